Context: an optimization exercise on an open-source flow, tuned for small area, a short achievable clock period and few clock cycles. The choices shown serve that exercise and are no tape-out recipe.
The RTL was checked by simulation tests, not by an equivalence proof against the original design.
The runs stand in the order in which they began. Some may have run side by side, so a run need not build on the results above it, and the first need not be the original design.
Some runs may be left out. An edit can pass the tests and still lose a function that they never use.
No activity file was given, so power comes from the tool's default toggle rates.

[design/flow/run.sh]
#!/bin/bash
# synth_recipe.tcl (not shown) runs the flow's synth.tcl, then flattens the netlist and writes it again
# the make line also repeats each setting of config.mk as NAME=value (left out here)
make -C /OpenROAD-flow-scripts/flow DESIGN_CONFIG=/design/flow/config.mk WORK_HOME=/design/flow/orfs CLKGATE_MAP_FILE= SYNTH_SCRIPT=/design/flow/synth_recipe.tcl finish
[design/flow/config.mk]
export PLATFORM = sky130hd
export DESIGN_NAME = gf2_isirr
export DESIGN_NICKNAME = gf2_isirr
export VERILOG_FILES = /design/flow/design.v
export SDC_FILE = /design/flow/constraint.sdc
export NUM_CORES = 8
export LEC_CHECK = 0
export CAP_MARGIN = 20
export CORE_MARGIN = 2
export CORE_UTILIZATION = 30
export PLACE_DENSITY = 0.5
export SLEW_MARGIN = 20
[design/flow/constraint.sdc]
create_clock -name core_clock -period 12.0 [get_ports {clk}]
set_input_delay 2.4000 -clock core_clock [delete_from_list [all_inputs] [get_ports {clk}]]
set_output_delay 2.4000 -clock core_clock [all_outputs]
set_load 0.01 [all_outputs]
[design/flow/design.v]
module gf2_isirr (
    input  wire        clk,
    input  wire        rst,
    input  wire        start,
    input  wire [63:0] f,
    input  wire [5:0]  n,
    output wire        busy,
    output reg         done,
    output reg         err,
    output reg         irr,
    output reg  [6:0]  missed
);
    localparam integer KD = 8;      
    localparam integer J  = 2;      
    localparam integer T  = 4;      
    localparam integer NQ = 64 / KD;
    localparam [3:0] S_IDLE  = 4'd0,
                     S_CHECK = 4'd1,
                     S_GCD0  = 4'd2,
                     S_DINIT = 4'd3,
                     S_SQ    = 4'd4,
                     S_GCD1  = 4'd5,
                     S_DIVS  = 4'd6,
                     S_DIV   = 4'd7,
                     S_DEG   = 4'd8,
                     S_CNT   = 4'd9;
    reg [3:0]  st;
    reg        bsy;
    reg [63:0] F;            
    reg [63:0] A, B;         
    reg [63:0] H;            
    reg [5:0]  nr;           
    reg [7:0]  dl;           
    reg [5:0]  m;            
    reg [3:0]  kq;           
    reg [3:0]  cnt;          
    reg [5:0]  dd;           
    reg [5:0]  t;            
    reg [6:0]  r;            
    assign busy = bsy;
    function [5:0] deg64;
        input [63:0] v;
        integer i;
        begin
            deg64 = 6'd0;
            for (i = 0; i < 64; i = i + 1)
                if (v[i]) deg64 = i[5:0];
        end
    endfunction
    wire [5:0] deg_f = deg64(F);
    function [135:0] gstep;       
        input [63:0] a;
        input [63:0] b;
        input [7:0]  dlt;
        reg          sw;
        reg [63:0]   a1, bx;
        reg [7:0]    d1;
        reg [2:0]    s;
        integer      i;
        begin
            sw = b[0] & dlt[7];
            a1 = sw ? b : a;
            bx = b[0] ? (a ^ b) : b;
            d1 = sw ? (8'd0 - dlt) : dlt;
            s  = T[2:0];
            for (i = T - 1; i >= 1; i = i - 1)
                if (bx[i]) s = i[2:0];
            gstep = {d1 - {5'd0, s}, a1, bx >> s};
        end
    endfunction
    reg [63:0] ga, gb;
    reg [7:0]  gd;
    integer    gj;
    always @* begin
        ga = A; gb = B; gd = dl;
        for (gj = 0; gj < J; gj = gj + 1)
            {gd, ga, gb} = gstep(ga, gb, gd);
    end
    reg [KD-1:0]   q;
    reg [KD+63:0]  qf;
    integer        mi, mj;
    always @* begin
        for (mi = 0; mi < KD; mi = mi + 1) begin
            q[mi] = A[mi];
            for (mj = 0; mj < mi; mj = mj + 1)
                q[mi] = q[mi] ^ (q[mj] & F[mi - mj]);
        end
        qf = {(KD+64){1'b0}};
        for (mi = 0; mi < KD; mi = mi + 1)
            qf = qf ^ ({{KD{1'b0}}, F & {64{q[mi]}}} << mi);
    end
    wire [127:0] wx   = {B, A} ^ {{(64-KD){1'b0}}, qf};
    wire [127:0] wsh  = {{KD{1'b0}}, wx[127:KD]};
    wire [127:0] wdiv = {q, wx[127:KD]};
    reg [127:0] sp;
    integer si;
    always @* begin
        sp = 128'd0;
        for (si = 0; si < 64; si = si + 1)
            sp[2*si] = H[si];
    end
    wire [3:0]  kq_of_m  = {1'b0, m[5:3]} + {3'd0, |m[2:0]};    
    wire [63:0] onek     = 64'd1 << {kq[2:0] - 3'd1, 3'b111};   
    wire [5:0]  m_n      = F[0] ? nr : nr - 6'd1;               
    wire [3:0]  kq_n     = {1'b0, m_n[5:3]} + {3'd0, |m_n[2:0]};
    wire [5:0]  kn1      = {kq_n[2:0] - 3'd1, 3'b111};          
    wire [5:0]  dd1      = dd + 6'd1;
    wire        more     = ({dd1, 1'b0} <= {1'b0, m});          
    wire [4:0]  cnt2     = {kq, 1'b0} - {1'b0, kq_of_m};
    wire [6:0]  rfin     = r + {6'd0, (m != 6'd0)};
    always @(posedge clk) begin
        if (rst) begin
            st     <= S_IDLE;
            bsy    <= 1'b0;
            done   <= 1'b0;
            err    <= 1'b0;
            irr    <= 1'b0;
            missed <= 7'd0;
        end else begin
            done <= 1'b0;
            case (st)
                S_IDLE: begin
                    F  <= f;
                    A  <= f;
                    B  <= (f & 64'hAAAAAAAAAAAAAAAA) >> 1;
                    nr <= n;
                    if (start) begin
                        st  <= S_CHECK;
                        bsy <= 1'b1;
                    end
                end
                S_CHECK: begin
                    if (nr == 6'd0 || deg_f != nr) begin
                        done <= 1'b1; err <= 1'b1; irr <= 1'b0; missed <= 7'd0;
                        st <= S_IDLE; bsy <= 1'b0;
                    end else if (B == 64'd0 || (!A[0] && !B[0])) begin
                        done <= 1'b1; err <= 1'b0; irr <= 1'b0; missed <= 7'd0;
                        st <= S_IDLE; bsy <= 1'b0;
                    end else begin
                        if (!A[0]) begin
                            A  <= B;
                            B  <= A;
                            dl <= 8'd1;
                        end else begin
                            dl <= 8'hFF;
                        end
                        st <= S_GCD0;
                    end
                end
                S_GCD0: begin
                    if (B == 64'd0) begin
                        if (A == 64'd1) begin
                            st <= S_DINIT;
                        end else begin
                            done <= 1'b1; err <= 1'b0; irr <= 1'b0; missed <= 7'd0;
                            st <= S_IDLE; bsy <= 1'b0;
                        end
                    end else begin
                        A <= ga; B <= gb; dl <= gd;
                    end
                end
                S_DINIT: begin
                    if (!F[0]) F <= F >> 1;
                    m  <= m_n;
                    r  <= F[0] ? 7'd0 : 7'd1;
                    kq <= kq_n;
                    dd <= 6'd1;
                    if (m_n < 6'd2) begin
                        done <= 1'b1; err <= 1'b0;
                        irr    <= ((F[0] ? 7'd0 : 7'd1) + {6'd0, m_n != 6'd0}) == 7'd1;
                        missed <= (F[0] ? 7'd0 : 7'd1) + {6'd0, m_n != 6'd0};
                        st <= S_IDLE; bsy <= 1'b0;
                    end else begin
                        {B, A} <= 128'd1 << {kn1, 1'b0};
                        cnt <= kq_n;
                        st  <= S_SQ;
                    end
                end
                S_SQ: begin
                    {B, A} <= wsh;
                    cnt    <= cnt - 4'd1;
                    if (cnt == 4'd1) begin
                        H  <= wsh[63:0];
                        A  <= F;
                        B  <= wsh[63:0] ^ onek;
                        dl <= {1'b0, kq, 3'b000} - 8'd1 - {2'b0, m};
                        st <= S_GCD1;
                    end
                end
                S_GCD1: begin
                    if (B == 64'd0) begin
                        if (A == 64'd1) begin
                            dd <= dd1;
                            if (more) begin
                                {B, A} <= sp;
                                cnt    <= kq;
                                st     <= S_SQ;
                            end else begin
                                done <= 1'b1; err <= 1'b0;
                                irr <= (rfin == 7'd1); missed <= rfin;
                                st <= S_IDLE; bsy <= 1'b0;
                            end
                        end else begin
                            st <= S_DIVS;
                        end
                    end else begin
                        A <= ga; B <= gb; dl <= gd;
                    end
                end
                S_DIVS: begin
                    F   <= A;
                    A   <= F;
                    B   <= 64'd0;
                    cnt <= NQ[3:0];
                    st  <= S_DIV;
                end
                S_DIV: begin
                    {B, A} <= wdiv;
                    cnt    <= cnt - 4'd1;
                    if (cnt == 4'd1) begin
                        F  <= wdiv[127:64];
                        st <= S_DEG;
                    end
                end
                S_DEG: begin
                    t  <= m - deg_f;
                    m  <= deg_f;
                    st <= S_CNT;
                end
                S_CNT: begin
                    r <= r + 7'd1;
                    t <= t - dd;
                    if (t == dd) begin
                        dd <= dd1;
                        if (more) begin
                            {B, A} <= sp;
                            cnt    <= cnt2[3:0];
                            kq     <= kq_of_m;
                            st     <= S_SQ;
                        end else begin
                            done <= 1'b1; err <= 1'b0;
                            irr <= ((r + 7'd1 + {6'd0, (m != 6'd0)}) == 7'd1);
                            missed <= r + 7'd1 + {6'd0, (m != 6'd0)};
                            st <= S_IDLE; bsy <= 1'b0;
                        end
                    end
                end
                default: begin
                    st <= S_IDLE; bsy <= 1'b0;
                end
            endcase
        end
    end
endmodule
==> flow_metrics.py, run 1 <==
metrics = {
    "sta": {
        "hold_viol": 0,
        "fin_crit_ns": 7.46,
        "rsz0062_at_grt": "false",
        "setup_tns_ns": 0,
        "tightest_slew_ns": 1.18,
        "fmax_mhz": 134,
        "drv_slew": 0,
        "relSlewSlack_pct": 21.6,
        "timing.final.crit_share_pct": 62.1,
        "setup_viol": 0,
        "clock_skew_ns": 0.0510,
    },
    "die": {
        "core_um2": 123000,
        "die_h_um": 356,
        "initial_utilization_pct": 30.1,
        "dieArea_um2": 127000,
        "rows": 129,
        "fp.dieW_um": 356,
        "ios": 84,
    },
    "status": {
        "status": "timing/DRC/antenna clean",
    },
    "min_path": {
        "min_path_type": "reg2reg",
    },
    "yosys": {
        "synth_nets": 4924,
        "yosys.area_share.simple_pct": 19.6,
        "muxShareOfSynthArea_pct": 8.36,
        "synth.distinct_cells": 96,
        "yosys.area_share.adder_pct": 1.81,
        "synthFlopType": "edfxtp_1",
        "synth_comb_area_leader": "compound AO/OA/AOI/OAI gates",
        "synth-edff-count": 303,
        "ys_ff_latch": 318,
        "synth_area_um2": 37200,
        "synth_top_cells_by_area": "edfxtp_1 24%, xnor2_1 12%, nand2_1 8.0%",
        "synth_xor_area_share_pct": 15.4,
        "syn_inst": 4801,
        "synthArstFlopShare_pct": 0,
        "yosysSeqAreaShare_pct": 25.3,
        "synth_compound_area_share_pct": 22.9,
        "synth_top_area_cell": "edfxtp_1",
        "syn_avg_cell_area_um2": 7.74,
        "yosysWarnings": 1,
        "synth_top_area_share_pct": 24.5,
    },
    "critical_path": {
        "start_kind": "register",
        "worstPathArrival_ns": 7.83,
        "path_class": "reg2reg",
        "cp_data_required_time_ns": 12.38,
        "crit_path_end_kind": "register",
        "cp_max_fo": 63,
    },
    "drt": {
        "first_iter_violations": 7461,
        "drc": 0,
        "vias": 40300,
        "viasPerCell": 6.49,
        "dr.pass1.iters": 14,
        "wl_per_cell_um": 32.8,
        "wirelength_um": 203000,
        "postRouteAntennaNets": 0,
    },
    "place": {
        "gp_congestion": 1.02,
        "dp_hpwl_um": 140000,
        "portBuffers": 83,
    },
    "clocking": {
        "post-cts-setup-buffer-count": 0,
        "cts.path.max_buffers": 3,
        "htree_levels": 2,
        "holdBufCountCts": 0,
        "cts_made_buffers": 46,
        "clkSinkCount": 318,
        "clk_latency_ns": 0.67,
        "clkTransAtPathRegs_ns": 0.06,
        "cts-resized-gates": 0,
        "root_buffer": "clkbuf_16",
        "cts_tree": "done",
    },
    "global_route": {
        "antenna_found_initial": 10,
        "met2_usage_pct": 44.1,
        "overflow": 0,
        "met1_usage_pct": 39.4,
        "grt_pass1_vias": 37000,
        "met3_usage_pct": 10.3,
        "grt_usage_pct": 30.9,
        "grt_busiest_layer": "met2",
        "grt_max_degree": 96,
        "grt_first_pass_wirelength_um": 286000,
    },
    "layout": {
        "syn_to_final_growth_pct": 9.67,
        "nets": 4647,
        "layout_common_cells": "788 x nand2_1, 522 x xnor2_1, 365 x nor2_1, 303 x edfxtp_1, 295 x o21ai_0",
        "layout_commonest_cell": "nand2_1",
        "drive_gt1_share_pct": 7.81,
        "final_util_pct": 33.0,
    },
    "job": {
        "drv_cap": 0,
    },
    "power": {
        "power.leakage_nw": 14.1,
        "p_per_area_nw_per_um2": 246,
        "ir_drop_v": 0.000160,
    },
}
-- synth_stat cells (all sizes together) (12+ instances only) --
master     n
a21o      13
a22oi     23
or3       28
inv       95
nand2b    19
o2111ai   25
o22a      14
xor2     111
buf      156
mux4      28
a21boi    14
nand3    150
xnor2    530
a222oi   159
nor4      73
dfxtp     15
nor2b     21
nor2     378
a221oi    56
nand4     30
nand2    791
a211oi    54
o211ai    66
edfxtp   303
and2      21
or2       22
ha        44
mux2i    213
nor3      70
a31oi     33
o21ai    316
o22ai     16
mux2      30
and3      25
o221ai    57
o31ai     16
a211o     12
clkbuf   378
a21oi    262
-- worst paths after layout --
kind,depth (start not counted),start,end,slack [ns]
setup / recovery,19,B[0],B[59],4.54
hold / removal,2,missed[1],missed[1],0.47
setup reg to reg,19,B[0],B[59],4.54
hold reg to reg,2,missed[1],missed[1],0.47
-- power by group --
part,total [mW],leakage (nW),internal [mW],switching (mW)
Clock,1.44,0.739,0.829,0.610
Combinational,6.80,10.3,2.25,4.55
Sequential,1.78,2.99,1.51,0.276
Total,10.0,14.1,4.59,5.44
-- logic make-up (layout without fill, tap and decap cells) --
kind of cell	count (synthesis)	count (layout)
fa+ha+maj	50	50
simple gates	1662	1662
other cells	0	11
buf+inv	629	387
flops	318	318
xor+xnor	643	643
mux	271	271
compound gates	1228	1228
-- per-layer routing --
layer | vias up | wire length [um]
met5 | - | 195
met1 | 19400 | 77100
met2 | 3218 | 82300
met4 | 12 | 16200
met3 | 698 | 27500
li1 | 17000 | -
-- sequential cells by signal, indices dropped and copies added, names as in the netlist --
register,count
irr,1
kq,4
r,7
dl,8
cnt,4
st,4
err,1
bsy,1
dd,6
m,6
nr,6
B,64
F,64
H,64
done,1
A,64
missed,7
t,6
-- cell type report --
cell class	count	area (um2)
fill	13100	82600
multi-input combinational	3854	25600
sequential	318	9400
tap	1637	2050
timing repair buffer	209	1790
clock buffer	58	1260
inverter	95	359
clock inverter	25	259
antenna	11	27.5
-- worst max-delay path, cell delays in order, from the launching register on --
cell and delay (ns):
edfxtp_1 0.32, buf_4 0.41, buf_4 0.71, and3_1 0.31
a22o_2 0.14, buf_4 0.63, nor2_4 0.10, inv_4 0.23
buf_4 0.62, mux2i_2 0.45, xor2_1 0.19, a211oi_4 0.56
a21oi_4 0.11, inv_2 0.65, buf_4 0.54, mux2i_1 0.23
o22ai_1 0.15, mux2_2 0.32, a21oi_1 0.26, o21ai_0 0.13
-- through the flow --
step           instances  instance area, um2  hold WS [ns]  power, mW  setup slack (ns)
2_1_floorplan       4801               37200         0.424       5.99              4.11
5_1_grt             6200               40700         0.516       10.2              4.12
4_1_cts             6196               40700         0.486       9.70              4.60
3_3_place_gp        6113               39200         0.449       8.23              4.72
3_5_place_dp        6113               39200         0.479       8.25              4.68
6_report            6207               40700         0.475       10.0              4.54
Testbench counts, summed over its fixed seeds: cycles 74,594.
==> inputs of run 2 (changes only) <==
==> design/flow/design.v (replaced) <==
module gf2_isirr (
    input  wire        clk,
    input  wire        rst,
    input  wire        start,
    input  wire [63:0] f,
    input  wire [5:0]  n,
    output wire        busy,
    output reg         done,
    output reg         err,
    output reg         irr,
    output reg  [6:0]  missed
);
    localparam integer KD = 4;      
    localparam integer KL = 2;      
    localparam integer J  = 2;      
    localparam integer T  = 4;      
    localparam integer NQ = 64 / KD;
    localparam [3:0] S_IDLE  = 4'd0,
                     S_CHECK = 4'd1,
                     S_GCD0  = 4'd2,
                     S_DINIT = 4'd3,
                     S_LOOP  = 4'd5,
                     S_DIV   = 4'd6,
                     S_DEG   = 4'd7,
                     S_CNT   = 4'd8;
    reg [3:0]   st;
    reg         bsy;
    reg [63:0]  F;           
    reg [63:0]  A, B;        
    reg [127:0] W;           
    reg [5:0]   nr;          
    reg [7:0]   dl;          
    reg         g1;          
    reg         gz;          
    reg [5:0]   m;           
    reg [5:0]   kq;          
    reg [5:0]   cnt;         
    reg [5:0]   dd;          
    reg [5:0]   t;           
    reg [6:0]   r;           
    reg [KD-1:0] finv;       
    assign busy = bsy;
    function [5:0] deg64;
        input [63:0] v;
        integer i;
        begin
            deg64 = 6'd0;
            for (i = 0; i < 64; i = i + 1)
                if (v[i]) deg64 = i[5:0];
        end
    endfunction
    wire [5:0] deg_f = deg64(F);
    localparam integer L  = J * T;
    localparam integer CO = J * T;
    localparam integer NC = 2 * CO + 1;
    reg [L-1:0] anl_n, bnl_n;
    reg [NC:0] lt;
    integer    li, lb;
    reg [8:0]  kv;
    reg        lres;
    always @* begin
        for (li = 0; li <= NC; li = li + 1) begin
            kv = li - CO;                   
            lres = 1'b0;
            for (lb = 0; lb < 8; lb = lb + 1) begin
                if ((lb == 7 ? ~kv[7] : kv[lb]) == 1'b1)
                    lres = (lb == 7 ? ~dl[7] : dl[lb]) ? lres : 1'b1;
                else
                    lres = (lb == 7 ? ~dl[7] : dl[lb]) ? 1'b0 : lres;
            end
            lt[li] = lres;
        end
    end
    reg [J-1:0]   cx, csw;        
    reg [J*T-1:0] cs;             
    reg           cneg, dneg;
    reg [NC-1:0]  ch, chn;
    reg [L-1:0]   na, nb, nbx;
    reg [T-1:0]   s1h;
    integer       cj, ci, ck;
    always @* begin
        na = ~anl_n; nb = ~bnl_n;
        cneg = 1'b0;
        ch = {NC{1'b0}}; ch[CO] = 1'b1;
        cx = {J{1'b0}}; csw = {J{1'b0}}; cs = {(J*T){1'b0}};
        for (cj = 0; cj < J; cj = cj + 1) begin
            dneg = 1'b0;
            for (ck = 0; ck < NC; ck = ck + 1)
                dneg = dneg | (ch[ck] & (cneg ? ~lt[ck + 1] : lt[2*CO - ck]));
            cx[cj]  = nb[0];
            csw[cj] = nb[0] & dneg;
            nbx = nb[0] ? (na ^ nb) : nb;
            if (csw[cj]) na = nb;
            s1h = {T{1'b0}};
            s1h[T-1] = 1'b1;
            for (ci = T - 1; ci >= 1; ci = ci - 1)
                if (nbx[ci]) begin s1h = {T{1'b0}}; s1h[ci-1] = 1'b1; end
            cs[cj*T +: T] = s1h;
            nb = {L{1'b0}};
            for (ci = 1; ci <= T; ci = ci + 1)
                nb = nb | ((nbx >> ci) & {L{s1h[ci-1]}});
            if (csw[cj]) begin
                cneg = ~cneg;
                for (ck = 0; ck < NC; ck = ck + 1)
                    chn[ck] = ch[NC - 1 - ck];
                ch = chn;
            end
            chn = {NC{1'b0}};
            for (ci = 1; ci <= T; ci = ci + 1)
                chn = chn | ((ch >> ci) & {NC{s1h[ci-1]}});
            ch = chn;
        end
    end
    reg [7:0] cc;
    integer   cb;
    always @* begin
        cc = 8'd0;
        for (cb = 0; cb < NC; cb = cb + 1)
            if (ch[cb]) cc = cc | (cb - CO);
    end
    wire [7:0] dneg_v = ~dl + 8'd1;
    wire [7:0] dsel   = cneg ? dneg_v : dl;
    reg  [7:0] pg_p, pg_g, gd;
    integer    pi, pd;
    always @* begin
        pg_p = dsel ^ cc;
        pg_g = dsel & cc;
        for (pd = 1; pd < 8; pd = pd * 2)
            for (pi = 7; pi >= 0; pi = pi - 1)
                if (pi >= pd) begin
                    pg_g[pi] = pg_g[pi] | (pg_p[pi] & pg_g[pi - pd]);
                    pg_p[pi] = pg_p[pi] & pg_p[pi - pd];
                end
        gd = (dsel ^ cc) ^ {pg_g[6:0], 1'b0};
    end
    reg [63:0] ga, gb, gx;
    integer    gj, gk;
    always @* begin
        ga = A; gb = B;
        for (gj = 0; gj < J; gj = gj + 1) begin
            gx = gb ^ (ga & {64{(gj == 0) ? B[0] : cx[gj]}});
            if (csw[gj]) ga = gb;
            gb = 64'd0;
            for (gk = 1; gk <= T; gk = gk + 1)
                gb = gb | ((gx >> gk) & {64{cs[gj*T + gk - 1]}});
        end
    end
    reg [KD-1:0]   q;
    reg [KD+63:0]  qf;
    integer        mi, mj;
    always @* begin
        for (mi = 0; mi < KD; mi = mi + 1) begin
            q[mi] = 1'b0;
            for (mj = 0; mj <= mi; mj = mj + 1)
                q[mi] = q[mi] ^ (W[mj] & finv[mi - mj]);
        end
        qf = {(KD+64){1'b0}};
        for (mi = 0; mi < KD; mi = mi + 1)
            qf = qf ^ ({{KD{1'b0}}, F & {64{q[mi]}}} << mi);
    end
    wire [127:0] wx = W ^ {{(64-KD){1'b0}}, qf};
    wire [127:0] wm = {((st == S_DIV) ? q : {KD{1'b0}}), wx[127:KD]};
    function [KD-1:0] inv_lo;
        input [KD-1:0] p;
        integer i, j;
        begin
            inv_lo = {KD{1'b0}};
            inv_lo[0] = 1'b1;
            for (i = 1; i < KD; i = i + 1)
                for (j = 1; j <= i; j = j + 1)
                    inv_lo[i] = inv_lo[i] ^ (p[j] & inv_lo[i - j]);
        end
    endfunction
    reg [127:0] sp;
    integer si;
    always @* begin
        sp = 128'd0;
        for (si = 0; si < 64; si = si + 1)
            sp[2*si] = W[si];
    end
    wire [6:0]  kq_of_m7 = ({1'b0, m} + KD - 1) >> KL;        
    wire [5:0]  kq_of_m  = kq_of_m7[5:0];
    wire [6:0]  kk       = {1'b0, kq} << KL;                  
    wire [5:0]  km1      = kk[5:0] - 6'd1;                    
    wire [63:0] onek     = 64'd1 << km1;                      
    wire [5:0]  m_n      = F[0] ? nr : nr - 6'd1;             
    wire [6:0]  kq_n7    = ({1'b0, m_n} + KD - 1) >> KL;
    wire [5:0]  kq_n     = kq_n7[5:0];
    wire [6:0]  kn7      = {1'b0, kq_n} << KL;
    wire [5:0]  kn1      = kn7[5:0] - 6'd1;                   
    wire [5:0]  dd1      = dd + 6'd1;
    wire        more     = ({dd1, 1'b0} <= {1'b0, m});        
    wire [6:0]  rfin     = r + {6'd0, (m != 6'd0)};
    wire        cz       = (cnt == 6'd0);
    wire        gfin     = g1 | gz;
    wire chk_err  = (nr == 6'd0) || (deg_f != nr);
    wire chk_red  = (B == 64'd0) || (!A[0] && !B[0]);
    wire dinit_fin = (m_n < 6'd2);
    wire [6:0] dinit_r = (F[0] ? 7'd0 : 7'd1) + {6'd0, m_n != 6'd0};
    always @(posedge clk) begin
        if (rst) begin
            st     <= S_IDLE;
            bsy    <= 1'b0;
            done   <= 1'b0;
            err    <= 1'b0;
            irr    <= 1'b0;
            missed <= 7'd0;
        end else begin
            done <= 1'b0;
            case (st)
                S_IDLE: begin
                    if (start) begin
                        st  <= S_CHECK;
                        bsy <= 1'b1;
                    end
                end
                S_CHECK: begin
                    if (chk_err) begin
                        done <= 1'b1; err <= 1'b1; irr <= 1'b0; missed <= 7'd0;
                        st <= S_IDLE; bsy <= 1'b0;
                    end else if (chk_red) begin
                        done <= 1'b1; err <= 1'b0; irr <= 1'b0; missed <= 7'd0;
                        st <= S_IDLE; bsy <= 1'b0;
                    end else begin
                        st <= S_GCD0;
                    end
                end
                S_GCD0: begin
                    if (g1) begin
                        st <= S_DINIT;
                    end else if (gz) begin
                        done <= 1'b1; err <= 1'b0; irr <= 1'b0; missed <= 7'd0;
                        st <= S_IDLE; bsy <= 1'b0;
                    end
                end
                S_DINIT: begin
                    if (dinit_fin) begin
                        done <= 1'b1; err <= 1'b0;
                        irr    <= (dinit_r == 7'd1);
                        missed <= dinit_r;
                        st <= S_IDLE; bsy <= 1'b0;
                    end else begin
                        st <= S_LOOP;
                    end
                end
                S_LOOP: begin
                    if (g1 && !more) begin
                        done <= 1'b1; err <= 1'b0;
                        irr <= (rfin == 7'd1); missed <= rfin;
                        st <= S_IDLE; bsy <= 1'b0;
                    end else if (gfin && !g1 && cz) begin
                        st <= S_DIV;
                    end
                end
                S_DIV: begin
                    if (cnt == 6'd1) st <= S_DEG;
                end
                S_DEG: st <= S_CNT;
                S_CNT: begin
                    if (t == dd) st <= S_LOOP;
                end
                default: begin
                    st <= S_IDLE; bsy <= 1'b0;
                end
            endcase
        end
    end
    reg [63:0] a_nx, b_nx;
    reg        ab_ld;
    always @* begin
        a_nx = A; b_nx = B; ab_ld = 1'b0;
        case (st)
            S_IDLE: begin
                a_nx = f;
                b_nx = (f & 64'hAAAAAAAAAAAAAAAA) >> 1;
            end
            S_CHECK: begin
                ab_ld = 1'b1;
                if (!A[0]) begin a_nx = B; b_nx = A; end
            end
            S_GCD0: begin
                a_nx = ga; b_nx = gb;
            end
            S_DINIT: begin
                ab_ld = 1'b1;
            end
            S_LOOP: begin
                if (g1 && cz) begin
                    ab_ld = 1'b1;
                    a_nx  = F;
                    b_nx  = W[63:0] ^ onek;
                end else if (gfin && !g1 && cz) begin
                    b_nx = W[63:0];
                end else begin
                    a_nx = ga; b_nx = gb;
                end
            end
            S_CNT: begin
                ab_ld = 1'b1;
            end
            default: ;
        endcase
    end
    always @(posedge clk) begin
        A     <= a_nx;
        B     <= b_nx;
        anl_n <= ~a_nx[L-1:0];
        bnl_n <= ~b_nx[L-1:0];
        if (ab_ld) begin
            g1 <= 1'b0;
            gz <= 1'b0;
        end else begin
            g1 <= g1 | (A == 64'd1);
            gz <= gz | (B == 64'd0);
        end
        case (st)
            S_IDLE: begin
                F  <= f;
                nr <= n;
            end
            S_CHECK: begin
                dl <= A[0] ? 8'hFF : 8'd1;
            end
            S_GCD0: begin
                dl <= gd;
            end
            S_DINIT: begin
                if (!F[0]) F <= F >> 1;
                finv <= inv_lo(F[0] ? F[KD-1:0] : F[KD:1]);
                m  <= m_n;
                r  <= F[0] ? 7'd0 : 7'd1;
                kq <= kq_n;
                dd <= 6'd0;
                W   <= 128'd1 << {kn1, 1'b0};
                cnt <= kq_n;
                g1 <= 1'b1;
            end
            S_LOOP: begin
                if (!cz) begin
                    W   <= wm;
                    cnt <= cnt - 6'd1;
                end
                if (g1 && cz) begin
                    dl  <= {1'b0, kk} - 8'd1 - {2'b0, m};
                    W   <= sp;
                    cnt <= kq;
                    dd  <= dd1;
                end else if (gfin && !g1 && cz) begin
                    W    <= {64'd0, F};
                    F    <= A;
                    finv <= inv_lo(A[KD-1:0]);
                    cnt  <= NQ[5:0];
                end else begin
                    dl <= gd;
                end
            end
            S_DIV: begin
                W   <= wm;
                cnt <= cnt - 6'd1;
                if (cnt == 6'd1) F <= wm[127:64];
            end
            S_DEG: begin
                finv <= inv_lo(F[KD-1:0]);
                t  <= m - deg_f;
                m  <= deg_f;
            end
            S_CNT: begin
                r <= r + 7'd1;
                t <= t - dd;
                if (t == dd) begin
                    W   <= {64'd0, B};
                    cnt <= kq - kq_of_m;
                    kq  <= kq_of_m;
                    g1  <= 1'b1;
                end
            end
            default: ;
        endcase
    end
endmodule
==> design/flow/flow/run.sh (new file) <==
#!/bin/bash
set -euo pipefail
bash standard.sh finish SETUP_SLACK_MARGIN=7.5 > standard.log 2>&1
==> design/flow/standard.sh (new file) <==
#!/bin/bash
# synth_recipe.tcl (not shown) runs the flow's synth.tcl, then flattens the netlist and writes it again
# the make line also repeats each setting of config.mk as NAME=value (left out here)
make -C /OpenROAD-flow-scripts/flow DESIGN_CONFIG=/design/flow/config.mk WORK_HOME=/design/flow/orfs CLKGATE_MAP_FILE= SYNTH_SCRIPT=/design/flow/synth_recipe.tcl "${@:-finish}"
removed: design/flow/run.sh
==> flow_metrics.py, run 2 <==
metrics = {
    "status": {
        "status": "timing/DRC/antenna clean",
    },
    "power": {
        "p_int_mw": 3.72,
        "p_per_area_nw_per_um2": 165,
        "ir_drop_v": 0.000105,
        "clockPowerShare_pct": 26.0,
        "seqPwrFrac_pct": 29.4,
        "p_sw_mw": 2.78,
        "swShare_pct": 42.7,
        "p_comb_share_pct": 44.5,
        "power.leakage_nw": 13.9,
    },
    "yosys": {
        "synthArstFlopShare_pct": 0,
        "synth_top_cells_by_area": "edfxtp_1 32%, xnor2_1 7.1%, nand2_1 7.0%",
        "yosysSeqAreaShare_pct": 34.4,
        "synth_top_area_cell": "edfxtp_1",
        "ys_ff_latch": 405,
        "synth-edff-count": 358,
        "yosysWarnings": 1,
        "syn_avg_cell_area_um2": 8.23,
        "synth_top_area_share_pct": 31.7,
        "synth_most_common_cell": "nand2_1",
        "synthFlopType": "edfxtp_1",
        "synth_common_cells": "634 x nand2_1, 484 x nor2_1, 358 x edfxtp_1",
        "syn_inst": 4126,
        "synth.distinct_cells": 86,
        "synth_nets": 4253,
        "synth_area_um2": 34000,
    },
    "die": {
        "core_um2": 112000,
        "rows": 123,
        "fp.dieW_um": 340,
        "die_h_um": 340,
        "dieArea_um2": 116000,
        "ios": 84,
        "initial_utilization_pct": 30.2,
    },
    "sta": {
        "setup_viol": 0,
        "timing.final.crit_share_pct": 40.8,
        "relSlewSlack_pct": 19.4,
        "fmax_mhz": 204,
        "drv_slew": 0,
        "tightest_slew_ns": 1.20,
        "clock_skew_ns": 0.0340,
        "setup_tns_ns": 0,
        "hold_viol": 0,
        "fin_crit_ns": 4.89,
        "rsz0062_at_grt": "true",
    },
    "critical_path": {
        "cpPeakStageDelay_ns": 0.39,
        "startpoint": "bnl_n[0]",
        "cp_max_fo": 11,
        "cpMostUsedCell": "a21oi_2",
        "path_class": "reg2reg",
        "cp_top_family": "simple AND/OR/NAND/NOR gates",
        "cp_data_required_time_ns": 12.38,
        "path_cells": "buf_4 > nor2b_4 > buf_12 > buf_16 > mux2_4 > a31o_4 > and3_4 > nor2_4 > nor3_1 > or3b_1 > a221o_1 > ha_1 > a21o_1 > a21oi_2 > o21bai_1 > a21oi_2 > o21bai_1 > a21oi_2 > xor2_1 > nor3_1 > mux2i_1 > nand2_1",
        "r2r_start": "bnl_n[0]",
        "start_kind": "register",
        "slowest_stage": "dfxtp_4",
        "worstPathArrival_ns": 5.27,
        "crit_path_end_kind": "register",
        "crit_buf_inv": 3,
    },
    "clocking": {
        "cts_made_buffers": 51,
        "clk_latency_ns": 0.64,
        "clkSinkCount": 405,
        "root_buffer": "clkbuf_16",
        "clkTransAtPathRegs_ns": 0.06,
        "cts_tree": "done",
        "htree_levels": 2,
        "cts.path.max_buffers": 3,
    },
    "global_route": {
        "grt_pass1_vias": 31800,
        "met1_usage_pct": 40.8,
        "met3_usage_pct": 7.02,
        "antenna_found_initial": 2,
        "grt_usage_pct": 28.7,
        "met2_usage_pct": 41.7,
        "overflow": 0,
        "grt_busiest_layer": "met2",
        "grt_first_pass_wirelength_um": 245000,
        "grt_max_degree": 131,
    },
    "min_path": {
        "min_path_type": "reg2reg",
        "hp-start": "missed[4]",
    },
    "layout": {
        "layout_common_cells": "627 x nand2_1, 472 x nor2_1, 358 x edfxtp_1, 295 x a21oi_1, 268 x xnor2_1",
        "fin_cells": 5604,
        "nets": 4180,
        "layout_commonest_cell": "nand2_1",
        "drive_gt1_share_pct": 9.99,
        "fillers": 11700,
        "largest_reg_flops": 128,
        "top_register": "W",
        "syn_to_final_growth_pct": 16.1,
    },
    "drt": {
        "viasPerCell": 6.32,
        "first_iter_violations": 6388,
        "wl_per_cell_um": 30.9,
        "drc": 0,
        "vias": 35400,
        "wirelength_um": 173000,
        "postRouteAntennaNets": 0,
        "dr.pass1.iters": 8,
    },
    "place": {
        "gp_congestion": 0.969,
        "dp_hpwl_um": 117000,
        "portBuffers": 83,
        "dpl.cell_count": 5397,
    },
    "job": {
        "drv_cap": 0,
    },
}
## run 2: cell types whose count changed after synthesis, moves of 55 or more
cell	change
xnor2_1	-248
nand2_1	-157
mux2i_1	-118
nand3_1	-114
nor2_1	+107
clkbuf_1	-89
xor2_1	+67
buf_1	-62
edfxtp_1	+55
## run 2: power by group through the flow
stage / combinational (mW) / sequential [mW] / clock (mW)
floorplan: 1.82 / 1.76 / 0
global placement: 2.42 / 1.93 / 0
detailed placement: 2.41 / 1.93 / 0
CTS: 2.76 / 1.90 / 1.69
global route: 3.05 / 1.92 / 1.75
finish: 2.89 / 1.91 / 1.69
## run 2: kinds of logic (layout without fill, tap and decap cells)
logic type | after synthesis | after routing | share of synthesized area [%]
and+or+nand+nor | 1422 | 1427 | 17.9
AOI/OAI and AO/OA | 1245 | 1247 | 25.7
buffers and inverters | 448 | 411 | 5.27
other | 0 | 8 | 0
DFF | 405 | 405 | 34.4
adders and majority gates | 54 | 54 | 2.10
muxes | 100 | 100 | 2.97
xor gates and xnor gates | 452 | 452 | 11.7
## run 2: worst paths after layout
path	to	slack [ns]	cells past startpoint
min	missed[4]	0.45	2
min reg2reg	missed[4]	0.45	2
max	dl[7]	7.11	22
max reg2reg	dl[7]	7.11	22
## run 2: layout make-up
cell class	instances	area (um2)	share of cell area (%)
diodes	8	20.0	0.0508
clock buffers	65	1420	3.59
clock inverters	31	342	0.866
inverters	61	231	0.587
multi-input cells	3280	21300	54.0
flip-flops and latches	405	11700	29.7
well taps	1500	1880	4.76
repair buffers	254	2560	6.49
## run 2: per-layer routing
layer  up-vias  part of all wire [%]
met2      2456                    42
met3       335                    12
met5         -                0.0075
met4         2                   4.0
li1      15200                     -
met1     17400                    42
## run 2: worst reg2reg max path: stages, from the launching register on
cell      delay (ns)
dfxtp_4         0.39
buf_4           0.17
nor2b_4         0.15
buf_12          0.14
buf_16          0.13
mux2_4          0.33
a31o_4          0.24
and3_4          0.23
nor2_4          0.39
nor3_1          0.17
or3b_1          0.39
a221o_1         0.33
ha_1            0.30
a21o_1          0.17
a21oi_2         0.14
o21bai_1        0.10
a21oi_2         0.15
o21bai_1        0.10
a21oi_2         0.15
xor2_1          0.20
nor3_1          0.06
mux2i_1         0.15
nand2_1         0.06
## run 2: what timing repair did
action	CTS	global route
setup buffers	79	9
gates resized for setup	139	21
pin swaps	51	14
endpoints found under the setup margin	178	113
hold buffers	0	0
hold endpoints to repair	0	0
gates cloned	14	1
## run 2: stage by stage
| stage | cell area, um2 | total power, mW | setup slack [ns] | util (%) | hold WS (ns) |
|---|---|---|---|---|---|
| after floorplan | 34100 | 3.58 | 7.50 | - | 0.470 |
| after global placement | 36000 | 4.35 | 5.32 | 32.0 | 0.440 |
| after detailed placement | 36000 | 4.33 | 5.30 | 32.0 | 0.446 |
| after CTS | 39200 | 6.35 | 7.13 | 34.9 | 0.453 |
| after global routing | 39400 | 6.72 | 6.87 | 35.1 | 0.473 |
| final | 39400 | 6.50 | 7.11 | 35.1 | 0.450 |
Testbench counts for the RTL of run 2, summed over its fixed seeds: cycles 65,067.
==> inputs of run 3 (changes only) <==
--- a/design/flow/design.v
+++ b/design/flow/design.v
@@ -111,27 +111,17 @@
             ch = chn;
         end
     end
-    reg [7:0] cc;
+    reg [7:0] gd;
+    reg [7:0] cand;
     integer   cb;
     always @* begin
-        cc = 8'd0;
-        for (cb = 0; cb < NC; cb = cb + 1)
-            if (ch[cb]) cc = cc | (cb - CO);
-    end
-    wire [7:0] dneg_v = ~dl + 8'd1;
-    wire [7:0] dsel   = cneg ? dneg_v : dl;
-    reg  [7:0] pg_p, pg_g, gd;
-    integer    pi, pd;
-    always @* begin
-        pg_p = dsel ^ cc;
-        pg_g = dsel & cc;
-        for (pd = 1; pd < 8; pd = pd * 2)
-            for (pi = 7; pi >= 0; pi = pi - 1)
-                if (pi >= pd) begin
-                    pg_g[pi] = pg_g[pi] | (pg_p[pi] & pg_g[pi - pd]);
-                    pg_p[pi] = pg_p[pi] & pg_p[pi - pd];
-                end
-        gd = (dsel ^ cc) ^ {pg_g[6:0], 1'b0};
+        gd = 8'd0;
+        for (cb = 0; cb < NC; cb = cb + 1) begin
+            cand = dl + (cb - CO);
+            gd = gd | (cand & {8{ch[cb] & ~cneg}});
+            cand = (~dl) + (cb - CO + 1);
+            gd = gd | (cand & {8{ch[cb] & cneg}});
+        end
     end
     reg [63:0] ga, gb, gx;
     integer    gj, gk;
==> design/flow/flow/run.sh (replaced) <==
#!/bin/bash
set -euo pipefail
bash standard.sh finish SETUP_SLACK_MARGIN=8.5 > standard.log 2>&1
==> flow_metrics.py, run 3 <==
metrics = {
    "status": {
        "status": "timing/DRC/antenna clean",
    },
    "yosys": {
        "synthArstFlopShare_pct": 0,
        "synth-edff-count": 358,
        "yosys.area_share.simple_pct": 19.4,
        "synth_common_cells": "658 x nand2_1, 490 x nor2_1, 358 x edfxtp_1",
        "muxShareOfSynthArea_pct": 2.81,
        "ys_ff_latch": 405,
        "syn_avg_cell_area_um2": 8.07,
        "synth_top_area_share_pct": 30.0,
        "synth_most_common_cell": "nand2_1",
        "yosysWarnings": 1,
        "synth_comb_area_leader": "compound AO/OA/AOI/OAI gates",
        "synth_compound_area_share_pct": 26.5,
        "synth_nets": 4583,
        "yosysSeqAreaShare_pct": 32.6,
        "syn_inst": 4449,
        "synth.distinct_cells": 106,
        "synth_top_cells_by_area": "edfxtp_1 30%, nand2_1 6.9%, xnor2_1 6.8%",
        "synth_top_area_cell": "edfxtp_1",
        "yosys.area_share.adder_pct": 2.21,
        "synth_area_um2": 35900,
        "synth_xor_area_share_pct": 11.2,
        "synthFlopType": "edfxtp_1",
    },
    "sta": {
        "tightest_slew_ns": 1.42,
        "rsz0062_at_grt": "true",
        "fmax_mhz": 247,
        "holdWs_ns": 0.474,
        "timing.final.crit_share_pct": 33.7,
        "fin_crit_ns": 4.05,
        "clock_skew_ns": 0.0372,
        "setup_viol": 0,
        "setup_tns_ns": 0,
        "hold_viol": 0,
        "relSlewSlack_pct": 4.60,
        "drv_slew": 0,
    },
    "clocking": {
        "clk_latency_ns": 0.67,
        "cts.path.max_buffers": 3,
        "htree_levels": 2,
        "clkSinkCount": 405,
        "clkTransAtPathRegs_ns": 0.08,
        "cts_tree": "done",
        "root_buffer": "clkbuf_16",
        "cts_made_buffers": 51,
    },
    "drt": {
        "wirelength_um": 222000,
        "drc": 0,
        "dr.pass1.iters": 14,
        "vias": 42100,
        "wl_per_cell_um": 35.2,
        "first_iter_violations": 8071,
        "postRouteAntennaNets": 0,
        "viasPerCell": 6.68,
    },
    "critical_path": {
        "crit_buf_inv": 3,
        "slowest_stage": "or3b_4",
        "cp_max_fo": 10,
        "path_class": "reg2reg",
        "cp_top_family": "simple AND/OR/NAND/NOR gates",
        "cpPeakStageDelay_ns": 0.47,
        "worstPathArrival_ns": 4.46,
        "crit_path_end_kind": "register",
        "start_kind": "register",
        "path_cells": "buf_12 > or3b_4 > nand2_8 > nor2_1 > a221oi_4 > xor2_4 > buf_4 > mux2i_2 > buf_4 > nand2_4 > a31o_2 > o2bb2ai_1 > or4_1 > o32a_1",
        "startpoint": "bnl_n[0]",
        "cpMostUsedCell": "buf_4",
        "r2r_start": "bnl_n[0]",
        "cp_data_required_time_ns": 12.41,
    },
    "global_route": {
        "antenna_found_initial": 7,
        "overflow": 0,
        "grt_pass1_vias": 37500,
        "grt_first_pass_wirelength_um": 293000,
        "grt_usage_pct": 33.1,
        "grt_max_degree": 134,
    },
    "layout": {
        "syn_to_final_growth_pct": 31.9,
        "top_register": "W",
        "layout_commonest_cell": "nand2_1",
        "largest_reg_flops": 128,
        "final_cell_area_um2": 47300,
        "layout_common_cells": "648 x nand2_1, 461 x nor2_1, 358 x edfxtp_1, 300 x buf_4, 261 x xnor2_1",
        "nets": 4784,
        "drive_gt1_share_pct": 22.2,
    },
    "place": {
        "portBuffers": 83,
        "dp_hpwl_um": 131000,
        "gp_congestion": 0.982,
        "placed_area_um2": 38300,
    },
    "job": {
        "drv_cap": 0,
    },
    "die": {
        "fp.dieW_um": 350,
        "die_h_um": 350,
        "dieArea_um2": 122000,
        "rows": 126,
        "initial_utilization_pct": 30.3,
        "ios": 84,
        "core_um2": 118000,
    },
    "min_path": {
        "min_path_type": "reg2reg",
        "hp-start": "missed[2]",
    },
}
## run 3: routing by layer
| metal | up-vias | part of all wire, % | global-route usage [%] |
|---|---|---|---|
| met1 | 20300 | 36 | 42.3 |
| met3 | 1031 | 14 | 8.96 |
| met4 | 4 | 8.9 | 21.2 |
| met2 | 3749 | 41 | 49.2 |
| met5 | - | 0.015 | 0 |
| li1 | 17000 | - | - |
## run 3: worst reg2reg max path, delay by kind of cell (launching register included)
kind / cells / cell delay, ns
buffers and inverters: 3 / 0.53
multiplexers: 1 / 0.26
AND/OR/NAND/NOR: 5 / 1.21
AO/OA/AOI/OAI: 4 / 1.14
flip-flops: 1 / 0.40
XOR/XNOR: 1 / 0.28
## run 3: repair_timing
action                     in CTS  in global routing
setup endpoints to repair     495                268
gates cloned                   36                 22
setup buffers                 228                100
gates resized for setup       458                359
pin swaps                     106                154
hold buffers                    0                  0
## run 3: cell type report
class	instances	area, um2
timing repair buffer	546	6220
sequential	405	11700
fill	11800	71100
clock buffer	71	1480
multi-input combinational	3568	25300
inverter	78	328
tap	1600	2000
antenna	7	17.5
clock inverter	25	251
## run 3: kinds of logic after synthesis
family,after synthesis
buffers and inverters,490
and+or+nand+nor,1582
xor gates and xnor gates,458
muxes,98
DFF,405
adders and majority gates,61
AOI/OAI and AO/OA,1355
## run 3: through the flow
| stage | std cells | setup WS [ns] | utilization [%] |
|---|---|---|---|
| 3_5_place_dp | 5811 | 5.79 | 32.3 |
| 5_1_grt | 6293 | 7.89 | 40.0 |
| 4_1_cts | 6171 | 8.02 | 37.6 |
| 2_1_floorplan | 4449 | 7.91 | - |
| 6_report | 6300 | 7.95 | 40.0 |
| 3_3_place_gp | 5808 | 5.78 | 32.3 |
## run 3: final timing paths
check,end,slack [ns],depth (start not counted)
setup / recovery,dl[4],7.95,14
hold / removal,missed[2],0.47,2
setup reg to reg,dl[4],7.95,14
hold reg to reg,missed[2],0.47,2
Testbench counts for the RTL of run 3, summed over its fixed seeds: cycles 65,067.
Power of run 3 is left out: the tool's default activity adds up to more than one toggle a clock period on the data nets, which glitch-free logic cannot reach.
==> inputs of run 4 (changes only) <==
--- a/design/flow/design.v
+++ b/design/flow/design.v
@@ -39,6 +39,7 @@
     reg [5:0]   t;           
     reg [6:0]   r;           
     reg [KD-1:0] finv;       
+    reg         wz;          
     assign busy = bsy;
     function [5:0] deg64;
         input [63:0] v;
@@ -149,7 +150,7 @@
             qf = qf ^ ({{KD{1'b0}}, F & {64{q[mi]}}} << mi);
     end
     wire [127:0] wx = W ^ {{(64-KD){1'b0}}, qf};
-    wire [127:0] wm = {((st == S_DIV) ? q : {KD{1'b0}}), wx[127:KD]};
+    wire [127:0] wm = {{KD{1'b0}}, wx[127:KD]};
     function [KD-1:0] inv_lo;
         input [KD-1:0] p;
         integer i, j;
@@ -184,7 +185,8 @@
     wire        cz       = (cnt == 6'd0);
     wire        gfin     = g1 | gz;
     wire chk_err  = (nr == 6'd0) || (deg_f != nr);
-    wire chk_red  = (B == 64'd0) || (!A[0] && !B[0]);
+    wire [63:0] fder = (F & 64'hAAAAAAAAAAAAAAAA) >> 1;       
+    wire chk_red  = (fder == 64'd0) || (!F[0] && !F[1]);
     wire dinit_fin = (m_n < 6'd2);
     wire [6:0] dinit_r = (F[0] ? 7'd0 : 7'd1) + {6'd0, m_n != 6'd0};
     always @(posedge clk) begin
@@ -243,7 +245,7 @@
                     end
                 end
                 S_DIV: begin
-                    if (cnt == 6'd1) st <= S_DEG;
+                    if (wz) st <= S_DEG;
                 end
                 S_DEG: st <= S_CNT;
                 S_CNT: begin
@@ -260,13 +262,10 @@
     always @* begin
         a_nx = A; b_nx = B; ab_ld = 1'b0;
         case (st)
-            S_IDLE: begin
-                a_nx = f;
-                b_nx = (f & 64'hAAAAAAAAAAAAAAAA) >> 1;
-            end
             S_CHECK: begin
                 ab_ld = 1'b1;
-                if (!A[0]) begin a_nx = B; b_nx = A; end
+                a_nx  = F[0] ? F : fder;
+                b_nx  = F[0] ? fder : F;
             end
             S_GCD0: begin
                 a_nx = ga; b_nx = gb;
@@ -280,11 +279,14 @@
                     a_nx  = F;
                     b_nx  = W[63:0] ^ onek;
                 end else if (gfin && !g1 && cz) begin
-                    b_nx = W[63:0];
+                    a_nx = W[63:0];
                 end else begin
                     a_nx = ga; b_nx = gb;
                 end
             end
+            S_DIV: begin
+                if (cnt[5:4] == 2'b00) b_nx[{cnt[3:0], 2'b00} +: KD] = q;
+            end
             S_CNT: begin
                 ab_ld = 1'b1;
             end
@@ -309,7 +311,7 @@
                 nr <= n;
             end
             S_CHECK: begin
-                dl <= A[0] ? 8'hFF : 8'd1;
+                dl <= F[0] ? 8'hFF : 8'd1;
             end
             S_GCD0: begin
                 dl <= gd;
@@ -339,15 +341,17 @@
                     W    <= {64'd0, F};
                     F    <= A;
                     finv <= inv_lo(A[KD-1:0]);
-                    cnt  <= NQ[5:0];
+                    cnt  <= 6'd0;
+                    wz   <= 1'b0;
                 end else begin
                     dl <= gd;
                 end
             end
             S_DIV: begin
                 W   <= wm;
-                cnt <= cnt - 6'd1;
-                if (cnt == 6'd1) F <= wm[127:64];
+                cnt <= cnt + 6'd1;
+                wz  <= (W[63:0] == 64'd0);
+                if (wz) F <= B;
             end
             S_DEG: begin
                 finv <= inv_lo(F[KD-1:0]);
@@ -358,7 +362,7 @@
                 r <= r + 7'd1;
                 t <= t - dd;
                 if (t == dd) begin
-                    W   <= {64'd0, B};
+                    W   <= {64'd0, A};
                     cnt <= kq - kq_of_m;
                     kq  <= kq_of_m;
                     g1  <= 1'b1;
==> flow_metrics.py, run 4 <==
metrics = {
    "status": {
        "status": "timing/DRC/antenna clean",
    },
    "critical_path": {
        "cp_data_required_time_ns": 12.38,
        "slowest_stage": "nor4_4",
        "path_cells": "buf_4 > ha_4 > ha_1 > a31oi_2 > nor4_4 > a211oi_4 > buf_6 > a21oi_4 > buf_12 > nor2_1 > a31o_2 > a2111o_1 > nor4bb_2 > o221a_2 > a31oi_1",
        "cp_top_family": "compound AO/OA/AOI/OAI gates",
        "cp_max_fo": 8,
        "start_kind": "register",
        "crit_path_end_kind": "register",
        "worstPathArrival_ns": 4.36,
        "cpPeakStageDelay_ns": 0.47,
        "crit_buf_inv": 3,
        "path_class": "reg2reg",
    },
    "die": {
        "core_um2": 118000,
        "dieArea_um2": 122000,
        "die_h_um": 350,
        "ios": 84,
        "initial_utilization_pct": 30.3,
        "rows": 126,
        "fp.dieW_um": 350,
    },
    "global_route": {
        "grt_pass1_vias": 38900,
        "grt_first_pass_wirelength_um": 296000,
        "antenna_found_initial": 15,
        "grt_usage_pct": 33.3,
        "overflow": 0,
        "grt_max_degree": 81,
    },
    "clocking": {
        "cts_tree": "done",
        "cts_made_buffers": 49,
        "root_buffer": "clkbuf_16",
        "htree_levels": 2,
        "cts.path.max_buffers": 3,
        "holdBufCountCts": 0,
        "clk_latency_ns": 0.68,
        "clkTransAtPathRegs_ns": 0.08,
        "clkSinkCount": 374,
    },
    "drt": {
        "first_iter_violations": 7603,
        "vias": 42300,
        "dr.pass1.iters": 13,
        "wl_per_cell_um": 33.9,
        "drc": 0,
        "wl_met3_um": 29600,
        "top_layer": "met5",
        "wirelength_um": 216000,
        "viasPerCell": 6.64,
        "postRouteAntennaNets": 0,
        "dr_wl_met2_um": 89100,
        "wl_met1_um": 77800,
    },
    "yosys": {
        "synth_area_um2": 35900,
        "ys_ff_latch": 374,
        "synth_top_cells_by_area": "edfxtp_1 27%, nand2_1 8.6%, xnor2_1 7.5%",
        "syn_avg_cell_area_um2": 7.94,
        "synth-edff-count": 327,
        "synthArstFlopShare_pct": 0,
        "synthFlopType": "edfxtp_1",
        "synth_nets": 4656,
        "synth_top_area_share_pct": 27.4,
        "yosysSeqAreaShare_pct": 30.0,
        "synth_top_area_cell": "edfxtp_1",
        "syn_inst": 4518,
        "synth.distinct_cells": 92,
        "synth_most_common_cell": "nand2_1",
        "yosysWarnings": 1,
        "synth_common_cells": "820 x nand2_1, 403 x nor2_1, 338 x clkbuf_1",
    },
    "layout": {
        "layout_commonest_cell": "nand2_1",
        "nets": 4852,
        "largest_reg_flops": 96,
        "top_register": "W",
        "syn_to_final_growth_pct": 30.6,
        "drive_gt1_share_pct": 21.7,
        "layout_common_cells": "794 x nand2_1, 360 x nor2_1, 327 x edfxtp_1, 312 x buf_4, 292 x xnor2_1",
        "fillers": 11800,
    },
    "place": {
        "dp_hpwl_um": 138000,
        "portBuffers": 83,
        "gp_congestion": 1.02,
    },
    "sta": {
        "relSlewSlack_pct": 15.4,
        "holdWs_ns": 0.480,
        "fmax_mhz": 251,
        "setup_tns_ns": 0,
        "drv_slew": 0,
        "timing.final.crit_share_pct": 33.2,
        "rsz0062_at_grt": "true",
        "clock_skew_ns": 0.0663,
        "fin_crit_ns": 3.98,
        "tightest_slew_ns": 1.27,
        "hold_viol": 0,
        "setup_viol": 0,
    },
    "min_path": {
        "min_path_type": "reg2reg",
    },
    "job": {
        "drv_cap": 0,
    },
}
[run 4: cell families after synthesis]
| family | share of synthesized area [%] |
|---|---|
| adder cells (fa/ha/maj) | 2.35 |
| flip-flops | 30.0 |
| AO/OA/AOI/OAI | 25.9 |
| AND/OR/NAND/NOR | 19.9 |
| buffers and inverters | 5.13 |
| XOR/XNOR | 11.6 |
| multiplexers | 5.20 |
[run 4: metal layers]
metal | vias to the layer above | global-route usage, %
met5 | - | 0
met1 | 20200 | 40.9
met3 | 1113 | 11.0
met4 | 18 | 23.2
li1 | 17300 | -
met2 | 3638 | 49.1
[run 4: path summary, 6_finish.rpt]
kind | from | slack [ns] | endpoint | cells after the start
worst max register to register | dl[1] | 8.02 | dl[5] | 15
worst max-delay path | dl[1] | 8.02 | dl[5] | 15
worst min register to register | missed[6] | 0.48 | missed[6] | 2
worst min-delay path | missed[6] | 0.48 | missed[6] | 2
[run 4: final cells by class]
cell class	instances	area, um2	share of cell area [%]
Multi-Input combinational cell	3667	26400	56.4
Sequential cell	374	10800	23.0
Timing Repair Buffer	545	5710	12.2
Tap cell	1600	2000	4.27
Clock buffer	55	1270	2.71
Clock inverter	37	342	0.729
Inverter	77	320	0.683
Antenna cell	9	22.5	0.0481
[run 4: worst register-to-register path: cells and delay by family, from the launching register on]
kind | cells | cell delay (ns)
compound gates | 7 | 1.42
simple gates | 3 | 0.96
flops | 1 | 0.45
fa+ha+maj | 2 | 0.39
buf+inv | 3 | 0.51
[run 4: metrics by stage]
stage	cells	setup slack (ns)	area, um2	utilization, %
5_1_grt	6357	7.97	46800	39.6
3_3_place_gp	5898	6.68	38500	32.5
3_5_place_dp	5898	6.62	38500	32.5
4_1_cts	6262	8.18	44400	37.5
2_1_floorplan	4518	8.39	36200	-
6_report	6364	8.02	46900	39.6
[run 4: timing repair]
action,CTS,global route
endpoints found under the setup margin,370,257
resized for setup,452,344
gates cloned,20,8
setup buffers,252,85
pin swaps,94,154
Testbench counts for the RTL of run 4, summed over its fixed seeds: cycles 63,186.
Power of run 4 is left out for the same reason.
==> inputs of run 5 (changes only) <==
--- a/design/flow/design.v
+++ b/design/flow/design.v
@@ -30,8 +30,8 @@
     reg [127:0] W;           
     reg [5:0]   nr;          
     reg [7:0]   dl;          
-    reg         g1;          
-    reg         gz;          
+    reg         g1r;         
+    reg         gzr;         
     reg [5:0]   m;           
     reg [5:0]   kq;          
     reg [5:0]   cnt;         
@@ -183,6 +183,8 @@
     wire        more     = ({dd1, 1'b0} <= {1'b0, m});        
     wire [6:0]  rfin     = r + {6'd0, (m != 6'd0)};
     wire        cz       = (cnt == 6'd0);
+    wire        g1       = g1r | (A == 64'd1) | (B == 64'd1);
+    wire        gz       = gzr | (B == 64'd0);
     wire        gfin     = g1 | gz;
     wire chk_err  = (nr == 6'd0) || (deg_f != nr);
     wire [63:0] fder = (F & 64'hAAAAAAAAAAAAAAAA) >> 1;       
@@ -299,11 +301,11 @@
         anl_n <= ~a_nx[L-1:0];
         bnl_n <= ~b_nx[L-1:0];
         if (ab_ld) begin
-            g1 <= 1'b0;
-            gz <= 1'b0;
+            g1r <= 1'b0;
+            gzr <= 1'b0;
         end else begin
-            g1 <= g1 | (A == 64'd1);
-            gz <= gz | (B == 64'd0);
+            g1r <= g1;
+            gzr <= gz;
         end
         case (st)
             S_IDLE: begin
@@ -325,7 +327,7 @@
                 dd <= 6'd0;
                 W   <= 128'd1 << {kn1, 1'b0};
                 cnt <= kq_n;
-                g1 <= 1'b1;
+                g1r <= 1'b1;
             end
             S_LOOP: begin
                 if (!cz) begin
@@ -365,7 +367,7 @@
                     W   <= {64'd0, A};
                     cnt <= kq - kq_of_m;
                     kq  <= kq_of_m;
-                    g1  <= 1'b1;
+                    g1r <= 1'b1;
                 end
             end
             default: ;
==> design/flow/flow/run.sh (replaced) <==
#!/bin/bash
set -euo pipefail
bash standard.sh finish SETUP_SLACK_MARGIN=7.5 > standard.log 2>&1
==> flow_metrics.py, run 5 <==
metrics = {
    "status": {
        "status": "timing/DRC/antenna clean",
    },
    "sta": {
        "tightest_slew_ns": 1.32,
        "fin_crit_ns": 4.52,
        "setup_tns_ns": 0,
        "clock_skew_ns": 0.0390,
        "setup_slack_ns": 7.48,
        "fmax_mhz": 221,
        "hold_viol": 0,
        "rsz0062_at_grt": "true",
        "relSlewSlack_pct": 11.7,
        "timing.final.crit_share_pct": 37.7,
        "setup_viol": 0,
        "drv_slew": 0,
    },
    "die": {
        "die_h_um": 346,
        "initial_utilization_pct": 30.2,
        "ios": 84,
        "dieArea_um2": 120000,
        "rows": 125,
        "fp.dieW_um": 346,
        "core_um2": 116000,
    },
    "yosys": {
        "synth_area_um2": 35100,
        "synth_top_area_cell": "edfxtp_1",
        "synth_top_area_share_pct": 28.0,
        "synth_common_cells": "846 x nand2_1, 327 x edfxtp_1, 306 x clkbuf_1, 306 x nor2_1, 294 x xnor2_1",
        "ys_ff_latch": 374,
        "syn_inst": 4374,
        "synthArstFlopShare_pct": 0,
        "synth_most_common_cell": "nand2_1",
        "yosysSeqAreaShare_pct": 30.7,
        "synth_nets": 4514,
        "synth_top_cells_by_area": "edfxtp_1 28%, nand2_1 9.1%, xnor2_1 7.3%",
        "synthFlopType": "edfxtp_1",
        "yosysWarnings": 1,
        "syn_avg_cell_area_um2": 8.02,
        "synth.distinct_cells": 112,
        "synth-edff-count": 327,
    },
    "clocking": {
        "htree_levels": 2,
        "cts_tree": "done",
        "cts_made_buffers": 50,
        "clkSinkCount": 374,
        "holdBufCountCts": 0,
        "clkTransAtPathRegs_ns": 0.06,
        "clk_latency_ns": 0.68,
        "cts.path.max_buffers": 3,
        "root_buffer": "clkbuf_16",
    },
    "layout": {
        "fillers": 12200,
        "syn_to_final_growth_pct": 15.8,
        "top_register": "W",
        "drive_gt1_share_pct": 10.3,
        "layout_commonest_cell": "nand2_1",
        "nets": 4458,
        "largest_reg_flops": 96,
        "layout_common_cells": "838 x nand2_1, 327 x edfxtp_1, 292 x xnor2_1, 287 x nor2_1, 265 x a21oi_1",
    },
    "job": {
        "drv_cap": 0,
    },
    "place": {
        "gp_congestion": 1.00,
        "portBuffers": 83,
        "pre_cts_ws_ns": 6.17,
        "dp_hpwl_um": 127000,
    },
    "critical_path": {
        "cpPeakStageDelay_ns": 0.91,
        "cpMostUsedCell": "buf_4",
        "ff2ff_path_depth": 11,
        "start_kind": "register",
        "slowest_stage": "a222oi_1",
        "cp_top_family": "simple AND/OR/NAND/NOR gates",
        "crit_buf_inv": 3,
        "worstPathArrival_ns": 4.89,
        "r2r_slack_ns": 7.48,
        "cp_max_fo": 70,
        "crit_path_end_kind": "register",
        "path_class": "reg2reg",
        "path_cells": "nor4_2 > buf_4 > nand4_1 > nor4_4 > a211oi_1 > buf_4 > nand2b_2 > nor2_4 > buf_6 > a222oi_1 > o221ai_1",
        "cp_data_required_time_ns": 12.37,
        "worstReg2RegEnd": "W[30]",
        "r2r_start": "A[12]",
    },
    "global_route": {
        "antenna_found_initial": 8,
        "grt_max_degree": 71,
        "overflow": 0,
        "grt_usage_pct": 30.0,
        "grt_first_pass_wirelength_um": 266000,
        "grt_pass1_vias": 35100,
    },
    "drt": {
        "wirelength_um": 191000,
        "wl_per_cell_um": 32.5,
        "first_iter_violations": 6428,
        "postRouteAntennaNets": 0,
        "viasPerCell": 6.52,
        "vias": 38400,
        "dr.pass1.iters": 13,
        "drc": 0,
    },
    "power": {
        "p_per_area_nw_per_um2": 190,
        "power.leakage_nw": 14.3,
        "ir_drop_v": 0.000162,
    },
    "min_path": {
        "min_path_type": "reg2reg",
        "hp-start": "irr",
        "hold_path_depth": 2,
        "hold_path_end": "irr",
    },
}
## run 5: through the flow
stage               util [%]  total power [mW]  std cells  hold slack (ns)  cell area (um2)
floorplan                  -              4.12       4374            0.453            35100
global placement        32.2              5.40       5706            0.466            37400
detailed placement      32.2              5.39       5706            0.476            37400
CTS                     34.4              7.29       5838            0.484            39900
global route            35.0              7.90       5885            0.510            40600
finish                  35.0              7.70       5887            0.483            40600
## run 5: what timing repair did
action	CTS	global route
setup buffers	32	38
pin swaps	10	12
resized for setup	96	57
setup endpoints to repair	381	254
gates cloned	6	8
## run 5: power breakdown
part           switching [mW]  internal (mW)  total, mW
sequential              0.184           1.51       1.69
combinational            2.90           1.47       4.37
clock                   0.706          0.934       1.64
total                    3.79           3.92       7.70
## run 5: how the worst max path moves through the flow
stage	from	end	slack (ns)	cells past startpoint
final	A[12]	W[30]	7.48	11
after global routing	A[12]	dl[7]	7.48	14
after CTS	dl[7]	dl[1]	7.50	14
after detailed placement	bnl_n[0]	dl[2]	6.17	13
after global placement	bnl_n[0]	dl[2]	6.17	13
after floorplan	B[9]	F[10]	7.63	10
## run 5: tightest hold or removal path: stages (launching register included)
cell and delay [ns]:
dfxtp_1 0.31, nand2b_1 0.06, mux2i_1 0.06
## run 5: final cells by class
type,count,area (um2),area share (%)
inverter,73,290,0.714
tap,1524,1910,4.69
clock inverter,34,374,0.920
timing repair buffer,273,2640,6.50
antenna,3,7.51,0.0185
multi-input combinational,3546,23300,57.4
clock buffer,60,1340,3.30
sequential,374,10800,26.5
## run 5: metal layers
metal,GRT usage [%],routed length [um],vias up
li1,-,-,16300
met1,38.7,72600,18500
met2,43.9,79900,2904
met3,8.71,24300,651
met4,18.4,14500,14
met5,0.880,237,-
## run 5: logic make-up (layout without fill, tap and decap cells)
logic type      count (synthesis)  after routing  share of synthesized area (%)
flops                         374            374                           30.7
other cells                     0              3                              0
buf+inv                       459            440                           5.11
compound gates               1310           1311                           26.9
simple gates                 1587           1590                           20.0
xor+xnor                      476            476                           11.9
mux                           101            102                           2.97
fa+ha+maj                      67             67                           2.47
Testbench counts for the RTL of run 5, summed over its fixed seeds: cycles 58,862.
==> inputs of run 6 (changes only) <==
--- a/design/flow/design.v
+++ b/design/flow/design.v
@@ -55,6 +55,7 @@
     localparam integer CO = J * T;
     localparam integer NC = 2 * CO + 1;
     reg [L-1:0] anl_n, bnl_n;
+    reg [L-1:0] dxr;             
     reg [NC:0] lt;
     integer    li, lb;
     reg [8:0]  kv;
@@ -72,46 +73,60 @@
             lt[li] = lres;
         end
     end
-    reg [J-1:0]   cx, csw;        
-    reg [J*T-1:0] cs;             
-    reg           cneg, dneg;
-    reg [NC-1:0]  ch, chn;
-    reg [L-1:0]   na, nb, nbx;
-    reg [T-1:0]   s1h;
-    integer       cj, ci, ck;
-    always @* begin
-        na = ~anl_n; nb = ~bnl_n;
-        cneg = 1'b0;
-        ch = {NC{1'b0}}; ch[CO] = 1'b1;
-        cx = {J{1'b0}}; csw = {J{1'b0}}; cs = {(J*T){1'b0}};
-        for (cj = 0; cj < J; cj = cj + 1) begin
-            dneg = 1'b0;
-            for (ck = 0; ck < NC; ck = ck + 1)
-                dneg = dneg | (ch[ck] & (cneg ? ~lt[ck + 1] : lt[2*CO - ck]));
-            cx[cj]  = nb[0];
-            csw[cj] = nb[0] & dneg;
-            nbx = nb[0] ? (na ^ nb) : nb;
-            if (csw[cj]) na = nb;
-            s1h = {T{1'b0}};
-            s1h[T-1] = 1'b1;
-            for (ci = T - 1; ci >= 1; ci = ci - 1)
-                if (nbx[ci]) begin s1h = {T{1'b0}}; s1h[ci-1] = 1'b1; end
-            cs[cj*T +: T] = s1h;
-            nb = {L{1'b0}};
-            for (ci = 1; ci <= T; ci = ci + 1)
-                nb = nb | ((nbx >> ci) & {L{s1h[ci-1]}});
-            if (csw[cj]) begin
-                cneg = ~cneg;
+    localparam integer CW = NC + 1 + J * T + 2 * J;
+    function [CW-1:0] chain;
+        input [L-1:0]  a0;
+        input [L-1:0]  b0;
+        input [NC:0]   lt;
+        reg [L-1:0]    na, nb, nbx;
+        reg [J-1:0]    cx, csw;
+        reg [J*T-1:0]  cs;
+        reg            cneg, dneg;
+        reg [NC-1:0]   ch, chn;
+        reg [T-1:0]    s1h;
+        integer        cj, ci, ck;
+        begin
+            na = a0; nb = b0;
+            cneg = 1'b0;
+            ch = {NC{1'b0}}; ch[CO] = 1'b1;
+            cx = {J{1'b0}}; csw = {J{1'b0}}; cs = {(J*T){1'b0}};
+            for (cj = 0; cj < J; cj = cj + 1) begin
+                dneg = 1'b0;
                 for (ck = 0; ck < NC; ck = ck + 1)
-                    chn[ck] = ch[NC - 1 - ck];
+                    dneg = dneg | (ch[ck] & (cneg ? ~lt[ck + 1] : lt[2*CO - ck]));
+                cx[cj]  = nb[0];
+                csw[cj] = nb[0] & dneg;
+                nbx = nb[0] ? (na ^ nb) : nb;
+                if (csw[cj]) na = nb;
+                s1h = {T{1'b0}};
+                s1h[T-1] = 1'b1;
+                for (ci = T - 1; ci >= 1; ci = ci - 1)
+                    if (nbx[ci]) begin s1h = {T{1'b0}}; s1h[ci-1] = 1'b1; end
+                cs[cj*T +: T] = s1h;
+                nb = {L{1'b0}};
+                for (ci = 1; ci <= T; ci = ci + 1)
+                    nb = nb | ((nbx >> ci) & {L{s1h[ci-1]}});
+                if (csw[cj]) begin
+                    cneg = ~cneg;
+                    for (ck = 0; ck < NC; ck = ck + 1)
+                        chn[ck] = ch[NC - 1 - ck];
+                    ch = chn;
+                end
+                chn = {NC{1'b0}};
+                for (ci = 1; ci <= T; ci = ci + 1)
+                    chn = chn | ((ch >> ci) & {NC{s1h[ci-1]}});
                 ch = chn;
             end
-            chn = {NC{1'b0}};
-            for (ci = 1; ci <= T; ci = ci + 1)
-                chn = chn | ((ch >> ci) & {NC{s1h[ci-1]}});
-            ch = chn;
+            chain = {cneg, ch, cs, csw, cx};
         end
-    end
+    endfunction
+    wire [CW-1:0] chc = chain(~anl_n, ~bnl_n, lt);
+    wire [CW-1:0] chd = chain(dxr ^ ~bnl_n, ~bnl_n, lt);
+    wire [J-1:0]   cx   = chc[J-1:0];
+    wire [J-1:0]   csw  = chc[2*J-1:J];
+    wire [J*T-1:0] cs   = chc[2*J+J*T-1:2*J];
+    wire [NC-1:0]  ch   = chd[2*J+J*T+NC-1:2*J+J*T];
+    wire           cneg = chd[CW-1];
     reg [7:0] gd;
     reg [7:0] cand;
     integer   cb;
@@ -300,6 +315,7 @@
         B     <= b_nx;
         anl_n <= ~a_nx[L-1:0];
         bnl_n <= ~b_nx[L-1:0];
+        dxr   <= a_nx[L-1:0] ^ b_nx[L-1:0];
         if (ab_ld) begin
             g1r <= 1'b0;
             gzr <= 1'b0;
==> flow_metrics.py, run 6 <==
metrics = {
    "yosys": {
        "synthFlopType": "edfxtp_1",
        "yosys.area_share.simple_pct": 20.0,
        "yosysWarnings": 1,
        "ys_ff_latch": 381,
        "synth_common_cells": "783 x nand2_1, 346 x o21ai_0, 345 x nor2_1",
        "synth-edff-count": 327,
        "synth_top_area_share_pct": 27.4,
        "yosys.area_share.adder_pct": 2.38,
        "synth_nets": 4644,
        "synth_most_common_cell": "nand2_1",
        "synth_top_cells_by_area": "edfxtp_1 27%, xnor2_1 8.3%, nand2_1 8.2%",
        "synth_compound_area_share_pct": 25.9,
        "synth_area_um2": 35900,
        "synth_comb_area_leader": "compound AO/OA/AOI/OAI gates",
        "synth_top_area_cell": "edfxtp_1",
        "synth_xor_area_share_pct": 12.3,
        "yosysSeqAreaShare_pct": 30.4,
        "syn_inst": 4505,
        "synthArstFlopShare_pct": 0,
        "muxShareOfSynthArea_pct": 3.66,
        "synth.distinct_cells": 109,
        "syn_avg_cell_area_um2": 7.97,
    },
    "drt": {
        "wl_per_cell_um": 32.5,
        "vias": 39700,
        "postRouteAntennaNets": 0,
        "wirelength_um": 197000,
        "drc": 0,
        "dr.pass1.iters": 13,
        "viasPerCell": 6.54,
        "first_iter_violations": 7414,
    },
    "critical_path": {
        "r2r_slack_ns": 7.27,
        "ff2ff_path_depth": 13,
        "path_class": "reg2reg",
        "start_kind": "register",
        "r2r_start": "A[35]",
        "crit_path_end_kind": "register",
        "startpoint": "A[35]",
        "cp_max_fo": 17,
        "worstPathArrival_ns": 5.25,
        "worstReg2RegEnd": "dxr[1]",
        "cp_data_required_time_ns": 12.52,
    },
    "clocking": {
        "cts_made_buffers": 51,
        "cts_tree": "done",
        "clkTransAtPathRegs_ns": 0.07,
        "htree_levels": 2,
        "clkSinkCount": 381,
        "cts.path.max_buffers": 3,
        "root_buffer": "clkbuf_16",
        "clk_latency_ns": 0.68,
    },
    "die": {
        "fp.dieW_um": 350,
        "ios": 84,
        "core_um2": 118000,
        "die_h_um": 350,
        "dieArea_um2": 122000,
        "rows": 126,
        "initial_utilization_pct": 30.3,
    },
    "global_route": {
        "grt_usage_pct": 31.0,
        "overflow": 0,
        "grt_pass1_vias": 36000,
        "antenna_found_initial": 9,
        "grt_first_pass_wirelength_um": 277000,
        "grt_max_degree": 79,
    },
    "sta": {
        "setup_viol": 0,
        "holdWs_ns": 0.464,
        "clock_skew_ns": 0.0535,
        "timing.final.crit_share_pct": 39.4,
        "hold_viol": 0,
        "setup_tns_ns": 0,
        "fmax_mhz": 211,
        "fin_crit_ns": 4.73,
        "rsz0062_at_grt": "true",
        "setup_slack_ns": 7.27,
        "tightest_slew_ns": 1.18,
        "relSlewSlack_pct": 20.6,
        "drv_slew": 0,
    },
    "layout": {
        "top_register": "W",
        "layout_commonest_cell": "nand2_1",
        "layout_common_cells": "773 x nand2_1, 343 x o21ai_0, 336 x xnor2_1, 335 x nor2_1, 327 x edfxtp_1",
        "largest_reg_flops": 96,
        "drive_gt1_share_pct": 8.88,
        "fillers": 12500,
        "syn_to_final_growth_pct": 14.0,
        "nets": 4558,
        "final_cell_area_um2": 40900,
    },
    "min_path": {
        "min_path_type": "reg2reg",
        "hold_path_depth": 2,
        "hp-start": "irr",
        "hold_path_end": "irr",
    },
    "power": {
        "power.leakage_nw": 14.1,
        "p_per_area_nw_per_um2": 192,
        "p_comb_share_pct": 56.5,
        "p_total_mw": 7.87,
        "p_sw_mw": 3.98,
        "p_int_mw": 3.89,
        "ir_drop_v": 0.000172,
        "clockPowerShare_pct": 21.2,
        "seqPwrFrac_pct": 22.2,
        "swShare_pct": 50.6,
    },
    "place": {
        "pre_cts_ws_ns": 6.48,
        "portBuffers": 83,
        "placed_area_um2": 38400,
        "dp_hpwl_um": 133000,
        "gp_congestion": 1.02,
    },
    "job": {
        "drv_cap": 0,
    },
    "status": {
        "status": "timing/DRC/antenna clean",
    },
}
## run 6: power by group through the flow
| stage | registers, mW | logic, mW | clock network, mW |
|---|---|---|---|
| 4_1_cts | 1.74 | 4.12 | 1.67 |
| 6_report | 1.75 | 4.45 | 1.67 |
| 3_3_place_gp | 1.77 | 3.99 | 0 |
| 3_5_place_dp | 1.77 | 3.97 | 0 |
| 2_1_floorplan | 1.64 | 2.77 | 0 |
| 5_1_grt | 1.75 | 4.62 | 1.72 |
## run 6: critical path: stages (launching register included)
cell and delay [ns]:
edfxtp_1 0.50, nor4_4 0.48, nand4_1 0.62, o41ai_4 0.49
buf_4 0.18, nor2_1 0.03, o21a_1 0.13, nand2b_4 0.27
o21ai_4 0.47, buf_4 0.44, nand2_1 0.28, a211oi_1 0.38
nor2_1 0.17, xnor2_1 0.15
## run 6: logic make-up after synthesis
kind of cell,Yosys count
and+or+nand+nor,1603
AOI/OAI and AO/OA,1336
xor gates and xnor gates,501
buffers and inverters,488
DFF,381
muxes,130
adders and majority gates,66
## run 6: how the worst max path moves through the flow
| stage | to | slack (ns) | cells after the start |
|---|---|---|---|
| finish | dxr[1] | 7.27 | 13 |
| global route | dl[5] | 7.43 | 16 |
| global placement | B[24] | 6.30 | 14 |
| detailed placement | B[24] | 6.48 | 14 |
| floorplan | W[100] | 6.65 | 7 |
| CTS | dl[5] | 7.36 | 16 |
## run 6: area by class of cell
| type | count | area (um2) | area share, % |
|---|---|---|---|
| multi-input cells | 3640 | 23700 | 57.9 |
| flip-flops and latches | 381 | 10900 | 26.6 |
| repair buffers | 254 | 2230 | 5.44 |
| well taps | 1600 | 2000 | 4.89 |
| clock buffers | 68 | 1440 | 3.51 |
| inverters | 91 | 357 | 0.871 |
| clock inverters | 26 | 283 | 0.691 |
| diodes | 2 | 5.00 | 0.0122 |
## run 6: per-layer routing
metal  GRT usage [%]  vias to the layer above  share of wire, %
met4            20.0                       10               7.9
met2            43.5                     3291                40
li1                -                    16600                 -
met5          0.0392                        -             0.035
met1            41.2                    19100                39
met3            8.89                      711                14
## run 6: stage by stage
step | cells | util [%]
floorplan | 4505 | -
global placement | 5919 | 32.4
detailed placement | 5919 | 32.4
CTS | 6022 | 34.1
global route | 6060 | 34.6
finish | 6062 | 34.6
## run 6: repair_timing
item                                    4_1_cts  5_1_grt
cloned                                        3        1
endpoints found under the setup margin      384      321
setup buffers                                 6       35
resized for setup                            49       53
hold buffers                                  0        0
pin swaps                                     6       10
endpoints found under the hold margin         0        0
Testbench counts for the RTL of run 6, summed over its fixed seeds: cycles 58,862.
==> inputs of run 7 (changes only) <==
--- a/design/flow/design.v
+++ b/design/flow/design.v
@@ -18,7 +18,6 @@
     localparam [3:0] S_IDLE  = 4'd0,
                      S_CHECK = 4'd1,
                      S_GCD0  = 4'd2,
-                     S_DINIT = 4'd3,
                      S_LOOP  = 4'd5,
                      S_DIV   = 4'd6,
                      S_DEG   = 4'd7,
@@ -55,7 +54,6 @@
     localparam integer CO = J * T;
     localparam integer NC = 2 * CO + 1;
     reg [L-1:0] anl_n, bnl_n;
-    reg [L-1:0] dxr;             
     reg [NC:0] lt;
     integer    li, lb;
     reg [8:0]  kv;
@@ -73,60 +71,46 @@
             lt[li] = lres;
         end
     end
-    localparam integer CW = NC + 1 + J * T + 2 * J;
-    function [CW-1:0] chain;
-        input [L-1:0]  a0;
-        input [L-1:0]  b0;
-        input [NC:0]   lt;
-        reg [L-1:0]    na, nb, nbx;
-        reg [J-1:0]    cx, csw;
-        reg [J*T-1:0]  cs;
-        reg            cneg, dneg;
-        reg [NC-1:0]   ch, chn;
-        reg [T-1:0]    s1h;
-        integer        cj, ci, ck;
-        begin
-            na = a0; nb = b0;
-            cneg = 1'b0;
-            ch = {NC{1'b0}}; ch[CO] = 1'b1;
-            cx = {J{1'b0}}; csw = {J{1'b0}}; cs = {(J*T){1'b0}};
-            for (cj = 0; cj < J; cj = cj + 1) begin
-                dneg = 1'b0;
+    reg [J-1:0]   cx, csw;        
+    reg [J*T-1:0] cs;             
+    reg           cneg, dneg;
+    reg [NC-1:0]  ch, chn;
+    reg [L-1:0]   na, nb, nbx;
+    reg [T-1:0]   s1h;
+    integer       cj, ci, ck;
+    always @* begin
+        na = ~anl_n; nb = ~bnl_n;
+        cneg = 1'b0;
+        ch = {NC{1'b0}}; ch[CO] = 1'b1;
+        cx = {J{1'b0}}; csw = {J{1'b0}}; cs = {(J*T){1'b0}};
+        for (cj = 0; cj < J; cj = cj + 1) begin
+            dneg = 1'b0;
+            for (ck = 0; ck < NC; ck = ck + 1)
+                dneg = dneg | (ch[ck] & (cneg ? ~lt[ck + 1] : lt[2*CO - ck]));
+            cx[cj]  = nb[0];
+            csw[cj] = nb[0] & dneg;
+            nbx = nb[0] ? (na ^ nb) : nb;
+            if (csw[cj]) na = nb;
+            s1h = {T{1'b0}};
+            s1h[T-1] = 1'b1;
+            for (ci = T - 1; ci >= 1; ci = ci - 1)
+                if (nbx[ci]) begin s1h = {T{1'b0}}; s1h[ci-1] = 1'b1; end
+            cs[cj*T +: T] = s1h;
+            nb = {L{1'b0}};
+            for (ci = 1; ci <= T; ci = ci + 1)
+                nb = nb | ((nbx >> ci) & {L{s1h[ci-1]}});
+            if (csw[cj]) begin
+                cneg = ~cneg;
                 for (ck = 0; ck < NC; ck = ck + 1)
-                    dneg = dneg | (ch[ck] & (cneg ? ~lt[ck + 1] : lt[2*CO - ck]));
-                cx[cj]  = nb[0];
-                csw[cj] = nb[0] & dneg;
-                nbx = nb[0] ? (na ^ nb) : nb;
-                if (csw[cj]) na = nb;
-                s1h = {T{1'b0}};
-                s1h[T-1] = 1'b1;
-                for (ci = T - 1; ci >= 1; ci = ci - 1)
-                    if (nbx[ci]) begin s1h = {T{1'b0}}; s1h[ci-1] = 1'b1; end
-                cs[cj*T +: T] = s1h;
-                nb = {L{1'b0}};
-                for (ci = 1; ci <= T; ci = ci + 1)
-                    nb = nb | ((nbx >> ci) & {L{s1h[ci-1]}});
-                if (csw[cj]) begin
-                    cneg = ~cneg;
-                    for (ck = 0; ck < NC; ck = ck + 1)
-                        chn[ck] = ch[NC - 1 - ck];
-                    ch = chn;
-                end
-                chn = {NC{1'b0}};
-                for (ci = 1; ci <= T; ci = ci + 1)
-                    chn = chn | ((ch >> ci) & {NC{s1h[ci-1]}});
+                    chn[ck] = ch[NC - 1 - ck];
                 ch = chn;
             end
-            chain = {cneg, ch, cs, csw, cx};
+            chn = {NC{1'b0}};
+            for (ci = 1; ci <= T; ci = ci + 1)
+                chn = chn | ((ch >> ci) & {NC{s1h[ci-1]}});
+            ch = chn;
         end
-    endfunction
-    wire [CW-1:0] chc = chain(~anl_n, ~bnl_n, lt);
-    wire [CW-1:0] chd = chain(dxr ^ ~bnl_n, ~bnl_n, lt);
-    wire [J-1:0]   cx   = chc[J-1:0];
-    wire [J-1:0]   csw  = chc[2*J-1:J];
-    wire [J*T-1:0] cs   = chc[2*J+J*T-1:2*J];
-    wire [NC-1:0]  ch   = chd[2*J+J*T+NC-1:2*J+J*T];
-    wire           cneg = chd[CW-1];
+    end
     reg [7:0] gd;
     reg [7:0] cand;
     integer   cb;
@@ -204,8 +188,6 @@
     wire chk_err  = (nr == 6'd0) || (deg_f != nr);
     wire [63:0] fder = (F & 64'hAAAAAAAAAAAAAAAA) >> 1;       
     wire chk_red  = (fder == 64'd0) || (!F[0] && !F[1]);
-    wire dinit_fin = (m_n < 6'd2);
-    wire [6:0] dinit_r = (F[0] ? 7'd0 : 7'd1) + {6'd0, m_n != 6'd0};
     always @(posedge clk) begin
         if (rst) begin
             st     <= S_IDLE;
@@ -236,22 +218,18 @@
                 end
                 S_GCD0: begin
                     if (g1) begin
-                        st <= S_DINIT;
+                        if (m < 6'd2) begin
+                            done <= 1'b1; err <= 1'b0;
+                            irr <= (rfin == 7'd1); missed <= rfin;
+                            st <= S_IDLE; bsy <= 1'b0;
+                        end else begin
+                            st <= S_LOOP;
+                        end
                     end else if (gz) begin
                         done <= 1'b1; err <= 1'b0; irr <= 1'b0; missed <= 7'd0;
                         st <= S_IDLE; bsy <= 1'b0;
                     end
                 end
-                S_DINIT: begin
-                    if (dinit_fin) begin
-                        done <= 1'b1; err <= 1'b0;
-                        irr    <= (dinit_r == 7'd1);
-                        missed <= dinit_r;
-                        st <= S_IDLE; bsy <= 1'b0;
-                    end else begin
-                        st <= S_LOOP;
-                    end
-                end
                 S_LOOP: begin
                     if (g1 && !more) begin
                         done <= 1'b1; err <= 1'b0;
@@ -287,9 +265,6 @@
             S_GCD0: begin
                 a_nx = ga; b_nx = gb;
             end
-            S_DINIT: begin
-                ab_ld = 1'b1;
-            end
             S_LOOP: begin
                 if (g1 && cz) begin
                     ab_ld = 1'b1;
@@ -315,7 +290,6 @@
         B     <= b_nx;
         anl_n <= ~a_nx[L-1:0];
         bnl_n <= ~b_nx[L-1:0];
-        dxr   <= a_nx[L-1:0] ^ b_nx[L-1:0];
         if (ab_ld) begin
             g1r <= 1'b0;
             gzr <= 1'b0;
@@ -330,11 +304,6 @@
             end
             S_CHECK: begin
                 dl <= F[0] ? 8'hFF : 8'd1;
-            end
-            S_GCD0: begin
-                dl <= gd;
-            end
-            S_DINIT: begin
                 if (!F[0]) F <= F >> 1;
                 finv <= inv_lo(F[0] ? F[KD-1:0] : F[KD:1]);
                 m  <= m_n;
@@ -343,7 +312,13 @@
                 dd <= 6'd0;
                 W   <= 128'd1 << {kn1, 1'b0};
                 cnt <= kq_n;
-                g1r <= 1'b1;
+            end
+            S_GCD0: begin
+                dl <= gd;
+                if (!cz) begin
+                    W   <= wm;
+                    cnt <= cnt - 6'd1;
+                end
             end
             S_LOOP: begin
                 if (!cz) begin
==> flow_metrics.py, run 7 <==
metrics = {
    "yosys": {
        "syn_avg_cell_area_um2": 7.85,
        "synth.distinct_cells": 96,
        "yosysWarnings": 1,
        "synth_area_um2": 38900,
        "synth_common_cells": "672 x nand2_1, 554 x nor2_1, 431 x a21oi_1",
        "synth_nets": 5084,
        "synthArstFlopShare_pct": 0,
        "synthFlopType": "edfxtp_1",
        "synth-edff-count": 359,
        "synth_top_area_cell": "edfxtp_1",
        "ys_ff_latch": 406,
        "synth_most_common_cell": "nand2_1",
        "synth_top_cells_by_area": "edfxtp_1 28%, xnor2_1 6.8%, nand2_1 6.5%",
        "synth_top_area_share_pct": 27.7,
        "syn_inst": 4948,
        "yosysSeqAreaShare_pct": 30.2,
    },
    "layout": {
        "drive_gt1_share_pct": 9.33,
        "layout_common_cells": "658 x nand2_1, 539 x nor2_1, 429 x a21oi_1, 359 x edfxtp_1, 296 x xnor2_1",
        "layout_commonest_cell": "nand2_1",
        "top_register": "W",
        "largest_reg_flops": 128,
        "syn_to_final_growth_pct": 14.1,
        "final_cell_area_um2": 44300,
        "nets": 4915,
    },
    "drt": {
        "vias": 43100,
        "wirelength_um": 222000,
        "viasPerCell": 6.57,
        "wl_per_cell_um": 33.9,
        "postRouteAntennaNets": 0,
        "drc": 0,
        "first_iter_violations": 7596,
        "dr.pass1.iters": 10,
    },
    "power": {
        "p_sw_mw": 5.45,
        "ir_drop_v": 0.000209,
        "p_per_area_nw_per_um2": 231,
        "swShare_pct": 53.3,
        "clockPowerShare_pct": 17.3,
        "p_comb_share_pct": 62.2,
        "power.leakage_nw": 15.9,
        "p_int_mw": 4.78,
        "seqPwrFrac_pct": 20.5,
    },
    "clocking": {
        "htree_levels": 2,
        "clkSinkCount": 406,
        "cts.path.max_buffers": 3,
        "clk_latency_ns": 0.72,
        "root_buffer": "clkbuf_16",
        "cts_made_buffers": 54,
        "clkTransAtPathRegs_ns": 0.06,
        "cts_tree": "done",
    },
    "min_path": {
        "min_path_type": "reg2reg",
    },
    "place": {
        "dp_hpwl_um": 147000,
        "portBuffers": 83,
        "gp_congestion": 1.01,
        "placed_area_um2": 41400,
    },
    "sta": {
        "tightest_slew_ns": 1.26,
        "setup_viol": 0,
        "fin_crit_ns": 4.53,
        "fmax_mhz": 221,
        "drv_slew": 0,
        "setup_tns_ns": 0,
        "relSlewSlack_pct": 16.1,
        "timing.final.crit_share_pct": 37.7,
        "rsz0062_at_grt": "true",
        "clock_skew_ns": 0.0564,
        "hold_viol": 0,
    },
    "critical_path": {
        "worstPathArrival_ns": 5.09,
        "cp_max_fo": 49,
        "r2r_start": "B[55]",
        "r2r_slack_ns": 7.47,
        "cp_data_required_time_ns": 12.57,
        "endpoint": "anl_n[4]",
        "startpoint": "B[55]",
        "crit_path_end_kind": "register",
        "start_kind": "register",
        "ff2ff_path_depth": 15,
        "path_class": "reg2reg",
        "worstReg2RegEnd": "anl_n[4]",
    },
    "die": {
        "initial_utilization_pct": 30.1,
        "core_um2": 129000,
        "rows": 132,
        "fp.dieW_um": 364,
        "die_h_um": 364,
        "ios": 84,
        "dieArea_um2": 132000,
    },
    "global_route": {
        "grt_usage_pct": 32.2,
        "grt_max_degree": 80,
        "antenna_found_initial": 10,
        "grt_pass1_vias": 39400,
        "grt_first_pass_wirelength_um": 308000,
        "overflow": 0,
    },
    "status": {
        "status": "timing/DRC/antenna clean",
    },
    "job": {
        "drv_cap": 0,
    },
}
[run 7: how the worst min path moves through the flow]
| stage | start | to | slack (ns) | cells past startpoint |
|---|---|---|---|---|
| 2_1_floorplan | missed[1] | missed[1] | 0.50 | 2 |
| 3_3_place_gp | missed[5] | missed[5] | 0.47 | 2 |
| 3_5_place_dp | missed[2] | missed[2] | 0.47 | 2 |
| 4_1_cts | missed[2] | missed[2] | 0.48 | 2 |
| 5_1_grt | missed[0] | missed[0] | 0.50 | 2 |
| 6_report | missed[2] | missed[2] | 0.47 | 2 |
[run 7: logic make-up (layout without fill, tap and decap cells)]
family	count (synthesis)	count (layout)	synth area share, %
AO/OA/AOI/OAI	1500	1501	26.2
AND/OR/NAND/NOR	1663	1668	18.5
adder cells (fa/ha/maj)	63	63	2.11
flip-flops	406	406	30.2
other	0	5	0
buffers and inverters	588	455	5.82
XOR/XNOR	476	476	10.7
multiplexers	252	252	6.52
[run 7: critical path: stages, from the launching register on]
cell and delay (ns):
edfxtp_1 0.68, nor4_2 0.14, nand4_1 0.18, nor4_4 0.09
a211oi_4 0.48, buf_6 0.37, nand2b_1 0.15, buf_4 0.39
nand2_2 0.22, buf_12 0.25, o21ai_4 0.40, buf_8 0.48
a222oi_1 0.17, nand3_1 0.13, o21a_1 0.15, inv_1 0.04
[run 7: stage by stage]
step	util, %	cells	hold WS, ns	power, mW	setup slack [ns]
after floorplan	-	4948	0.496	5.85	7.53
after global placement	32.1	6423	0.467	7.91	5.83
after detailed placement	32.1	6423	0.469	7.90	5.75
after CTS	34.0	6551	0.479	9.81	7.48
after global routing	34.4	6565	0.503	10.6	7.44
final	34.4	6568	0.473	10.2	7.47
[run 7: cell type report]
type | instances | area, um2
antenna | 5 | 12.5
clock buffer | 70 | 1530
clock inverter | 28 | 298
fill | 13500 | 84600
inverter | 104 | 394
multi-input combinational | 3960 | 25800
sequential | 406 | 11700
tap | 1742 | 2180
timing repair buffer | 253 | 2360
[run 7: routing by layer]
layer  track usage, %  wire length (um)
met5           0.0726                51
met4             22.2             19300
met3             11.4             31800
met2             46.2             89500
met1             40.2             81600
[run 7: power by group through the flow]
stage,clock network [mW],logic [mW],registers (mW)
after floorplan,0,4.01,1.84
after global placement,0,5.82,2.09
after detailed placement,0,5.81,2.09
after global routing,1.83,6.64,2.09
after CTS,1.78,5.98,2.06
final,1.77,6.36,2.09
[run 7: repair_timing]
| action | in CTS | in global routing |
|---|---|---|
| pin swaps | 10 | 5 |
| gates cloned | 6 | 1 |
| setup buffers | 24 | 11 |
| setup endpoints to repair | 399 | 363 |
| resized for setup | 92 | 82 |
| hold buffers | 0 | 0 |
Testbench counts for the RTL of run 7, summed over its fixed seeds: cycles 56,973.
==> inputs of run 8 (changes only) <==
==> design/flow/flow/run.sh (replaced) <==
#!/bin/bash
set -euo pipefail
bash standard.sh finish SETUP_SLACK_MARGIN=8 > standard.log 2>&1
==> flow_metrics.py, run 8 <==
metrics = {
    "sta": {
        "tightest_slew_ns": 1.38,
        "setup_slack_ns": 7.84,
        "hold_viol": 0,
        "drv_slew": 0,
        "fmax_mhz": 240,
        "timing.final.crit_share_pct": 34.7,
        "setup_viol": 0,
        "holdWs_ns": 0.470,
        "relSlewSlack_pct": 7.75,
        "rsz0062_at_grt": "true",
        "clock_skew_ns": 0.0523,
        "setup_tns_ns": 0,
        "fin_crit_ns": 4.16,
    },
    "power": {
        "p_per_area_nw_per_um2": 233,
        "power.leakage_nw": 17.0,
        "p_total_mw": 10.9,
        "ir_drop_v": 0.000170,
    },
    "clocking": {
        "clk_latency_ns": 0.72,
        "clkSinkCount": 406,
        "holdBufCountCts": 0,
        "cts_made_buffers": 56,
        "clkTransAtPathRegs_ns": 0.06,
        "htree_levels": 2,
        "cts_tree": "done",
        "cts.path.max_buffers": 3,
        "root_buffer": "clkbuf_16",
    },
    "yosys": {
        "synth_area_um2": 38900,
        "synth_top_area_cell": "edfxtp_1",
        "ys_ff_latch": 406,
        "synth_common_cells": "672 x nand2_1, 554 x nor2_1, 431 x a21oi_1",
        "yosysWarnings": 1,
        "muxShareOfSynthArea_pct": 6.52,
        "synth_top_cells_by_area": "edfxtp_1 28%, xnor2_1 6.8%, nand2_1 6.5%",
        "yosys.area_share.simple_pct": 18.5,
        "syn_avg_cell_area_um2": 7.85,
        "synth_top_area_share_pct": 27.7,
        "yosysSeqAreaShare_pct": 30.2,
        "synth_comb_area_leader": "compound AO/OA/AOI/OAI gates",
        "synth_most_common_cell": "nand2_1",
        "synth.distinct_cells": 96,
        "synth_nets": 5084,
        "syn_inst": 4948,
        "yosys.area_share.adder_pct": 2.11,
        "synth_xor_area_share_pct": 10.7,
        "synthArstFlopShare_pct": 0,
        "synthFlopType": "edfxtp_1",
        "synth-edff-count": 359,
        "synth_compound_area_share_pct": 26.2,
    },
    "critical_path": {
        "cpMostUsedCell": "buf_4",
        "slowest_stage": "a221oi_2",
        "path_class": "reg2reg",
        "crit_path_end_kind": "register",
        "cp_top_family": "buffers and inverters",
        "start_kind": "register",
        "cp_data_required_time_ns": 12.41,
        "cpPeakStageDelay_ns": 0.64,
        "crit_buf_inv": 5,
        "worstPathArrival_ns": 4.58,
        "path_cells": "nor4_2 > buf_4 > nand4_1 > nor4_4 > a211oi_4 > buf_4 > nand2b_4 > buf_6 > nor2_4 > buf_12 > clkbuf_16 > a221oi_2 > o211ai_1",
        "cp_max_fo": 31,
    },
    "die": {
        "die_h_um": 364,
        "fp.dieW_um": 364,
        "dieArea_um2": 132000,
        "core_um2": 129000,
        "ios": 84,
        "rows": 132,
        "initial_utilization_pct": 30.1,
    },
    "drt": {
        "viasPerCell": 6.59,
        "postRouteAntennaNets": 0,
        "vias": 44400,
        "dr.pass1.iters": 11,
        "wirelength_um": 234000,
        "drc": 0,
        "wl_per_cell_um": 34.7,
        "first_iter_violations": 8267,
    },
    "min_path": {
        "min_path_type": "reg2reg",
    },
    "place": {
        "gp_congestion": 1.01,
        "dpl.cell_count": 6422,
        "dp_hpwl_um": 147000,
        "pre_cts_ws_ns": 5.43,
        "placed_area_um2": 41400,
        "portBuffers": 83,
    },
    "layout": {
        "top_register": "W",
        "final_util_pct": 36.2,
        "fin_cells": 6728,
        "layout_common_cells": "653 x nand2_1, 538 x nor2_1, 428 x a21oi_1, 359 x edfxtp_1, 294 x xnor2_1",
        "final_cell_area_um2": 46700,
        "layout_commonest_cell": "nand2_1",
        "nets": 5061,
        "syn_to_final_growth_pct": 20.2,
        "largest_reg_flops": 128,
        "drive_gt1_share_pct": 13.0,
    },
    "job": {
        "drv_cap": 0,
    },
    "status": {
        "status": "timing/DRC/antenna clean",
    },
    "global_route": {
        "antenna_found_initial": 24,
        "grt_max_degree": 67,
        "grt_pass1_vias": 40000,
        "overflow": 0,
        "grt_usage_pct": 33.5,
        "grt_first_pass_wirelength_um": 320000,
    },
}
[run 8: worst paths after layout]
kind,from,cells past startpoint,endpoint,slack (ns)
max reg2reg,A[13],13,W[30],7.84
min,irr,2,irr,0.47
min reg2reg,irr,2,irr,0.47
max,A[13],13,W[30],7.84
[run 8: report_power, final]
part,total [mW],switching [mW],internal [mW]
combinational,7.02,4.53,2.50
sequential,2.07,0.350,1.72
clock,1.80,0.763,1.03
[run 8: cell families after synthesis]
logic type	count (synthesis)
AO/OA/AOI/OAI	1500
flip-flops	406
AND/OR/NAND/NOR	1663
adder cells (fa/ha/maj)	63
buffers and inverters	588
XOR/XNOR	476
multiplexers	252
[run 8: per-layer routing]
layer / global-route usage [%] / part of all wire [%] / vias up
met4: 20.1 / 7.4 / 14
met3: 13.1 / 15 / 899
met2: 47.3 / 40 / 3651
met5: 0 / 0.091 / -
met1: 42.7 / 38 / 21500
li1: - / - / 18200
[run 8: what timing repair did]
| action | CTS | global route |
|---|---|---|
| endpoints found under the setup margin | 570 | 367 |
| gates cloned | 22 | 7 |
| pin swaps | 30 | 39 |
| gates resized for setup | 231 | 115 |
| setup buffers | 77 | 80 |
[run 8: worst min-delay path, delay by kind of cell, from the launching register on]
family | cells | cell delay [ns]
flops | 1 | 0.30
mux | 1 | 0.06
simple gates | 1 | 0.06
[run 8: layout make-up]
class                   count  area, um2
fillers                 13300      82300
repair buffers            392       4080
clock inverters            28        313
multi-input cells        3965      26400
diodes                     16       40.0
inverters                 104        408
flip-flops and latches    406      11700
clock buffers              75       1560
well taps                1742       2180
==> inputs of run 9 (changes only) <==
--- a/design/flow/design.v
+++ b/design/flow/design.v
@@ -38,6 +38,7 @@
     reg [5:0]   t;           
     reg [6:0]   r;           
     reg [KD-1:0] finv;       
+    reg         p1, p2;      
     reg         wz;          
     assign busy = bsy;
     function [5:0] deg64;
@@ -150,6 +151,7 @@
     end
     wire [127:0] wx = W ^ {{(64-KD){1'b0}}, qf};
     wire [127:0] wm = {{KD{1'b0}}, wx[127:KD]};
+    localparam [127:0] WMASK = {{32{2'b01}}, {64{1'b1}}};
     function [KD-1:0] inv_lo;
         input [KD-1:0] p;
         integer i, j;
@@ -187,7 +189,35 @@
     wire        gfin     = g1 | gz;
     wire chk_err  = (nr == 6'd0) || (deg_f != nr);
     wire [63:0] fder = (F & 64'hAAAAAAAAAAAAAAAA) >> 1;       
+    reg  [2:0]  fs3;                                           
+    integer     fi;                                            
+    always @* begin
+        fs3 = 3'd0;
+        for (fi = 0; fi < 64; fi = fi + 1)
+            fs3[fi % 3] = fs3[fi % 3] ^ F[fi];
+    end
     wire chk_red  = (fder == 64'd0) || (!F[0] && !F[1]);
+    wire fin_err = (st == S_CHECK) & chk_err;
+    wire fin_red = ((st == S_CHECK) & ~chk_err & chk_red) |
+                   ((st == S_GCD0) & ~g1 & gz);
+    wire fin_cnt = ((st == S_GCD0) & g1 & (m < 6'd2)) |
+                   ((st == S_LOOP) & g1 & ~more);
+    wire fin     = fin_err | fin_red | fin_cnt;
+    reg [3:0] st_nx;
+    always @* begin
+        st_nx = st;
+        case (st)
+            S_IDLE:  if (start) st_nx = S_CHECK;
+            S_CHECK: st_nx = S_GCD0;
+            S_GCD0:  if (g1) st_nx = S_LOOP;
+            S_LOOP:  if (gfin && !g1 && cz) st_nx = S_DIV;
+            S_DIV:   if (wz) st_nx = S_DEG;
+            S_DEG:   st_nx = S_CNT;
+            S_CNT:   if (t == dd) st_nx = S_LOOP;
+            default: st_nx = S_IDLE;
+        endcase
+        if (fin) st_nx = S_IDLE;
+    end
     always @(posedge clk) begin
         if (rst) begin
             st     <= S_IDLE;
@@ -197,171 +227,93 @@
             irr    <= 1'b0;
             missed <= 7'd0;
         end else begin
-            done <= 1'b0;
-            case (st)
-                S_IDLE: begin
-                    if (start) begin
-                        st  <= S_CHECK;
-                        bsy <= 1'b1;
-                    end
-                end
-                S_CHECK: begin
-                    if (chk_err) begin
-                        done <= 1'b1; err <= 1'b1; irr <= 1'b0; missed <= 7'd0;
-                        st <= S_IDLE; bsy <= 1'b0;
-                    end else if (chk_red) begin
-                        done <= 1'b1; err <= 1'b0; irr <= 1'b0; missed <= 7'd0;
-                        st <= S_IDLE; bsy <= 1'b0;
-                    end else begin
-                        st <= S_GCD0;
-                    end
-                end
-                S_GCD0: begin
-                    if (g1) begin
-                        if (m < 6'd2) begin
-                            done <= 1'b1; err <= 1'b0;
-                            irr <= (rfin == 7'd1); missed <= rfin;
-                            st <= S_IDLE; bsy <= 1'b0;
-                        end else begin
-                            st <= S_LOOP;
-                        end
-                    end else if (gz) begin
-                        done <= 1'b1; err <= 1'b0; irr <= 1'b0; missed <= 7'd0;
-                        st <= S_IDLE; bsy <= 1'b0;
-                    end
-                end
-                S_LOOP: begin
-                    if (g1 && !more) begin
-                        done <= 1'b1; err <= 1'b0;
-                        irr <= (rfin == 7'd1); missed <= rfin;
-                        st <= S_IDLE; bsy <= 1'b0;
-                    end else if (gfin && !g1 && cz) begin
-                        st <= S_DIV;
-                    end
-                end
-                S_DIV: begin
-                    if (wz) st <= S_DEG;
-                end
-                S_DEG: st <= S_CNT;
-                S_CNT: begin
-                    if (t == dd) st <= S_LOOP;
-                end
-                default: begin
-                    st <= S_IDLE; bsy <= 1'b0;
-                end
-            endcase
+            st   <= st_nx;
+            bsy  <= (st_nx != S_IDLE);
+            done <= fin;
+            if (fin) begin
+                err    <= fin_err;
+                irr    <= fin_cnt & (rfin == 7'd1);
+                missed <= fin_cnt ? rfin : 7'd0;
+            end
         end
     end
-    reg [63:0] a_nx, b_nx;
-    reg        ab_ld;
+    wire s_idle = (st == S_IDLE);
+    wire s_chk  = (st == S_CHECK);
+    wire s_g0   = (st == S_GCD0);
+    wire s_lp   = (st == S_LOOP);
+    wire s_div  = (st == S_DIV);
+    wire s_deg  = (st == S_DEG);
+    wire s_cnt  = (st == S_CNT);
+    wire syn    = s_lp & g1 & cz;
+    wire dvs    = s_lp & gfin & ~g1 & cz;
+    wire cend   = s_cnt & (t == dd);
+    wire step   = s_g0 | (s_lp & ~syn & ~dvs);
+    wire mstep  = ((s_g0 | s_lp) & ~cz) | s_div;
+    wire ab_ld  = s_chk | syn | s_cnt;
+    wire [63:0] a_chk = F[0] ? F : fder;
+    wire [63:0] b_chk = F[0] ? fder : F;
+    wire [63:0] a_syn = (dd == 6'd0) ? (p1 ? 64'd3 : 64'd1) :
+                        (dd == 6'd1) ? (p2 ? 64'd7 : 64'd1) : F;
+    wire [63:0] b_syn = (dd[5:1] == 5'd0) ? 64'd0 : (W[63:0] ^ onek);
+    reg  [63:0] b_div;
     always @* begin
-        a_nx = A; b_nx = B; ab_ld = 1'b0;
-        case (st)
-            S_CHECK: begin
-                ab_ld = 1'b1;
-                a_nx  = F[0] ? F : fder;
-                b_nx  = F[0] ? fder : F;
-            end
-            S_GCD0: begin
-                a_nx = ga; b_nx = gb;
-            end
-            S_LOOP: begin
-                if (g1 && cz) begin
-                    ab_ld = 1'b1;
-                    a_nx  = F;
-                    b_nx  = W[63:0] ^ onek;
-                end else if (gfin && !g1 && cz) begin
-                    a_nx = W[63:0];
-                end else begin
-                    a_nx = ga; b_nx = gb;
-                end
-            end
-            S_DIV: begin
-                if (cnt[5:4] == 2'b00) b_nx[{cnt[3:0], 2'b00} +: KD] = q;
-            end
-            S_CNT: begin
-                ab_ld = 1'b1;
-            end
-            default: ;
-        endcase
+        b_div = B;
+        if (cnt[5:4] == 2'b00) b_div[{cnt[3:0], 2'b00} +: KD] = q;
     end
+    wire [63:0] a_nx = s_chk ? a_chk : syn ? a_syn : dvs ? W[63:0] :
+                       step ? ga : A;
+    wire [63:0] b_nx = s_chk ? b_chk : syn ? b_syn : step ? gb :
+                       s_div ? b_div : B;
+    wire [127:0] w_nx = s_chk ? (128'd1 << {kn1, 1'b0}) : syn ? sp :
+                        dvs ? {64'd0, F} : cend ? {64'd0, A} :
+                        mstep ? (wm & WMASK) : W;
+    wire [5:0] cnt_nx = s_chk ? kq_n : syn ? kq : dvs ? 6'd0 :
+                        cend ? (kq - kq_of_m) :
+                        mstep ? (s_div ? cnt + 6'd1 : cnt - 6'd1) : cnt;
+    wire [7:0] dl_nx  = s_chk ? (F[0] ? 8'hFF : 8'd1) :
+                        syn ? ({1'b0, kk} - 8'd1 - {2'b0, m}) :
+                        step ? gd : dl;
     always @(posedge clk) begin
         A     <= a_nx;
         B     <= b_nx;
         anl_n <= ~a_nx[L-1:0];
         bnl_n <= ~b_nx[L-1:0];
-        if (ab_ld) begin
-            g1r <= 1'b0;
-            gzr <= 1'b0;
-        end else begin
-            g1r <= g1;
-            gzr <= gz;
+        W     <= w_nx;
+        cnt   <= cnt_nx;
+        dl    <= dl_nx;
+        if (cend)       g1r <= 1'b1;
+        else if (ab_ld) g1r <= 1'b0;
+        else            g1r <= g1;
+        if (ab_ld)      gzr <= 1'b0;
+        else            gzr <= gz;
+        if (s_idle) begin
+            F  <= f;
+            nr <= n;
+        end else if (s_chk) begin
+            if (!F[0]) F <= F >> 1;
+        end else if (dvs) begin
+            F <= A;
+        end else if (s_div & wz) begin
+            F <= B;
+        end
+        if (s_chk)      finv <= inv_lo(F[0] ? F[KD-1:0] : F[KD:1]);
+        else if (dvs)   finv <= inv_lo(A[KD-1:0]);
+        else if (s_deg) finv <= inv_lo(F[KD-1:0]);
+        if (s_chk)      m <= m_n;
+        else if (s_deg) m <= deg_f;
+        if (s_deg)      t <= m - deg_f;
+        else if (s_cnt) t <= t - dd;
+        if (s_chk)      r <= F[0] ? 7'd0 : 7'd1;
+        else if (s_cnt) r <= r + 7'd1;
+        if (s_chk)      kq <= kq_n;
+        else if (cend)  kq <= kq_of_m;
+        if (s_chk)      dd <= 6'd0;
+        else if (syn)   dd <= dd1;
+        if (dvs)        wz <= 1'b0;
+        else if (s_div) wz <= (W[63:0] == 64'd0);
+        if (s_chk) begin
+            p1 <= ~(^F);
+            p2 <= (fs3[0] == fs3[1]) && (fs3[1] == fs3[2]);
         end
-        case (st)
-            S_IDLE: begin
-                F  <= f;
-                nr <= n;
-            end
-            S_CHECK: begin
-                dl <= F[0] ? 8'hFF : 8'd1;
-                if (!F[0]) F <= F >> 1;
-                finv <= inv_lo(F[0] ? F[KD-1:0] : F[KD:1]);
-                m  <= m_n;
-                r  <= F[0] ? 7'd0 : 7'd1;
-                kq <= kq_n;
-                dd <= 6'd0;
-                W   <= 128'd1 << {kn1, 1'b0};
-                cnt <= kq_n;
-            end
-            S_GCD0: begin
-                dl <= gd;
-                if (!cz) begin
-                    W   <= wm;
-                    cnt <= cnt - 6'd1;
-                end
-            end
-            S_LOOP: begin
-                if (!cz) begin
-                    W   <= wm;
-                    cnt <= cnt - 6'd1;
-                end
-                if (g1 && cz) begin
-                    dl  <= {1'b0, kk} - 8'd1 - {2'b0, m};
-                    W   <= sp;
-                    cnt <= kq;
-                    dd  <= dd1;
-                end else if (gfin && !g1 && cz) begin
-                    W    <= {64'd0, F};
-                    F    <= A;
-                    finv <= inv_lo(A[KD-1:0]);
-                    cnt  <= 6'd0;
-                    wz   <= 1'b0;
-                end else begin
-                    dl <= gd;
-                end
-            end
-            S_DIV: begin
-                W   <= wm;
-                cnt <= cnt + 6'd1;
-                wz  <= (W[63:0] == 64'd0);
-                if (wz) F <= B;
-            end
-            S_DEG: begin
-                finv <= inv_lo(F[KD-1:0]);
-                t  <= m - deg_f;
-                m  <= deg_f;
-            end
-            S_CNT: begin
-                r <= r + 7'd1;
-                t <= t - dd;
-                if (t == dd) begin
-                    W   <= {64'd0, A};
-                    cnt <= kq - kq_of_m;
-                    kq  <= kq_of_m;
-                    g1r <= 1'b1;
-                end
-            end
-            default: ;
-        endcase
     end
 endmodule
==> design/flow/flow/run.sh (replaced) <==
#!/bin/bash
set -euo pipefail
bash standard.sh finish SETUP_SLACK_MARGIN=7.5 > standard.log 2>&1
==> flow_metrics.py, run 9 <==
metrics = {
    "status": {
        "status": "timing/DRC/antenna clean",
    },
    "global_route": {
        "overflow": 0,
        "grt_usage_pct": 30.2,
        "grt_max_degree": 72,
        "antenna_found_initial": 6,
        "grt_pass1_vias": 35300,
        "grt_first_pass_wirelength_um": 271000,
    },
    "yosys": {
        "syn_avg_cell_area_um2": 7.95,
        "synth-edff-count": 322,
        "synth_most_common_cell": "nand2_1",
        "synth_area_um2": 36000,
        "synth_common_cells": "695 x nand2_1, 383 x xnor2_1, 362 x nor2_1",
        "synth.distinct_cells": 97,
        "syn_inst": 4522,
        "synthArstFlopShare_pct": 0,
        "synth_top_cells_by_area": "edfxtp_1 27%, xnor2_1 9.3%, nand2_1 7.3%",
        "synth_top_area_share_pct": 26.9,
        "yosysWarnings": 1,
        "ys_ff_latch": 376,
        "synth_nets": 4677,
        "synth_top_area_cell": "edfxtp_1",
        "yosysSeqAreaShare_pct": 29.9,
        "synthFlopType": "edfxtp_1",
    },
    "critical_path": {
        "crit_path_end_kind": "register",
        "cp_data_required_time_ns": 12.48,
        "path_class": "reg2reg",
        "worstPathArrival_ns": 5.06,
        "start_kind": "register",
        "cp_max_fo": 58,
    },
    "die": {
        "rows": 127,
        "core_um2": 119000,
        "initial_utilization_pct": 30.1,
        "fp.dieW_um": 350,
        "die_h_um": 350,
        "ios": 84,
        "dieArea_um2": 123000,
    },
    "clocking": {
        "cts.path.max_buffers": 3,
        "root_buffer": "clkbuf_16",
        "cts_made_buffers": 52,
        "clk_latency_ns": 0.65,
        "clkSinkCount": 376,
        "cts_tree": "done",
        "holdBufCountCts": 0,
        "clkTransAtPathRegs_ns": 0.06,
        "htree_levels": 2,
    },
    "layout": {
        "layout_common_cells": "685 x nand2_1, 379 x xnor2_1, 346 x nor2_1, 322 x edfxtp_1, 316 x o21ai_0",
        "largest_reg_flops": 96,
        "fin_cells": 6132,
        "syn_to_final_growth_pct": 16.2,
        "layout_commonest_cell": "nand2_1",
        "nets": 4633,
        "drive_gt1_share_pct": 10.1,
        "top_register": "W",
    },
    "sta": {
        "clock_skew_ns": 0.0240,
        "hold_viol": 0,
        "tightest_slew_ns": 1.34,
        "fin_crit_ns": 4.58,
        "fmax_mhz": 218,
        "setup_tns_ns": 0,
        "setup_viol": 0,
        "relSlewSlack_pct": 10.0,
        "timing.final.crit_share_pct": 38.2,
        "drv_slew": 0,
        "rsz0062_at_grt": "true",
    },
    "drt": {
        "first_iter_violations": 6445,
        "viasPerCell": 6.36,
        "drc": 0,
        "wl_per_cell_um": 32.1,
        "dr.pass1.iters": 12,
        "postRouteAntennaNets": 0,
        "vias": 39000,
        "wirelength_um": 197000,
    },
    "place": {
        "portBuffers": 83,
        "dpl.cell_count": 5940,
        "gp_congestion": 0.984,
        "dp_hpwl_um": 131000,
    },
    "job": {
        "drv_cap": 0,
    },
    "min_path": {
        "min_path_type": "reg2reg",
    },
}
run 9: cell count changes in the layout (fill, tap and decap cells not counted), sizes merged, moves of 75 or more:
cell	before	now
a21oi	431	313
buf	292	217
mux2i	244	137
nor2	559	362
o21ai	254	330
xnor2	300	384
run 9: logic make-up (layout without fill, tap and decap cells):
logic type | Yosys count | in the layout | synth area share (%)
AOI/OAI and AO/OA | 1425 | 1426 | 26.8
xor gates and xnor gates | 557 | 557 | 13.6
adders and majority gates | 82 | 82 | 2.96
buffers and inverters | 503 | 494 | 5.38
DFF | 376 | 376 | 29.9
muxes | 140 | 140 | 3.94
other | 0 | 4 | 0
and+or+nand+nor | 1439 | 1441 | 17.5
run 9: what timing repair did:
action,in CTS,in global routing
gates resized for setup,96,85
setup endpoints to repair,534,354
pin swaps,14,21
endpoints found under the hold margin,0,0
gates cloned,3,7
setup buffers,49,37
run 9: final cells by class:
cell class,count,area (um2)
timing repair buffer,308,2880
antenna,4,10.0
sequential,376,10800
inverter,94,377
multi-input combinational,3646,24100
fill,12500,77700
clock buffer,76,1500
clock inverter,16,153
tap,1612,2020
run 9: final timing paths:
kind / to / cells past startpoint / startpoint / slack (ns)
setup / recovery: B[11] / 11 / B[25] / 7.42
hold / removal: missed[0] / 2 / missed[0] / 0.46
setup reg to reg: B[11] / 11 / B[25] / 7.42
hold reg to reg: missed[0] / 2 / missed[0] / 0.46
run 9: metrics by stage:
stage	worst slack (ns)	utilization [%]	cell area, um2	hold WS (ns)
global route	7.36	35.0	41800	0.475
finish	7.42	35.0	41800	0.464
detailed placement	5.56	32.3	38500	0.456
CTS	7.37	34.3	41000	0.467
floorplan	5.62	-	36000	0.484
global placement	5.62	32.2	38500	0.454
run 9: critical path: stages (launching register included):
cell and delay, ns:
edfxtp_1 0.56, nor4_1 0.49, nand4_1 0.40, nor4_4 0.54, buf_4 0.21, a211oi_4 0.16, or2_2 0.37, buf_4 0.24
a21oi_4 0.13, buf_4 0.67, a222oi_1 0.41, o21ai_0 0.16
run 9: per-layer routing:
layer  share of wire, %  track usage [%]  vias up
li1                   -                -    16600
met1                 40             41.9    19000
met2                 41             44.3     2847
met3                 13             7.49      547
met4                5.2             12.6       12
met5              0.039                0        -
Testbench counts for the RTL of run 9, summed over its fixed seeds: cycles 55,204.
Power of run 9 is not shown: default switching activity piles up to over one toggle a cycle in this logic, so the estimate is an artifact.
==> inputs of run 10 (changes only) <==
--- a/design/flow/design.v
+++ b/design/flow/design.v
@@ -27,7 +27,6 @@
     reg [63:0]  F;           
     reg [63:0]  A, B;        
     reg [127:0] W;           
-    reg [5:0]   nr;          
     reg [7:0]   dl;          
     reg         g1r;         
     reg         gzr;         
@@ -35,6 +34,7 @@
     reg [5:0]   kq;          
     reg [5:0]   cnt;         
     reg [5:0]   dd;          
+    reg [5:0]   dsq;         
     reg [5:0]   t;           
     reg [6:0]   r;           
     reg [KD-1:0] finv;       
@@ -175,7 +175,7 @@
     wire [6:0]  kk       = {1'b0, kq} << KL;                  
     wire [5:0]  km1      = kk[5:0] - 6'd1;                    
     wire [63:0] onek     = 64'd1 << km1;                      
-    wire [5:0]  m_n      = F[0] ? nr : nr - 6'd1;             
+    wire [5:0]  m_n      = F[0] ? m : m - 6'd1;               
     wire [6:0]  kq_n7    = ({1'b0, m_n} + KD - 1) >> KL;
     wire [5:0]  kq_n     = kq_n7[5:0];
     wire [6:0]  kn7      = {1'b0, kq_n} << KL;
@@ -187,7 +187,7 @@
     wire        g1       = g1r | (A == 64'd1) | (B == 64'd1);
     wire        gz       = gzr | (B == 64'd0);
     wire        gfin     = g1 | gz;
-    wire chk_err  = (nr == 6'd0) || (deg_f != nr);
+    wire chk_err  = (m == 6'd0) || (deg_f != m);
     wire [63:0] fder = (F & 64'hAAAAAAAAAAAAAAAA) >> 1;       
     reg  [2:0]  fs3;                                           
     integer     fi;                                            
@@ -244,10 +244,13 @@
     wire s_div  = (st == S_DIV);
     wire s_deg  = (st == S_DEG);
     wire s_cnt  = (st == S_CNT);
-    wire syn    = s_lp & g1 & cz;
+    wire fake   = (dd[5:1] == 5'd0);
+    wire syn    = s_lp & g1 & (fake | (cz & (dsq == dd1)));
     wire dvs    = s_lp & gfin & ~g1 & cz;
     wire cend   = s_cnt & (t == dd);
     wire step   = s_g0 | (s_lp & ~syn & ~dvs);
+    wire [5:0] tgt = fake ? 6'd3 : dd1;
+    wire sqr    = (s_g0 | s_lp) & cz & ~dvs & ((syn & ~fake) | (dsq < tgt));
     wire mstep  = ((s_g0 | s_lp) & ~cz) | s_div;
     wire ab_ld  = s_chk | syn | s_cnt;
     wire [63:0] a_chk = F[0] ? F : fder;
@@ -264,10 +267,10 @@
                        step ? ga : A;
     wire [63:0] b_nx = s_chk ? b_chk : syn ? b_syn : step ? gb :
                        s_div ? b_div : B;
-    wire [127:0] w_nx = s_chk ? (128'd1 << {kn1, 1'b0}) : syn ? sp :
+    wire [127:0] w_nx = s_chk ? (128'd1 << {kn1, 1'b0}) : sqr ? sp :
                         dvs ? {64'd0, F} : cend ? {64'd0, A} :
                         mstep ? (wm & WMASK) : W;
-    wire [5:0] cnt_nx = s_chk ? kq_n : syn ? kq : dvs ? 6'd0 :
+    wire [5:0] cnt_nx = s_chk ? kq_n : sqr ? kq : dvs ? 6'd0 :
                         cend ? (kq - kq_of_m) :
                         mstep ? (s_div ? cnt + 6'd1 : cnt - 6'd1) : cnt;
     wire [7:0] dl_nx  = s_chk ? (F[0] ? 8'hFF : 8'd1) :
@@ -288,7 +291,6 @@
         else            gzr <= gz;
         if (s_idle) begin
             F  <= f;
-            nr <= n;
         end else if (s_chk) begin
             if (!F[0]) F <= F >> 1;
         end else if (dvs) begin
@@ -299,7 +301,8 @@
         if (s_chk)      finv <= inv_lo(F[0] ? F[KD-1:0] : F[KD:1]);
         else if (dvs)   finv <= inv_lo(A[KD-1:0]);
         else if (s_deg) finv <= inv_lo(F[KD-1:0]);
-        if (s_chk)      m <= m_n;
+        if (s_idle)     m <= n;
+        else if (s_chk) m <= m_n;
         else if (s_deg) m <= deg_f;
         if (s_deg)      t <= m - deg_f;
         else if (s_cnt) t <= t - dd;
@@ -309,6 +312,8 @@
         else if (cend)  kq <= kq_of_m;
         if (s_chk)      dd <= 6'd0;
         else if (syn)   dd <= dd1;
+        if (s_chk)      dsq <= 6'd1;
+        else if (sqr)   dsq <= dsq + 6'd1;
         if (dvs)        wz <= 1'b0;
         else if (s_div) wz <= (W[63:0] == 64'd0);
         if (s_chk) begin
--- a/design/flow/config.mk
+++ b/design/flow/config.mk
@@ -7,6 +7,6 @@
 export LEC_CHECK = 0
 export CAP_MARGIN = 20
 export CORE_MARGIN = 2
-export CORE_UTILIZATION = 30
-export PLACE_DENSITY = 0.5
+export CORE_UTILIZATION = 45
+export PLACE_DENSITY = 0.6
 export SLEW_MARGIN = 20
==> flow_metrics.py, run 10 <==
metrics = {
    "drt": {
        "postRouteAntennaNets": 0,
        "drc": 0,
        "viasPerCell": 7.05,
        "vias": 40100,
        "dr.pass1.iters": 10,
        "wl_met3_um": 28900,
        "dr_wl_met2_um": 74700,
        "wirelength_um": 183000,
        "top_layer": "met5",
        "first_iter_violations": 7099,
        "wl_per_cell_um": 32.3,
        "wl_met1_um": 66600,
    },
    "sta": {
        "setup_viol": 0,
        "fmax_mhz": 220,
        "setup_slack_ns": 7.46,
        "fin_crit_ns": 4.54,
        "setup_tns_ns": 0,
        "clock_skew_ns": 0.0221,
        "relSlewSlack_pct": 21.5,
        "tightest_slew_ns": 1.18,
        "hold_viol": 0,
        "rsz0062_at_grt": "true",
        "timing.final.crit_share_pct": 37.8,
        "drv_slew": 0,
    },
    "critical_path": {
        "start_kind": "register",
        "cp_max_fo": 30,
        "path_class": "reg2reg",
        "crit_path_end_kind": "register",
        "cp_data_required_time_ns": 12.38,
        "worstPathArrival_ns": 4.92,
    },
    "global_route": {
        "antenna_found_initial": 8,
        "grt_first_pass_wirelength_um": 259000,
        "overflow": 0,
        "grt_usage_pct": 42.0,
        "grt_max_degree": 178,
        "grt_pass1_vias": 36300,
    },
    "layout": {
        "layout_commonest_cell": "nand2_1",
        "drive_gt1_share_pct": 11.0,
        "nets": 4735,
        "final_cell_area_um2": 41800,
        "layout_common_cells": "755 x nand2_1, 456 x nor2_1, 406 x xnor2_1, 319 x a21oi_1, 316 x edfxtp_1",
        "top_register": "W",
        "largest_reg_flops": 96,
        "fillers": 7690,
        "syn_to_final_growth_pct": 14.6,
    },
    "die": {
        "fp.dieW_um": 289,
        "rows": 104,
        "dieArea_um2": 83300,
        "initial_utilization_pct": 45.3,
        "core_um2": 80400,
        "ios": 84,
        "die_h_um": 289,
    },
    "yosys": {
        "synth_area_um2": 36500,
        "yosys.area_share.simple_pct": 18.4,
        "synth-edff-count": 316,
        "synth_xor_area_share_pct": 13.3,
        "muxShareOfSynthArea_pct": 4.68,
        "syn_avg_cell_area_um2": 7.88,
        "yosysWarnings": 1,
        "ys_ff_latch": 376,
        "syn_inst": 4624,
        "yosys.area_share.adder_pct": 3.05,
        "synth_most_common_cell": "nand2_1",
        "synth_nets": 4783,
        "synth_top_area_share_pct": 26.0,
        "yosysSeqAreaShare_pct": 29.3,
        "synth_comb_area_leader": "compound AO/OA/AOI/OAI gates",
        "synth_top_area_cell": "edfxtp_1",
        "synth_compound_area_share_pct": 25.9,
        "synth_common_cells": "764 x nand2_1, 467 x nor2_1, 410 x xnor2_1",
        "synth.distinct_cells": 100,
        "synthFlopType": "edfxtp_1",
        "synthArstFlopShare_pct": 0,
        "synth_top_cells_by_area": "edfxtp_1 26%, xnor2_1 9.8%, nand2_1 7.9%",
    },
    "clocking": {
        "clk_latency_ns": 0.64,
        "cts_made_buffers": 49,
        "clkSinkCount": 376,
        "htree_levels": 2,
        "cts.path.max_buffers": 3,
        "clkTransAtPathRegs_ns": 0.07,
        "cts_tree": "done",
        "root_buffer": "clkbuf_16",
    },
    "min_path": {
        "min_path_type": "reg2reg",
    },
    "place": {
        "portBuffers": 83,
        "dp_hpwl_um": 118000,
        "gp_congestion": 1.02,
        "pre_cts_ws_ns": 5.54,
        "placed_area_um2": 38100,
    },
    "status": {
        "status": "timing/DRC/antenna clean",
    },
    "job": {
        "drv_cap": 0,
    },
}
## run 10: cell type report
cell class                 instances  area (um2)  area share, %
multi-input combinational       3761       24900           59.5
clock inverter                    23         216          0.518
tap                             1060        1330           3.17
sequential                       376       10700           25.6
clock buffer                      69        1420           3.41
antenna                            6        15.0         0.0359
timing repair buffer             305        2900           6.94
inverter                          83         329          0.788
## run 10: what timing repair did
| action | in CTS | in global routing |
|---|---|---|
| setup buffers | 52 | 47 |
| endpoints found under the setup margin | 611 | 445 |
| cloned | 10 | 5 |
| hold buffers | 0 | 0 |
| gates resized for setup | 132 | 69 |
| endpoints found under the hold margin | 0 | 0 |
| pin swaps | 25 | 34 |
## run 10: worst max-delay path, stage by stage (launching register included)
cell	delay [ns]
edfxtp_1	0.53
nor4_1	0.56
nand4_1	0.33
o41ai_4	0.35
buf_4	0.21
a21oi_2	0.10
or3_1	0.38
buf_4	0.24
nor2_4	0.12
a21oi_1	0.08
nor4_4	0.43
clkbuf_16	0.25
nor3_2	0.05
buf_4	0.26
a221o_1	0.33
## run 10: per-layer routing
metal / GRT usage [%] / up-vias
met3: 14.5 / 810
met5: 0 / -
met2: 60.7 / 3526
li1: - / 16900
met1: 54.6 / 18900
met4: 23.7 / 10
## run 10: final timing paths
path | start | endpoint | slack, ns | cells after the start
setup / recovery | A[25] | W[78] | 7.46 | 14
hold / removal | missed[0] | missed[0] | 0.46 | 2
setup reg to reg | A[25] | W[78] | 7.46 | 14
hold reg to reg | missed[0] | missed[0] | 0.46 | 2
## run 10: logic make-up (layout without fill, tap and decap cells)
group                    Yosys count  after routing
XOR/XNOR                         553            553
multiplexers                     167            167
buffers and inverters            496            480
adder cells (fa/ha/maj)           86             86
flip-flops                       376            376
AO/OA/AOI/OAI                   1371           1372
AND/OR/NAND/NOR                 1575           1583
other                              0              6
## run 10: per-stage QoR
stage	instances	hold slack, ns	util, %
detailed placement	5471	0.452	47.4
global placement	5471	0.443	47.4
CTS	5625	0.460	50.8
floorplan	4624	0.460	-
finish	5683	0.458	52.0
global route	5679	0.472	51.9
Testbench counts for the RTL of run 10, summed over its fixed seeds: cycles 54,694.
Power of run 10 is left out for the same reason.
==> inputs of run 11 (changes only) <==
--- a/design/flow/design.v
+++ b/design/flow/design.v
@@ -34,7 +34,6 @@
     reg [5:0]   kq;          
     reg [5:0]   cnt;         
     reg [5:0]   dd;          
-    reg [5:0]   dsq;         
     reg [5:0]   t;           
     reg [6:0]   r;           
     reg [KD-1:0] finv;       
@@ -244,13 +243,10 @@
     wire s_div  = (st == S_DIV);
     wire s_deg  = (st == S_DEG);
     wire s_cnt  = (st == S_CNT);
-    wire fake   = (dd[5:1] == 5'd0);
-    wire syn    = s_lp & g1 & (fake | (cz & (dsq == dd1)));
+    wire syn    = s_lp & g1 & cz;
     wire dvs    = s_lp & gfin & ~g1 & cz;
     wire cend   = s_cnt & (t == dd);
     wire step   = s_g0 | (s_lp & ~syn & ~dvs);
-    wire [5:0] tgt = fake ? 6'd3 : dd1;
-    wire sqr    = (s_g0 | s_lp) & cz & ~dvs & ((syn & ~fake) | (dsq < tgt));
     wire mstep  = ((s_g0 | s_lp) & ~cz) | s_div;
     wire ab_ld  = s_chk | syn | s_cnt;
     wire [63:0] a_chk = F[0] ? F : fder;
@@ -267,10 +263,10 @@
                        step ? ga : A;
     wire [63:0] b_nx = s_chk ? b_chk : syn ? b_syn : step ? gb :
                        s_div ? b_div : B;
-    wire [127:0] w_nx = s_chk ? (128'd1 << {kn1, 1'b0}) : sqr ? sp :
+    wire [127:0] w_nx = s_chk ? (128'd1 << {kn1, 1'b0}) : syn ? sp :
                         dvs ? {64'd0, F} : cend ? {64'd0, A} :
                         mstep ? (wm & WMASK) : W;
-    wire [5:0] cnt_nx = s_chk ? kq_n : sqr ? kq : dvs ? 6'd0 :
+    wire [5:0] cnt_nx = s_chk ? kq_n : syn ? kq : dvs ? 6'd0 :
                         cend ? (kq - kq_of_m) :
                         mstep ? (s_div ? cnt + 6'd1 : cnt - 6'd1) : cnt;
     wire [7:0] dl_nx  = s_chk ? (F[0] ? 8'hFF : 8'd1) :
@@ -312,8 +308,6 @@
         else if (cend)  kq <= kq_of_m;
         if (s_chk)      dd <= 6'd0;
         else if (syn)   dd <= dd1;
-        if (s_chk)      dsq <= 6'd1;
-        else if (sqr)   dsq <= dsq + 6'd1;
         if (dvs)        wz <= 1'b0;
         else if (s_div) wz <= (W[63:0] == 64'd0);
         if (s_chk) begin
--- a/design/flow/config.mk
+++ b/design/flow/config.mk
@@ -7,6 +7,6 @@
 export LEC_CHECK = 0
 export CAP_MARGIN = 20
 export CORE_MARGIN = 2
-export CORE_UTILIZATION = 45
-export PLACE_DENSITY = 0.6
+export CORE_UTILIZATION = 30
+export PLACE_DENSITY = 0.5
 export SLEW_MARGIN = 20
==> flow_metrics.py, run 11 <==
metrics = {
    "critical_path": {
        "path_class": "reg2reg",
        "cpMostUsedCell": "a211oi_1",
        "cp_data_required_time_ns": 12.54,
        "crit_path_end_kind": "register",
        "path_cells": "inv_2 > ha_4 > nor3_4 > o31ai_2 > a211oi_1 > o31ai_1 > a211oi_1 > o31ai_1 > a211oi_1 > o311a_1 > o311ai_4 > a31oi_2 > o31ai_4 > buf_12 > ha_4 > nand4_1 > o21ai_2 > nand2_2 > nor3_4 > and3_4 > o21ai_1 > a31oi_1",
        "r2r_slack_ns": 7.40,
        "worstReg2RegEnd": "bsy",
        "startpoint": "F[2]",
        "slowest_stage": "edfxtp_1",
        "endpoint": "bsy",
        "worstPathArrival_ns": 5.14,
        "start_kind": "register",
        "ff2ff_path_depth": 22,
        "cpPeakStageDelay_ns": 0.44,
        "r2r_start": "F[2]",
        "cp_max_fo": 3,
    },
    "yosys": {
        "synth_most_common_cell": "nand2_1",
        "syn_inst": 4482,
        "synth_top_area_share_pct": 26.5,
        "synth_top_cells_by_area": "edfxtp_1 27%, xnor2_1 10%, nand2_1 7.1%",
        "yosysSeqAreaShare_pct": 29.5,
        "synthArstFlopShare_pct": 0,
        "synthFlopType": "edfxtp_1",
        "synth_common_cells": "676 x nand2_1, 420 x xnor2_1, 390 x nor2_1",
        "synth_area_um2": 35800,
        "synth.distinct_cells": 103,
        "syn_avg_cell_area_um2": 7.99,
        "synth_nets": 4635,
        "yosysWarnings": 1,
        "ys_ff_latch": 370,
        "synth-edff-count": 316,
        "synth_top_area_cell": "edfxtp_1",
    },
    "clocking": {
        "cts.path.max_buffers": 3,
        "htree_levels": 2,
        "clkTransAtPathRegs_ns": 0.07,
        "clk_latency_ns": 0.65,
        "cts_made_buffers": 49,
        "holdBufCountCts": 0,
        "cts_tree": "done",
        "clkSinkCount": 370,
        "root_buffer": "clkbuf_16",
    },
    "sta": {
        "tightest_slew_ns": 1.15,
        "hold_viol": 0,
        "relSlewSlack_pct": 22.9,
        "drv_slew": 0,
        "fmax_mhz": 218,
        "setup_tns_ns": 0,
        "timing.final.crit_share_pct": 38.3,
        "clock_skew_ns": 0.0243,
        "fin_crit_ns": 4.60,
        "rsz0062_at_grt": "true",
        "setup_viol": 0,
    },
    "die": {
        "rows": 126,
        "fp.dieW_um": 349,
        "core_um2": 118000,
        "initial_utilization_pct": 30.3,
        "dieArea_um2": 122000,
        "die_h_um": 349,
        "ios": 84,
    },
    "drt": {
        "first_iter_violations": 5956,
        "viasPerCell": 6.32,
        "postRouteAntennaNets": 0,
        "dr.pass1.iters": 14,
        "vias": 37700,
        "wl_per_cell_um": 30.0,
        "wirelength_um": 179000,
        "drc": 0,
    },
    "layout": {
        "top_register": "W",
        "largest_reg_flops": 96,
        "fillers": 12400,
        "drive_gt1_share_pct": 9.35,
        "nets": 4542,
        "layout_common_cells": "665 x nand2_1, 416 x xnor2_1, 376 x nor2_1, 339 x a21oi_1, 316 x edfxtp_1",
        "syn_to_final_growth_pct": 14.7,
        "layout_commonest_cell": "nand2_1",
    },
    "global_route": {
        "grt_pass1_vias": 35000,
        "antenna_found_initial": 7,
        "grt_usage_pct": 27.8,
        "grt_max_degree": 141,
        "overflow": 0,
        "grt_first_pass_wirelength_um": 254000,
    },
    "place": {
        "gp_congestion": 0.980,
        "dp_hpwl_um": 120000,
        "portBuffers": 83,
    },
    "job": {
        "drv_cap": 0,
    },
    "status": {
        "status": "timing/DRC/antenna clean",
    },
    "min_path": {
        "min_path_type": "reg2reg",
    },
}
[run 11: changes by cell type in the layout (fill, tap and decap cells not counted), moves of 19 or more]
cell / change
nand2_1: -90
nor2_1: -80
o22ai_1: -58
a22o_1: -19
and3_1: +21
o211ai_1: -61
a211oi_1: +26
a221o_1: -59
a21oi_1: +20
a222oi_1: +37
a21boi_0: +47
a22oi_1: +66
buf_4: -46
xor2_1: -23
[run 11: critical path, delay by kind of cell (launching register included)]
kind | cells | cell delay, ns
buf+inv | 2 | 0.28
flops | 1 | 0.44
compound gates | 13 | 2.75
fa+ha+maj | 2 | 0.27
simple gates | 5 | 0.75
[run 11: cell families (layout without fill, tap and decap cells)]
kind of cell / Yosys count / count (layout) / synth area share (%)
and+or+nand+nor: 1462 / 1464 / 17.9
AOI/OAI and AO/OA: 1369 / 1369 / 26.2
xor gates and xnor gates: 542 / 542 / 13.4
buffers and inverters: 492 / 435 / 5.37
DFF: 370 / 370 / 29.5
muxes: 167 / 167 / 4.75
adders and majority gates: 80 / 80 / 2.90
other: 0 / 3 / 0
[run 11: final cells by class]
cell class | count | area, um2 | area share, %
timing repair buffer | 257 | 2440 | 5.94
sequential | 370 | 10600 | 25.8
inverter | 89 | 345 | 0.841
antenna | 3 | 7.51 | 0.0183
multi-input combinational | 3622 | 24000 | 58.5
clock inverter | 22 | 358 | 0.872
tap | 1536 | 1920 | 4.68
clock buffer | 67 | 1370 | 3.33
[run 11: what timing repair did]
item	4_1_cts	5_1_grt
endpoints found under the setup margin	475	202
pin swaps	8	31
hold endpoints to repair	0	0
cloned	2	4
setup buffers	19	43
resized for setup	86	66
[run 11: how the worst min path moves through the flow]
stage | start | end | cells past startpoint
finish | missed[0] | missed[0] | 2
global placement | wz | wz | 2
CTS | missed[0] | missed[0] | 2
detailed placement | missed[0] | missed[0] | 2
floorplan | wz | wz | 2
global route | missed[0] | missed[0] | 2
[run 11: layer usage]
metal | GRT usage [%] | vias up | routed length [um]
met5 | 0 | - | 74
met4 | 13.2 | 10 | 9970
met3 | 5.75 | 449 | 19400
met2 | 41.8 | 2511 | 76300
met1 | 37.8 | 18400 | 73100
li1 | - | 16300 | -
[run 11: metrics by stage]
stage               worst slack, ns  area (um2)  hold WS, ns  utilization (%)  std cells
finish                         7.40       41000        0.469             34.7       5966
global route                   7.27       41000        0.497             34.7       5963
CTS                            7.43       40300        0.470             34.1       5916
detailed placement             6.36       38000        0.463             32.2       5806
global placement               5.83       38000        0.470             32.2       5805
floorplan                      7.52       35800        0.432                -       4482
Testbench counts for the RTL of run 11, summed over its fixed seeds: cycles 55,204.
Power of run 11 is left out for the same reason.
==> inputs of run 12 (changes only) <==
==> design/flow/flow/run.sh (replaced) <==
#!/bin/bash
set -euo pipefail
bash standard.sh finish SETUP_SLACK_MARGIN=8 > standard.log 2>&1
==> flow_metrics.py, run 12 <==
metrics = {
    "place": {
        "dp_hpwl_um": 120000,
        "gp_congestion": 0.979,
        "portBuffers": 83,
        "pre_cts_ws_ns": 6.25,
    },
    "drt": {
        "vias": 38900,
        "drc": 0,
        "wl_per_cell_um": 31.4,
        "postRouteAntennaNets": 0,
        "wirelength_um": 191000,
        "dr.pass1.iters": 7,
        "first_iter_violations": 6131,
        "viasPerCell": 6.41,
    },
    "yosys": {
        "synth_top_area_cell": "edfxtp_1",
        "synth_area_um2": 35800,
        "ys_ff_latch": 370,
        "synth_nets": 4635,
        "syn_inst": 4482,
        "synth-edff-count": 316,
        "yosysSeqAreaShare_pct": 29.5,
        "synth.distinct_cells": 103,
        "synth_top_area_share_pct": 26.5,
        "yosysWarnings": 1,
        "syn_avg_cell_area_um2": 7.99,
        "synth_top_cells_by_area": "edfxtp_1 27%, xnor2_1 10%, nand2_1 7.1%",
        "synthArstFlopShare_pct": 0,
        "synth_common_cells": "676 x nand2_1, 420 x xnor2_1, 390 x nor2_1",
        "synthFlopType": "edfxtp_1",
        "synth_most_common_cell": "nand2_1",
    },
    "layout": {
        "multi_input_area_um2": 24900,
        "drive_gt1_share_pct": 13.6,
        "nets": 4646,
        "layout_commonest_cell": "nand2_1",
        "ff_latch_area_um2": 10600,
        "largest_reg_flops": 96,
        "layout_common_cells": "660 x nand2_1, 412 x xnor2_1, 370 x nor2_1, 335 x a21oi_1, 316 x edfxtp_1",
        "syn_to_final_growth_pct": 20.2,
        "fillers": 12200,
        "top_register": "W",
    },
    "critical_path": {
        "crit_path_end_kind": "register",
        "cp_max_fo": 15,
        "path_class": "reg2reg",
        "cp_data_required_time_ns": 12.58,
        "start_kind": "register",
        "worstPathArrival_ns": 5.01,
    },
    "die": {
        "fp.dieW_um": 349,
        "core_um2": 118000,
        "die_h_um": 349,
        "initial_utilization_pct": 30.3,
        "ios": 84,
        "dieArea_um2": 122000,
        "rows": 126,
    },
    "global_route": {
        "grt_usage_pct": 29.3,
        "grt_first_pass_wirelength_um": 264000,
        "overflow": 0,
        "antenna_found_initial": 8,
        "grt_pass1_vias": 35100,
        "grt_max_degree": 76,
    },
    "sta": {
        "fin_crit_ns": 4.43,
        "drv_slew": 0,
        "rsz0062_at_grt": "true",
        "setup_tns_ns": 0,
        "tightest_slew_ns": 1.12,
        "setup_viol": 0,
        "timing.final.crit_share_pct": 36.9,
        "clock_skew_ns": 0.0333,
        "fmax_mhz": 226,
        "setup_slack_ns": 7.57,
        "relSlewSlack_pct": 25.4,
        "hold_viol": 0,
    },
    "clocking": {
        "cts_made_buffers": 49,
        "htree_levels": 2,
        "cts_tree": "done",
        "clk_latency_ns": 0.67,
        "clkSinkCount": 370,
        "clkTransAtPathRegs_ns": 0.06,
        "cts.path.max_buffers": 3,
        "root_buffer": "clkbuf_16",
    },
    "status": {
        "status": "timing/DRC/antenna clean",
    },
    "min_path": {
        "min_path_type": "reg2reg",
    },
    "job": {
        "drv_cap": 0,
    },
}
run 12: cell counts after synthesis:
Identical to the previous run, type by type.
run 12: path summary, 6_finish.rpt:
check        cells after the start   endpoint  slack, ns       from
max                             16        bsy       7.57      F[29]
max reg2reg                     16        bsy       7.57      F[29]
min                              2  missed[0]       0.46  missed[0]
min reg2reg                      2  missed[0]       0.46  missed[0]
run 12: area by class of cell:
class / count / share of cell area [%]
Antenna cell: 6 / 0.0349
Sequential cell: 370 / 24.6
Clock inverter: 22 / 0.381
Inverter: 89 / 0.817
Multi-Input combinational cell: 3631 / 57.9
Timing Repair Buffer: 352 / 8.63
Tap cell: 1536 / 4.47
Clock buffer: 66 / 3.19
run 12: logic make-up (layout without fill, tap and decap cells):
| group | Yosys count | after routing | share of synthesized area, % |
|---|---|---|---|
| compound gates | 1369 | 1372 | 26.2 |
| xor+xnor | 542 | 542 | 13.4 |
| fa+ha+maj | 80 | 80 | 2.90 |
| buf+inv | 492 | 529 | 5.37 |
| flops | 370 | 370 | 29.5 |
| mux | 167 | 167 | 4.75 |
| other cells | 0 | 6 | 0 |
| simple gates | 1462 | 1470 | 17.9 |
run 12: worst max-delay path, stage by stage, from the launching register on:
cell	delay, ns
edfxtp_1	0.69
or4_1	0.69
nor3b_1	0.48
a21oi_1	0.15
nor2_1	0.22
nor3_1	0.08
nor2_1	0.49
ha_1	0.28
and3_1	0.18
nand4_1	0.11
o21ai_2	0.16
nand2_1	0.09
nor3_2	0.12
buf_4	0.16
and3_4	0.21
nand2_2	0.05
a31oi_1	0.16
run 12: what timing repair did:
item                       4_1_cts  5_1_grt
hold buffers                     0        0
setup buffers                   69       72
pin swaps                       46       61
resized for setup              207      145
cloned                          18       11
setup endpoints to repair      624      288
run 12: stage by stage:
step / area [um2] / cells / hold slack, ns / utilization [%]
global placement: 38100 / 5808 / 0.446 / 32.2
finish: 43000 / 6072 / 0.457 / 36.4
global route: 43000 / 6066 / 0.489 / 36.4
CTS: 41500 / 5983 / 0.461 / 35.1
detailed placement: 38100 / 5808 / 0.454 / 32.2
floorplan: 35800 / 4482 / 0.432 / -
run 12: layer usage:
layer,track usage [%],up-vias,wire (um)
met2,43.1,2834,79100
met1,39.6,18900,75500
met5,0,-,38
met4,15.2,6,12400
met3,7.06,574,23800
li1,-,16600,-
Power of run 12 is left out for the same reason.
==> inputs of run 13 (changes only) <==
==> design/flow/flow/run.sh (replaced) <==
#!/bin/bash
set -euo pipefail
bash standard.sh finish SETUP_SLACK_MARGIN=7.5 > standard.log 2>&1
--- a/design/flow/config.mk
+++ b/design/flow/config.mk
@@ -8,5 +8,6 @@
 export CAP_MARGIN = 20
 export CORE_MARGIN = 2
 export CORE_UTILIZATION = 30
+export CTS_BUF_LIST = sky130_fd_sc_hd__clkbuf_8
 export PLACE_DENSITY = 0.5
 export SLEW_MARGIN = 20
==> flow_metrics.py, run 13 <==
metrics = {
    "yosys": {
        "synth_top_area_cell": "edfxtp_1",
        "synthFlopType": "edfxtp_1",
        "yosysWarnings": 1,
        "synthArstFlopShare_pct": 0,
        "ys_ff_latch": 370,
        "synth_most_common_cell": "nand2_1",
        "yosysSeqAreaShare_pct": 29.5,
        "synth_common_cells": "676 x nand2_1, 420 x xnor2_1, 390 x nor2_1",
        "synth.distinct_cells": 103,
        "synth_top_cells_by_area": "edfxtp_1 27%, xnor2_1 10%, nand2_1 7.1%",
        "synth_area_um2": 35800,
        "synth_top_area_share_pct": 26.5,
        "synth_nets": 4635,
        "syn_inst": 4482,
        "synth-edff-count": 316,
        "syn_avg_cell_area_um2": 7.99,
    },
    "clocking": {
        "root_buffer": "clkbuf_8",
        "cts_tree": "done",
        "cts_made_buffers": 74,
        "htree_levels": 3,
        "clkSinkCount": 370,
        "clk_latency_ns": 0.76,
        "cts.path.max_buffers": 3,
        "clkTransAtPathRegs_ns": 0.07,
    },
    "place": {
        "portBuffers": 83,
        "dp_hpwl_um": 120000,
        "gp_congestion": 0.980,
    },
    "min_path": {
        "hold_path_end": "missed[0]",
        "hold_path_depth": 2,
        "hp-start": "missed[0]",
        "min_path_type": "reg2reg",
    },
    "global_route": {
        "grt_first_pass_wirelength_um": 256000,
        "grt_max_degree": 141,
        "antenna_found_initial": 10,
        "overflow": 0,
        "grt_usage_pct": 28.0,
        "grt_pass1_vias": 35300,
    },
    "critical_path": {
        "cp_data_required_time_ns": 12.43,
        "slowest_stage": "edfxtp_1",
        "startpoint": "B[14]",
        "start_kind": "register",
        "r2r_start": "B[14]",
        "ff2ff_path_depth": 11,
        "r2r_slack_ns": 7.45,
        "cp_max_fo": 46,
        "path_cells": "nor4_1 > nand4_1 > nor4_1 > buf_4 > mux2i_1 > or2_0 > nor2_4 > buf_6 > buf_8 > mux2i_1 > o21ai_0",
        "crit_path_end_kind": "register",
        "path_class": "reg2reg",
        "worstPathArrival_ns": 4.97,
        "worstReg2RegEnd": "F[21]",
        "cpPeakStageDelay_ns": 0.56,
    },
    "drt": {
        "dr.pass1.iters": 10,
        "dr_wl_met2_um": 75700,
        "viasPerCell": 6.30,
        "postRouteAntennaNets": 0,
        "first_iter_violations": 6174,
        "wirelength_um": 179000,
        "top_layer": "met5",
        "vias": 37800,
        "wl_per_cell_um": 29.9,
        "wl_met1_um": 72600,
        "wl_met3_um": 20400,
        "drc": 0,
    },
    "sta": {
        "tightest_slew_ns": 1.17,
        "relSlewSlack_pct": 21.3,
        "setup_viol": 0,
        "fmax_mhz": 220,
        "clock_skew_ns": 0.0611,
        "setup_tns_ns": 0,
        "rsz0062_at_grt": "true",
        "drv_slew": 0,
        "timing.final.crit_share_pct": 37.9,
        "hold_viol": 0,
        "fin_crit_ns": 4.55,
    },
    "layout": {
        "top_register": "W",
        "multi_input_area_um2": 24100,
        "layout_commonest_cell": "nand2_1",
        "largest_reg_flops": 96,
        "nets": 4565,
        "syn_to_final_growth_pct": 13.8,
        "diodes": 0,
        "fillers": 12500,
        "layout_common_cells": "664 x nand2_1, 416 x xnor2_1, 376 x nor2_1, 338 x a21oi_1, 316 x edfxtp_1",
        "ff_latch_area_um2": 10600,
        "drive_gt1_share_pct": 10.0,
    },
    "die": {
        "dieArea_um2": 122000,
        "core_um2": 118000,
        "rows": 126,
        "fp.dieW_um": 349,
        "die_h_um": 349,
        "initial_utilization_pct": 30.3,
        "ios": 84,
    },
    "status": {
        "status": "timing/DRC/antenna clean",
    },
    "job": {
        "drv_cap": 0,
    },
}
## run 13: cell counts after synthesis
Identical to the previous run, type by type.
## run 13: worst max path at each step
| stage | slack (ns) | to |
|---|---|---|
| after floorplan | 7.52 | A[10] |
| after global placement | 5.83 | bsy |
| after detailed placement | 6.36 | bsy |
| after CTS | 7.48 | bsy |
| after global routing | 7.28 | missed[5] |
| final | 7.45 | F[21] |
## run 13: through the flow
| step | cell area [um2] | hold slack [ns] | util (%) | worst slack [ns] | instances |
|---|---|---|---|---|---|
| 3_3_place_gp | 38000 | 0.470 | 32.2 | 5.83 | 5805 |
| 5_1_grt | 40700 | 0.493 | 34.5 | 7.28 | 6007 |
| 3_5_place_dp | 38000 | 0.463 | 32.2 | 6.36 | 5806 |
| 6_report | 40700 | 0.464 | 34.5 | 7.45 | 6007 |
| 4_1_cts | 40000 | 0.471 | 33.9 | 7.48 | 5966 |
| 2_1_floorplan | 35800 | 0.432 | - | 7.52 | 4482 |
## run 13: logic make-up after synthesis
group | synth area share [%]
mux | 4.75
compound gates | 26.2
flops | 29.5
fa+ha+maj | 2.90
xor+xnor | 13.4
buf+inv | 5.37
simple gates | 17.9
## run 13: critical path: cells and delay by family (launching register included)
kind                   cells  cell delay, ns
buffers and inverters      3            1.06
AOI/OAI and AO/OA          1            0.12
DFF                        1            0.56
muxes                      2            0.39
and+or+nand+nor            5            2.02
## run 13: layer usage
layer  vias to the layer above  global-route usage (%)
met4                        20                    14.1
met3                       498                    6.25
met1                     18500                    37.9
li1                      16400                       -
met5                         -                       0
met2                      2449                    41.8
## run 13: area by class of cell
cell class / instances / share of cell area [%]
flip-flops and latches: 370 / 26.0
clock inverters: 54 / 0.716
repair buffers: 254 / 5.94
inverters: 89 / 0.848
multi-input cells: 3623 / 59.1
clock buffers: 81 / 2.74
well taps: 1536 / 4.72
## run 13: repair_timing
action                                  4_1_cts  5_1_grt
setup buffers                                22       37
hold buffers                                  0        0
gates cloned                                  3        4
pin swaps                                     7       39
resized for setup                            83       88
endpoints found under the setup margin      480      210
Power of run 13 is left out for the same reason.
==> inputs of run 14 (changes only) <==
--- a/design/flow/config.mk
+++ b/design/flow/config.mk
@@ -7,7 +7,6 @@
 export LEC_CHECK = 0
 export CAP_MARGIN = 20
 export CORE_MARGIN = 2
-export CORE_UTILIZATION = 30
-export CTS_BUF_LIST = sky130_fd_sc_hd__clkbuf_8
-export PLACE_DENSITY = 0.5
+export CORE_UTILIZATION = 40
+export PLACE_DENSITY = 0.55
 export SLEW_MARGIN = 20
==> flow_metrics.py, run 14 <==
metrics = {
    "job": {
        "drv_cap": 0,
    },
    "sta": {
        "holdWs_ns": 0.457,
        "tightest_slew_ns": 1.34,
        "fin_crit_ns": 4.51,
        "relSlewSlack_pct": 10.1,
        "timing.final.crit_share_pct": 37.6,
        "fmax_mhz": 222,
        "setup_tns_ns": 0,
        "hold_viol": 0,
        "drv_slew": 0,
        "clock_skew_ns": 0.0350,
        "rsz0062_at_grt": "true",
        "setup_viol": 0,
    },
    "drt": {
        "postRouteAntennaNets": 0,
        "drc": 0,
        "wl_met1_um": 69000,
        "wl_met3_um": 20400,
        "wl_per_cell_um": 31.8,
        "dr_wl_met2_um": 75500,
        "dr.pass1.iters": 11,
        "vias": 37700,
        "first_iter_violations": 5672,
        "wirelength_um": 177000,
        "viasPerCell": 6.77,
        "top_layer": "met5",
    },
    "critical_path": {
        "ff2ff_path_depth": 12,
        "r2r_slack_ns": 7.49,
        "cp_data_required_time_ns": 12.27,
        "worstReg2RegEnd": "A[23]",
        "startpoint": "B[16]",
        "path_class": "reg2reg",
        "crit_path_end_kind": "register",
        "r2r_start": "B[16]",
        "cp_max_fo": 56,
        "start_kind": "register",
        "worstPathArrival_ns": 4.77,
    },
    "layout": {
        "layout_commonest_cell": "nand2_1",
        "drive_gt1_share_pct": 8.74,
        "nets": 4511,
        "top_register": "W",
        "syn_to_final_growth_pct": 12.2,
        "layout_common_cells": "664 x nand2_1, 416 x xnor2_1, 376 x nor2_1, 341 x a21oi_1, 316 x edfxtp_1",
        "largest_reg_flops": 96,
        "final_cell_area_um2": 40200,
        "final_util_pct": 45.4,
    },
    "yosys": {
        "synth_top_cells_by_area": "edfxtp_1 27%, xnor2_1 10%, nand2_1 7.1%",
        "synthArstFlopShare_pct": 0,
        "synth_top_area_cell": "edfxtp_1",
        "synth-edff-count": 316,
        "synth_top_area_share_pct": 26.5,
        "synthFlopType": "edfxtp_1",
        "synth_area_um2": 35800,
        "synth_nets": 4635,
        "ys_ff_latch": 370,
        "synth.distinct_cells": 103,
        "synth_common_cells": "676 x nand2_1, 420 x xnor2_1, 390 x nor2_1",
        "syn_avg_cell_area_um2": 7.99,
        "yosysSeqAreaShare_pct": 29.5,
        "yosysWarnings": 1,
        "syn_inst": 4482,
        "synth_most_common_cell": "nand2_1",
    },
    "global_route": {
        "grt_pass1_vias": 34900,
        "grt_max_degree": 139,
        "overflow": 0,
        "grt_usage_pct": 37.1,
        "grt_first_pass_wirelength_um": 252000,
        "antenna_found_initial": 5,
    },
    "die": {
        "dieArea_um2": 91900,
        "core_um2": 88500,
        "fp.dieW_um": 303,
        "ios": 84,
        "rows": 109,
        "die_h_um": 303,
        "initial_utilization_pct": 40.4,
    },
    "clocking": {
        "clk_latency_ns": 0.65,
        "clkSinkCount": 370,
        "htree_levels": 2,
        "cts_made_buffers": 48,
        "clkTransAtPathRegs_ns": 0.06,
        "root_buffer": "clkbuf_16",
        "cts.path.max_buffers": 3,
        "cts_tree": "done",
    },
    "status": {
        "status": "timing/DRC/antenna clean",
    },
    "min_path": {
        "hp-start": "wz",
        "hold_path_end": "wz",
        "min_path_type": "reg2reg",
        "hold_path_depth": 2,
    },
    "place": {
        "dp_hpwl_um": 117000,
        "portBuffers": 83,
        "placed_area_um2": 37500,
        "gp_congestion": 0.993,
    },
}
run 14: final cells by class:
type	count	area (um2)
Fill cell	8860	48400
Multi-Input combinational cell	3625	24100
Sequential cell	370	10600
Timing Repair Buffer	224	2150
Tap cell	1165	1460
Clock buffer	64	1320
Inverter	89	339
Clock inverter	23	219
Antenna cell	2	5.00
run 14: critical path, cell delays in order, from the launching register on:
cell and delay, ns:
edfxtp_1 0.52, nor4_1 0.48, nand4_1 0.53, nor4_2 0.35, buf_4 0.22, a21oi_1 0.18
nand2b_1 0.23, buf_4 0.24, nand2_1 0.11, buf_4 0.35, nor2_1 0.24, nand2_2 0.16
buf_12 0.40
run 14: what timing repair did:
item,CTS,global route
resized for setup,87,55
hold buffers,0,0
gates cloned,6,2
setup endpoints to repair,559,306
setup buffers,23,20
pin swaps,17,13
run 14: worst max path at each step:
stage | end | slack [ns] | cells past startpoint
after floorplan | A[10] | 7.52 | 10
after detailed placement | bsy | 5.96 | 21
after global routing | dl[4] | 7.42 | 13
after CTS | t[5] | 7.51 | 21
final | A[23] | 7.49 | 12
after global placement | bsy | 5.95 | 21
run 14: logic make-up (layout without fill, tap and decap cells):
| kind of cell | Yosys count | count (layout) | synth area share (%) |
|---|---|---|---|
| buffers and inverters | 492 | 400 | 5.37 |
| and+or+nand+nor | 1462 | 1466 | 17.9 |
| adders and majority gates | 80 | 80 | 2.90 |
| other | 0 | 2 | 0 |
| muxes | 167 | 167 | 4.75 |
| xor gates and xnor gates | 542 | 542 | 13.4 |
| AOI/OAI and AO/OA | 1369 | 1370 | 26.2 |
| DFF | 370 | 370 | 29.5 |
run 14: stage by stage:
step                cells  setup slack [ns]
CTS                  5538              7.51
global route         5560              7.42
floorplan            4482              7.52
detailed placement   5422              5.96
global placement     5422              5.95
finish               5562              7.49
run 14: per-layer routing:
layer  GRT usage, %  up-vias
met3           8.78      567
met1           48.8    18100
met5              0        -
li1               -    16300
met2           55.9     2667
met4           20.4        8
Power of run 14 is left out for the same reason.
==> inputs of run 15 (changes only) <==
--- a/design/flow/config.mk
+++ b/design/flow/config.mk
@@ -8,5 +8,6 @@
 export CAP_MARGIN = 20
 export CORE_MARGIN = 2
 export CORE_UTILIZATION = 40
+export CTS_BUF_LIST = sky130_fd_sc_hd__clkbuf_8
 export PLACE_DENSITY = 0.55
 export SLEW_MARGIN = 20
==> flow_metrics.py, run 15 <==
metrics = {
    "sta": {
        "fin_crit_ns": 4.55,
        "drv_slew": 0,
        "relSlewSlack_pct": 22.9,
        "holdWs_ns": 0.459,
        "tightest_slew_ns": 1.16,
        "setup_tns_ns": 0,
        "rsz0062_at_grt": "true",
        "hold_viol": 0,
        "timing.final.crit_share_pct": 37.9,
        "fmax_mhz": 220,
        "setup_viol": 0,
        "clock_skew_ns": 0.0501,
    },
    "yosys": {
        "synth_top_area_cell": "edfxtp_1",
        "synth_most_common_cell": "nand2_1",
        "synth_nets": 4635,
        "yosysSeqAreaShare_pct": 29.5,
        "synthArstFlopShare_pct": 0,
        "synth.distinct_cells": 103,
        "synthFlopType": "edfxtp_1",
        "yosysWarnings": 1,
        "synth_area_um2": 35800,
        "syn_avg_cell_area_um2": 7.99,
        "synth_common_cells": "676 x nand2_1, 420 x xnor2_1, 390 x nor2_1",
        "syn_inst": 4482,
        "synth_top_cells_by_area": "edfxtp_1 27%, xnor2_1 10%, nand2_1 7.1%",
        "synth-edff-count": 316,
        "ys_ff_latch": 370,
        "synth_top_area_share_pct": 26.5,
    },
    "layout": {
        "layout_commonest_cell": "nand2_1",
        "drive_gt1_share_pct": 9.67,
        "largest_reg_flops": 96,
        "syn_to_final_growth_pct": 12.5,
        "layout_common_cells": "663 x nand2_1, 416 x xnor2_1, 377 x nor2_1, 341 x a21oi_1, 316 x edfxtp_1",
        "final_util_pct": 45.5,
        "fin_cells": 5627,
        "top_register": "W",
        "nets": 4548,
    },
    "die": {
        "fp.dieW_um": 303,
        "dieArea_um2": 91900,
        "initial_utilization_pct": 40.4,
        "rows": 109,
        "die_h_um": 303,
        "core_um2": 88500,
        "ios": 84,
    },
    "drt": {
        "vias": 38000,
        "first_iter_violations": 5941,
        "dr.pass1.iters": 9,
        "drc": 0,
        "wl_per_cell_um": 31.6,
        "postRouteAntennaNets": 0,
        "wirelength_um": 178000,
        "viasPerCell": 6.74,
    },
    "global_route": {
        "antenna_found_initial": 8,
        "grt_max_degree": 139,
        "overflow": 0,
        "grt_usage_pct": 37.0,
        "grt_pass1_vias": 35200,
        "grt_first_pass_wirelength_um": 252000,
    },
    "clocking": {
        "holdBufCountCts": 0,
        "clkSinkCount": 370,
        "clk_latency_ns": 0.73,
        "cts_made_buffers": 77,
        "cts.path.max_buffers": 3,
        "clkTransAtPathRegs_ns": 0.07,
        "root_buffer": "clkbuf_8",
        "htree_levels": 3,
        "cts_tree": "done",
    },
    "min_path": {
        "hold_path_depth": 2,
        "min_path_type": "reg2reg",
        "hold_path_end": "wz",
        "hp-start": "wz",
    },
    "critical_path": {
        "worstPathArrival_ns": 4.87,
        "crit_path_end_kind": "register",
        "r2r_start": "B[16]",
        "cp_max_fo": 63,
        "ff2ff_path_depth": 10,
        "worstReg2RegEnd": "F[29]",
        "path_class": "reg2reg",
        "cp_data_required_time_ns": 12.33,
        "start_kind": "register",
        "r2r_slack_ns": 7.45,
    },
    "status": {
        "status": "timing/DRC/antenna clean",
    },
    "job": {
        "drv_cap": 0,
    },
    "place": {
        "gp_congestion": 0.993,
        "dpl.cell_count": 5422,
        "portBuffers": 83,
        "dp_hpwl_um": 117000,
    },
}
run 15: changes by cell type in the layout (fill, tap and decap cells not counted), sizes merged, moves of 3 or more:
cell      delta
clkinv       +6
clkbuf      +26
inv         +21
buf          +7
diode        +4
clkinvlp     +3
run 15: logic make-up after synthesis:
family          share of synthesized area, %
xor+xnor                                13.4
buf+inv                                 5.37
fa+ha+maj                               2.90
flops                                   29.5
compound gates                          26.2
mux                                     4.75
simple gates                            17.9
run 15: cell type report:
cell class / count / area, um2
inverters: 89 / 344
well taps: 1165 / 1460
clock buffers: 88 / 1210
repair buffers: 232 / 2260
fillers: 8898 / 48300
flip-flops and latches: 370 / 10600
multi-input cells: 3625 / 24100
diodes: 6 / 15.0
clock inverters: 52 / 302
run 15: critical path: stages (launching register included):
cell and delay [ns]:
edfxtp_1 0.52, nor4_1 0.51, nand4_1 0.51, nor4_2 0.33
buf_4 0.21, mux2i_1 0.07, or2_1 0.39, or2_4 0.37
buf_4 0.16, a31oi_4 0.14, buf_4 0.85
run 15: worst max-delay path by stage:
stage / from / depth (start not counted) / end / slack (ns)
finish: B[16] / 10 / F[29] / 7.45
CTS: st[3] / 7 / B[21] / 7.46
global route: F[2] / 22 / st[1] / 7.34
floorplan: B[40] / 10 / A[10] / 7.52
global placement: F[3] / 21 / bsy / 5.95
detailed placement: F[3] / 21 / bsy / 5.96
run 15: routing by layer:
layer  global-route usage [%]  up-vias  wire length [um]
met5                        0        -                40
met4                     20.1        6             11700
met3                     8.75      558             21300
met2                     55.7     2824             75500
met1                     48.9    18200             69200
li1                         -    16300                 -
run 15: metrics by stage:
stage          setup WS [ns]  area [um2]
6_report                7.45       40300
5_1_grt                 7.34       40200
4_1_cts                 7.46       39700
3_5_place_dp            5.96       37500
3_3_place_gp            5.95       37500
2_1_floorplan           7.52       35800
run 15: timing repair:
item                                    CTS  global route
gates resized for setup                  83            67
setup buffers                            29            20
cloned                                    4             5
endpoints found under the setup margin  558           302
pin swaps                                17            23
Power of run 15 is left out for the same reason.
==> inputs of run 16 (changes only) <==
--- a/design/flow/config.mk
+++ b/design/flow/config.mk
@@ -7,7 +7,7 @@
 export LEC_CHECK = 0
 export CAP_MARGIN = 20
 export CORE_MARGIN = 2
-export CORE_UTILIZATION = 40
+export CORE_UTILIZATION = 45
 export CTS_BUF_LIST = sky130_fd_sc_hd__clkbuf_8
-export PLACE_DENSITY = 0.55
+export PLACE_DENSITY = 0.6
 export SLEW_MARGIN = 20
==> flow_metrics.py, run 16 <==
metrics = {
    "place": {
        "portBuffers": 83,
        "dp_hpwl_um": 114000,
        "gp_congestion": 1.00,
    },
    "yosys": {
        "synthArstFlopShare_pct": 0,
        "synth_nets": 4635,
        "yosysSeqAreaShare_pct": 29.5,
        "synth_area_um2": 35800,
        "syn_avg_cell_area_um2": 7.99,
        "synth.distinct_cells": 103,
        "synth_most_common_cell": "nand2_1",
        "synthFlopType": "edfxtp_1",
        "yosysWarnings": 1,
        "synth_common_cells": "676 x nand2_1, 420 x xnor2_1, 390 x nor2_1",
        "synth_top_cells_by_area": "edfxtp_1 27%, xnor2_1 10%, nand2_1 7.1%",
        "synth-edff-count": 316,
        "ys_ff_latch": 370,
        "syn_inst": 4482,
        "synth_top_area_share_pct": 26.5,
        "synth_top_area_cell": "edfxtp_1",
    },
    "min_path": {
        "hold_path_end": "missed[0]",
        "hold_path_depth": 2,
        "min_path_type": "reg2reg",
        "hp-start": "missed[0]",
    },
    "clocking": {
        "holdBufCountCts": 0,
        "clkTransAtPathRegs_ns": 0.06,
        "htree_levels": 3,
        "root_buffer": "clkbuf_8",
        "clk_latency_ns": 0.72,
        "cts_tree": "done",
        "clkSinkCount": 370,
        "cts_made_buffers": 76,
        "cts.path.max_buffers": 3,
    },
    "global_route": {
        "grt_usage_pct": 40.1,
        "grt_first_pass_wirelength_um": 245000,
        "grt_max_degree": 139,
        "antenna_found_initial": 10,
        "overflow": 0,
        "grt_pass1_vias": 35000,
    },
    "status": {
        "status": "timing/DRC/antenna clean",
    },
    "job": {
        "drv_cap": 0,
    },
    "sta": {
        "hold_viol": 0,
        "setup_tns_ns": 0,
        "fmax_mhz": 219,
        "rsz0062_at_grt": "true",
        "setup_viol": 0,
        "timing.final.crit_share_pct": 38.1,
        "relSlewSlack_pct": 21.4,
        "drv_slew": 0,
        "clock_skew_ns": 0.0579,
        "tightest_slew_ns": 1.18,
        "fin_crit_ns": 4.57,
    },
    "die": {
        "die_h_um": 286,
        "rows": 103,
        "dieArea_um2": 81800,
        "core_um2": 78900,
        "initial_utilization_pct": 45.4,
        "fp.dieW_um": 286,
        "ios": 84,
    },
    "critical_path": {
        "path_cells": "nor4_1 > nand4_1 > o41ai_1 > buf_4 > o31ai_1 > a21oi_4 > buf_4 > nand2_2 > buf_6",
        "cp_data_required_time_ns": 12.29,
        "crit_buf_inv": 3,
        "slowest_stage": "buf_4",
        "crit_path_end_kind": "register",
        "r2r_slack_ns": 7.43,
        "cpPeakStageDelay_ns": 0.74,
        "r2r_start": "A[22]",
        "ff2ff_path_depth": 9,
        "worstPathArrival_ns": 4.86,
        "cp_num_cells": 9,
        "cp_max_fo": 66,
        "cpMostUsedCell": "buf_4",
        "worstReg2RegEnd": "A[54]",
        "cp_top_family": "buffers and inverters",
        "start_kind": "register",
        "path_class": "reg2reg",
    },
    "drt": {
        "first_iter_violations": 6597,
        "postRouteAntennaNets": 0,
        "drc": 0,
        "dr.pass1.iters": 11,
        "wirelength_um": 172000,
        "wl_per_cell_um": 31.3,
        "viasPerCell": 6.94,
        "vias": 38200,
    },
    "layout": {
        "layout_commonest_cell": "nand2_1",
        "nets": 4553,
        "top_register": "W",
        "largest_reg_flops": 96,
        "drive_gt1_share_pct": 9.45,
        "layout_common_cells": "662 x nand2_1, 415 x xnor2_1, 380 x nor2_1, 339 x a21oi_1, 316 x edfxtp_1",
        "syn_to_final_growth_pct": 11.6,
    },
}
run 16: changes by cell type in the layout (fill, tap and decap cells not counted), sizes merged, moves of 2 or more:
cell	change
a21o	-2
buf	+6
inv	+5
nor2	+2
clkinv	-3
clkbuf	-11
run 16: per-stage QoR:
step	utilization [%]	hold slack (ns)	instance area (um2)	instances	setup WS, ns
finish	50.7	0.464	40000	5510	7.43
floorplan	-	0.432	35800	4482	7.52
global placement	47.4	0.462	37400	5314	5.92
CTS	49.9	0.464	39300	5478	7.50
global route	50.6	0.487	39900	5506	7.34
detailed placement	47.4	0.456	37400	5314	5.90
run 16: worst max path at each step:
stage / startpoint / slack (ns) / to
floorplan: B[40] / 7.52 / A[10]
global placement: F[3] / 5.92 / bsy
detailed placement: F[3] / 5.90 / bsy
CTS: F[2] / 7.50 / t[5]
global route: F[2] / 7.34 / bsy
finish: A[22] / 7.43 / A[54]
run 16: layout make-up:
| class | count | area [um2] |
|---|---|---|
| inverters | 89 | 335 |
| flip-flops and latches | 370 | 10600 |
| diodes | 6 | 15.0 |
| clock inverters | 52 | 279 |
| well taps | 1050 | 1310 |
| fillers | 7682 | 38900 |
| clock buffers | 80 | 1100 |
| repair buffers | 236 | 2250 |
| multi-input cells | 3627 | 24100 |
run 16: repair_timing:
action,in CTS,in global routing
gates resized for setup,65,72
pin swaps,9,31
setup endpoints to repair,468,234
setup buffers,27,21
gates cloned,5,5
run 16: layer usage:
metal,track usage [%],routed length (um),vias to the layer above,share of wire [%]
met3,10.1,22900,721,13
met4,24.3,13100,10,7.6
met5,0,64,-,0.037
met1,52.6,64400,18000,37
li1,-,-,16400,-
met2,59.2,71900,3081,42
run 16: cells by family (layout without fill, tap and decap cells):
group	after synthesis	count (layout)	share of synthesized area (%)
buf+inv	492	457	5.37
other cells	0	6	0
fa+ha+maj	80	80	2.90
xor+xnor	542	542	13.4
mux	167	167	4.75
flops	370	370	29.5
compound gates	1369	1370	26.2
simple gates	1462	1468	17.9
run 16: tightest hold or removal path, stage by stage (launching register included):
cell and delay (ns):
dfxtp_1 0.31, nand2_1 0.05, a21oi_1 0.05
Power of run 16 is left out for the same reason.
==> inputs of run 17 (changes only) <==
--- a/design/flow/design.v
+++ b/design/flow/design.v
@@ -34,6 +34,7 @@
     reg [5:0]   kq;          
     reg [5:0]   cnt;         
     reg [5:0]   dd;          
+    reg [2:0]   ds_r;        
     reg [5:0]   t;           
     reg [6:0]   r;           
     reg [KD-1:0] finv;       
@@ -179,6 +180,10 @@
     wire [5:0]  kq_n     = kq_n7[5:0];
     wire [6:0]  kn7      = {1'b0, kq_n} << KL;
     wire [5:0]  kn1      = kn7[5:0] - 6'd1;                   
+    wire [2:0]  ds_n     = kn7[6] ? 3'd6 : kn7[5] ? 3'd5 : kn7[4] ? 3'd4 :
+                           kn7[3] ? 3'd3 : 3'd2;
+    wire [6:0]  k2ds     = 7'd1 << ds_n;
+    wire [5:0]  w0p      = kn7[5:0] - k2ds[5:0];              
     wire [5:0]  dd1      = dd + 6'd1;
     wire        more     = ({dd1, 1'b0} <= {1'b0, m});        
     wire [6:0]  rfin     = r + {6'd0, (m != 6'd0)};
@@ -243,17 +248,25 @@
     wire s_div  = (st == S_DIV);
     wire s_deg  = (st == S_DEG);
     wire s_cnt  = (st == S_CNT);
-    wire syn    = s_lp & g1 & cz;
+    wire fake   = (dd[5:1] == 5'd0);
+    wire cnst   = ~fake & (dd1 <= {3'd0, ds_r});
+    wire syn    = s_lp & g1 & (fake | cnst | cz);
     wire dvs    = s_lp & gfin & ~g1 & cz;
     wire cend   = s_cnt & (t == dd);
     wire step   = s_g0 | (s_lp & ~syn & ~dvs);
     wire mstep  = ((s_g0 | s_lp) & ~cz) | s_div;
+    wire sqr    = syn & ~fake & ~cnst;
     wire ab_ld  = s_chk | syn | s_cnt;
     wire [63:0] a_chk = F[0] ? F : fder;
     wire [63:0] b_chk = F[0] ? fder : F;
     wire [63:0] a_syn = (dd == 6'd0) ? (p1 ? 64'd3 : 64'd1) :
                         (dd == 6'd1) ? (p2 ? 64'd7 : 64'd1) : F;
-    wire [63:0] b_syn = (dd[5:1] == 5'd0) ? 64'd0 : (W[63:0] ^ onek);
+    wire [63:0] b_cst = (dd1[2:0] == 3'd3) ? 64'h81 :
+                        (dd1[2:0] == 3'd4) ? 64'h8001 :
+                        (dd1[2:0] == 3'd5) ? 64'h80000001 : 64'h8000000000000001;
+    wire [63:0] b_syn = fake ? 64'd0 : cnst ? b_cst : (W[63:0] ^ onek);
+    wire [7:0]  e_cst = (dd1[2:0] == 3'd3) ? 8'd7 : (dd1[2:0] == 3'd4) ? 8'd15 :
+                        (dd1[2:0] == 3'd5) ? 8'd31 : 8'd63;    
     reg  [63:0] b_div;
     always @* begin
         b_div = B;
@@ -263,14 +276,14 @@
                        step ? ga : A;
     wire [63:0] b_nx = s_chk ? b_chk : syn ? b_syn : step ? gb :
                        s_div ? b_div : B;
-    wire [127:0] w_nx = s_chk ? (128'd1 << {kn1, 1'b0}) : syn ? sp :
+    wire [127:0] w_nx = s_chk ? (128'd1 << {w0p, 1'b0}) : sqr ? sp :
                         dvs ? {64'd0, F} : cend ? {64'd0, A} :
                         mstep ? (wm & WMASK) : W;
-    wire [5:0] cnt_nx = s_chk ? kq_n : syn ? kq : dvs ? 6'd0 :
+    wire [5:0] cnt_nx = s_chk ? kq_n : sqr ? kq : dvs ? 6'd0 :
                         cend ? (kq - kq_of_m) :
                         mstep ? (s_div ? cnt + 6'd1 : cnt - 6'd1) : cnt;
     wire [7:0] dl_nx  = s_chk ? (F[0] ? 8'hFF : 8'd1) :
-                        syn ? ({1'b0, kk} - 8'd1 - {2'b0, m}) :
+                        syn ? ((cnst ? e_cst : ({1'b0, kk} - 8'd1)) - {2'b0, m}) :
                         step ? gd : dl;
     always @(posedge clk) begin
         A     <= a_nx;
@@ -308,6 +321,7 @@
         else if (cend)  kq <= kq_of_m;
         if (s_chk)      dd <= 6'd0;
         else if (syn)   dd <= dd1;
+        if (s_chk)      ds_r <= ds_n;
         if (dvs)        wz <= 1'b0;
         else if (s_div) wz <= (W[63:0] == 64'd0);
         if (s_chk) begin
--- a/design/flow/config.mk
+++ b/design/flow/config.mk
@@ -7,7 +7,6 @@
 export LEC_CHECK = 0
 export CAP_MARGIN = 20
 export CORE_MARGIN = 2
-export CORE_UTILIZATION = 45
-export CTS_BUF_LIST = sky130_fd_sc_hd__clkbuf_8
-export PLACE_DENSITY = 0.6
+export CORE_UTILIZATION = 40
+export PLACE_DENSITY = 0.55
 export SLEW_MARGIN = 20
==> flow_metrics.py, run 17 <==
metrics = {
    "place": {
        "portBuffers": 83,
        "gp_congestion": 1.07,
        "dp_hpwl_um": 126000,
    },
    "global_route": {
        "grt_max_degree": 84,
        "overflow": 0,
        "grt_pass1_vias": 36800,
        "grt_first_pass_wirelength_um": 269000,
        "antenna_found_initial": 8,
        "grt_usage_pct": 38.7,
    },
    "die": {
        "die_h_um": 307,
        "rows": 111,
        "dieArea_um2": 94600,
        "ios": 84,
        "core_um2": 91500,
        "fp.dieW_um": 307,
        "initial_utilization_pct": 40.3,
    },
    "yosys": {
        "synth_xor_area_share_pct": 13.0,
        "synth_top_area_cell": "edfxtp_1",
        "synth.distinct_cells": 105,
        "synth_comb_area_leader": "compound AO/OA/AOI/OAI gates",
        "ys_ff_latch": 373,
        "syn_inst": 4686,
        "synth-edff-count": 319,
        "yosys.area_share.simple_pct": 18.7,
        "synth_most_common_cell": "nand2_1",
        "muxShareOfSynthArea_pct": 5.32,
        "yosysSeqAreaShare_pct": 28.9,
        "syn_avg_cell_area_um2": 7.86,
        "synth_area_um2": 36800,
        "yosysWarnings": 1,
        "synthArstFlopShare_pct": 0,
        "synth_top_area_share_pct": 26.0,
        "synth_top_cells_by_area": "edfxtp_1 26%, xnor2_1 9.3%, nand2_1 7.6%",
        "synth_compound_area_share_pct": 25.6,
        "yosys.area_share.adder_pct": 3.21,
        "synth_common_cells": "743 x nand2_1, 393 x xnor2_1, 370 x nor2_1",
        "synthFlopType": "edfxtp_1",
        "synth_nets": 4851,
    },
    "drt": {
        "wl_met1_um": 72200,
        "dr_wl_met2_um": 81100,
        "dr.pass1.iters": 8,
        "viasPerCell": 6.89,
        "wl_met3_um": 25300,
        "first_iter_violations": 6819,
        "top_layer": "met5",
        "postRouteAntennaNets": 0,
        "wirelength_um": 191000,
        "vias": 40200,
        "wl_per_cell_um": 32.8,
        "drc": 0,
    },
    "sta": {
        "setup_viol": 0,
        "fmax_mhz": 216,
        "rsz0062_at_grt": "true",
        "holdWs_ns": 0.486,
        "setup_tns_ns": 0,
        "fin_crit_ns": 4.63,
        "timing.final.crit_share_pct": 38.6,
        "relSlewSlack_pct": 18.4,
        "clock_skew_ns": 0.0298,
        "drv_slew": 0,
        "hold_viol": 0,
        "tightest_slew_ns": 1.22,
    },
    "critical_path": {
        "crit_path_end_kind": "register",
        "ff2ff_path_depth": 22,
        "worstPathArrival_ns": 5.19,
        "start_kind": "register",
        "path_class": "reg2reg",
        "cp_max_fo": 5,
        "cp_data_required_time_ns": 12.57,
    },
    "layout": {
        "layout_common_cells": "734 x nand2_1, 387 x xnor2_1, 354 x o21ai_0, 353 x nor2_1, 319 x edfxtp_1",
        "syn_to_final_growth_pct": 14.1,
        "drive_gt1_share_pct": 10.6,
        "largest_reg_flops": 96,
        "nets": 4773,
        "top_register": "W",
        "layout_commonest_cell": "nand2_1",
    },
    "min_path": {
        "hold_path_depth": 2,
        "min_path_type": "reg2reg",
    },
    "job": {
        "drv_cap": 0,
    },
    "clocking": {
        "clkTransAtPathRegs_ns": 0.07,
        "holdBufCountCts": 0,
        "htree_levels": 2,
        "root_buffer": "clkbuf_16",
        "clk_latency_ns": 0.64,
        "cts_made_buffers": 49,
        "cts.path.max_buffers": 3,
        "clkSinkCount": 373,
        "cts_tree": "done",
    },
    "status": {
        "status": "timing/DRC/antenna clean",
    },
}
-- run 17: logic make-up after synthesis --
family,count (synthesis)
buffers and inverters,488
adders and majority gates,92
muxes,192
DFF,373
xor gates and xnor gates,542
AOI/OAI and AO/OA,1434
and+or+nand+nor,1565
-- run 17: per-layer routing --
layer | up-vias | global-route usage (%)
li1 | 17100 | -
met1 | 19400 | 50.0
met2 | 3117 | 57.6
met3 | 666 | 11.4
met4 | 14 | 21.3
met5 | - | 0.155
-- run 17: cell type report --
type,count,area [um2]
fill,9162,49500
multi-input combinational,3832,25300
sequential,373,10700
timing repair buffer,272,2670
tap,1186,1480
clock buffer,76,1450
inverter,80,314
clock inverter,15,124
antenna,9,22.5
-- run 17: path summary, 6_finish.rpt --
check,from,endpoint,slack (ns)
worst min register to register,gzr,gzr,0.49
worst max register to register,F[2],st[2],7.37
worst min-delay path,gzr,gzr,0.49
worst max-delay path,F[2],st[2],7.37
-- run 17: critical path, cell delays in order, from the launching register on --
cell and delay (ns):
edfxtp_1 0.39, inv_2 0.09, ha_4 0.17, nor3_4 0.22, o31ai_2 0.12, a211oi_2 0.30
o31ai_2 0.10, a211oi_2 0.43, o31ai_2 0.14, a211oi_2 0.27, o31ai_2 0.10, a2111oi_2 0.38
o31a_1 0.22, nor3_2 0.05, buf_6 0.19, ha_4 0.27, nand4_1 0.11, o21ai_2 0.20
nand2_2 0.09, nor3_4 0.20, and3_4 0.22, nor2b_4 0.14, a21boi_2 0.16
-- run 17: repair_timing --
item                       4_1_cts  5_1_grt
setup endpoints to repair      615      474
resized for setup              134      110
setup buffers                   40       28
pin swaps                       21       43
gates cloned                     8        5
-- run 17: stage by stage --
step	worst slack (ns)	cells	cell area, um2	util [%]
3_5_place_dp	5.82	5662	38700	42.3
2_1_floorplan	6.96	4686	36900	-
6_report	7.37	5843	42100	45.9
3_3_place_gp	5.88	5661	38600	42.2
5_1_grt	7.29	5834	42000	45.9
4_1_cts	7.44	5801	41300	45.1
Testbench counts for the RTL of run 17, summed over its fixed seeds: cycles 50,481.
Power of run 17 is left out for the same reason.
==> inputs of run 18 (changes only) <==
--- a/design/flow/config.mk
+++ b/design/flow/config.mk
@@ -8,5 +8,6 @@
 export CAP_MARGIN = 20
 export CORE_MARGIN = 2
 export CORE_UTILIZATION = 40
+export CTS_BUF_LIST = sky130_fd_sc_hd__clkbuf_8
 export PLACE_DENSITY = 0.55
 export SLEW_MARGIN = 20
==> flow_metrics.py, run 18 <==
metrics = {
    "min_path": {
        "hp-start": "gzr",
        "hold_path_depth": 2,
        "min_path_type": "reg2reg",
    },
    "yosys": {
        "synthFlopType": "edfxtp_1",
        "yosysSeqAreaShare_pct": 28.9,
        "syn_inst": 4686,
        "synth.distinct_cells": 105,
        "synth_top_area_cell": "edfxtp_1",
        "syn_avg_cell_area_um2": 7.86,
        "synth_top_cells_by_area": "edfxtp_1 26%, xnor2_1 9.3%, nand2_1 7.6%",
        "yosysWarnings": 1,
        "synth_common_cells": "743 x nand2_1, 393 x xnor2_1, 370 x nor2_1",
        "ys_ff_latch": 373,
        "synthArstFlopShare_pct": 0,
        "synth-edff-count": 319,
        "synth_most_common_cell": "nand2_1",
        "synth_nets": 4851,
        "synth_top_area_share_pct": 26.0,
        "synth_area_um2": 36800,
    },
    "clocking": {
        "htree_levels": 3,
        "cts_tree": "done",
        "cts_made_buffers": 76,
        "cts.path.max_buffers": 3,
        "clkTransAtPathRegs_ns": 0.08,
        "clkSinkCount": 373,
        "clk_latency_ns": 0.77,
        "root_buffer": "clkbuf_8",
        "holdBufCountCts": 0,
    },
    "layout": {
        "layout_common_cells": "732 x nand2_1, 386 x xnor2_1, 354 x o21ai_0, 353 x nor2_1, 319 x edfxtp_1",
        "largest_reg_flops": 96,
        "drive_gt1_share_pct": 11.3,
        "final_util_pct": 45.8,
        "layout_commonest_cell": "nand2_1",
        "nets": 4803,
        "top_register": "W",
        "syn_to_final_growth_pct": 13.9,
        "fillers": 9232,
    },
    "global_route": {
        "grt_first_pass_wirelength_um": 271000,
        "grt_max_degree": 84,
        "grt_usage_pct": 38.9,
        "overflow": 0,
        "antenna_found_initial": 15,
        "grt_pass1_vias": 36900,
    },
    "critical_path": {
        "cp_data_required_time_ns": 12.65,
        "start_kind": "register",
        "ff2ff_path_depth": 22,
        "worstPathArrival_ns": 5.25,
        "path_class": "reg2reg",
        "crit_path_end_kind": "register",
        "r2r_start": "F[2]",
        "cp_max_fo": 5,
        "startpoint": "F[2]",
    },
    "drt": {
        "dr.pass1.iters": 9,
        "drc": 0,
        "postRouteAntennaNets": 0,
        "vias": 40600,
        "first_iter_violations": 7250,
        "viasPerCell": 6.89,
        "wirelength_um": 194000,
        "wl_per_cell_um": 32.9,
    },
    "sta": {
        "timing.final.crit_share_pct": 38.4,
        "relSlewSlack_pct": 12.9,
        "tightest_slew_ns": 1.29,
        "clock_skew_ns": 0.0853,
        "fmax_mhz": 217,
        "setup_tns_ns": 0,
        "holdWs_ns": 0.488,
        "setup_slack_ns": 7.40,
        "hold_viol": 0,
        "fin_crit_ns": 4.60,
        "setup_viol": 0,
        "rsz0062_at_grt": "true",
        "drv_slew": 0,
    },
    "place": {
        "portBuffers": 83,
        "pre_cts_ws_ns": 5.82,
        "gp_congestion": 1.07,
        "dp_hpwl_um": 126000,
    },
    "die": {
        "die_h_um": 307,
        "initial_utilization_pct": 40.3,
        "rows": 111,
        "ios": 84,
        "core_um2": 91500,
        "fp.dieW_um": 307,
        "dieArea_um2": 94600,
    },
    "status": {
        "status": "timing/DRC/antenna clean",
    },
    "job": {
        "drv_cap": 0,
    },
}
run 18: timing repair:
action / CTS / global route
gates resized for setup: 154 / 110
cloned: 9 / 7
setup buffers: 45 / 23
pin swaps: 26 / 47
setup endpoints to repair: 616 / 276
run 18: area by class of cell:
cell class / count / area, um2 / area share, %
Antenna cell: 5 / 12.5 / 0.0298
Clock buffer: 83 / 1140 / 2.72
Clock inverter: 49 / 211 / 0.504
Inverter: 80 / 312 / 0.742
Multi-Input combinational cell: 3833 / 25400 / 60.5
Sequential cell: 373 / 10700 / 25.5
Tap cell: 1186 / 1480 / 3.54
Timing Repair Buffer: 274 / 2750 / 6.55
run 18: kinds of logic after synthesis:
group                    share of synthesized area (%)
AO/OA/AOI/OAI                                     25.6
flip-flops                                        28.9
buffers and inverters                             5.21
XOR/XNOR                                          13.0
adder cells (fa/ha/maj)                           3.21
AND/OR/NAND/NOR                                   18.7
multiplexers                                      5.32
run 18: through the flow:
step / cells / cell area [um2]
after detailed placement: 5662 / 38700
after CTS: 5848 / 41200
final: 5883 / 42000
after global placement: 5661 / 38600
after floorplan: 4686 / 36900
after global routing: 5880 / 42000
run 18: worst max-delay path, cell delays in order, from the launching register on:
cell       delay, ns
edfxtp_1        0.39
inv_2           0.09
ha_4            0.18
nor3_4          0.20
o31ai_2         0.11
a211oi_2        0.30
o31ai_2         0.09
a211oi_2        0.41
o31ai_2         0.15
a211oi_2        0.27
o31ai_2         0.11
a2111oi_2       0.37
o31a_1          0.22
nor3_2          0.05
buf_6           0.18
ha_4            0.27
nand4_1         0.10
o21ai_2         0.18
nand2_2         0.09
nor3_4          0.20
and3_4          0.22
nor2b_4         0.14
a21boi_0        0.17
run 18: final timing paths:
check	to	slack, ns
min	gzr	0.49
min reg2reg	gzr	0.49
max	st[2]	7.40
max reg2reg	st[2]	7.40
run 18: metal layers:
metal,track usage [%],vias to the layer above,share of wire [%]
li1,-,17100,-
met4,20.8,18,6.7
met1,50.5,19500,37
met3,11.5,739,14
met2,58.1,3206,42
met5,0,-,0.059
Power of run 18 is left out for the same reason.
==> inputs of run 19 (changes only) <==
--- a/design/flow/design.v
+++ b/design/flow/design.v
@@ -39,6 +39,7 @@
     reg [6:0]   r;           
     reg [KD-1:0] finv;       
     reg         p1, p2;      
+    reg [1:0]   p3;          
     reg         wz;          
     assign busy = bsy;
     function [5:0] deg64;
@@ -201,6 +202,29 @@
             fs3[fi % 3] = fs3[fi % 3] ^ F[fi];
     end
     wire chk_red  = (fder == 64'd0) || (!F[0] && !F[1]);
+    reg  [6:0]  fold7;
+    integer     oi;
+    always @* begin
+        fold7 = 7'd0;
+        for (oi = 0; oi < 64; oi = oi + 1)
+            fold7[oi % 7] = fold7[oi % 7] ^ F[oi];
+    end
+    function [3:0] modp;
+        input [14:0] v;
+        input [4:0]  p;
+        input integer k;
+        reg   [4:0]  xp;
+        integer      i;
+        begin
+            modp = 4'd0;
+            xp = 5'd1;
+            for (i = 0; i < 15; i = i + 1) begin
+                if (v[i]) modp = modp ^ xp[3:0];
+                xp = xp << 1;
+                if (xp[k]) xp = xp ^ p;
+            end
+        end
+    endfunction
     wire fin_err = (st == S_CHECK) & chk_err;
     wire fin_red = ((st == S_CHECK) & ~chk_err & chk_red) |
                    ((st == S_GCD0) & ~g1 & gz);
@@ -248,7 +272,7 @@
     wire s_div  = (st == S_DIV);
     wire s_deg  = (st == S_DEG);
     wire s_cnt  = (st == S_CNT);
-    wire fake   = (dd[5:1] == 5'd0);
+    wire fake   = (dd[5:2] == 4'd0) & (dd[1:0] != 2'd3);    
     wire cnst   = ~fake & (dd1 <= {3'd0, ds_r});
     wire syn    = s_lp & g1 & (fake | cnst | cz);
     wire dvs    = s_lp & gfin & ~g1 & cz;
@@ -260,7 +284,9 @@
     wire [63:0] a_chk = F[0] ? F : fder;
     wire [63:0] b_chk = F[0] ? fder : F;
     wire [63:0] a_syn = (dd == 6'd0) ? (p1 ? 64'd3 : 64'd1) :
-                        (dd == 6'd1) ? (p2 ? 64'd7 : 64'd1) : F;
+                        (dd == 6'd1) ? (p2 ? 64'd7 : 64'd1) :
+                        (dd == 6'd2) ? (p3 == 2'd0 ? 64'd1 : p3 == 2'd1 ? 64'hb :
+                                        p3 == 2'd2 ? 64'hd : 64'h7f) : F;
     wire [63:0] b_cst = (dd1[2:0] == 3'd3) ? 64'h81 :
                         (dd1[2:0] == 3'd4) ? 64'h8001 :
                         (dd1[2:0] == 3'd5) ? 64'h80000001 : 64'h8000000000000001;
@@ -327,6 +353,7 @@
         if (s_chk) begin
             p1 <= ~(^F);
             p2 <= (fs3[0] == fs3[1]) && (fs3[1] == fs3[2]);
+            p3 <= {modp(fold7, 5'b01101, 3) == 4'd0, modp(fold7, 5'b01011, 3) == 4'd0};
         end
     end
 endmodule
--- a/design/flow/config.mk
+++ b/design/flow/config.mk
@@ -8,6 +8,5 @@
 export CAP_MARGIN = 20
 export CORE_MARGIN = 2
 export CORE_UTILIZATION = 40
-export CTS_BUF_LIST = sky130_fd_sc_hd__clkbuf_8
 export PLACE_DENSITY = 0.55
 export SLEW_MARGIN = 20
==> flow_metrics.py, run 19 <==
metrics = {
    "sta": {
        "clock_skew_ns": 0.0414,
        "tightest_slew_ns": 1.26,
        "hold_viol": 0,
        "drv_slew": 0,
        "relSlewSlack_pct": 15.4,
        "fmax_mhz": 220,
        "fin_crit_ns": 4.55,
        "rsz0062_at_grt": "false",
        "timing.final.crit_share_pct": 37.9,
        "setup_tns_ns": 0,
        "setup_viol": 0,
    },
    "layout": {
        "multi_input_area_um2": 25100,
        "fillers": 9187,
        "ff_latch_area_um2": 10700,
        "layout_commonest_cell": "nand2_1",
        "nets": 4807,
        "final_util_pct": 45.6,
        "top_register": "W",
        "drive_gt1_share_pct": 9.66,
        "layout_common_cells": "880 x nand2_1, 413 x xnor2_1, 336 x a21oi_1, 334 x nor2_1, 321 x edfxtp_1",
        "largest_reg_flops": 96,
        "syn_to_final_growth_pct": 13.1,
        "fin_cells": 5870,
    },
    "critical_path": {
        "crit_buf_inv": 4,
        "cp_max_fo": 78,
        "cp_data_required_time_ns": 12.51,
        "cpPeakStageDelay_ns": 0.54,
        "start_kind": "register",
        "cpMostUsedCell": "buf_4",
        "path_class": "reg2reg",
        "worstPathArrival_ns": 5.06,
        "crit_path_end_kind": "register",
        "path_cells": "nor4_2 > nand4_1 > nor4_4 > buf_4 > mux2_2 > nand4_1 > buf_4 > buf_4 > buf_12 > nand2_1 > a21oi_1 > a221o_1",
        "slowest_stage": "nor4_2",
        "cp_top_family": "simple AND/OR/NAND/NOR gates",
    },
    "yosys": {
        "synthArstFlopShare_pct": 0,
        "synthFlopType": "edfxtp_1",
        "synth_nets": 4912,
        "syn_avg_cell_area_um2": 7.76,
        "synth_top_area_share_pct": 26.2,
        "synth_most_common_cell": "nand2_1",
        "synth_top_cells_by_area": "edfxtp_1 26%, xnor2_1 10%, nand2_1 9.1%",
        "ys_ff_latch": 375,
        "synth.distinct_cells": 85,
        "yosysSeqAreaShare_pct": 29.1,
        "synth_top_area_cell": "edfxtp_1",
        "synth_area_um2": 36800,
        "syn_inst": 4745,
        "synth_common_cells": "889 x nand2_1, 421 x xnor2_1, 351 x clkbuf_1",
        "yosysWarnings": 1,
        "synth-edff-count": 321,
    },
    "die": {
        "die_h_um": 307,
        "fp.dieW_um": 307,
        "dieArea_um2": 94500,
        "core_um2": 91400,
        "initial_utilization_pct": 40.3,
        "ios": 84,
        "rows": 111,
    },
    "place": {
        "gp_congestion": 1.06,
        "dpl.cell_count": 5701,
        "dp_hpwl_um": 129000,
        "portBuffers": 83,
    },
    "clocking": {
        "root_buffer": "clkbuf_16",
        "cts_made_buffers": 50,
        "cts.path.max_buffers": 3,
        "holdBufCountCts": 0,
        "clk_latency_ns": 0.67,
        "clkSinkCount": 375,
        "htree_levels": 2,
        "cts_tree": "done",
        "clkTransAtPathRegs_ns": 0.07,
    },
    "global_route": {
        "grt_pass1_vias": 36900,
        "grt_first_pass_wirelength_um": 274000,
        "grt_usage_pct": 39.6,
        "overflow": 0,
        "grt_max_degree": 152,
        "antenna_found_initial": 8,
    },
    "drt": {
        "dr.pass1.iters": 10,
        "first_iter_violations": 6847,
        "drc": 0,
        "viasPerCell": 6.87,
        "wirelength_um": 195000,
        "wl_per_cell_um": 33.2,
        "vias": 40300,
        "postRouteAntennaNets": 0,
    },
    "min_path": {
        "min_path_type": "reg2reg",
    },
    "job": {
        "drv_cap": 0,
    },
    "status": {
        "status": "timing/DRC/antenna clean",
    },
}
[run 19: changes by cell type after synthesis, sizes merged, moves of 16 or more]
cell	before	now
a21oi	329	349
nand2	744	889
nor2	373	349
clkbuf	320	351
o21ai	376	270
a211oi	69	51
xnor2	394	421
buf	88	72
nand3	74	120
mux2i	162	118
a221oi	27	71
a22oi	120	79
and3	48	22
a221o	46	78
[run 19: metrics by stage]
stage          setup WS (ns)  hold slack, ns  instance area (um2)
2_1_floorplan           7.16           0.432                36800
3_3_place_gp            5.23           0.444                38700
3_5_place_dp            6.06           0.456                38700
4_1_cts                 7.42           0.466                41000
5_1_grt                 7.47           0.494                41600
6_report                7.45           0.469                41600
[run 19: final timing paths]
path | from | endpoint | slack, ns | cells past startpoint
min reg2reg | wz | wz | 0.47 | 2
min | wz | wz | 0.47 | 2
max reg2reg | B[46] | F[36] | 7.45 | 12
max | B[46] | F[36] | 7.45 | 12
[run 19: layer usage]
metal,part of all wire [%],wire (um),GRT usage [%]
met1,37,72900,50.5
met2,42,80800,58.1
met4,7.8,15100,25.1
met3,13,25800,12.3
met5,0.018,35,0.0517
[run 19: logic make-up after synthesis]
family / Yosys count / synth area share [%]
compound gates: 1367 / 24.8
xor+xnor: 583 / 13.9
fa+ha+maj: 94 / 3.28
buf+inv: 504 / 5.17
flops: 375 / 29.1
mux: 151 / 4.25
simple gates: 1671 / 19.5
[run 19: layout make-up]
| cell class | count | area share [%] |
|---|---|---|
| multi-input combinational | 3873 | 60.4 |
| tap | 1186 | 3.56 |
| sequential | 375 | 25.8 |
| timing repair buffer | 259 | 5.71 |
| inverter | 81 | 0.760 |
| clock inverter | 26 | 0.568 |
| antenna | 5 | 0.0300 |
| clock buffer | 65 | 3.24 |
[run 19: worst min-delay path: stages, from the launching register on]
cell and delay, ns:
dfxtp_1 0.32, nand2_1 0.05, a21oi_1 0.05
[run 19: repair_timing]
action	in CTS	in global routing
pin swaps	13	18
gates resized for setup	93	77
setup buffers	37	27
cloned	5	4
endpoints found under the setup margin	601	203
Testbench counts for the RTL of run 19, summed over its fixed seeds: cycles 48,603.
Power of run 19 is left out for the same reason.
==> inputs of run 20 (changes only) <==
--- a/design/flow/design.v
+++ b/design/flow/design.v
@@ -14,7 +14,6 @@
     localparam integer KL = 2;      
     localparam integer J  = 2;      
     localparam integer T  = 4;      
-    localparam integer NQ = 64 / KD;
     localparam [3:0] S_IDLE  = 4'd0,
                      S_CHECK = 4'd1,
                      S_GCD0  = 4'd2,
--- a/design/flow/config.mk
+++ b/design/flow/config.mk
@@ -8,5 +8,6 @@
 export CAP_MARGIN = 20
 export CORE_MARGIN = 2
 export CORE_UTILIZATION = 40
+export CTS_BUF_LIST = sky130_fd_sc_hd__clkbuf_8
 export PLACE_DENSITY = 0.55
 export SLEW_MARGIN = 20
==> flow_metrics.py, run 20 <==
metrics = {
    "min_path": {
        "hp-start": "missed[0]",
        "hold_path_depth": 2,
        "min_path_type": "reg2reg",
        "hold_path_end": "missed[0]",
    },
    "sta": {
        "setup_tns_ns": 0,
        "hold_viol": 0,
        "rsz0062_at_grt": "true",
        "fin_crit_ns": 4.64,
        "drv_slew": 0,
        "relSlewSlack_pct": 17.7,
        "clock_skew_ns": 0.0555,
        "setup_slack_ns": 7.36,
        "fmax_mhz": 215,
        "setup_viol": 0,
        "timing.final.crit_share_pct": 38.7,
        "tightest_slew_ns": 1.22,
    },
    "yosys": {
        "yosysSeqAreaShare_pct": 29.1,
        "synth-edff-count": 321,
        "ys_ff_latch": 375,
        "syn_inst": 4745,
        "synthFlopType": "edfxtp_1",
        "synth_most_common_cell": "nand2_1",
        "syn_avg_cell_area_um2": 7.76,
        "synth_top_cells_by_area": "edfxtp_1 26%, xnor2_1 10%, nand2_1 9.1%",
        "synth_top_area_share_pct": 26.2,
        "synth_common_cells": "889 x nand2_1, 421 x xnor2_1, 351 x clkbuf_1",
        "yosysWarnings": 1,
        "synth.distinct_cells": 85,
        "synth_top_area_cell": "edfxtp_1",
        "synthArstFlopShare_pct": 0,
        "synth_area_um2": 36800,
        "synth_nets": 4912,
    },
    "place": {
        "dp_hpwl_um": 129000,
        "gp_congestion": 1.06,
        "portBuffers": 83,
        "dpl.cell_count": 5701,
        "pre_cts_ws_ns": 6.06,
    },
    "clocking": {
        "cts_made_buffers": 77,
        "clk_latency_ns": 0.79,
        "clkSinkCount": 375,
        "holdBufCountCts": 0,
        "htree_levels": 3,
        "clkTransAtPathRegs_ns": 0.06,
        "root_buffer": "clkbuf_8",
        "cts.path.max_buffers": 3,
        "cts_tree": "done",
    },
    "status": {
        "status": "timing/DRC/antenna clean",
    },
    "global_route": {
        "grt_first_pass_wirelength_um": 274000,
        "grt_max_degree": 152,
        "grt_pass1_vias": 37100,
        "grt_usage_pct": 39.6,
        "overflow": 0,
        "antenna_found_initial": 13,
    },
    "critical_path": {
        "ff2ff_path_depth": 11,
        "r2r_start": "B[44]",
        "worstReg2RegEnd": "F[58]",
        "crit_path_end_kind": "register",
        "start_kind": "register",
        "path_class": "reg2reg",
        "cp_max_fo": 151,
        "r2r_slack_ns": 7.36,
        "cp_data_required_time_ns": 12.64,
        "startpoint": "B[44]",
        "worstPathArrival_ns": 5.28,
    },
    "die": {
        "core_um2": 91400,
        "die_h_um": 307,
        "fp.dieW_um": 307,
        "rows": 111,
        "dieArea_um2": 94500,
        "ios": 84,
        "initial_utilization_pct": 40.3,
    },
    "job": {
        "drv_cap": 0,
    },
    "layout": {
        "layout_common_cells": "879 x nand2_1, 413 x xnor2_1, 339 x a21oi_1, 333 x nor2_1, 321 x edfxtp_1",
        "top_register": "W",
        "largest_reg_flops": 96,
        "fillers": 9237,
        "drive_gt1_share_pct": 9.71,
        "syn_to_final_growth_pct": 12.5,
        "layout_commonest_cell": "nand2_1",
        "multi_input_area_um2": 25100,
        "nets": 4823,
        "fin_cells": 5912,
        "ff_latch_area_um2": 10700,
    },
    "drt": {
        "vias": 40600,
        "viasPerCell": 6.86,
        "dr_wl_met2_um": 80900,
        "wl_met3_um": 25200,
        "first_iter_violations": 6675,
        "wl_per_cell_um": 32.9,
        "drc": 0,
        "dr.pass1.iters": 10,
        "wirelength_um": 194000,
        "wl_met1_um": 72800,
        "postRouteAntennaNets": 0,
        "top_layer": "met5",
    },
}
==> run 20: worst max-delay path: stages (launching register included) <==
cell      delay, ns
edfxtp_1       0.47
nor4_2         0.58
nand4_1        0.33
nor4_4         0.32
buf_4          0.21
mux2_2         0.19
nand3_1        0.21
nor2_4         0.26
buf_12         0.51
nand2_1        0.15
a21oi_1        0.78
a221o_1        0.21
==> run 20: worst max path at each step <==
stage	to	slack [ns]
2_1_floorplan	A[10]	7.16
4_1_cts	bnl_n[6]	7.20
5_1_grt	dl[5]	7.30
3_3_place_gp	bsy	5.23
3_5_place_dp	A[31]	6.06
6_report	F[58]	7.36
==> run 20: layer usage <==
layer	global-route usage [%]	up-vias
li1	-	17200
met1	50.3	19500
met2	58.3	3066
met3	11.7	786
met4	25.8	6
met5	0	-
==> run 20: cell type report <==
class / count / share of cell area [%]
timing repair buffer: 250 / 5.51
sequential: 375 / 25.9
multi-input combinational: 3871 / 60.6
antenna: 11 / 0.0665
clock inverter: 56 / 0.855
inverter: 81 / 0.773
clock buffer: 82 / 2.72
tap: 1186 / 3.58
==> run 20: stage by stage <==
step / hold WS [ns] / utilization (%) / area (um2)
after CTS: 0.465 / 44.7 / 40800
after detailed placement: 0.456 / 42.4 / 38700
after global routing: 0.495 / 45.3 / 41400
after global placement: 0.444 / 42.3 / 38700
after floorplan: 0.432 / - / 36800
final: 0.467 / 45.3 / 41400
==> run 20: repair_timing <==
item,CTS,global route
cloned,4,1
pin swaps,7,12
setup endpoints to repair,600,200
gates resized for setup,79,82
setup buffers,34,23
==> run 20: cells by family (layout without fill, tap and decap cells) <==
family | Yosys count | in the layout | synth area share [%]
AOI/OAI and AO/OA | 1367 | 1368 | 24.8
xor gates and xnor gates | 583 | 583 | 13.9
adders and majority gates | 94 | 94 | 3.28
buffers and inverters | 504 | 469 | 5.17
DFF | 375 | 375 | 29.1
muxes | 151 | 151 | 4.25
other | 0 | 11 | 0
and+or+nand+nor | 1671 | 1675 | 19.5
Testbench counts for the RTL of run 20, summed over its fixed seeds: cycles 48,603.
Power of run 20 is left out for the same reason.
==> inputs of run 21 (changes only) <==
--- a/design/flow/config.mk
+++ b/design/flow/config.mk
@@ -7,7 +7,6 @@
 export LEC_CHECK = 0
 export CAP_MARGIN = 20
 export CORE_MARGIN = 2
-export CORE_UTILIZATION = 40
-export CTS_BUF_LIST = sky130_fd_sc_hd__clkbuf_8
-export PLACE_DENSITY = 0.55
+export CORE_UTILIZATION = 35
+export PLACE_DENSITY = 0.5
 export SLEW_MARGIN = 20
==> flow_metrics.py, run 21 <==
metrics = {
    "sta": {
        "setup_tns_ns": 0,
        "fin_crit_ns": 4.53,
        "tightest_slew_ns": 1.24,
        "setup_viol": 0,
        "clock_skew_ns": 0.0530,
        "drv_slew": 0,
        "relSlewSlack_pct": 16.1,
        "timing.final.crit_share_pct": 37.8,
        "hold_viol": 0,
        "fmax_mhz": 221,
        "rsz0062_at_grt": "true",
    },
    "global_route": {
        "grt_pass1_vias": 37100,
        "overflow": 0,
        "antenna_found_initial": 6,
        "grt_first_pass_wirelength_um": 281000,
        "grt_usage_pct": 35.6,
        "grt_max_degree": 124,
    },
    "clocking": {
        "cts.path.max_buffers": 3,
        "clkTransAtPathRegs_ns": 0.07,
        "clk_latency_ns": 0.66,
        "cts_made_buffers": 52,
        "holdBufCountCts": 0,
        "clkSinkCount": 375,
        "htree_levels": 2,
        "root_buffer": "clkbuf_16",
        "cts_tree": "done",
    },
    "yosys": {
        "ys_ff_latch": 375,
        "synth_top_area_share_pct": 26.2,
        "syn_avg_cell_area_um2": 7.76,
        "synth_area_um2": 36800,
        "synth.distinct_cells": 85,
        "synth_common_cells": "889 x nand2_1, 421 x xnor2_1, 351 x clkbuf_1",
        "synth_top_area_cell": "edfxtp_1",
        "synth-edff-count": 321,
        "yosysSeqAreaShare_pct": 29.1,
        "synth_most_common_cell": "nand2_1",
        "synth_top_cells_by_area": "edfxtp_1 26%, xnor2_1 10%, nand2_1 9.1%",
        "synth_nets": 4912,
        "synthFlopType": "edfxtp_1",
        "syn_inst": 4745,
        "synthArstFlopShare_pct": 0,
        "yosysWarnings": 1,
    },
    "critical_path": {
        "slowest_stage": "buf_4",
        "start_kind": "register",
        "crit_path_end_kind": "register",
        "path_class": "reg2reg",
        "worstPathArrival_ns": 4.79,
        "r2r_slack_ns": 7.47,
        "cp_max_fo": 67,
        "cpPeakStageDelay_ns": 0.82,
        "cpMostUsedCell": "buf_4",
        "cp_data_required_time_ns": 12.26,
        "path_cells": "nor4_1 > nand4_1 > nor4_4 > buf_4 > mux2_2 > nand4_1 > buf_4 > a31oi_4 > buf_4",
    },
    "place": {
        "portBuffers": 83,
        "dp_hpwl_um": 133000,
        "gp_congestion": 1.02,
    },
    "die": {
        "ios": 84,
        "dieArea_um2": 108000,
        "rows": 118,
        "fp.dieW_um": 328,
        "core_um2": 104000,
        "initial_utilization_pct": 35.4,
        "die_h_um": 328,
    },
    "layout": {
        "multi_input_area_um2": 25100,
        "largest_reg_flops": 96,
        "syn_to_final_growth_pct": 14.6,
        "layout_common_cells": "879 x nand2_1, 414 x xnor2_1, 342 x a21oi_1, 335 x nor2_1, 321 x edfxtp_1",
        "nets": 4818,
        "drive_gt1_share_pct": 9.50,
        "final_util_pct": 40.6,
        "top_register": "W",
        "fillers": 10700,
        "ff_latch_area_um2": 10700,
        "layout_commonest_cell": "nand2_1",
    },
    "drt": {
        "postRouteAntennaNets": 0,
        "wl_per_cell_um": 33.2,
        "dr_wl_met2_um": 86200,
        "top_layer": "met5",
        "viasPerCell": 6.64,
        "first_iter_violations": 6092,
        "wl_met1_um": 76100,
        "dr.pass1.iters": 9,
        "wl_met3_um": 25800,
        "vias": 40400,
        "wirelength_um": 202000,
        "drc": 0,
    },
    "min_path": {
        "min_path_type": "reg2reg",
    },
    "job": {
        "drv_cap": 0,
    },
    "status": {
        "status": "timing/DRC/antenna clean",
    },
}
run 21: cell counts after synthesis:
Identical to the previous run, type by type.
run 21: cell type report:
class                      count  share of cell area (%)
tap                         1380                    4.09
multi-input combinational   3871                    59.5
inverter                      81                   0.750
antenna                        5                  0.0297
clock inverter                29                   0.658
sequential                   375                    25.4
timing repair buffer         270                    6.20
clock buffer                  67                    3.37
run 21: worst paths after layout:
path              startpoint    end  cells after the start
setup / recovery       B[27]  F[46]                      9
hold / removal            wz     wz                      2
setup reg to reg       B[27]  F[46]                      9
hold reg to reg           wz     wz                      2
run 21: metal layers:
metal / vias up / GRT usage [%]
li1: 17200 / -
met1: 19500 / 45.1
met2: 2989 / 54.1
met3: 708 / 10.6
met4: 4 / 19.9
met5: - / 0
run 21: kinds of logic (layout without fill, tap and decap cells):
family / after synthesis / count (layout) / share of synthesized area, %
AO/OA/AOI/OAI: 1367 / 1367 / 24.8
XOR/XNOR: 583 / 583 / 13.9
adder cells (fa/ha/maj): 94 / 94 / 3.28
buffers and inverters: 504 / 447 / 5.17
flip-flops: 375 / 375 / 29.1
multiplexers: 151 / 151 / 4.25
other: 0 / 5 / 0
AND/OR/NAND/NOR: 1671 / 1676 / 19.5
run 21: timing repair:
action	in CTS	in global routing
pin swaps	12	13
endpoints found under the setup margin	596	253
endpoints found under the hold margin	0	0
setup buffers	24	37
cloned	5	6
resized for setup	99	69
run 21: critical path, delay by kind of cell (launching register included):
kind | cells | cell delay (ns)
multiplexers | 1 | 0.19
flip-flops | 1 | 0.49
AO/OA/AOI/OAI | 1 | 0.27
buffers and inverters | 3 | 1.50
AND/OR/NAND/NOR | 4 | 1.55
run 21: metrics by stage:
stage	instances	instance area, um2	worst slack, ns	hold WS [ns]
after floorplan	4745	36800	7.16	0.432
after global placement	5905	39000	5.90	0.439
after detailed placement	5905	39000	6.08	0.448
after CTS	6030	41500	7.42	0.458
after global routing	6074	42200	7.40	0.476
final	6078	42200	7.47	0.461
Power of run 21 is left out for the same reason.
==> inputs of run 22 (changes only) <==
--- a/design/flow/config.mk
+++ b/design/flow/config.mk
@@ -7,6 +7,6 @@
 export LEC_CHECK = 0
 export CAP_MARGIN = 20
 export CORE_MARGIN = 2
-export CORE_UTILIZATION = 35
-export PLACE_DENSITY = 0.5
+export CORE_UTILIZATION = 40
+export PLACE_DENSITY = 0.6
 export SLEW_MARGIN = 20
==> flow_metrics.py, run 22 <==
metrics = {
    "critical_path": {
        "cp_max_fo": 72,
        "crit_buf_inv": 3,
        "slowest_stage": "edfxtp_1",
        "cp_data_required_time_ns": 12.35,
        "cp_num_cells": 11,
        "path_cells": "nor4_4 > nand4_1 > o41ai_4 > buf_4 > a21o_1 > o311ai_4 > nor3_2 > buf_12 > or2_2 > buf_6 > o221ai_1",
        "cpPeakStageDelay_ns": 0.60,
        "path_class": "reg2reg",
        "start_kind": "register",
        "worstPathArrival_ns": 4.93,
        "cp_top_family": "simple AND/OR/NAND/NOR gates",
        "crit_path_end_kind": "register",
        "ff2ff_path_depth": 11,
    },
    "yosys": {
        "synth_common_cells": "889 x nand2_1, 421 x xnor2_1, 351 x clkbuf_1",
        "syn_avg_cell_area_um2": 7.76,
        "synth_most_common_cell": "nand2_1",
        "synthArstFlopShare_pct": 0,
        "synth_top_area_share_pct": 26.2,
        "yosysWarnings": 1,
        "synth_top_cells_by_area": "edfxtp_1 26%, xnor2_1 10%, nand2_1 9.1%",
        "synth_nets": 4912,
        "yosysSeqAreaShare_pct": 29.1,
        "synth-edff-count": 321,
        "synthFlopType": "edfxtp_1",
        "synth_area_um2": 36800,
        "synth_top_area_cell": "edfxtp_1",
        "synth.distinct_cells": 85,
        "ys_ff_latch": 375,
        "syn_inst": 4745,
    },
    "clocking": {
        "clkTransAtPathRegs_ns": 0.06,
        "cts.path.max_buffers": 3,
        "cts_tree": "done",
        "clk_latency_ns": 0.65,
        "root_buffer": "clkbuf_16",
        "cts_made_buffers": 51,
        "clkSinkCount": 375,
        "htree_levels": 2,
        "holdBufCountCts": 0,
    },
    "die": {
        "fp.dieW_um": 307,
        "rows": 111,
        "initial_utilization_pct": 40.3,
        "core_um2": 91400,
        "dieArea_um2": 94500,
        "ios": 84,
        "die_h_um": 307,
    },
    "place": {
        "portBuffers": 83,
        "gp_congestion": 1.05,
        "dp_hpwl_um": 125000,
    },
    "drt": {
        "viasPerCell": 6.89,
        "wirelength_um": 186000,
        "drc": 0,
        "dr.pass1.iters": 10,
        "postRouteAntennaNets": 0,
        "wl_per_cell_um": 31.7,
        "vias": 40500,
        "first_iter_violations": 7138,
    },
    "global_route": {
        "grt_first_pass_wirelength_um": 263000,
        "antenna_found_initial": 9,
        "grt_max_degree": 155,
        "grt_usage_pct": 37.5,
        "grt_pass1_vias": 36400,
        "overflow": 0,
    },
    "job": {
        "drv_cap": 0,
    },
    "sta": {
        "rsz0062_at_grt": "true",
        "fin_crit_ns": 4.59,
        "drv_slew": 0,
        "tightest_slew_ns": 1.36,
        "hold_viol": 0,
        "timing.final.crit_share_pct": 38.2,
        "setup_tns_ns": 0,
        "relSlewSlack_pct": 8.34,
        "fmax_mhz": 218,
        "setup_viol": 0,
        "clock_skew_ns": 0.0233,
    },
    "layout": {
        "largest_reg_flops": 96,
        "top_register": "W",
        "layout_commonest_cell": "nand2_1",
        "layout_common_cells": "881 x nand2_1, 414 x xnor2_1, 342 x a21oi_1, 335 x nor2_1, 321 x edfxtp_1",
        "ff_latch_area_um2": 10700,
        "fillers": 9089,
        "nets": 4813,
        "drive_gt1_share_pct": 9.41,
        "syn_to_final_growth_pct": 13.3,
        "multi_input_area_um2": 25000,
    },
    "status": {
        "status": "timing/DRC/antenna clean",
    },
    "min_path": {
        "min_path_type": "reg2reg",
        "hold_path_depth": 2,
    },
}
-- run 22: cell counts after synthesis --
Identical to the previous run, type by type.
-- run 22: final cells by class --
type	instances	area share [%]
repair buffers	265	5.98
clock inverters	29	0.576
diodes	5	0.0300
clock buffers	65	3.41
well taps	1186	3.56
inverters	81	0.759
flip-flops and latches	375	25.7
multi-input cells	3872	60.0
-- run 22: per-layer routing --
layer  GRT usage (%)  vias up  part of all wire (%)  wire (um)
met5            1.09        -                  0.11        205
met4            24.6       14                   8.3      15400
met3            11.4      800                    15      27200
met2            54.8     3398                    41      76600
met1            47.7    19200                    36      67000
li1                -    17100                     -          -
-- run 22: final timing paths --
path / startpoint / endpoint / slack, ns
max: A[15] / W[40] / 7.41
min: wz / wz / 0.46
max reg2reg: A[15] / W[40] / 7.41
min reg2reg: wz / wz / 0.46
-- run 22: timing repair --
action                                  CTS  global route
setup buffers                            26            33
pin swaps                                10            18
endpoints found under the setup margin  600           438
resized for setup                        76            91
gates cloned                              7             3
-- run 22: cell families after synthesis --
family	after synthesis	synth area share (%)
muxes	151	4.25
xor gates and xnor gates	583	13.9
AOI/OAI and AO/OA	1367	24.8
and+or+nand+nor	1671	19.5
DFF	375	29.1
adders and majority gates	94	3.28
buffers and inverters	504	5.17
-- run 22: worst register-to-register path, stage by stage (launching register included) --
cell and delay, ns:
edfxtp_1 0.60, nor4_4 0.55, nand4_1 0.23, o41ai_4 0.60, buf_4 0.24, a21o_1 0.19
o311ai_4 0.13, nor3_2 0.21, buf_12 0.36, or2_2 0.34, buf_6 0.54, o221ai_1 0.31
-- run 22: stage by stage --
| stage | utilization (%) | cell area, um2 | setup slack, ns | hold WS [ns] | std cells |
|---|---|---|---|---|---|
| 6_report | 45.7 | 41700 | 7.41 | 0.463 | 5878 |
| 5_1_grt | 45.6 | 41700 | 7.38 | 0.488 | 5873 |
| 3_5_place_dp | 42.4 | 38700 | 5.92 | 0.455 | 5710 |
| 2_1_floorplan | - | 36800 | 7.16 | 0.432 | 4745 |
| 3_3_place_gp | 42.3 | 38700 | 5.86 | 0.448 | 5710 |
| 4_1_cts | 44.9 | 41000 | 7.50 | 0.462 | 5837 |
Power of run 22 is left out for the same reason.
==> inputs of run 23 (changes only) <==
--- a/design/flow/design.v
+++ b/design/flow/design.v
@@ -240,7 +240,7 @@
             S_LOOP:  if (gfin && !g1 && cz) st_nx = S_DIV;
             S_DIV:   if (wz) st_nx = S_DEG;
             S_DEG:   st_nx = S_CNT;
-            S_CNT:   if (t == dd) st_nx = S_LOOP;
+            S_CNT:   if ((t == dd) || (dd == 6'd3)) st_nx = S_LOOP;
             default: st_nx = S_IDLE;
         endcase
         if (fin) st_nx = S_IDLE;
@@ -271,21 +271,40 @@
     wire s_div  = (st == S_DIV);
     wire s_deg  = (st == S_DEG);
     wire s_cnt  = (st == S_CNT);
-    wire fake   = (dd[5:2] == 4'd0) & (dd[1:0] != 2'd3);    
+    wire fake   = (dd == 6'd0);                              
     wire cnst   = ~fake & (dd1 <= {3'd0, ds_r});
     wire syn    = s_lp & g1 & (fake | cnst | cz);
     wire dvs    = s_lp & gfin & ~g1 & cz;
-    wire cend   = s_cnt & (t == dd);
+    wire cend   = s_cnt & ((t == dd) | (dd == 6'd3));
     wire step   = s_g0 | (s_lp & ~syn & ~dvs);
     wire mstep  = ((s_g0 | s_lp) & ~cz) | s_div;
     wire sqr    = syn & ~fake & ~cnst;
     wire ab_ld  = s_chk | syn | s_cnt;
     wire [63:0] a_chk = F[0] ? F : fder;
     wire [63:0] b_chk = F[0] ? fder : F;
-    wire [63:0] a_syn = (dd == 6'd0) ? (p1 ? 64'd3 : 64'd1) :
-                        (dd == 6'd1) ? (p2 ? 64'd7 : 64'd1) :
-                        (dd == 6'd2) ? (p3 == 2'd0 ? 64'd1 : p3 == 2'd1 ? 64'hb :
-                                        p3 == 2'd2 ? 64'hd : 64'h7f) : F;
+    reg  [63:0] gfk;             
+    always @* begin
+        case ({p1, p2, p3})
+            4'b0000: gfk = 64'h1;
+            4'b0001: gfk = 64'hb;
+            4'b0010: gfk = 64'hd;
+            4'b0011: gfk = 64'h7f;
+            4'b0100: gfk = 64'h7;
+            4'b0101: gfk = 64'h31;
+            4'b0110: gfk = 64'h23;
+            4'b0111: gfk = 64'h17d;
+            4'b1000: gfk = 64'h3;
+            4'b1001: gfk = 64'h1d;
+            4'b1010: gfk = 64'h17;
+            4'b1011: gfk = 64'h81;
+            4'b1100: gfk = 64'h9;
+            4'b1101: gfk = 64'h53;
+            4'b1110: gfk = 64'h65;
+            default: gfk = 64'h387;
+        endcase
+    end
+    wire [2:0]  nfk   = {2'd0, p1} + {2'd0, p2} + {2'd0, p3[0]} + {2'd0, p3[1]};
+    wire [63:0] a_syn = fake ? gfk : F;
     wire [63:0] b_cst = (dd1[2:0] == 3'd3) ? 64'h81 :
                         (dd1[2:0] == 3'd4) ? 64'h8001 :
                         (dd1[2:0] == 3'd5) ? 64'h80000001 : 64'h8000000000000001;
@@ -341,11 +360,11 @@
         if (s_deg)      t <= m - deg_f;
         else if (s_cnt) t <= t - dd;
         if (s_chk)      r <= F[0] ? 7'd0 : 7'd1;
-        else if (s_cnt) r <= r + 7'd1;
+        else if (s_cnt) r <= r + ((dd == 6'd3) ? {4'd0, nfk} : 7'd1);
         if (s_chk)      kq <= kq_n;
         else if (cend)  kq <= kq_of_m;
         if (s_chk)      dd <= 6'd0;
-        else if (syn)   dd <= dd1;
+        else if (syn)   dd <= fake ? 6'd3 : dd1;
         if (s_chk)      ds_r <= ds_n;
         if (dvs)        wz <= 1'b0;
         else if (s_div) wz <= (W[63:0] == 64'd0);
--- a/design/flow/config.mk
+++ b/design/flow/config.mk
@@ -8,5 +8,5 @@
 export CAP_MARGIN = 20
 export CORE_MARGIN = 2
 export CORE_UTILIZATION = 40
-export PLACE_DENSITY = 0.6
+export PLACE_DENSITY = 0.55
 export SLEW_MARGIN = 20
==> flow_metrics.py, run 23 <==
metrics = {
    "layout": {
        "drive_gt1_share_pct": 9.14,
        "ff_latch_area_um2": 10900,
        "final_cell_area_um2": 42500,
        "fillers": 9192,
        "nets": 4830,
        "largest_reg_flops": 96,
        "syn_to_final_growth_pct": 14.1,
        "layout_common_cells": "897 x nand2_1, 425 x xnor2_1, 322 x nor2_1, 321 x edfxtp_1, 264 x a21oi_1",
        "multi_input_area_um2": 25500,
        "top_register": "W",
        "layout_commonest_cell": "nand2_1",
    },
    "drt": {
        "viasPerCell": 6.92,
        "wirelength_um": 206000,
        "vias": 41200,
        "postRouteAntennaNets": 0,
        "dr.pass1.iters": 12,
        "drc": 0,
        "wl_per_cell_um": 34.6,
        "first_iter_violations": 7637,
    },
    "sta": {
        "setup_slack_ns": 7.40,
        "holdWs_ns": 0.461,
        "fmax_mhz": 217,
        "clock_skew_ns": 0.0555,
        "rsz0062_at_grt": "true",
        "fin_crit_ns": 4.60,
        "timing.final.crit_share_pct": 38.4,
        "hold_viol": 0,
        "drv_slew": 0,
        "setup_viol": 0,
        "setup_tns_ns": 0,
        "tightest_slew_ns": 1.34,
        "relSlewSlack_pct": 10.0,
    },
    "yosys": {
        "synth_top_cells_by_area": "edfxtp_1 26%, xnor2_1 10%, nand2_1 9.1%",
        "synthFlopType": "edfxtp_1",
        "synthArstFlopShare_pct": 0,
        "yosysSeqAreaShare_pct": 29.3,
        "yosysWarnings": 1,
        "synth_common_cells": "902 x nand2_1, 430 x xnor2_1, 336 x nor2_1",
        "synth_nets": 4918,
        "synth_top_area_share_pct": 25.9,
        "synth_most_common_cell": "nand2_1",
        "ys_ff_latch": 384,
        "syn_avg_cell_area_um2": 7.86,
        "syn_inst": 4740,
        "synth.distinct_cells": 89,
        "synth_area_um2": 37300,
        "synth-edff-count": 321,
        "synth_top_area_cell": "edfxtp_1",
    },
    "die": {
        "initial_utilization_pct": 40.5,
        "rows": 111,
        "ios": 84,
        "core_um2": 91900,
        "dieArea_um2": 95600,
        "die_h_um": 309,
        "fp.dieW_um": 309,
    },
    "critical_path": {
        "cp_max_fo": 52,
        "cp_data_required_time_ns": 12.33,
        "path_class": "reg2reg",
        "worstPathArrival_ns": 4.93,
        "crit_path_end_kind": "register",
        "start_kind": "register",
    },
    "place": {
        "placed_area_um2": 39200,
        "pre_cts_ws_ns": 5.69,
        "dp_hpwl_um": 132000,
        "gp_congestion": 1.01,
        "portBuffers": 83,
    },
    "global_route": {
        "grt_first_pass_wirelength_um": 285000,
        "antenna_found_initial": 18,
        "grt_max_degree": 121,
        "overflow": 0,
        "grt_usage_pct": 41.3,
        "grt_pass1_vias": 37000,
    },
    "clocking": {
        "clkTransAtPathRegs_ns": 0.06,
        "htree_levels": 2,
        "clk_latency_ns": 0.68,
        "holdBufCountCts": 0,
        "cts_made_buffers": 50,
        "cts.path.max_buffers": 3,
        "clkSinkCount": 384,
        "root_buffer": "clkbuf_16",
        "cts_tree": "done",
    },
    "status": {
        "status": "timing/DRC/antenna clean",
    },
    "min_path": {
        "min_path_type": "reg2reg",
    },
    "job": {
        "drv_cap": 0,
    },
}
[run 23: cell types whose count changed after synthesis, moves of 20 or more]
cell / before / now
mux2i_1: 118 / 163
o22ai_1: 122 / 61
clkbuf_1: 351 / 331
a22oi_1: 79 / 123
mux2_2: 32 / 5
o211ai_1: 55 / 106
a222oi_1: 54 / 5
a211oi_1: 50 / 70
a21oi_1: 348 / 276
and3_1: 22 / 42
[run 23: path summary, 6_finish.rpt]
path         startpoint         to  slack (ns)  depth (start not counted)
max reg2reg       B[41]      W[64]        7.40                         12
min reg2reg   missed[0]  missed[0]        0.46                          2
min           missed[0]  missed[0]        0.46                          2
max               B[41]      W[64]        7.40                         12
[run 23: layout make-up]
cell class                 instances  area share, %
multi-input combinational       3861           59.9
antenna                           12         0.0707
tap                             1243           3.66
clock buffer                      75           3.43
sequential                       384           25.7
inverter                          94          0.851
timing repair buffer             261           6.06
clock inverter                    17          0.365
[run 23: repair_timing]
item	4_1_cts	5_1_grt
setup buffers	35	31
pin swaps	14	36
setup endpoints to repair	544	329
cloned	8	4
gates resized for setup	122	82
[run 23: metrics by stage]
step / std cells / utilization (%)
detailed placement: 5765 / 42.6
finish: 5947 / 46.2
global placement: 5765 / 42.6
floorplan: 4740 / -
global route: 5941 / 46.2
CTS: 5900 / 45.4
[run 23: critical path: stages (launching register included)]
cell	delay (ns)
edfxtp_1	0.50
nor4_2	0.42
nand4_1	0.43
nor4_4	0.53
a21o_1	0.26
nand2_1	0.14
nor3_4	0.39
bufbuf_16	0.50
o22ai_1	0.15
nand4_1	0.17
buf_12	0.17
or2_4	0.18
buf_12	0.28
[run 23: routing by layer]
layer  wire [um]  part of all wire (%)  vias to the layer above  GRT usage, %
met5         188                 0.091                        -          1.31
met4       18700                   9.1                       16          30.1
met3       29300                    14                      888          12.7
met2       82100                    40                     3577          57.8
met1       75500                    37                    19600          53.2
li1            -                     -                    17100             -
[run 23: cells by family after synthesis]
logic type | synth area share, %
mux | 4.71
compound gates | 24.1
xor+xnor | 13.7
simple gates | 19.4
flops | 29.3
fa+ha+maj | 3.65
buf+inv | 5.15
Testbench counts for the RTL of run 23, summed over its fixed seeds: cycles 47,865.
Power of run 23 is left out for the same reason.
==> inputs of run 24 (changes only) <==
--- a/design/flow/config.mk
+++ b/design/flow/config.mk
@@ -8,5 +8,6 @@
 export CAP_MARGIN = 20
 export CORE_MARGIN = 2
 export CORE_UTILIZATION = 40
+export CTS_BUF_LIST = sky130_fd_sc_hd__clkbuf_8
 export PLACE_DENSITY = 0.55
 export SLEW_MARGIN = 20
==> flow_metrics.py, run 24 <==
metrics = {
    "yosys": {
        "synth_top_area_cell": "edfxtp_1",
        "syn_inst": 4740,
        "synth_top_cells_by_area": "edfxtp_1 26%, xnor2_1 10%, nand2_1 9.1%",
        "synth_top_area_share_pct": 25.9,
        "synth_nets": 4918,
        "synth-edff-count": 321,
        "ys_ff_latch": 384,
        "synth_most_common_cell": "nand2_1",
        "yosysWarnings": 1,
        "synth_common_cells": "902 x nand2_1, 430 x xnor2_1, 336 x nor2_1",
        "synth.distinct_cells": 89,
        "yosysSeqAreaShare_pct": 29.3,
        "synthFlopType": "edfxtp_1",
        "synthArstFlopShare_pct": 0,
        "syn_avg_cell_area_um2": 7.86,
        "synth_area_um2": 37300,
    },
    "die": {
        "initial_utilization_pct": 40.5,
        "rows": 111,
        "core_um2": 91900,
        "die_h_um": 309,
        "fp.dieW_um": 309,
        "ios": 84,
        "dieArea_um2": 95600,
    },
    "sta": {
        "tightest_slew_ns": 1.24,
        "hold_viol": 0,
        "timing.final.crit_share_pct": 39.0,
        "drv_slew": 0,
        "setup_viol": 0,
        "fin_crit_ns": 4.68,
        "rsz0062_at_grt": "true",
        "clock_skew_ns": 0.0643,
        "holdWs_ns": 0.454,
        "fmax_mhz": 214,
        "relSlewSlack_pct": 16.3,
        "setup_tns_ns": 0,
    },
    "clocking": {
        "cts.path.max_buffers": 3,
        "holdBufCountCts": 0,
        "cts_tree": "done",
        "root_buffer": "clkbuf_8",
        "clkSinkCount": 384,
        "cts_made_buffers": 81,
        "clk_latency_ns": 0.78,
        "clkTransAtPathRegs_ns": 0.06,
        "htree_levels": 3,
    },
    "global_route": {
        "grt_max_degree": 121,
        "antenna_found_initial": 22,
        "grt_first_pass_wirelength_um": 285000,
        "grt_usage_pct": 41.4,
        "overflow": 0,
        "grt_pass1_vias": 37400,
    },
    "drt": {
        "postRouteAntennaNets": 0,
        "wirelength_um": 205000,
        "first_iter_violations": 7258,
        "wl_per_cell_um": 34.1,
        "vias": 41400,
        "dr.pass1.iters": 9,
        "viasPerCell": 6.89,
        "drc": 0,
    },
    "layout": {
        "nets": 4869,
        "drive_gt1_share_pct": 9.93,
        "syn_to_final_growth_pct": 14.1,
        "largest_reg_flops": 96,
        "top_register": "W",
        "final_util_pct": 46.2,
        "final_cell_area_um2": 42500,
        "layout_common_cells": "895 x nand2_1, 424 x xnor2_1, 323 x nor2_1, 321 x edfxtp_1, 265 x a21oi_1",
        "layout_commonest_cell": "nand2_1",
    },
    "place": {
        "gp_congestion": 1.01,
        "portBuffers": 83,
        "placed_area_um2": 39200,
        "dp_hpwl_um": 132000,
    },
    "status": {
        "status": "timing/DRC/antenna clean",
    },
    "critical_path": {
        "r2r_start": "A[57]",
        "ff2ff_path_depth": 11,
        "slowest_stage": "nor4_1",
        "path_class": "reg2reg",
        "cp_data_required_time_ns": 12.46,
        "worstPathArrival_ns": 5.14,
        "r2r_slack_ns": 7.32,
        "cp_max_fo": 120,
        "crit_path_end_kind": "register",
        "worstReg2RegEnd": "W[52]",
        "start_kind": "register",
        "path_cells": "nor4_1 > nand4_1 > nor4_2 > a211oi_1 > buf_4 > nand4_1 > buf_6 > buf_16 > o211ai_1 > o21ai_0 > o21ai_0",
        "cpPeakStageDelay_ns": 0.70,
    },
    "job": {
        "drv_cap": 0,
    },
    "min_path": {
        "hold_path_end": "missed[0]",
        "hp-start": "missed[0]",
        "hold_path_depth": 2,
        "min_path_type": "reg2reg",
    },
}
==> run 24: how the worst max path moves through the flow <==
stage,start,end,cells past startpoint
CTS,bnl_n[0],dl[7],15
global placement,B[53],W[53],10
detailed placement,F[2],st[0],21
floorplan,dd[0],A[10],14
global route,bnl_n[0],dl[7],16
finish,A[57],W[52],11
==> run 24: cells by family after synthesis <==
family          Yosys count  synth area share [%]
mux                     171                  4.71
buf+inv                 502                  5.15
fa+ha+maj               105                  3.65
compound gates         1311                  24.1
xor+xnor                582                  13.7
flops                   384                  29.3
simple gates           1685                  19.4
==> run 24: cell type report <==
class | instances | area (um2)
diodes | 12 | 30.0
clock buffers | 84 | 1160
clock inverters | 60 | 417
fillers | 9243 | 49400
inverters | 94 | 363
multi-input cells | 3861 | 25500
flip-flops and latches | 384 | 10900
well taps | 1243 | 1560
repair buffers | 269 | 2580
==> run 24: timing repair <==
item	4_1_cts	5_1_grt
cloned	9	1
resized for setup	136	76
pin swaps	25	32
setup endpoints to repair	546	345
setup buffers	37	39
endpoints found under the hold margin	0	0
==> run 24: through the flow <==
stage | worst slack (ns) | std cells
after detailed placement | 5.69 | 5765
final | 7.32 | 6007
after global routing | 7.39 | 6002
after CTS | 7.50 | 5955
after global placement | 5.64 | 5765
after floorplan | 6.64 | 4740
==> run 24: worst max-delay path: cells and delay by family (launching register included) <==
kind	cells	cell delay, ns
flip-flops	1	0.46
buffers and inverters	3	1.13
AO/OA/AOI/OAI	4	0.97
AND/OR/NAND/NOR	4	1.60
==> run 24: layer usage <==
metal / share of wire (%) / vias to the layer above / GRT usage, %
li1: - / 17200 / -
met1: 36 / 19600 / 52.7
met2: 40 / 3611 / 57.7
met3: 15 / 924 / 13.8
met4: 9.2 / 14 / 31.0
met5: 0.061 / - / 0.455
Power of run 24 is left out for the same reason.

-- afterwards: timing with drivers on the ports --
How much do the figures lean on ideal ports? The routed layouts below were timed once more, with nothing changed but the port constraints. Step 1 assumes that a clkbuf_16 drives the clock port and a buf_2 every other input. Step 2 adds t to the input delays and takes it off the output delays; t is the mean of the earliest and latest rising clock arrival at the registers after step 1. Input paths then give back, and output paths get back, about the clock's delay inside the block. a / b / c = no drivers / after step 1 / after step 2; a / b = the first two.
| run | t (ns) | slack for setup (ns) | clock arrival spread, ns | pins driven straight from the clock port |
|---|---|---|---|---|
| run 1 | 0.714 | 4.545 / 4.545 / 4.545 | 0.051 / 0.051 | 1 |
| run 2 | 0.704 | 7.110 / 7.110 / 7.110 | 0.034 / 0.034 | 1 |
| run 3 | 0.726 | 7.953 / 7.953 / 7.931 | 0.037 / 0.037 | 1 |
| run 4 | 0.720 | 8.019 / 8.019 / 8.019 | 0.067 / 0.067 | 1 |
| run 5 | 0.736 | 7.480 / 7.480 / 7.480 | 0.039 / 0.039 | 1 |
| run 6 | 0.730 | 7.267 / 7.267 / 7.267 | 0.054 / 0.054 | 1 |
| run 7 | 0.770 | 7.473 / 7.473 / 7.473 | 0.056 / 0.056 | 1 |
| run 8 | 0.774 | 7.835 / 7.835 / 7.523 | 0.052 / 0.052 | 1 |
| run 9 | 0.714 | 7.418 / 7.418 / 7.418 | 0.024 / 0.024 | 1 |
| run 10 | 0.709 | 7.462 / 7.462 / 7.462 | 0.023 / 0.022 | 1 |
| run 11 | 0.708 | 7.403 / 7.403 / 7.403 | 0.025 / 0.025 | 1 |
| run 12 | 0.724 | 7.570 / 7.570 / 7.570 | 0.033 / 0.033 | 1 |
| run 13 | 0.796 | 7.454 / 7.454 / 7.454 | 0.063 / 0.062 | 1 |
| run 14 | 0.698 | 7.494 / 7.494 / 7.494 | 0.035 / 0.035 | 1 |
| run 15 | 0.780 | 7.454 / 7.454 / 7.454 | 0.050 / 0.051 | 1 |
| run 16 | 0.766 | 7.429 / 7.429 / 7.429 | 0.058 / 0.057 | 1 |
| run 17 | 0.704 | 7.373 / 7.373 / 7.373 | 0.030 / 0.030 | 1 |
| run 18 | 0.796 | 7.397 / 7.397 / 7.397 | 0.086 / 0.086 | 1 |
| run 19 | 0.718 | 7.455 / 7.455 / 7.455 | 0.042 / 0.041 | 1 |
| run 20 | 0.838 | 7.359 / 7.359 / 7.359 | 0.055 / 0.055 | 1 |
| run 21 | 0.705 | 7.465 / 7.465 / 7.465 | 0.053 / 0.053 | 1 |
| run 22 | 0.702 | 7.412 / 7.412 / 7.412 | 0.024 / 0.023 | 1 |
| run 23 | 0.738 | 7.396 / 7.396 / 7.396 | 0.056 / 0.056 | 1 |
| run 24 | 0.819 | 7.324 / 7.324 / 7.324 | 0.064 / 0.064 | 1 |
After both steps setup and hold are still met in every run listed. The setup slack of run 8, which loses most, moves by 0.000 ns with the drivers and by -0.312 ns with both steps.
